Context: an optimization exercise on an open-source flow, tuned for small area. The choices shown serve that exercise and are no tape-out recipe. At most, simulation tests tie the RTL to the original design; equivalence was not proved. Order is by start time. A run may have started before the one above it ended, and the first run may already hold edits. The series may have gaps, and a smaller design here may also do less where the tests do not look. No functional check of the RTL was part of runs 1 and 3 to 5. The clock cells of runs 13 and 14 come from the design's own scripts or RTL, not from TritonCTS. No driver is modelled on the clock port, so clock power and skew are understated where the tree is cut down; a real chip needs a root buffer or a tree. Power and IR drop assume default switching activity.

File: run.sh
#!/bin/bash
# synth_recipe.tcl (not shown) runs the flow's synth.tcl, then flattens the netlist and writes it again
# the make line also repeats each setting of config.mk as NAME=value (left out here)
make -C /OpenROAD-flow-scripts/flow DESIGN_CONFIG=/design/flow/config.mk WORK_HOME=/design/flow/orfs CLKGATE_MAP_FILE= SYNTH_SCRIPT=/design/flow/synth_recipe.tcl finish
File: config.mk
export PLATFORM = sky130hd
export DESIGN_NAME = tinyrf_core
export DESIGN_NICKNAME = tinyrf_core
export VERILOG_FILES = /design/flow/design.v
export SDC_FILE = /design/flow/constraint.sdc
export NUM_CORES = 4
export LEC_CHECK = 0
export CAP_MARGIN = 20
export CORE_MARGIN = 2
export CORE_UTILIZATION = 40
export PLACE_DENSITY = 0.6
export SLEW_MARGIN = 20
File: constraint.sdc
create_clock -name core_clock -period 10.0 [get_ports {clk}]
set_input_delay 2.0000 -clock core_clock [delete_from_list [all_inputs] [get_ports {clk}]]
set_output_delay 2.0000 -clock core_clock [all_outputs]
set_load 0.01 [all_outputs]
File: design.v
module tinyrf_enc (
    input  wire        clk,
    input  wire        rst,
    input  wire [9:0]  cfg_err,
    input  wire [7:0]  cfg_p,
    input  wire [3:0]  cfg_s,
    input  wire [3:0]  cfg_r,
    input  wire [10:0] cfg_tec,
    input  wire [7:0]  cfg_addr,
    input  wire        tx_start,
    input  wire [7:0]  tx_cmd,
    output reg         carrier,
    output wire        busy,
    output wire        fault_cfg,       
    output wire        fault_overlap    
);
    localparam ST_IDLE  = 3'd0;
    localparam ST_PRE   = 3'd1;
    localparam ST_START = 3'd2;
    localparam ST_DATA  = 3'd3;
    localparam ST_STOP  = 3'd4;
    localparam PH_BURST = 1'b0;
    localparam PH_SPACE = 1'b1;
    reg [2:0]  st;
    reg        ph;
    reg [7:0]  pc;       
    reg [3:0]  sc;       
    reg [3:0]  rc;       
    reg [4:0]  bi;       
    reg [23:0] fw;       
    reg [12:0] cnt;      
    wire [12:0] e      = {3'd0, cfg_err};
    wire [12:0] w_bit0 = e * 13'd2;
    wire [12:0] w_bit1 = e * 13'd4;
    wire [12:0] w_start = e * 13'd6;
    wire [12:0] w_stop = e * 13'd8;
    wire [12:0] w_pre_space = w_bit0 - {2'd0, cfg_tec};
    wire cfg_ok = (cfg_err != 10'd0) && (cfg_s != 4'd0) && (cfg_r != 4'd0) &&
                  ({2'd0, cfg_tec} < w_bit0);
    assign busy = (st != ST_IDLE);
    wire req = tx_start && !rst;
    assign fault_cfg     = req && !busy && !cfg_ok;
    assign fault_overlap = req && busy;
    reg [2:0]  n_st;
    reg        n_ph;
    reg [7:0]  n_pc;
    reg [3:0]  n_sc;
    reg [3:0]  n_rc;
    reg [4:0]  n_bi;
    always @(*) begin
        n_st = st;
        n_ph = ph;
        n_pc = pc;
        n_sc = sc;
        n_rc = rc;
        n_bi = bi;
        case (st)
            ST_PRE: begin
                if (ph == PH_BURST) begin
                    n_ph = PH_SPACE;
                end else begin
                    n_pc = pc + 8'd1;
                    n_ph = PH_BURST;
                    if (pc + 8'd1 == cfg_p)
                        n_st = ST_START;
                end
            end
            ST_START: begin
                if (ph == PH_BURST) begin
                    n_ph = PH_SPACE;
                end else begin
                    n_sc = sc + 4'd1;
                    n_ph = PH_BURST;
                    if (sc + 4'd1 == cfg_s) begin
                        n_st = ST_DATA;
                        n_bi = 5'd0;
                    end
                end
            end
            ST_DATA: begin
                if (ph == PH_BURST) begin
                    n_ph = PH_SPACE;
                end else begin
                    n_bi = bi + 5'd1;
                    n_ph = PH_BURST;
                    if (bi == 5'd23)
                        n_st = ST_STOP;
                end
            end
            ST_STOP: begin
                n_rc = rc + 4'd1;
                if (rc + 4'd1 == cfg_r) begin
                    n_st = ST_IDLE;
                end else begin
                    n_st = ST_START;
                    n_sc = 4'd0;
                end
            end
            default: ;
        endcase
    end
    wire        next_bit = (n_bi < 5'd24) ? fw[5'd23 - n_bi] : 1'b0;
    reg         next_lvl;
    reg  [12:0] next_w;
    always @(*) begin
        case (n_st)
            ST_PRE: begin
                next_lvl = (n_ph == PH_BURST);
                next_w   = (n_ph == PH_BURST) ? w_bit0 : w_pre_space;
            end
            ST_START: begin
                next_lvl = (n_ph == PH_BURST);
                next_w   = w_start;
            end
            ST_DATA: begin
                next_lvl = (n_ph == PH_BURST);
                next_w   = next_bit ? w_bit1 : w_bit0;
            end
            ST_STOP: begin
                next_lvl = 1'b0;
                next_w   = w_stop;
            end
            default: begin
                next_lvl = 1'b0;
                next_w   = 13'd1;
            end
        endcase
    end
    wire [23:0] new_fw   = {cfg_addr, tx_cmd, ~tx_cmd};
    wire [2:0]  first_st = (cfg_p != 8'd0) ? ST_PRE : ST_START;
    wire [12:0] first_w  = (cfg_p != 8'd0) ? w_bit0 : w_start;
    always @(posedge clk) begin
        if (rst) begin
            st      <= ST_IDLE;
            ph      <= PH_BURST;
            pc      <= 8'd0;
            sc      <= 4'd0;
            rc      <= 4'd0;
            bi      <= 5'd0;
            fw      <= 24'd0;
            cnt     <= 13'd0;
            carrier <= 1'b0;
        end else if (st == ST_IDLE) begin
            if (tx_start && cfg_ok) begin
                fw      <= new_fw;
                pc      <= 8'd0;
                sc      <= 4'd0;
                rc      <= 4'd0;
                bi      <= 5'd0;
                ph      <= PH_BURST;
                st      <= first_st;
                carrier <= 1'b1;
                cnt     <= first_w - 13'd1;
            end
        end else if (cnt != 13'd0) begin
            cnt <= cnt - 13'd1;
        end else begin
            st <= n_st;
            ph <= n_ph;
            pc <= n_pc;
            sc <= n_sc;
            rc <= n_rc;
            bi <= n_bi;
            if (n_st == ST_IDLE) begin
                carrier <= 1'b0;
                cnt     <= 13'd0;
            end else begin
                carrier <= next_lvl;
                cnt     <= next_w - 13'd1;
            end
        end
    end
endmodule
module tinyrf_dec (
    input  wire        clk,
    input  wire        rst,
    input  wire [9:0]  cfg_err,
    input  wire [3:0]  cfg_s,
    input  wire [7:0]  cfg_tries,
    input  wire        cfg_tries_inf,
    input  wire        cfg_tmo_ends,
    input  wire        rx_start,
    input  wire        rf_in,
    output wire        busy,
    output wire        done,
    output reg  [1:0]  result,
    output wire [7:0]  addr,
    output wire [7:0]  cmd,
    output wire [7:0]  inv,
    output wire        valid,
    output wire        fault_cfg,       
    output wire        fault_overlap    
);
    localparam ST_IDLE   = 3'd0;
    localparam ST_AWAIT  = 3'd1;
    localparam ST_SYNCED = 3'd2;
    localparam ST_READ   = 3'd3;
    localparam ST_DONE   = 3'd4;
    localparam RES_EMPTY      = 2'd0;
    localparam RES_FRAME      = 2'd1;
    localparam RES_INCOMPLETE = 2'd2;
    localparam RES_NOSTART    = 2'd3;
    localparam DUR_MAX = 14'h3FFF;
    reg [2:0]  st;
    reg        meas;      
    reg [13:0] tmr;       
    reg [13:0] dur;       
    reg [3:0]  sc;        
    reg [7:0]  tries;     
    reg [4:0]  n;         
    reg [23:0] acc;       
    reg        rf_prev;   
    wire [13:0] e         = {4'd0, cfg_err};
    wire [13:0] start_lo  = e * 14'd5;
    wire [13:0] start_hi  = e * 14'd7;
    wire [13:0] bit_min   = e;
    wire [13:0] bit_split = e * 14'd3;
    wire [13:0] bit_max   = e * 14'd5;
    wire [13:0] to_start  = e * 14'd14;
    wire [13:0] guard     = e * 14'd2;
    wire [13:0] to_bit    = e * 14'd10;
    wire cfg_ok = (cfg_err != 10'd0) && (cfg_s != 4'd0);
    assign busy  = (st == ST_AWAIT) || (st == ST_SYNCED) || (st == ST_READ);
    assign done  = (st == ST_DONE);
    assign addr  = acc[23:16];
    assign cmd   = acc[15:8];
    assign inv   = acc[7:0];
    assign valid = (result == RES_FRAME) && (acc[7:0] == ~acc[15:8]);
    wire req = rx_start && !rst;
    assign fault_cfg     = req && !busy && !cfg_ok;
    assign fault_overlap = req && busy;
    wire rise = rf_in && !rf_prev;
    wire fall = !rf_in;
    wire budget_spent = !cfg_tries_inf && (tries == cfg_tries);
    wire in_band  = (dur >= start_lo) && (dur <= start_hi);
    wire bit_bad  = (dur < bit_min) || (dur > bit_max);
    wire bit_one  = (dur > bit_split);
    wire [23:0] acc_next = {acc[22:0], bit_one};
    always @(posedge clk) begin
        if (rst) begin
            rf_prev <= 1'b0;
        end else begin
            rf_prev <= rf_in;
        end
    end
    always @(posedge clk) begin
        if (rst) begin
            st     <= ST_IDLE;
            meas   <= 1'b0;
            tmr    <= 14'd0;
            dur    <= 14'd0;
            sc     <= 4'd0;
            tries  <= 8'd0;
            n      <= 5'd0;
            acc    <= 24'd0;
            result <= RES_EMPTY;
        end else begin
            case (st)
                ST_IDLE, ST_DONE: begin
                    if (rx_start && cfg_ok) begin
                        sc     <= 4'd0;
                        tries  <= 8'd0;
                        n      <= 5'd0;
                        acc    <= 24'd0;
                        result <= RES_EMPTY;
                        meas   <= 1'b0;
                        tmr    <= 14'd0;
                        st     <= ST_AWAIT;
                    end
                end
                ST_AWAIT: begin
                    if (budget_spent) begin
                        result <= RES_NOSTART;
                        st     <= ST_DONE;
                    end else if (!meas) begin
                        if (rise) begin
                            meas <= 1'b1;
                            dur  <= 14'd1;
                        end else if (tmr == to_start - 14'd1) begin
                            tries <= tries + 8'd1;
                            tmr   <= 14'd0;
                            if (cfg_tmo_ends) begin
                                result <= RES_NOSTART;
                                st     <= ST_DONE;
                            end else begin
                                sc <= 4'd0;
                            end
                        end else begin
                            tmr <= tmr + 14'd1;
                        end
                    end else begin
                        if (!fall) begin
                            if (dur != DUR_MAX)
                                dur <= dur + 14'd1;
                        end else begin
                            tries <= tries + 8'd1;
                            meas  <= 1'b0;
                            tmr   <= 14'd0;
                            if (in_band) begin
                                sc <= sc + 4'd1;
                                if (sc + 4'd1 == cfg_s)
                                    st <= ST_SYNCED;
                            end else begin
                                sc <= 4'd0;
                            end
                        end
                    end
                end
                ST_SYNCED: begin
                    if (tmr == guard - 14'd1) begin
                        n    <= 5'd0;
                        acc  <= 24'd0;
                        tmr  <= 14'd0;
                        meas <= 1'b0;
                        st   <= ST_READ;
                    end else begin
                        tmr <= tmr + 14'd1;
                    end
                end
                ST_READ: begin
                    if (!meas) begin
                        if (rise) begin
                            meas <= 1'b1;
                            dur  <= 14'd1;
                        end else if (tmr == to_bit - 14'd1) begin
                            acc    <= 24'd0;
                            n      <= 5'd0;
                            result <= RES_INCOMPLETE;
                            st     <= ST_DONE;
                        end else begin
                            tmr <= tmr + 14'd1;
                        end
                    end else begin
                        if (!fall) begin
                            if (dur != DUR_MAX)
                                dur <= dur + 14'd1;
                        end else begin
                            meas <= 1'b0;
                            tmr  <= 14'd0;
                            if (bit_bad) begin
                                acc    <= 24'd0;
                                n      <= 5'd0;
                                result <= RES_INCOMPLETE;
                                st     <= ST_DONE;
                            end else begin
                                acc <= acc_next;
                                n   <= n + 5'd1;
                                if (n == 5'd23) begin
                                    result <= RES_FRAME;
                                    st     <= ST_DONE;
                                end
                            end
                        end
                    end
                end
                default: st <= ST_IDLE;
            endcase
        end
    end
endmodule
module tinyrf_core (
    input  wire        clk,
    input  wire        rst,
    input  wire [9:0]  enc_err,
    input  wire [7:0]  enc_p,
    input  wire [3:0]  enc_s,
    input  wire [3:0]  enc_r,
    input  wire [10:0] enc_tec,
    input  wire [7:0]  enc_addr,
    input  wire [9:0]  dec_err,
    input  wire [3:0]  dec_s,
    input  wire [7:0]  dec_tries,
    input  wire        dec_tries_inf,
    input  wire        dec_tmo_ends,
    input  wire        tx_start,
    input  wire [7:0]  tx_cmd,
    output wire        tx_carrier,
    output wire        tx_busy,
    input  wire        rx_start,
    input  wire        rf_in,
    output wire        rx_busy,
    output wire        rx_done,
    output wire [1:0]  rx_result,
    output wire [7:0]  rx_addr,
    output wire [7:0]  rx_cmd,
    output wire [7:0]  rx_inv,
    output wire        rx_valid,
    output reg  [2:0]  faults
);
    wire enc_fault_cfg, enc_fault_overlap;
    wire dec_fault_cfg, dec_fault_overlap;
    tinyrf_enc u_enc (
        .clk           (clk),
        .rst           (rst),
        .cfg_err       (enc_err),
        .cfg_p         (enc_p),
        .cfg_s         (enc_s),
        .cfg_r         (enc_r),
        .cfg_tec       (enc_tec),
        .cfg_addr      (enc_addr),
        .tx_start      (tx_start),
        .tx_cmd        (tx_cmd),
        .carrier       (tx_carrier),
        .busy          (tx_busy),
        .fault_cfg     (enc_fault_cfg),
        .fault_overlap (enc_fault_overlap)
    );
    tinyrf_dec u_dec (
        .clk           (clk),
        .rst           (rst),
        .cfg_err       (dec_err),
        .cfg_s         (dec_s),
        .cfg_tries     (dec_tries),
        .cfg_tries_inf (dec_tries_inf),
        .cfg_tmo_ends  (dec_tmo_ends),
        .rx_start      (rx_start),
        .rf_in         (rf_in),
        .busy          (rx_busy),
        .done          (rx_done),
        .result        (rx_result),
        .addr          (rx_addr),
        .cmd           (rx_cmd),
        .inv           (rx_inv),
        .valid         (rx_valid),
        .fault_cfg     (dec_fault_cfg),
        .fault_overlap (dec_fault_overlap)
    );
    always @(posedge clk) begin
        if (rst) begin
            faults <= 3'b000;
        end else begin
            faults <= faults | {dec_fault_overlap, enc_fault_overlap,
                                enc_fault_cfg | dec_fault_cfg};
        end
    end
endmodule
==> results.yml, run 1 <==
run_status:
  status: "complete, no violations"
place:
  io_buffers: 115
  gp_congestion: 0.9010
  dpl_cell_area_sq_um: 15270
  post-dp-hpwl_mm: 31.37
floorplan:
  fp.dieH_microns: 189.7
  io_pins: 116
  row_count: 68
  fp.coreArea_sq_um: 34290
  die_w_microns: 189.7
  die_area_sq_um: 35990
  start_util_pct: 40.24
layout:
  drive_gt1_share_pct: 5.812
  fin_area_sq_um: 15830
  nNetsFinal: 2055
  post-route-util_pct: 46.18
  syn_to_final_growth_pct: 14.77
  antenna_cells: 0
clock_tree:
  cts_tree: "built"
  root_buffer: "clkbuf_16"
  cts_max_path_buffers: 2
  cts_sinks: 142
  cts_buffers: 17
  cts.htree.levels: 4
  ctsResizeCount: 0
  insertion_delay_ps: 420
  hold_buffers: 0
  cts_setup_buffers: 0
  path_clk_slew_ps: 60
setup_path:
  cp_max_fo: 30
  cp.arrival_ps: 8090
  end_kind: "flip-flop"
  start_kind: "primary input"
  path_class: "primary input to flip-flop"
  required_ps: 10280
drt:
  ant_nets: 0
  first_pass_iters: 5
  first_iter_violations: 1024
  via_per_inst: 5.704
  wl_mm: 40.62
  drc: 0
  vias: 13100
  wl_per_cell_microns: 17.69
sta:
  max_freq_mhz: 128.0
  fin_tns_setup_ps: 0
  worst_slew_pin_slew_ps: 1065
  whs_ps: 455.2
  post-route-period-util_pct: 78.15
  final_max_slew_viol_count: 0
  grt_setup_unrepaired: "no"
  finalHoldViolations: 0
  setup_violations: 0
  max-slew-margin-rel_pct: 28.91
  fin_crit_ps: 7815
  clock_skew_ps: 12.75
yosys:
  syn_nets: 1981
  synth_seq_area_share_pct: 20.61
  syn_avg_cell_area_sq_um: 7.865
  ys_ff_latch: 142
  synth_cells: 1754
  ys.flop_type: "dfxtp_1"
  yosys_warnings: 3
  synth_edf_count: 0
  synthArstFlopShare_pct: 0
  yosysUniqueCellTypes: 104
  synthesis.area_sq_um: 13800
grt:
  grt_max_degree: 83
  antenna_found_initial: 0
  met1_usage_pct: 29.18
  busiest_layer: "met2"
  grt.total_usage_pct: 22.34
  grt-ovfl-total: 0
  grt_util_met2_pct: 38.26
  grt_use_met3_pct: 3.099
  grt_pass1_wl_mm: 65.40
  grt_pass1_vias: 12580
power:
  p_leak_nw: 6.525
  p_per_area_nw_per_um2: 163.4
  peakVddDrop_v: 0.0001628
run:
  max_cap_viol_count: 0
min_path:
  hold_class: "flip-flop to flip-flop"
-- stage by stage --
| step | power (W) | std cells | setup WS [ps] |
|---|---|---|---|
| finish | 0.002587 | 2296 | 2185 |
| global route | 0.002765 | 2296 | 1841 |
| CTS | 0.002590 | 2296 | 2164 |
| detailed placement | 0.001963 | 2264 | 1717 |
| global placement | 0.001947 | 2264 | 1834 |
| floorplan | 0.001628 | 1754 | 3860 |
-- flip-flops by register name, indices dropped and copies added, names as in the netlist, 3 cells and up --
register	count
u_enc.rc	4
u_enc.cnt	13
faults	3
u_enc.bi	5
u_dec.sc	4
u_dec.dur	14
u_dec.tmr	14
u_dec.n	5
u_dec.acc	24
u_enc.fw	24
u_dec.st	3
u_enc.sc	4
u_enc.pc	8
u_dec.tries	8
u_enc.st	3
-- report_power, final --
part / internal [W] / leakage, nW / total, W / switching, W
logic: 0.000515 / 5.11 / 0.00128 / 0.000767
clock network: 0.000347 / 0.267 / 0.000615 / 0.000268
registers: 0.000621 / 1.15 / 0.000690 / 0.0000688
total: 0.00148 / 6.52 / 0.00259 / 0.00110
-- metal layers --
| layer | part of all wire [%] | vias up |
|---|---|---|
| met2 | 47 | 329 |
| met1 | 46 | 6221 |
| li1 | - | 6493 |
| met5 | 0 | - |
| met4 | 2.4 | 0 |
| met3 | 4.6 | 53 |
-- cells in the final DEF (no fill, tap or decap), types with 8 or more instances in the layout --
| cell type | instances |
|---|---|
| dfxtp_1 | 142 |
| a211o_1 | 11 |
| clkdlybuf4s50_1 | 114 |
| or3_1 | 17 |
| nor3b_1 | 15 |
| a32o_1 | 9 |
| o211ai_1 | 13 |
| nand2b_1 | 17 |
| a21oi_1 | 124 |
| fa_1 | 14 |
| o21ai_1 | 8 |
| xnor2_1 | 95 |
| clkbuf_16 | 17 |
| buf_4 | 11 |
| and3_1 | 22 |
| nor2b_1 | 21 |
| nor3_1 | 62 |
| nand4_1 | 22 |
| nor2_1 | 174 |
| mux2_2 | 8 |
| o31ai_1 | 11 |
| o21ai_0 | 86 |
| a21o_1 | 32 |
| o22ai_1 | 8 |
| o21a_1 | 22 |
| inv_1 | 84 |
| a31oi_1 | 24 |
| nand3_1 | 50 |
| mux2i_1 | 44 |
| ha_1 | 131 |
| nand2_1 | 151 |
| xor2_1 | 61 |
| nor4_1 | 21 |
| o21bai_1 | 16 |
| and2_1 | 8 |
| a211oi_1 | 16 |
-- cells by family after synthesis --
logic type               count (synthesis)  synth area share (%)
AO/OA/AOI/OAI                          457                 22.13
buffers and inverters                  156                 4.816
adder cells (fa/ha/maj)                145                 13.91
multiplexers                            52                 3.845
XOR/XNOR                               163                 11.10
AND/OR/NAND/NOR                        639                 23.59
flip-flops                             142                 20.61
-- worst max-delay path: stages --
cell and delay (ps):
clkdlybuf4s50_1 810, ha_1 350, ha_1 290, a21o_1 170
a21o_1 220, a2111oi_0 700, nor2_1 160, xnor2_1 430
and4_1 270, o32ai_1 100, a2111oi_0 920, o21ai_1 300
nor2_4 160, buf_4 410, a21o_1 690, nor2_1 120
-- cell usage after synthesis, drive strengths merged (15+ instances only) --
cell type | number | share of area (%)
dfxtp | 142 | 21
a211oi | 17 | 0.96
o21a | 22 | 1.2
nor4 | 26 | 1.5
a21oi | 126 | 4.7
nand2 | 151 | 4.1
nand2b | 17 | 0.77
o21bai | 16 | 0.87
clkbuf | 60 | 2.0
nor3b | 15 | 0.82
ha | 131 | 12
nor2b | 21 | 0.95
a21o | 33 | 1.8
nor3 | 66 | 2.5
nor2 | 176 | 4.8
nand4 | 22 | 1.0
mux2i | 44 | 3.2
xnor2 | 95 | 6.0
o21ai | 94 | 3.4
or3 | 18 | 0.83
nand3 | 52 | 2.1
a31oi | 25 | 1.2
and3 | 23 | 1.1
inv | 84 | 2.3
xor2 | 62 | 4.1
-- final cells by class --
| type | count | area, sq um |
|---|---|---|
| Sequential cell | 142 | 2843 |
| Fill cell | 3433 | 18460 |
| Clock buffer | 22 | 484.2 |
| Clock inverter | 10 | 81.33 |
| Tap cell | 455 | 569.3 |
| Inverter | 85 | 319.1 |
| Timing Repair Buffer | 126 | 1229 |
| Multi-Input combinational cell | 1456 | 10310 |
-- path summary, 6_finish.rpt --
path | startpoint | endpoint | slack [ps] | cells past startpoint
setup / recovery | dec_err[2] | u_dec.acc[19] | 2190 | 16
hold reg to reg | u_enc.fw[13] | u_enc.fw[13] | 460 | 2
setup reg to reg | u_enc.sc[0] | u_enc.cnt[8] | 4380 | 19
hold / removal | u_enc.fw[13] | u_enc.fw[13] | 460 | 2
==> inputs of run 2 (changes only) <==
==> design.v (replaced) <==
module tinyrf_enc (
    input  wire        clk,
    input  wire        rst,
    input  wire [9:0]  cfg_err,
    input  wire [7:0]  cfg_p,
    input  wire [3:0]  cfg_s,
    input  wire [3:0]  cfg_r,
    input  wire [10:0] cfg_tec,
    input  wire [7:0]  cfg_addr,
    input  wire        tx_start,
    input  wire [7:0]  tx_cmd,
    output reg         carrier,
    output wire        busy,
    output wire        fault_cfg,       
    output wire        fault_overlap    
);
    localparam ST_IDLE  = 3'd0;
    localparam ST_PRE   = 3'd1;
    localparam ST_START = 3'd2;
    localparam ST_DATA  = 3'd3;
    localparam ST_STOP  = 3'd4;
    reg [2:0]  st;
    reg [7:0]  cmd;      
    reg [10:0] x;        
    reg [1:0]  u;        
    reg [7:0]  ic;       
    reg [3:0]  rc;       
    wire cfg_ok = (cfg_err != 10'd0) && (cfg_s != 4'd0) && (cfg_r != 4'd0) &&
                  (cfg_tec < {cfg_err, 1'b0});
    assign busy = (st != ST_IDLE);
    wire req = tx_start && !rst;
    assign fault_cfg     = req && !busy && !cfg_ok;
    assign fault_overlap = req && busy;
    wire [10:0] x1    = x + 11'd1;
    wire        xwrap = (x1 == {cfg_err, 1'b0});
    wire [2:0] bsel = 3'd7 - ic[2:0];
    wire cur_bit = (ic[4:3] == 2'd0) ? cfg_addr[bsel] :
                   (ic[4:3] == 2'd1) ? cmd[bsel] : ~cmd[bsel];
    reg [1:0] last_u;
    always @(*) begin
        case (st)
            ST_START: last_u = 2'd2;
            ST_DATA:  last_u = {1'b0, cur_bit};
            ST_STOP:  last_u = 2'd3;
            default:  last_u = 2'd0;
        endcase
    end
    wire seg_end = xwrap && (u == last_u);
    wire [7:0] ic1 = ic + 8'd1;
    wire [7:0] ic_last = (st == ST_PRE)   ? cfg_p :
                         (st == ST_START) ? {4'd0, cfg_s} : 8'd24;
    wire items_done = (ic1 == ic_last);
    wire [3:0] rc1 = rc + 4'd1;
    always @(posedge clk) begin
        if (rst) begin
            st      <= ST_IDLE;
            carrier <= 1'b0;
        end else if (st == ST_IDLE) begin
            if (tx_start && cfg_ok) begin
                cmd     <= tx_cmd;
                ic      <= 8'd0;
                rc      <= 4'd0;
                x       <= 11'd0;
                u       <= 2'd0;
                st      <= (cfg_p != 8'd0) ? ST_PRE : ST_START;
                carrier <= 1'b1;
            end
        end else if (!seg_end) begin
            x <= xwrap ? 11'd0 : x1;
            if (xwrap)
                u <= u + 2'd1;
        end else begin
            u <= 2'd0;
            x <= (st == ST_PRE && carrier) ? cfg_tec : 11'd0;
            if (st == ST_STOP) begin
                rc <= rc1;
                ic <= 8'd0;
                if (rc1 == cfg_r) begin
                    st <= ST_IDLE;
                end else begin
                    st      <= ST_START;
                    carrier <= 1'b1;
                end
            end else if (carrier) begin
                carrier <= 1'b0;
            end else if (items_done) begin
                ic <= 8'd0;
                if (st == ST_DATA) begin
                    st <= ST_STOP;
                end else begin
                    st      <= (st == ST_PRE) ? ST_START : ST_DATA;
                    carrier <= 1'b1;
                end
            end else begin
                ic      <= ic1;
                carrier <= 1'b1;
            end
        end
    end
endmodule
module tinyrf_dec (
    input  wire        clk,
    input  wire        rst,
    input  wire [9:0]  cfg_err,
    input  wire [3:0]  cfg_s,
    input  wire [7:0]  cfg_tries,
    input  wire        cfg_tries_inf,
    input  wire        cfg_tmo_ends,
    input  wire        rx_start,
    input  wire        rf_in,
    output wire        busy,
    output wire        done,
    output reg  [1:0]  result,
    output wire [7:0]  addr,
    output wire [7:0]  cmd,
    output wire [7:0]  inv,
    output wire        valid,
    output wire        fault_cfg,       
    output wire        fault_overlap    
);
    localparam ST_IDLE   = 2'd0;    
    localparam ST_AWAIT  = 2'd1;
    localparam ST_SYNCED = 2'd2;
    localparam ST_READ   = 2'd3;
    localparam RES_EMPTY      = 2'd0;
    localparam RES_FRAME      = 2'd1;
    localparam RES_INCOMPLETE = 2'd2;
    localparam RES_NOSTART    = 2'd3;
    reg [1:0]  st;
    reg        meas;      
    reg [9:0]  c;         
    reg [3:0]  u;         
    reg [23:0] acc;
    reg        rf_prev;   
    wire cfg_ok = (cfg_err != 10'd0) && (cfg_s != 4'd0);
    assign busy  = (st != ST_IDLE);
    assign done  = (st == ST_IDLE) && (result != RES_EMPTY);
    assign addr  = acc[23:16];
    assign cmd   = acc[15:8];
    assign inv   = acc[7:0];
    assign valid = (result == RES_FRAME) && (acc[7:0] == ~acc[15:8]);
    wire req = rx_start && !rst;
    assign fault_cfg     = req && !busy && !cfg_ok;
    assign fault_overlap = req && busy;
    wire rise = rf_in && !rf_prev;
    wire [9:0] c1   = c + 10'd1;
    wire       wrap = (c1 == cfg_err);
    wire [3:0] u1   = (u == 4'd15) ? u : u + 4'd1;
    wire budget_spent = !cfg_tries_inf && (acc[7:0] == cfg_tries);
    wire in_band = ((u == 4'd4 && wrap) || u >= 4'd5) && (u <= 4'd6);
    wire bit_bad = (u == 4'd0 && !wrap) || (u >= 4'd5);
    wire bit_one = (u >= 4'd3);
    wire [3:0] sc1 = acc[11:8] + 4'd1;
    always @(posedge clk) begin
        if (rst) begin
            rf_prev <= 1'b0;
        end else begin
            rf_prev <= rf_in;
        end
    end
    always @(posedge clk) begin
        if (rst) begin
            st     <= ST_IDLE;
            result <= RES_EMPTY;
        end else begin
            case (st)
                ST_IDLE: begin
                    if (rx_start && cfg_ok) begin
                        acc[11:0] <= 12'd0;
                        result    <= RES_EMPTY;
                        meas      <= 1'b0;
                        c         <= 10'd0;
                        u         <= 4'd0;
                        st        <= ST_AWAIT;
                    end
                end
                ST_AWAIT: begin
                    if (budget_spent) begin
                        result <= RES_NOSTART;
                        st     <= ST_IDLE;
                    end else if (!meas) begin
                        if (rise) begin
                            meas <= 1'b1;
                            c    <= 10'd0;
                            u    <= 4'd0;
                        end else if (u == 4'd13 && wrap) begin
                            acc[7:0] <= acc[7:0] + 8'd1;
                            c        <= 10'd0;
                            u        <= 4'd0;
                            if (cfg_tmo_ends) begin
                                result <= RES_NOSTART;
                                st     <= ST_IDLE;
                            end else begin
                                acc[11:8] <= 4'd0;
                            end
                        end else begin
                            c <= wrap ? 10'd0 : c1;
                            if (wrap) u <= u1;
                        end
                    end else begin
                        if (rf_in) begin
                            c <= wrap ? 10'd0 : c1;
                            if (wrap) u <= u1;
                        end else begin
                            acc[7:0] <= acc[7:0] + 8'd1;
                            meas     <= 1'b0;
                            c        <= 10'd0;
                            u        <= 4'd0;
                            if (in_band) begin
                                acc[11:8] <= sc1;
                                if (sc1 == cfg_s)
                                    st <= ST_SYNCED;
                            end else begin
                                acc[11:8] <= 4'd0;
                            end
                        end
                    end
                end
                ST_SYNCED: begin
                    if (u == 4'd1 && wrap) begin
                        acc  <= 24'd1;
                        c    <= 10'd0;
                        u    <= 4'd0;
                        meas <= 1'b0;
                        st   <= ST_READ;
                    end else begin
                        c <= wrap ? 10'd0 : c1;
                        if (wrap) u <= u1;
                    end
                end
                ST_READ: begin
                    if (!meas) begin
                        if (rise) begin
                            meas <= 1'b1;
                            c    <= 10'd0;
                            u    <= 4'd0;
                        end else if (u == 4'd9 && wrap) begin
                            result <= RES_INCOMPLETE;
                            st     <= ST_IDLE;
                        end else begin
                            c <= wrap ? 10'd0 : c1;
                            if (wrap) u <= u1;
                        end
                    end else begin
                        if (rf_in) begin
                            c <= wrap ? 10'd0 : c1;
                            if (wrap) u <= u1;
                        end else begin
                            meas <= 1'b0;
                            c    <= 10'd0;
                            u    <= 4'd0;
                            if (bit_bad) begin
                                result <= RES_INCOMPLETE;
                                st     <= ST_IDLE;
                            end else begin
                                acc <= {acc[22:0], bit_one};
                                if (acc[23]) begin
                                    result <= RES_FRAME;
                                    st     <= ST_IDLE;
                                end
                            end
                        end
                    end
                end
            endcase
        end
    end
endmodule
module tinyrf_core (
    input  wire        clk,
    input  wire        rst,
    input  wire [9:0]  enc_err,
    input  wire [7:0]  enc_p,
    input  wire [3:0]  enc_s,
    input  wire [3:0]  enc_r,
    input  wire [10:0] enc_tec,
    input  wire [7:0]  enc_addr,
    input  wire [9:0]  dec_err,
    input  wire [3:0]  dec_s,
    input  wire [7:0]  dec_tries,
    input  wire        dec_tries_inf,
    input  wire        dec_tmo_ends,
    input  wire        tx_start,
    input  wire [7:0]  tx_cmd,
    output wire        tx_carrier,
    output wire        tx_busy,
    input  wire        rx_start,
    input  wire        rf_in,
    output wire        rx_busy,
    output wire        rx_done,
    output wire [1:0]  rx_result,
    output wire [7:0]  rx_addr,
    output wire [7:0]  rx_cmd,
    output wire [7:0]  rx_inv,
    output wire        rx_valid,
    output reg  [2:0]  faults
);
    wire enc_fault_cfg, enc_fault_overlap;
    wire dec_fault_cfg, dec_fault_overlap;
    tinyrf_enc u_enc (
        .clk           (clk),
        .rst           (rst),
        .cfg_err       (enc_err),
        .cfg_p         (enc_p),
        .cfg_s         (enc_s),
        .cfg_r         (enc_r),
        .cfg_tec       (enc_tec),
        .cfg_addr      (enc_addr),
        .tx_start      (tx_start),
        .tx_cmd        (tx_cmd),
        .carrier       (tx_carrier),
        .busy          (tx_busy),
        .fault_cfg     (enc_fault_cfg),
        .fault_overlap (enc_fault_overlap)
    );
    tinyrf_dec u_dec (
        .clk           (clk),
        .rst           (rst),
        .cfg_err       (dec_err),
        .cfg_s         (dec_s),
        .cfg_tries     (dec_tries),
        .cfg_tries_inf (dec_tries_inf),
        .cfg_tmo_ends  (dec_tmo_ends),
        .rx_start      (rx_start),
        .rf_in         (rf_in),
        .busy          (rx_busy),
        .done          (rx_done),
        .result        (rx_result),
        .addr          (rx_addr),
        .cmd           (rx_cmd),
        .inv           (rx_inv),
        .valid         (rx_valid),
        .fault_cfg     (dec_fault_cfg),
        .fault_overlap (dec_fault_overlap)
    );
    always @(posedge clk) begin
        if (rst) begin
            faults <= 3'b000;
        end else begin
            faults <= faults | {dec_fault_overlap, enc_fault_overlap,
                                enc_fault_cfg | dec_fault_cfg};
        end
    end
endmodule
==> run 2 against run 1 <==
Against the previous run:
- sequential share of layout area grew 12 points
- register-to-register slack gained 1900 ps
- largest power group is now sequential cells
- flip-flop and latch count shrank 58
- first-iteration DRC count shrank 58%
- hold slack gained 11 ps
- setup slack gained 2800 ps
- global-route usage shrank 2.6 points
==> results.yml, run 2 <==
run_status:
  status: "complete, no violations"
setup_path:
  crit_family: "simple AND/OR/NAND/NOR gates"
  cpPeakStageDelay_ps: 720
  cp_max_fo: 12
  worst-path-buf-inv: 1
  path_class: "primary input to flip-flop"
  crit_chain: "clkdlybuf4s50_1 -> xnor2_2 -> nor2_1 -> o32a_1 -> or4b_4 -> nor2_4 -> o21bai_1 -> nor3_1 -> a21oi_1 -> nor3_2"
  start_kind: "primary input"
  end_kind: "flip-flop"
  cpMaxStageDelayCell: "nor3_2"
  cp.arrival_ps: 5030
  required_ps: 9980
sta:
  layout_setup_ws_ps: 4950
  grt_setup_unrepaired: "no"
  fin_crit_ps: 5050
  clock_skew_ps: 7.773
  fin_tns_setup_ps: 0
  finalHoldViolations: 0
  post-route-period-util_pct: 50.50
  setup_violations: 0
  worst_slew_pin_slew_ps: 1077
  max_freq_mhz: 198.0
  final_max_slew_viol_count: 0
  max-slew-margin-rel_pct: 27.63
layout:
  regArea_sq_um: 2402
  drive_gt1_share_pct: 4.713
  nFillCells: 1452
  largest_reg_flops: 24
  multiInputGateArea_sq_um: 3642
  final_common_cell: "clkdlybuf4s50_1"
  final_cell_mix: "115 x clkdlybuf4s50_1, 74 x nor2_1, 72 x edfxtp_1, 49 x xnor2_1, 44 x nand2_1"
  reg.largest.list: "u_dec.acc: 24 flops, u_enc.x: 11 flops, u_dec.c: 10 flops"
  nNetsFinal: 886
  antenna_cells: 0
  syn_to_final_growth_pct: 24.86
  post-route-util_pct: 51.62
  largest-register: "u_dec.acc"
floorplan:
  fp.coreArea_sq_um: 15310
  fp.dieH_microns: 129.8
  start_util_pct: 41.34
  die_w_microns: 129.8
  row_count: 45
  die_area_sq_um: 16850
  io_pins: 116
yosys:
  yosys_warnings: 3
  synthesis.area_sq_um: 6331
  synthArstFlopShare_pct: 0
  synth_area_leaders: "edfxtp_1 34%, xnor2_1 6.8%, ha_1 4.7%, nor2_1 4.4%, dfxtp_1 3.8%"
  ys_ff_latch: 84
  synth_seq_area_share_pct: 37.94
  synth_common_cells: "74 x nor2_1, 72 x edfxtp_1, 49 x xnor2_1, 44 x nand2_1, 35 x inv_1"
  syn_nets: 797
  syn_avg_cell_area_sq_um: 9.162
  yosysTopAreaCellShare_pct: 34.15
  yosysUniqueCellTypes: 72
  synth_edf_count: 72
  yosysMostFrequentCell: "nor2_1"
  ys.flop_type: "edfxtp_1"
  yosys.area.top_type: "edfxtp_1"
  synth_cells: 691
clock_tree:
  root_buffer: "clkbuf_16"
  cts_buffers: 9
  insertion_delay_ps: 350
  hold_buffers: 0
  cts_tree: "built"
  cts_setup_buffers: 0
  cts.htree.levels: 3
  cts_max_path_buffers: 2
  path_clk_slew_ps: 70
  ctsResizeCount: 0
  cts_sinks: 84
drt:
  wl_per_cell_microns: 16.46
  wl_mm: 16.39
  drc: 0
  vias: 5503
  via_per_inst: 5.525
  ant_nets: 0
  first_pass_iters: 5
  first_iter_violations: 429
power:
  peakVddDrop_v: 0.00009769
  p_leak_nw: 2.828
  p_per_area_nw_per_um2: 176.8
grt:
  grt.total_usage_pct: 19.71
  grt-ovfl-total: 0
  grt_pass1_wl_mm: 26.52
  grt_max_degree: 31
  antenna_found_initial: 0
  grt_pass1_vias: 5386
place:
  io_buffers: 115
  gp_congestion: 0.9234
  place_ws_ps: 4556
  post-dp-hpwl_mm: 12.45
min_path:
  hold_class: "flip-flop to flip-flop"
run:
  max_cap_viol_count: 0
## run 2: per-stage QoR
step	total power, W	hold WS, ps	instances	instance area [sq um]
floorplan	0.0008885	501.8	691	6331
global placement	0.001046	458.7	980	7600
detailed placement	0.001058	458.1	980	7600
CTS	0.001403	473.9	996	7903
global route	0.001482	508.9	996	7905
finish	0.001398	466.6	996	7905
## run 2: final timing paths
check | start | to | slack (ps) | cells past startpoint
setup reg to reg | u_enc.ic[0] | u_enc.ic[2] | 6240 | 9
hold / removal | faults[2] | faults[2] | 470 | 2
setup / recovery | dec_err[2] | u_dec.acc[12] | 4950 | 10
hold reg to reg | faults[2] | faults[2] | 470 | 2
## run 2: logic make-up after synthesis
family	share of synthesized area, %
simple gates	23.40
compound gates	13.32
flops	37.94
xor+xnor	12.49
buf+inv	4.862
fa+ha+maj	4.743
mux	3.241
## run 2: worst reg2reg max path, cell delays in order, from the launching register on
cell	delay, ps
edfxtp_1	770
mux2i_1	210
a22oi_1	450
a22o_1	230
a21o_1	130
a21oi_1	60
and2_1	170
or4_1	600
a211oi_2	440
or2_1	380
## run 2: final cells by class
type | instances | area share, %
clock inverter | 7 | 0.9813
tap | 211 | 3.340
timing repair buffer | 116 | 14.66
multi-input combinational | 533 | 46.07
clock buffer | 9 | 2.849
inverter | 36 | 1.709
sequential | 84 | 30.39
## run 2: report_power, final
group	total [W]	internal (W)	switching (W)
Clock	0.000344	0.000195	0.000149
Sequential	0.000547	0.000457	0.0000904
Combinational	0.000507	0.000244	0.000263
## run 2: layer usage
| layer | track usage [%] | share of wire, % | vias to the layer above | routed length (microns) |
|---|---|---|---|---|
| li1 | - | - | 2685 | - |
| met5 | 0 | 0 | - | 0 |
| met3 | 3.157 | 5.0 | 22 | 818 |
| met2 | 32.83 | 48 | 162 | 7822 |
| met1 | 25.72 | 45 | 2634 | 7404 |
| met4 | 7.843 | 2.1 | 0 | 346 |
==> inputs of run 3 (changes only) <==
--- a/design.v
+++ b/design.v
@@ -26,15 +26,18 @@
     reg [7:0]  ic;       
     reg [3:0]  rc;       
+    wire idle = (st == ST_IDLE);
     wire cfg_ok = (cfg_err != 10'd0) && (cfg_s != 4'd0) && (cfg_r != 4'd0) &&
                   (cfg_tec < {cfg_err, 1'b0});
-    assign busy = (st != ST_IDLE);
+    assign busy = !idle;
     wire req = tx_start && !rst;
-    assign fault_cfg     = req && !busy && !cfg_ok;
+    assign fault_cfg     = req && idle && !cfg_ok;
     assign fault_overlap = req && busy;
     wire [10:0] x1    = x + 11'd1;
     wire        xwrap = (x1 == {cfg_err, 1'b0});
-    wire [2:0] bsel = 3'd7 - ic[2:0];
-    wire cur_bit = (ic[4:3] == 2'd0) ? cfg_addr[bsel] :
-                   (ic[4:3] == 2'd1) ? cmd[bsel] : ~cmd[bsel];
+    wire [7:0] ic1  = ic - 8'd1;
+    wire       last = (ic1 == 8'd0);
+    wire [3:0] rc1  = rc - 4'd1;
+    wire cur_bit = (ic1[4:3] == 2'd2) ? cfg_addr[ic1[2:0]] :
+                   (ic1[4:3] == 2'd1) ? cmd[ic1[2:0]] : ~cmd[ic1[2:0]];
     reg [1:0] last_u;
     always @(*) begin
@@ -47,34 +50,16 @@
     end
     wire seg_end = xwrap && (u == last_u);
-    wire [7:0] ic1 = ic + 8'd1;
-    wire [7:0] ic_last = (st == ST_PRE)   ? cfg_p :
-                         (st == ST_START) ? {4'd0, cfg_s} : 8'd24;
-    wire items_done = (ic1 == ic_last);
-    wire [3:0] rc1 = rc + 4'd1;
     always @(posedge clk) begin
         if (rst) begin
             st      <= ST_IDLE;
             carrier <= 1'b0;
-        end else if (st == ST_IDLE) begin
+        end else if (idle) begin
             if (tx_start && cfg_ok) begin
-                cmd     <= tx_cmd;
-                ic      <= 8'd0;
-                rc      <= 4'd0;
-                x       <= 11'd0;
-                u       <= 2'd0;
                 st      <= (cfg_p != 8'd0) ? ST_PRE : ST_START;
                 carrier <= 1'b1;
             end
-        end else if (!seg_end) begin
-            x <= xwrap ? 11'd0 : x1;
-            if (xwrap)
-                u <= u + 2'd1;
-        end else begin
-            u <= 2'd0;
-            x <= (st == ST_PRE && carrier) ? cfg_tec : 11'd0;
+        end else if (seg_end) begin
             if (st == ST_STOP) begin
-                rc <= rc1;
-                ic <= 8'd0;
-                if (rc1 == cfg_r) begin
+                if (rc1 == 4'd0) begin
                     st <= ST_IDLE;
                 end else begin
@@ -84,18 +69,40 @@
             end else if (carrier) begin
                 carrier <= 1'b0;
-            end else if (items_done) begin
-                ic <= 8'd0;
-                if (st == ST_DATA) begin
-                    st <= ST_STOP;
-                end else begin
-                    st      <= (st == ST_PRE) ? ST_START : ST_DATA;
-                    carrier <= 1'b1;
-                end
+            end else if (last && st == ST_DATA) begin
+                st <= ST_STOP;
             end else begin
-                ic      <= ic1;
+                if (last)
+                    st <= (st == ST_PRE) ? ST_START : ST_DATA;
                 carrier <= 1'b1;
             end
         end
     end
+    always @(posedge clk) begin
+        if (idle) begin
+            cmd <= tx_cmd;
+            x   <= 11'd0;
+            u   <= 2'd0;
+            ic  <= (cfg_p != 8'd0) ? cfg_p : {4'd0, cfg_s};
+            rc  <= cfg_r;
+        end else if (!seg_end) begin
+            x <= xwrap ? 11'd0 : x1;
+            if (xwrap)
+                u <= u + 2'd1;
+        end else begin
+            u <= 2'd0;
+            x <= (st == ST_PRE && carrier) ? cfg_tec : 11'd0;
+            if (st == ST_STOP) begin
+                rc <= rc1;
+                ic <= {4'd0, cfg_s};
+            end else if (!carrier) begin
+                if (!last)
+                    ic <= ic1;
+                else if (st == ST_PRE)
+                    ic <= {4'd0, cfg_s};
+                else
+                    ic <= 8'd24;
+            end
+        end
+    end
 endmodule
 module tinyrf_dec (
@@ -144,12 +151,11 @@
     assign fault_overlap = req && busy;
     wire rise = rf_in && !rf_prev;
-    wire [9:0] c1   = c + 10'd1;
-    wire       wrap = (c1 == cfg_err);
-    wire [3:0] u1   = (u == 4'd15) ? u : u + 4'd1;
-    wire budget_spent = !cfg_tries_inf && (acc[7:0] == cfg_tries);
+    wire       wrap = (c == 10'd1);
+    wire [9:0] cn   = wrap ? cfg_err : c - 10'd1;
+    wire [3:0] un   = (wrap && u != 4'd15) ? u + 4'd1 : u;
+    wire budget_spent = !cfg_tries_inf && (acc[7:0] == 8'd0);
     wire in_band = ((u == 4'd4 && wrap) || u >= 4'd5) && (u <= 4'd6);
     wire bit_bad = (u == 4'd0 && !wrap) || (u >= 4'd5);
     wire bit_one = (u >= 4'd3);
-    wire [3:0] sc1 = acc[11:8] + 4'd1;
     always @(posedge clk) begin
         if (rst) begin
@@ -166,11 +172,11 @@
             case (st)
                 ST_IDLE: begin
+                    meas <= 1'b0;
+                    c    <= cfg_err;
+                    u    <= 4'd0;
                     if (rx_start && cfg_ok) begin
-                        acc[11:0] <= 12'd0;
+                        acc[11:0] <= {cfg_s, cfg_tries};
                         result    <= RES_EMPTY;
-                        meas      <= 1'b0;
-                        c         <= 10'd0;
-                        u         <= 4'd0;
-                        st        <= ST_AWAIT;
+                        st     <= ST_AWAIT;
                     end
                 end
@@ -182,9 +188,9 @@
                         if (rise) begin
                             meas <= 1'b1;
-                            c    <= 10'd0;
+                            c    <= cfg_err;
                             u    <= 4'd0;
                         end else if (u == 4'd13 && wrap) begin
-                            acc[7:0] <= acc[7:0] + 8'd1;
-                            c        <= 10'd0;
+                            acc[7:0] <= acc[7:0] - 8'd1;
+                            c        <= cfg_err;
                             u        <= 4'd0;
                             if (cfg_tmo_ends) begin
@@ -192,25 +198,25 @@
                                 st     <= ST_IDLE;
                             end else begin
-                                acc[11:8] <= 4'd0;
+                                acc[11:8] <= cfg_s;
                             end
                         end else begin
-                            c <= wrap ? 10'd0 : c1;
-                            if (wrap) u <= u1;
+                            c <= cn;
+                            u <= un;
                         end
                     end else begin
                         if (rf_in) begin
-                            c <= wrap ? 10'd0 : c1;
-                            if (wrap) u <= u1;
+                            c <= cn;
+                            u <= un;
                         end else begin
-                            acc[7:0] <= acc[7:0] + 8'd1;
+                            acc[7:0] <= acc[7:0] - 8'd1;
                             meas     <= 1'b0;
-                            c        <= 10'd0;
+                            c        <= cfg_err;
                             u        <= 4'd0;
                             if (in_band) begin
-                                acc[11:8] <= sc1;
-                                if (sc1 == cfg_s)
+                                acc[11:8] <= acc[11:8] - 4'd1;
+                                if (acc[11:8] == 4'd1)
                                     st <= ST_SYNCED;
                             end else begin
-                                acc[11:8] <= 4'd0;
+                                acc[11:8] <= cfg_s;
                             end
                         end
@@ -218,13 +224,12 @@
                 end
                 ST_SYNCED: begin
+                    acc <= 24'd1;
                     if (u == 4'd1 && wrap) begin
-                        acc  <= 24'd1;
-                        c    <= 10'd0;
+                        c    <= cfg_err;
                         u    <= 4'd0;
-                        meas <= 1'b0;
                         st   <= ST_READ;
                     end else begin
-                        c <= wrap ? 10'd0 : c1;
-                        if (wrap) u <= u1;
+                        c <= cn;
+                        u <= un;
                     end
                 end
@@ -233,5 +238,5 @@
                         if (rise) begin
                             meas <= 1'b1;
-                            c    <= 10'd0;
+                            c    <= cfg_err;
                             u    <= 4'd0;
                         end else if (u == 4'd9 && wrap) begin
@@ -239,14 +244,14 @@
                             st     <= ST_IDLE;
                         end else begin
-                            c <= wrap ? 10'd0 : c1;
-                            if (wrap) u <= u1;
+                            c <= cn;
+                            u <= un;
                         end
                     end else begin
                         if (rf_in) begin
-                            c <= wrap ? 10'd0 : c1;
-                            if (wrap) u <= u1;
+                            c <= cn;
+                            u <= un;
                         end else begin
                             meas <= 1'b0;
-                            c    <= 10'd0;
+                            c    <= cfg_err;
                             u    <= 4'd0;
                             if (bit_bad) begin
==> flow/run.sh (new file) <==
#!/bin/bash
# Layout flow: the standard ORFS flow (standard synthesis unchanged), with
# the smallest buffer on each port and no dummy loads in the clock tree.
set -euo pipefail
cd "$(dirname "$0")/.."
bash standard.sh \
  "BUFFER_PORTS_ARGS=-buffer_cell sky130_fd_sc_hd__buf_1" \
  finish > flow_make.log 2>&1
==> standard.sh (new file) <==
#!/bin/bash
# synth_recipe.tcl (not shown) runs the flow's synth.tcl, then flattens the netlist and writes it again
# the make line also repeats each setting of config.mk as NAME=value (left out here)
make -C /OpenROAD-flow-scripts/flow DESIGN_CONFIG=/design/flow/config.mk WORK_HOME=/design/flow/orfs CLKGATE_MAP_FILE= SYNTH_SCRIPT=/design/flow/synth_recipe.tcl "${@:-finish}"
removed: run.sh
==> run 3 against run 2 <==
Against the previous run:
- critical path depth decreased by 2
- largest cell class unchanged
- sequential share of layout area increased by 2.4 points
- cell count decreased by 2.9%
- via count increased by 0.89%
- utilization decreased by 5.6 points
- power decreased by 20%
- register-to-register slack improved by 80 ps
- still clean on timing, DRC and antenna
==> results.yml, run 3 <==
run_status:
  status: "complete, no violations"
floorplan:
  io_pins: 116
  die_area_sq_um: 16210
  fp.coreArea_sq_um: 15030
  row_count: 45
  fp.dieH_microns: 127.3
  die_w_microns: 127.3
  start_util_pct: 40.46
sta:
  finalHoldViolations: 0
  clock_skew_ps: 5.461
  whs_ps: 479.9
  worst_slew_pin_slew_ps: 1022
  fin_tns_setup_ps: 0
  final_max_slew_viol_count: 0
  max-slew-margin-rel_pct: 31.87
  setup_violations: 0
  layout_setup_ws_ps: 5675
  grt_setup_unrepaired: "no"
  post-route-period-util_pct: 43.25
  fin_crit_ps: 4325
  max_freq_mhz: 231.2
drt:
  drc: 0
  wl_per_cell_microns: 16.43
  first_pass_iters: 5
  first_iter_violations: 414
  vias: 5552
  wl_mm: 15.89
  via_per_inst: 5.741
  ant_nets: 0
setup_path:
  start_kind: "primary input"
  end_kind: "flip-flop"
  worst_r2r_path_depth: 9
  regToRegStartpoint: "u_enc.ic[0]"
  cpPeakStageDelay_ps: 680
  cpMaxStageDelayCell: "and4_1"
  worst-path-buf-inv: 1
  cp_max_fo: 18
  crit_family: "simple AND/OR/NAND/NOR gates"
  rr_endpoint: "u_enc.ic[7]"
  required_ps: 9980
  path_class: "primary input to flip-flop"
  crit_chain: "buf_1 -> nor2b_1 -> o21ai_0 -> nand4_1 -> nor4_1 -> and4_1 -> a21boi_1 -> o22ai_1"
  cp.arrival_ps: 4300
  r2r_slack_ps: 6320
place:
  post-dp-hpwl_mm: 11.90
  place_ws_ps: 5323
  dpl_cell_area_sq_um: 6648
  io_buffers: 115
  dp_cells: 951
  gp_congestion: 0.9109
clock_tree:
  path_clk_slew_ps: 60
  root_buffer: "clkbuf_16"
  cts.htree.levels: 3
  insertion_delay_ps: 350
  cts_max_path_buffers: 2
  ctsResizeCount: 0
  hold_buffers: 0
  cts_buffers: 9
  cts_tree: "built"
  cts_setup_buffers: 0
  cts_sinks: 84
yosys:
  synthArstFlopShare_pct: 0
  synth_cells: 677
  syn_avg_cell_area_sq_um: 8.984
  synth_common_cells: "68 x nand2_1, 59 x edfxtp_1, 51 x nor2_1, 41 x inv_1, 38 x a21oi_1"
  yosys_warnings: 3
  ys_ff_latch: 84
  syn_nets: 787
  yosysTopAreaCellShare_pct: 29.13
  yosysUniqueCellTypes: 75
  ys.flop_type: "edfxtp_1"
  synth_edf_count: 59
  synth_area_leaders: "edfxtp_1 29%, dfxtp_1 8.2%, ha_1 5.8%, nand2_1 4.2%, xnor2_1 4.2%"
  yosys.area.top_type: "edfxtp_1"
  synthesis.area_sq_um: 6082
  synth_seq_area_share_pct: 37.36
  yosysMostFrequentCell: "nand2_1"
layout:
  largest_reg_flops: 24
  syn_to_final_growth_pct: 13.76
  fin_cells: 967
  largest-register: "u_dec.acc"
  reg.largest.list: "u_dec.acc: 24 flops, u_enc.x: 11 flops, u_dec.c: 10 flops"
  final_cell_mix: "115 x buf_1, 68 x nand2_1, 59 x edfxtp_1, 51 x nor2_1, 41 x inv_1"
  antenna_cells: 0
  nNetsFinal: 884
  fin_area_sq_um: 6919
  final_common_cell: "buf_1"
  drive_gt1_share_pct: 4.365
grt:
  grt-ovfl-total: 0
  grt_pass1_vias: 5283
  grt_max_degree: 33
  antenna_found_initial: 0
  grt.total_usage_pct: 19.66
  grt_pass1_wl_mm: 25.69
power:
  p_per_area_nw_per_um2: 162.2
  p_leak_nw: 2.509
  peakVddDrop_v: 0.0001047
min_path:
  hold_class: "flip-flop to flip-flop"
  hold_path_depth: 2
  hold_end: "faults[0]"
  hp-start: "faults[0]"
run:
  max_cap_viol_count: 0
## run 3: changes by cell type after synthesis, sizes merged, moves of 15 or more
cell / change
nor2: -24
nand2: +24
a21oi: +15
xnor2: -21
nand3: -16
## run 3: cell families (layout without fill, tap and decap cells)
kind of cell	after synthesis	count (layout)	synth area share [%]
XOR/XNOR	52	52	8.167
AND/OR/NAND/NOR	267	267	23.00
multiplexers	19	19	4.114
buffers and inverters	78	180	4.978
adder cells (fa/ha/maj)	28	28	5.760
flip-flops	84	84	37.36
AO/OA/AOI/OAI	149	149	16.62
## run 3: worst max path at each step
stage                 from     endpoint  slack (ps)  cells after the start
2_1_floorplan  enc_addr[4]  u_enc.ic[0]        5780                      8
3_3_place_gp    enc_err[5]  u_enc.ic[5]        5450                      8
3_5_place_dp    enc_err[5]  u_enc.ic[6]        5320                      8
4_1_cts         enc_err[5]  u_enc.ic[7]        5680                      8
5_1_grt         enc_err[5]  u_enc.ic[7]        5380                      8
6_report        enc_err[5]  u_enc.ic[7]        5670                      8
## run 3: worst reg2reg max path: stages (launching register included)
cell	delay, ps
edfxtp_1	630
inv_1	160
ha_1	320
xor2_1	350
mux2_2	400
mux2i_1	180
mux2i_1	200
mux2_4	310
a21boi_1	120
o22ai_1	630
## run 3: metal layers
layer  global-route usage, %  wire [microns]  share of wire (%)  vias to the layer above
met5                       0               0                  0                        -
met4                   6.076             268                1.7                        0
met3                   4.648             845                5.3                       20
met2                   32.87            7702                 48                      187
met1                   25.28            7072                 45                     2654
li1                        -               -                  -                     2691
## run 3: final cells by class
class	instances	area, sq um
multi-input combinational	515	3512
inverter	45	168.9
sequential	84	2272
tap	188	235.2
clock inverter	5	28.78
timing repair buffer	119	459.2
fill	1476	8114
clock buffer	11	242.7
## run 3: stage by stage
step	power, W	util, %
floorplan	0.0007249	-
finish	0.001123	46.03
global placement	0.0008090	44.19
detailed placement	0.0008175	44.22
CTS	0.001133	46.03
global route	0.001191	46.03
## run 3: power breakdown
part	switching, W	internal, W
sequential	0.0000547	0.000428
clock	0.000138	0.000173
combinational	0.000187	0.000142
==> inputs of run 4 (changes only) <==
--- a/design.v
+++ b/design.v
@@ -140,28 +140,50 @@
     reg [23:0] acc;
     reg        rf_prev;   
+    reg        inv_ok;    
     wire cfg_ok = (cfg_err != 10'd0) && (cfg_s != 4'd0);
-    assign busy  = (st != ST_IDLE);
-    assign done  = (st == ST_IDLE) && (result != RES_EMPTY);
+    wire idle   = (st == ST_IDLE);
+    wire await  = (st == ST_AWAIT);
+    wire synced = (st == ST_SYNCED);
+    wire rd     = (st == ST_READ);
+    assign busy  = !idle;
+    assign done  = idle && (result != RES_EMPTY);
     assign addr  = acc[23:16];
     assign cmd   = acc[15:8];
     assign inv   = acc[7:0];
-    assign valid = (result == RES_FRAME) && (acc[7:0] == ~acc[15:8]);
+    assign valid = (result == RES_FRAME) && inv_ok;
     wire req = rx_start && !rst;
-    assign fault_cfg     = req && !busy && !cfg_ok;
+    assign fault_cfg     = req && idle && !cfg_ok;
     assign fault_overlap = req && busy;
-    wire rise = rf_in && !rf_prev;
-    wire       wrap = (c == 10'd1);
-    wire [9:0] cn   = wrap ? cfg_err : c - 10'd1;
-    wire [3:0] un   = (wrap && u != 4'd15) ? u + 4'd1 : u;
+    wire accept = rx_start && cfg_ok;
+    wire rise   = rf_in && !rf_prev;
+    wire answer = meas && !rf_in;            
+    wire pstart = (await || rd) && !meas && rise;   
+    wire wrap   = (c == 10'd1);
+    wire tmo_start = await  && !meas && !rise && (u == 4'd13) && wrap;
+    wire guard_end = synced && (u == 4'd1) && wrap;
+    wire tmo_bit   = rd     && !meas && !rise && (u == 4'd9) && wrap;
     wire budget_spent = !cfg_tries_inf && (acc[7:0] == 8'd0);
     wire in_band = ((u == 4'd4 && wrap) || u >= 4'd5) && (u <= 4'd6);
     wire bit_bad = (u == 4'd0 && !wrap) || (u >= 4'd5);
     wire bit_one = (u >= 4'd3);
+    wire synced_now = await && !budget_spent && answer && in_band && (acc[11:8] == 4'd1);
+    wire bit_ok     = rd && answer && !bit_bad;
+    wire nostart    = await && (budget_spent || (tmo_start && cfg_tmo_ends));
+    wire incomplete = tmo_bit || (rd && answer && bit_bad);
+    wire frame      = bit_ok && acc[23];
+    wire restart = idle || wrap || answer || pstart;
     always @(posedge clk) begin
-        if (rst) begin
+        if (rst)
             rf_prev <= 1'b0;
-        end else begin
+        else
             rf_prev <= rf_in;
-        end
+    end
+    always @(posedge clk) begin
+        c <= restart ? cfg_err : c - 10'd1;
+        if (idle || answer || pstart || tmo_start || guard_end)
+            u <= 4'd0;
+        else if (wrap && u != 4'd15)
+            u <= u + 4'd1;
+        meas <= (await || rd) && (meas ? rf_in : rise);
     end
     always @(posedge clk) begin
@@ -170,103 +192,44 @@
             result <= RES_EMPTY;
         end else begin
-            case (st)
-                ST_IDLE: begin
-                    meas <= 1'b0;
-                    c    <= cfg_err;
-                    u    <= 4'd0;
-                    if (rx_start && cfg_ok) begin
-                        acc[11:0] <= {cfg_s, cfg_tries};
-                        result    <= RES_EMPTY;
-                        st     <= ST_AWAIT;
-                    end
-                end
-                ST_AWAIT: begin
-                    if (budget_spent) begin
-                        result <= RES_NOSTART;
-                        st     <= ST_IDLE;
-                    end else if (!meas) begin
-                        if (rise) begin
-                            meas <= 1'b1;
-                            c    <= cfg_err;
-                            u    <= 4'd0;
-                        end else if (u == 4'd13 && wrap) begin
-                            acc[7:0] <= acc[7:0] - 8'd1;
-                            c        <= cfg_err;
-                            u        <= 4'd0;
-                            if (cfg_tmo_ends) begin
-                                result <= RES_NOSTART;
-                                st     <= ST_IDLE;
-                            end else begin
-                                acc[11:8] <= cfg_s;
-                            end
-                        end else begin
-                            c <= cn;
-                            u <= un;
-                        end
-                    end else begin
-                        if (rf_in) begin
-                            c <= cn;
-                            u <= un;
-                        end else begin
-                            acc[7:0] <= acc[7:0] - 8'd1;
-                            meas     <= 1'b0;
-                            c        <= cfg_err;
-                            u        <= 4'd0;
-                            if (in_band) begin
-                                acc[11:8] <= acc[11:8] - 4'd1;
-                                if (acc[11:8] == 4'd1)
-                                    st <= ST_SYNCED;
-                            end else begin
-                                acc[11:8] <= cfg_s;
-                            end
-                        end
-                    end
-                end
-                ST_SYNCED: begin
-                    acc <= 24'd1;
-                    if (u == 4'd1 && wrap) begin
-                        c    <= cfg_err;
-                        u    <= 4'd0;
-                        st   <= ST_READ;
-                    end else begin
-                        c <= cn;
-                        u <= un;
-                    end
-                end
-                ST_READ: begin
-                    if (!meas) begin
-                        if (rise) begin
-                            meas <= 1'b1;
-                            c    <= cfg_err;
-                            u    <= 4'd0;
-                        end else if (u == 4'd9 && wrap) begin
-                            result <= RES_INCOMPLETE;
-                            st     <= ST_IDLE;
-                        end else begin
-                            c <= cn;
-                            u <= un;
-                        end
-                    end else begin
-                        if (rf_in) begin
-                            c <= cn;
-                            u <= un;
-                        end else begin
-                            meas <= 1'b0;
-                            c    <= cfg_err;
-                            u    <= 4'd0;
-                            if (bit_bad) begin
-                                result <= RES_INCOMPLETE;
-                                st     <= ST_IDLE;
-                            end else begin
-                                acc <= {acc[22:0], bit_one};
-                                if (acc[23]) begin
-                                    result <= RES_FRAME;
-                                    st     <= ST_IDLE;
-                                end
-                            end
-                        end
-                    end
-                end
-            endcase
+            if (idle && accept) begin
+                st     <= ST_AWAIT;
+                result <= RES_EMPTY;
+            end
+            if (synced_now)
+                st <= ST_SYNCED;
+            if (guard_end)
+                st <= ST_READ;
+            if (nostart) begin
+                st     <= ST_IDLE;
+                result <= RES_NOSTART;
+            end
+            if (incomplete) begin
+                st     <= ST_IDLE;
+                result <= RES_INCOMPLETE;
+            end
+            if (frame) begin
+                st     <= ST_IDLE;
+                result <= RES_FRAME;
+            end
+        end
+    end
+    always @(posedge clk) begin
+        if (idle) begin
+            if (accept)
+                acc[11:0] <= {cfg_s, cfg_tries};
+        end else if (await) begin
+            if (answer || tmo_start)
+                acc[7:0] <= acc[7:0] - 8'd1;
+            if (answer && in_band)
+                acc[11:8] <= acc[11:8] - 4'd1;
+            else if (answer || tmo_start)
+                acc[11:8] <= cfg_s;
+        end else if (synced) begin
+            acc    <= 24'd1;
+            inv_ok <= 1'b1;
+        end else if (bit_ok) begin
+            acc <= {acc[22:0], bit_one};
+            if (acc[23:16] != 8'd0)
+                inv_ok <= inv_ok && (bit_one != acc[7]);
         end
     end
==> flow/run.sh (replaced) <==
#!/bin/bash
# Layout flow: the standard ORFS flow (standard synthesis unchanged), with
# the smallest buffer on each port and a smaller clock tree without dummy loads.
set -euo pipefail
cd "$(dirname "$0")/.."
bash standard.sh \
  "BUFFER_PORTS_ARGS=-buffer_cell sky130_fd_sc_hd__buf_1" \
  "CTS_ARGS=-sink_clustering_enable -repair_clock_nets -root_buf sky130_fd_sc_hd__clkbuf_16 -buf_list sky130_fd_sc_hd__clkbuf_4 -dont_use_dummy_load" \
  finish > flow_make.log 2>&1
==> run 4 against run 3 <==
Against the previous run:
- still clean
- clock skew increased by 7.5 ps
- design area decreased by 9.8%
- synthesized cell count decreased by 12%
- clock power decreased by 9.3%
- utilization increased by 1.1 points
- setup slack got worse by 670 ps
- sequential share of layout area increased by 1.7 points
- largest power group unchanged
- non-clock buffer count unchanged
==> results.yml, run 4 <==
layout:
  final_common_cell: "buf_1"
  multiInputGateArea_sq_um: 3010
  antenna_cells: 0
  nNetsFinal: 808
  regArea_sq_um: 2152
  nFillCells: 1345
  drive_gt1_share_pct: 4.571
  largest-register: "u_dec.acc"
  fin_area_sq_um: 6238
  final_cell_mix: "115 x buf_1, 66 x nor2_1, 47 x nand2_1, 45 x edfxtp_1, 44 x inv_1"
  largest_reg_flops: 24
  syn_to_final_growth_pct: 15.12
  post-route-util_pct: 47.11
  reg.largest.list: "u_dec.acc: 24 flops, u_enc.x: 11 flops, u_dec.c: 10 flops"
sta:
  fin_tns_setup_ps: 0
  grt_setup_unrepaired: "no"
  max-slew-margin-rel_pct: 35.64
  final_max_slew_viol_count: 0
  fin_crit_ps: 4991
  setup_violations: 0
  finalHoldViolations: 0
  clock_skew_ps: 13.00
  max_freq_mhz: 200.4
  worst_slew_pin_slew_ps: 964.3
  post-route-period-util_pct: 49.91
drt:
  wl_mm: 13.53
  via_per_inst: 5.370
  ant_nets: 0
  wl_per_cell_microns: 15.45
  first_pass_iters: 7
  first_iter_violations: 276
  drc: 0
  vias: 4704
yosys:
  yosys_warnings: 3
  synthesis.area_sq_um: 5419
  synth-simple-area-share_pct: 20.36
  synth_xor_xnor_area_share_pct: 9.998
  synthMuxAreaShare_pct: 3.256
  synth_area_leaders: "edfxtp_1 25%, dfxtp_1 15%, ha_1 5.5%, nor2_1 4.6%, xnor2_1 4.0%"
  syn_nets: 700
  yosysTopAreaCellShare_pct: 24.94
  synth_cells: 594
  synthAdderAreaFrac_pct: 5.726
  yosysUniqueCellTypes: 66
  syn_avg_cell_area_sq_um: 9.123
  synth_compound_area_share_pct: 16.21
  ys_ff_latch: 85
  yosysMostFrequentCell: "nor2_1"
  synth_common_cells: "66 x nor2_1, 47 x nand2_1, 45 x edfxtp_1, 44 x inv_1, 43 x a21oi_1"
  synth_edf_count: 45
  ys.flop_type: "edfxtp_1"
  synth_seq_area_share_pct: 39.71
  synth_comb_area_leader: "simple AND/OR/NAND/NOR gates"
  synthArstFlopShare_pct: 0
  yosys.area.top_type: "edfxtp_1"
grt:
  grt_pass1_vias: 4674
  grt-ovfl-total: 0
  antenna_found_initial: 0
  grt_use_met3_pct: 4.151
  busiest_layer: "met2"
  grt_max_degree: 28
  grt.total_usage_pct: 19.00
  grt_util_met2_pct: 31.07
  met1_usage_pct: 24.48
  grt_pass1_wl_mm: 21.96
floorplan:
  io_pins: 116
  fp.coreArea_sq_um: 13240
  start_util_pct: 40.92
  row_count: 42
  die_area_sq_um: 14500
  die_w_microns: 120.4
  fp.dieH_microns: 120.4
setup_path:
  start_kind: "primary input"
  crit_chain: "buf_1 -> inv_1 -> xnor3_1 -> a31o_2 -> or4_4 -> nor3_4 -> o211ai_2 -> maj3_1 -> o21bai_1 -> a21boi_1"
  cpPeakStageDelay_ps: 670
  path_class: "primary input to flip-flop"
  cp.arrival_ps: 4960
  cpMaxStageDelayCell: "a21boi_1"
  end_kind: "flip-flop"
  required_ps: 9970
  cp_max_fo: 8
power:
  swShare_pct: 35.35
  switchingPower_w: 0.0004306
  peakVddDrop_v: 0.00009350
  p_leak_nw: 2.311
  p_total_w: 0.001218
  p_per_area_nw_per_um2: 195.2
  p_int_w: 0.0007874
  seqPwrFrac_pct: 43.2
  comb_power_share_pct: 33.6
  clockPowerShare_pct: 23.2
clock_tree:
  cts_tree: "built"
  hold_buffers: 0
  cts_setup_buffers: 0
  insertion_delay_ps: 350
  path_clk_slew_ps: 50
  ctsResizeCount: 0
  cts_max_path_buffers: 2
  cts_buffers: 9
  cts.htree.levels: 3
  cts_sinks: 85
  root_buffer: "clkbuf_16"
run_status:
  status: "complete, no violations"
min_path:
  hold_class: "flip-flop to flip-flop"
place:
  post-dp-hpwl_mm: 10.31
  dpl_cell_area_sq_um: 6013
  io_buffers: 115
  gp_congestion: 0.8292
run:
  max_cap_viol_count: 0
## run 4: changes by cell type in the layout (fill, tap and decap cells not counted), moves of 6 or more
cell	before	now
edfxtp_1	59	45
a22oi_1	5	11
nand4_1	18	6
nor2_1	51	66
nand2_1	68	47
dfxtp_1	25	40
o21ai_1	11	0
nand3_1	14	8
## run 4: cells by family after synthesis
group                      after synthesis
DFF                                     85
adders and majority gates               25
muxes                                   12
AOI/OAI and AO/OA                      136
xor gates and xnor gates                50
and+or+nand+nor                        219
buffers and inverters                   67
## run 4: worst paths after layout
check,to,depth (start not counted),from,slack (ps)
worst max-delay path,u_enc.ic[4],10,enc_err[3],5010
worst min-delay path,u_dec.meas,1,u_dec.rf_prev,470
worst max register to register,u_enc.ic[4],11,u_enc.ic[0],5650
worst min register to register,u_dec.meas,1,u_dec.rf_prev,470
## run 4: layout make-up
class / count / area share (%)
clock buffers: 9 / 3.610
inverters: 45 / 2.708
multi-input cells: 442 / 48.26
flip-flops and latches: 85 / 34.50
well taps: 176 / 3.530
repair buffers: 119 / 7.401
## run 4: worst max-delay path, delay by kind of cell
kind            cells  cell delay [ps]
compound gates      4             1280
simple gates        2              760
xor+xnor            1              380
fa+ha+maj           1              370
buf+inv             2              150
## run 4: power by group through the flow
stage	clock network (W)	registers (W)	logic, W
2_1_floorplan	0	0.000505	0.000318
3_3_place_gp	0	0.000529	0.000394
3_5_place_dp	0	0.000533	0.000407
4_1_cts	0.000291	0.000527	0.000410
5_1_grt	0.000305	0.000536	0.000455
6_report	0.000282	0.000527	0.000409
## run 4: layer usage
layer | wire length [microns] | vias up
li1 | - | 2340
met1 | 6312 | 2233
met2 | 6272 | 114
met3 | 739 | 17
met4 | 207 | 0
met5 | 0 | -
## run 4: per-stage QoR
| step | cells | hold slack [ps] | setup WS [ps] |
|---|---|---|---|
| 3_3_place_gp | 867 | 445.6 | 4762 |
| 5_1_grt | 876 | 498.9 | 4802 |
| 4_1_cts | 876 | 467.3 | 4983 |
| 6_report | 876 | 466.3 | 5010 |
| 2_1_floorplan | 594 | 433.4 | 5098 |
| 3_5_place_dp | 867 | 458.0 | 4618 |
==> inputs of run 5 (changes only) <==
--- a/flow/run.sh
+++ b/flow/run.sh
@@ -6,4 +6,4 @@
 bash standard.sh \
   "BUFFER_PORTS_ARGS=-buffer_cell sky130_fd_sc_hd__buf_1" \
-  "CTS_ARGS=-sink_clustering_enable -repair_clock_nets -root_buf sky130_fd_sc_hd__clkbuf_16 -buf_list sky130_fd_sc_hd__clkbuf_4 -dont_use_dummy_load" \
+  "CTS_ARGS=-sink_clustering_enable -repair_clock_nets -buf_list sky130_fd_sc_hd__clkbuf_8 -dont_use_dummy_load" \
   finish > flow_make.log 2>&1
==> run 5 against run 4 <==
Against the previous run:
- cell count unchanged
- non-clock buffer count unchanged
- first-iteration DRC count up 17%
- die area unchanged
- clock power down 31%
- critical path depth unchanged
- area after synthesis unchanged
- hold slack about the same
- via count up 0.34%
==> results.yml, run 5 <==
run:
  max_cap_viol_count: 0
drt:
  ant_nets: 0
  wl_mm: 13.50
  first_iter_violations: 324
  first_pass_iters: 5
  wl_per_cell_microns: 15.41
  vias: 4720
  via_per_inst: 5.388
  drc: 0
sta:
  clock_skew_ps: 22.12
  setup_violations: 0
  finalHoldViolations: 0
  max-slew-margin-rel_pct: 34.51
  grt_setup_unrepaired: "no"
  fin_crit_ps: 4949
  final_max_slew_viol_count: 0
  worst_slew_pin_slew_ps: 981.2
  max_freq_mhz: 202.1
  fin_tns_setup_ps: 0
  post-route-period-util_pct: 49.49
min_path:
  hold_class: "flip-flop to flip-flop"
place:
  dpl_cell_area_sq_um: 6013
  gp_congestion: 0.8292
  post-dp-hpwl_mm: 10.31
  io_buffers: 115
grt:
  grt_pass1_wl_mm: 22.04
  grt.total_usage_pct: 19.10
  grt-ovfl-total: 0
  grt_pass1_vias: 4688
  grt_max_degree: 28
  antenna_found_initial: 0
setup_path:
  r2r_slack_ps: 5650
  required_ps: 10000
  cp_max_fo: 8
  cpMaxStageDelayCell: "a21boi_1"
  crit_chain: "buf_1 -> inv_1 -> xnor3_1 -> a31o_2 -> or4_4 -> nor3_4 -> o211ai_2 -> maj3_1 -> o21bai_1 -> a21boi_1"
  start_kind: "primary input"
  path_class: "primary input to flip-flop"
  cp.arrival_ps: 4950
  cpPeakStageDelay_ps: 670
  end_kind: "flip-flop"
yosys:
  ys.flop_type: "edfxtp_1"
  synthesis.area_sq_um: 5419
  synth_common_cells: "66 x nor2_1, 47 x nand2_1, 45 x edfxtp_1, 44 x inv_1, 43 x a21oi_1"
  yosysUniqueCellTypes: 66
  synth_area_leaders: "edfxtp_1 25%, dfxtp_1 15%, ha_1 5.5%, nor2_1 4.6%, xnor2_1 4.0%"
  synth_edf_count: 45
  synthArstFlopShare_pct: 0
  yosysMostFrequentCell: "nor2_1"
  ys_ff_latch: 85
  syn_avg_cell_area_sq_um: 9.123
  yosysTopAreaCellShare_pct: 24.94
  yosys.area.top_type: "edfxtp_1"
  synth_seq_area_share_pct: 39.71
  yosys_warnings: 3
  syn_nets: 700
  synth_cells: 594
clock_tree:
  root_buffer: "clkbuf_8"
  cts_buffers: 9
  path_clk_slew_ps: 70
  cts_tree: "built"
  insertion_delay_ps: 380
  cts_max_path_buffers: 2
  cts_sinks: 85
  cts_setup_buffers: 0
  ctsResizeCount: 0
  cts.htree.levels: 3
  hold_buffers: 0
layout:
  syn_to_final_growth_pct: 13.25
  largest_reg_flops: 24
  final_common_cell: "buf_1"
  nFillCells: 1354
  nNetsFinal: 808
  reg.largest.list: "u_dec.acc: 24 flops, u_enc.x: 11 flops, u_dec.c: 10 flops"
  largest-register: "u_dec.acc"
  antenna_cells: 0
  multiInputGateArea_sq_um: 3010
  drive_gt1_share_pct: 4.571
  fin_area_sq_um: 6137
  regArea_sq_um: 2152
  final_cell_mix: "115 x buf_1, 66 x nor2_1, 47 x nand2_1, 45 x edfxtp_1, 44 x inv_1"
floorplan:
  die_area_sq_um: 14500
  io_pins: 116
  fp.dieH_microns: 120.4
  start_util_pct: 40.92
  die_w_microns: 120.4
  fp.coreArea_sq_um: 13240
  row_count: 42
run_status:
  status: "complete, no violations"
power:
  p_total_w: 0.001131
  p_per_area_nw_per_um2: 184.2
  comb_power_share_pct: 36.2
  seqPwrFrac_pct: 46.5
  p_int_w: 0.0007090
  swShare_pct: 37.29
  clockPowerShare_pct: 17.3
  switchingPower_w: 0.0004215
  p_leak_nw: 2.265
  peakVddDrop_v: 0.00009084
-- run 5: cell counts after synthesis --
Identical to the previous run, type by type.
-- run 5: path summary, 6_finish.rpt --
kind | depth (start not counted) | endpoint | start
hold reg to reg | 1 | u_dec.meas | u_dec.rf_prev
hold / removal | 1 | u_dec.meas | u_dec.rf_prev
setup / recovery | 10 | u_enc.ic[6] | enc_err[3]
setup reg to reg | 11 | u_enc.ic[6] | u_enc.ic[0]
-- run 5: stage by stage --
stage / cells / hold WS (ps) / utilization, % / setup slack (ps)
finish: 876 / 466.3 / 46.34 / 5051
global route: 876 / 501.7 / 46.34 / 4843
CTS: 876 / 469.6 / 46.34 / 5022
detailed placement: 867 / 458.0 / 45.41 / 4618
global placement: 867 / 445.6 / 45.41 / 4762
floorplan: 594 / 433.4 / - / 5098
-- run 5: final cells by class --
| class | count | share of cell area [%] |
|---|---|---|
| Multi-Input combinational cell | 442 | 49.05 |
| Sequential cell | 85 | 35.07 |
| Tap cell | 176 | 3.588 |
| Inverter | 45 | 2.752 |
| Clock buffer | 9 | 2.018 |
| Timing Repair Buffer | 119 | 7.523 |
-- run 5: layer usage --
layer	track usage, %	vias up	routed length, microns
met5	0	-	0
met4	7.776	0	223
met3	4.198	18	744
met2	31.04	115	6220
met1	24.66	2243	6310
li1	-	2344	-
-- run 5: logic make-up after synthesis --
group / after synthesis / synth area share, %
and+or+nand+nor: 219 / 20.37
adders and majority gates: 25 / 5.726
xor gates and xnor gates: 50 / 9.998
buffers and inverters: 67 / 4.733
muxes: 12 / 3.256
DFF: 85 / 39.71
AOI/OAI and AO/OA: 136 / 16.21
-- run 5: critical path, delay by kind of cell --
| family | cells | cell delay, ps |
|---|---|---|
| compound gates | 4 | 1280 |
| simple gates | 2 | 750 |
| xor+xnor | 1 | 380 |
| fa+ha+maj | 1 | 370 |
| buf+inv | 2 | 150 |
-- run 5: power groups by stage --
stage / Clock, W / Combinational, W / Sequential [W]
after floorplan: 0 / 0.000318 / 0.000505
after global placement: 0 / 0.000394 / 0.000529
after detailed placement: 0 / 0.000407 / 0.000533
after CTS: 0.000204 / 0.000409 / 0.000526
after global routing: 0.000216 / 0.000455 / 0.000535
final: 0.000195 / 0.000409 / 0.000526
==> inputs of run 6 (changes only) <==
--- a/design.v
+++ b/design.v
@@ -24,5 +24,5 @@
     reg [10:0] x;        
     reg [1:0]  u;        
-    reg [7:0]  ic;       
+    reg [4:0]  ic;
     reg [3:0]  rc;       
     wire idle = (st == ST_IDLE);
@@ -35,7 +35,8 @@
     wire [10:0] x1    = x + 11'd1;
     wire        xwrap = (x1 == {cfg_err, 1'b0});
-    wire [7:0] ic1  = ic - 8'd1;
-    wire       last = (ic1 == 8'd0);
-    wire [3:0] rc1  = rc - 4'd1;
+    wire [4:0] ic1  = ic - 5'd1;
+    wire       bor  = (ic[3:0] == 4'd0);
+    wire [3:0] rc1  = rc - {3'd0, (st != ST_PRE) || bor};
+    wire       last = (st == ST_PRE) ? ({rc, ic[3:0]} == 8'd1) : (ic == 5'd1);
     wire cur_bit = (ic1[4:3] == 2'd2) ? cfg_addr[ic1[2:0]] :
                    (ic1[4:3] == 2'd1) ? cmd[ic1[2:0]] : ~cmd[ic1[2:0]];
@@ -61,5 +62,5 @@
         end else if (seg_end) begin
             if (st == ST_STOP) begin
-                if (rc1 == 4'd0) begin
+                if (rc == 4'd1) begin
                     st <= ST_IDLE;
                 end else begin
@@ -83,6 +84,11 @@
             x   <= 11'd0;
             u   <= 2'd0;
-            ic  <= (cfg_p != 8'd0) ? cfg_p : {4'd0, cfg_s};
-            rc  <= cfg_r;
+            if (cfg_p != 8'd0) begin
+                rc <= cfg_p[7:4];
+                ic <= {1'b0, cfg_p[3:0]};
+            end else begin
+                ic <= {1'b0, cfg_s};
+                rc <= cfg_r;
+            end
         end else if (!seg_end) begin
             x <= xwrap ? 11'd0 : x1;
@@ -94,12 +100,16 @@
             if (st == ST_STOP) begin
                 rc <= rc1;
-                ic <= {4'd0, cfg_s};
+                ic <= {1'b0, cfg_s};
             end else if (!carrier) begin
-                if (!last)
+                if (!last) begin
                     ic <= ic1;
-                else if (st == ST_PRE)
-                    ic <= {4'd0, cfg_s};
-                else
-                    ic <= 8'd24;
+                    if (st == ST_PRE)
+                        rc <= rc1;
+                end else if (st == ST_PRE) begin
+                    ic <= {1'b0, cfg_s};
+                    rc <= cfg_r;
+                end else begin
+                    ic <= 5'd24;
+                end
             end
         end
==> run 6 against run 5 <==
Against the previous run:
- still clean on timing, DRC and antenna
- maximum frequency grew 15%
- flip-flop and latch count shrank 3
- setup slack gained 640 ps
- register-to-register slack gained 590 ps
- design area shrank 2.6%
- cell count shrank 2.9%
- critical endpoint is now rx_done
==> results.yml, run 6 <==
place:
  gp_congestion: 0.8701
  post-dp-hpwl_mm: 9.837
  dp_cells: 842
  io_buffers: 115
yosys:
  syn_nets: 676
  yosys_warnings: 3
  yosysMostFrequentCell: "nand2_1"
  synthArstFlopShare_pct: 0
  synth_compound_area_share_pct: 18.98
  yosys.area.top_type: "edfxtp_1"
  synth_edf_count: 42
  synthMuxAreaShare_pct: 2.651
  yosysUniqueCellTypes: 74
  yosysTopAreaCellShare_pct: 23.86
  syn_avg_cell_area_sq_um: 9.291
  synth_comb_area_leader: "simple AND/OR/NAND/NOR gates"
  synth_area_leaders: "edfxtp_1 24%, dfxtp_1 15%, ha_1 5.9%, xnor2_1 5.1%, nand2_1 3.6%"
  ys_ff_latch: 82
  ys.flop_type: "edfxtp_1"
  synth_seq_area_share_pct: 39.01
  synth_cells: 569
  synthesis.area_sq_um: 5286
  synth_xor_xnor_area_share_pct: 8.024
  synthAdderAreaFrac_pct: 5.917
  synth_common_cells: "51 x nand2_1, 45 x inv_1, 42 x edfxtp_1, 40 x dfxtp_1, 38 x nor2_1"
  synth-simple-area-share_pct: 20.36
clock_tree:
  cts_buffers: 9
  cts_tree: "built"
  ctsResizeCount: 0
  cts_setup_buffers: 0
  insertion_delay_ps: 360
  cts.htree.levels: 3
  cts_max_path_buffers: 2
  path_clk_slew_ps: 80
  root_buffer: "clkbuf_8"
  cts_sinks: 82
  hold_buffers: 0
drt:
  drc: 0
  ant_nets: 0
  first_pass_iters: 4
  via_per_inst: 5.405
  vias: 4600
  wl_per_cell_microns: 15.09
  first_iter_violations: 328
  wl_mm: 12.84
power:
  comb_power_share_pct: 26.4
  swShare_pct: 32.15
  peakVddDrop_v: 0.00005637
  p_per_area_nw_per_um2: 140.1
  p_total_w: 0.0008374
  clockPowerShare_pct: 22.7
  p_int_w: 0.0005682
  seqPwrFrac_pct: 51.0
  p_leak_nw: 2.185
  switchingPower_w: 0.0002693
setup_path:
  required_ps: 8000
  cp.arrival_ps: 2310
  end_kind: "primary output"
  worst_r2r_path_depth: 10
  cpMaxStageDelayCell: "nor2_1"
  path_common_cell: "nor2_1"
  crit_chain: "nor2_1 -> inv_1 -> nor2_1 -> buf_1"
  path_class: "flip-flop to primary output"
  cp_max_fo: 30
  cpPeakStageDelay_ps: 690
  start_kind: "flip-flop"
layout:
  fin_cells: 851
  syn_to_final_growth_pct: 13.09
  reg.largest.list: "u_dec.acc: 24 flops, u_enc.x: 11 flops, u_dec.c: 10 flops"
  nNetsFinal: 784
  final_cell_mix: "115 x buf_1, 51 x nand2_1, 45 x inv_1, 42 x edfxtp_1, 40 x dfxtp_1"
  largest-register: "u_dec.acc"
  largest_reg_flops: 24
  final_common_cell: "buf_1"
  drive_gt1_share_pct: 5.481
  antenna_cells: 0
floorplan:
  fp.dieH_microns: 119.0
  die_area_sq_um: 14150
  fp.coreArea_sq_um: 13090
  io_pins: 116
  die_w_microns: 119.0
  start_util_pct: 40.40
  row_count: 42
sta:
  fin_crit_ps: 4312
  max_freq_mhz: 231.9
  grt_setup_unrepaired: "no"
  max-slew-margin-rel_pct: 37.51
  setup_violations: 0
  finalHoldViolations: 0
  final_max_slew_viol_count: 0
  clock_skew_ps: 17.00
  worst_slew_pin_slew_ps: 936.1
  fin_tns_setup_ps: 0
  whs_ps: 452.2
  post-route-period-util_pct: 43.12
grt:
  grt.total_usage_pct: 18.73
  grt_pass1_wl_mm: 21.57
  grt_pass1_vias: 4447
  antenna_found_initial: 1
  grt_max_degree: 31
  grt-ovfl-total: 0
min_path:
  hold_path_depth: 1
  hold_class: "flip-flop to flip-flop"
run_status:
  status: "complete, no violations"
run:
  max_cap_viol_count: 0
[run 6: cell count changes after synthesis, sizes merged, moves of 6 or more]
| cell | change |
|---|---|
| o21ai | +7 |
| xnor2 | +6 |
| xor2 | -6 |
| clkbuf | -8 |
| o22ai | +9 |
| a21oi | -18 |
| a221oi | +6 |
| nor2 | -28 |
[run 6: kinds of logic after synthesis]
kind of cell / after synthesis
flip-flops: 82
AO/OA/AOI/OAI: 140
AND/OR/NAND/NOR: 202
adder cells (fa/ha/maj): 25
multiplexers: 9
buffers and inverters: 66
XOR/XNOR: 45
[run 6: final timing paths]
path,start,endpoint,slack [ps]
setup reg to reg,u_enc.ic[0],u_enc.ic[0],6240
hold reg to reg,u_dec.rf_prev,u_dec.meas,450
setup / recovery,u_dec.st[1],rx_done,5690
hold / removal,u_dec.rf_prev,u_dec.meas,450
[run 6: layout make-up]
| class | count | area, sq um |
|---|---|---|
| tap | 176 | 220.2 |
| timing repair buffer | 116 | 439.2 |
| multi-input combinational | 421 | 2957 |
| inverter | 47 | 176.4 |
| sequential | 82 | 2062 |
| clock buffer | 9 | 123.9 |
| fill | 1305 | 7107 |
[run 6: power groups by stage]
stage / combinational (W) / clock, W / sequential [W]
CTS: 0.000222 / 0.000197 / 0.000427
finish: 0.000221 / 0.000190 / 0.000427
detailed placement: 0.000220 / 0 / 0.000434
floorplan: 0.000161 / 0 / 0.000423
global route: 0.000248 / 0.000212 / 0.000432
global placement: 0.000215 / 0 / 0.000432
[run 6: critical path: cells and delay by family (launching register included)]
kind,cells,cell delay (ps)
flip-flops,1,620
buffers and inverters,2,450
AND/OR/NAND/NOR,2,890
[run 6: routing by layer]
metal | GRT usage [%] | vias to the layer above | part of all wire (%)
li1 | - | 2311 | -
met1 | 25.23 | 2177 | 48
met2 | 29.85 | 90 | 45
met3 | 3.544 | 20 | 4.3
met4 | 7.068 | 2 | 1.8
met5 | 0 | - | 0.11
[run 6: per-stage QoR]
| stage | util [%] | area (sq um) | setup slack [ps] |
|---|---|---|---|
| floorplan | - | 5286 | 5921 |
| global placement | 44.74 | 5854 | 5420 |
| detailed placement | 44.74 | 5854 | 5307 |
| CTS | 45.69 | 5978 | 5685 |
| global route | 45.69 | 5978 | 5445 |
| finish | 45.69 | 5978 | 5688 |
==> inputs of run 7 (changes only) <==
==> flow/run.sh (replaced) <==
#!/bin/bash
# Layout flow: the standard ORFS flow with three changes.
# - Synthesis is the standard flow's own script (synth_recipe.tcl and ORFS's synth.tcl),
#   except that ABC maps the logic with the area-oriented script area.abc in
#   place of ORFS's speed script. Registers are mapped before ABC runs, so
#   they come out the same as in the standard synthesis.
# - Every port gets the smallest buffer, sky130_fd_sc_hd__buf_1.
# - The clock tree uses sky130_fd_sc_hd__clkbuf_8 and no dummy loads.
# Each tool's log is in orfs/logs/; make's own output is in flow_make.log.
set -euo pipefail
cd "$(dirname "$0")/.."
work=$PWD

# ORFS's synth.tcl with the ABC script swapped right after its preamble sets it
sed "s|^source \$::env(SCRIPTS_DIR)/synth_preamble.tcl\$|&\nset abc_args [lreplace \$abc_args 1 1 $work/flow/area.abc]|" \
  "$FLOW_HOME/scripts/synth.tcl" > synth_area.tcl
grep -q "flow/area.abc" synth_area.tcl
# The standard flow's synthesis script, sourcing the copy above
sed "s|\$::env(SCRIPTS_DIR)/synth.tcl|$work/synth_area.tcl|" synth_recipe.tcl > synth_recipe_area.tcl
grep -q "synth_area.tcl" synth_recipe_area.tcl

bash standard.sh \
  "SYNTH_SCRIPT=$work/synth_recipe_area.tcl" \
  "BUFFER_PORTS_ARGS=-buffer_cell sky130_fd_sc_hd__buf_1" \
  "CTS_ARGS=-sink_clustering_enable -repair_clock_nets -buf_list sky130_fd_sc_hd__clkbuf_8 -dont_use_dummy_load" \
  finish > flow_make.log 2>&1
==> flow/area.abc (new file) <==
strash
&get -n
&st
&syn2
&dch -f
&nf -R 1000 -p -F 8 -A 4
&put
topo
stime -c
buffer -c
upsize -c
dnsize -c
==> run 7 against run 6 <==
Against the previous run:
- still clean
- clock power about the same
- sequential power up 15%
- register-to-register slack worse by 410 ps
- maximum frequency down 6.7%
- design area down 8.4%
- utilization up 0.47 points
- power up 30%
- largest power group unchanged
==> results.yml, run 7 <==
yosys:
  synthesis.area_sq_um: 4812
  ys.flop_type: "edfxtp_1"
  yosysTopAreaCellShare_pct: 26.21
  yosys_warnings: 3
  syn_avg_cell_area_sq_um: 9.062
  synth_edf_count: 42
  synth_common_cells: "57 x nor2_1, 50 x nand2_1, 47 x a21oi_1, 42 x edfxtp_1, 40 x dfxtp_1"
  ys_ff_latch: 82
  synth_seq_area_share_pct: 42.85
  synth_cells: 531
  yosys.area.top_type: "edfxtp_1"
  yosysMostFrequentCell: "nor2_1"
  synthArstFlopShare_pct: 0
  synth_area_leaders: "edfxtp_1 26%, dfxtp_1 17%, ha_1 6.5%, xnor2_1 5.3%, a21oi_1 4.9%"
  yosysUniqueCellTypes: 52
  syn_nets: 638
layout:
  nNetsFinal: 744
  antenna_cells: 0
  nFillCells: 1182
  largest_reg_flops: 24
  final_common_cell: "buf_1"
  syn_to_final_growth_pct: 13.78
  final_cell_mix: "115 x buf_1, 56 x nor2_1, 50 x nand2_1, 47 x a21oi_1, 42 x edfxtp_1"
  reg.largest.list: "u_dec.acc: 24 flops, u_enc.x: 11 flops, u_dec.c: 10 flops"
  drive_gt1_share_pct: 2.835
  fin_cells: 782
  post-route-util_pct: 46.16
  multiInputGateArea_sq_um: 2561
  regArea_sq_um: 2062
  largest-register: "u_dec.acc"
sta:
  final_max_slew_viol_count: 0
  clock_skew_ps: 26.21
  max-slew-margin-rel_pct: 39.93
  max_freq_mhz: 216.3
  setup_violations: 0
  fin_crit_ps: 4622
  finalHoldViolations: 0
  fin_tns_setup_ps: 0
  post-route-period-util_pct: 46.22
  whs_ps: 462.6
  worst_slew_pin_slew_ps: 895.7
  grt_setup_unrepaired: "no"
clock_tree:
  root_buffer: "clkbuf_8"
  cts_buffers: 9
  cts_setup_buffers: 0
  insertion_delay_ps: 370
  cts.htree.levels: 3
  cts_max_path_buffers: 2
  path_clk_slew_ps: 80
  hold_buffers: 0
  cts_tree: "built"
  cts_sinks: 82
  ctsResizeCount: 0
grt:
  grt.total_usage_pct: 18.85
  grt_pass1_vias: 4024
  antenna_found_initial: 2
  grt_max_degree: 27
  grt_pass1_wl_mm: 19.38
  grt-ovfl-total: 0
power:
  clockPowerShare_pct: 17.3
  peakVddDrop_v: 0.00009394
  p_leak_nw: 1.953
  comb_power_share_pct: 37.7
  seqPwrFrac_pct: 45.0
  p_per_area_nw_per_um2: 198.7
  swShare_pct: 37.28
  p_int_w: 0.0006822
  switchingPower_w: 0.0004055
place:
  gp_congestion: 0.8725
  dp_cells: 773
  post-dp-hpwl_mm: 9.225
  io_buffers: 115
run:
  max_cap_viol_count: 0
drt:
  wl_mm: 11.86
  first_iter_violations: 222
  via_per_inst: 5.364
  wl_per_cell_microns: 15.17
  first_pass_iters: 4
  vias: 4195
  drc: 0
  ant_nets: 0
setup_path:
  required_ps: 10000
  start_kind: "primary input"
  path_class: "primary input to flip-flop"
  cp.arrival_ps: 4630
  end_kind: "flip-flop"
  cp_max_fo: 13
run_status:
  status: "complete, no violations"
floorplan:
  row_count: 40
  fp.coreArea_sq_um: 11860
  die_area_sq_um: 12920
  start_util_pct: 40.57
  fp.dieH_microns: 113.7
  io_pins: 116
  die_w_microns: 113.7
min_path:
  hold_class: "flip-flop to flip-flop"
run 7: cell types whose count changed after synthesis, sizes merged, moves of 8 or more:
cell   before  now
o22ai      15    1
nor2       38   57
nand3      13   21
inv        46   29
o21ai      30   14
a21oi      25   47
run 7: final cells by class:
class / instances / area share, %
flip-flops and latches: 82 / 37.66
repair buffers: 115 / 7.884
multi-input cells: 399 / 46.78
well taps: 147 / 3.359
clock buffers: 9 / 2.262
inverters: 30 / 2.057
run 7: critical path: stages:
cell      delay (ps)
buf_1            140
xnor2_1          140
nand4_1          110
nor4_1           180
nand4_1          470
nor3_2           720
nand2b_2         290
nand2_1          100
a211oi_1         480
run 7: path summary, 6_finish.rpt:
path                  from     endpoint  slack, ps  cells past startpoint
max reg2reg    u_enc.ic[0]  u_enc.rc[0]       5830                     13
min reg2reg  u_dec.rf_prev   u_dec.meas        460                      1
min          u_dec.rf_prev   u_dec.meas        460                      1
max             enc_err[0]  u_enc.rc[0]       5380                      9
run 7: through the flow:
step / setup slack [ps] / instance area, sq um / total power (W)
after floorplan: 5829 / 4812 / 0.0008044
after global placement: 5088 / 5344 / 0.0008971
after detailed placement: 4974 / 5349 / 0.0009071
after CTS: 5385 / 5473 / 0.001096
after global routing: 5033 / 5475 / 0.001169
final: 5378 / 5475 / 0.001088
run 7: cells by family (layout without fill, tap and decap cells):
logic type,after synthesis,after routing,synth area share [%]
AO/OA/AOI/OAI,108,108,14.04
multiplexers,9,9,2.912
flip-flops,82,82,42.85
buffers and inverters,50,154,4.082
adder cells (fa/ha/maj),25,25,6.500
AND/OR/NAND/NOR,213,213,21.61
XOR/XNOR,44,44,8.008
run 7: power by group through the flow:
stage | combinational, W | clock [W] | sequential, W
finish | 0.000410 | 0.000189 | 0.000489
detailed placement | 0.000410 | 0 | 0.000497
CTS | 0.000413 | 0.000194 | 0.000489
floorplan | 0.000324 | 0 | 0.000481
global route | 0.000467 | 0.000204 | 0.000498
global placement | 0.000403 | 0 | 0.000494
run 7: layer usage:
layer / GRT usage (%) / part of all wire (%) / wire (microns) / vias to the layer above
li1: - / - / - / 2118
met1: 24.22 / 45 / 5312 / 1929
met2: 31.06 / 47 / 5522 / 122
met3: 3.773 / 6.3 / 747 / 22
met4: 8.049 / 2.1 / 250 / 4
met5: 0 / 0.23 / 27 / -
==> inputs of run 8 (changes only) <==
--- a/flow/run.sh
+++ b/flow/run.sh
@@ -23,4 +23,4 @@
   "SYNTH_SCRIPT=$work/synth_recipe_area.tcl" \
   "BUFFER_PORTS_ARGS=-buffer_cell sky130_fd_sc_hd__buf_1" \
-  "CTS_ARGS=-sink_clustering_enable -repair_clock_nets -buf_list sky130_fd_sc_hd__clkbuf_8 -dont_use_dummy_load" \
+  "CTS_ARGS=-sink_clustering_enable -repair_clock_nets -buf_list sky130_fd_sc_hd__clkbuf_8 -sink_clustering_size 30 -dont_use_dummy_load" \
   finish > flow_make.log 2>&1
==> run 8 against run 7 <==
Against the previous run:
- combinational power about the same
- register-to-register slack about the same
- global-route usage is the same
- non-clock buffer count unchanged
- critical path type unchanged
- still clean on timing, DRC and antenna
- power unchanged
- cell count did not move
- hold slack unchanged
- clock power barely moved
- sequential power about the same
- count of clock-buffer cells in the layout did not move
- highest routed layer unchanged
==> results.yml, run 8 <==
drt:
  first_pass_iters: 4
  via_per_inst: 5.364
  wl_per_cell_microns: 15.17
  ant_nets: 0
  wl_mm: 11.86
  vias: 4195
  drc: 0
  first_iter_violations: 222
clock_tree:
  cts_setup_buffers: 0
  ctsResizeCount: 0
  hold_buffers: 0
  path_clk_slew_ps: 80
  insertion_delay_ps: 370
  cts_max_path_buffers: 2
  cts_tree: "built"
  cts_buffers: 9
  cts_sinks: 82
  root_buffer: "clkbuf_8"
  cts.htree.levels: 3
layout:
  nNetsFinal: 744
  largest_reg_flops: 24
  final_common_cell: "buf_1"
  largest-register: "u_dec.acc"
  drive_gt1_share_pct: 2.835
  multiInputGateArea_sq_um: 2561
  syn_to_final_growth_pct: 13.78
  final_cell_mix: "115 x buf_1, 56 x nor2_1, 50 x nand2_1, 47 x a21oi_1, 42 x edfxtp_1"
  reg.largest.list: "u_dec.acc: 24 flops, u_enc.x: 11 flops, u_dec.c: 10 flops"
  regArea_sq_um: 2062
  antenna_cells: 0
  nFillCells: 1182
  post-route-util_pct: 46.16
sta:
  grt_setup_unrepaired: "no"
  setup_violations: 0
  final_max_slew_viol_count: 0
  max_freq_mhz: 216.3
  fin_crit_ps: 4622
  whs_ps: 462.6
  worst_slew_pin_slew_ps: 895.7
  finalHoldViolations: 0
  max-slew-margin-rel_pct: 39.93
  post-route-period-util_pct: 46.22
  fin_tns_setup_ps: 0
  clock_skew_ps: 26.21
place:
  io_buffers: 115
  post-dp-hpwl_mm: 9.225
  gp_congestion: 0.8725
power:
  p_per_area_nw_per_um2: 198.7
  p_leak_nw: 1.953
  seqPwrFrac_pct: 45.0
  p_int_w: 0.0006822
  p_total_w: 0.001088
  swShare_pct: 37.28
  comb_power_share_pct: 37.7
  peakVddDrop_v: 0.00009394
  clockPowerShare_pct: 17.3
  switchingPower_w: 0.0004055
min_path:
  hold_class: "flip-flop to flip-flop"
yosys:
  synth_edf_count: 42
  syn_nets: 638
  ys.flop_type: "edfxtp_1"
  syn_avg_cell_area_sq_um: 9.062
  synthesis.area_sq_um: 4812
  synth_cells: 531
  synth_area_leaders: "edfxtp_1 26%, dfxtp_1 17%, ha_1 6.5%, xnor2_1 5.3%, a21oi_1 4.9%"
  yosys.area.top_type: "edfxtp_1"
  synthArstFlopShare_pct: 0
  yosysTopAreaCellShare_pct: 26.21
  ys_ff_latch: 82
  synth_seq_area_share_pct: 42.85
  yosysMostFrequentCell: "nor2_1"
  yosys_warnings: 3
  yosysUniqueCellTypes: 52
  synth_common_cells: "57 x nor2_1, 50 x nand2_1, 47 x a21oi_1, 42 x edfxtp_1, 40 x dfxtp_1"
floorplan:
  fp.coreArea_sq_um: 11860
  die_w_microns: 113.7
  row_count: 40
  io_pins: 116
  fp.dieH_microns: 113.7
  die_area_sq_um: 12920
  start_util_pct: 40.57
setup_path:
  path_class: "primary input to flip-flop"
  cp.arrival_ps: 4630
  start_kind: "primary input"
  required_ps: 10000
  end_kind: "flip-flop"
  cp_max_fo: 13
run_status:
  status: "complete, no violations"
grt:
  grt-ovfl-total: 0
  grt_max_degree: 27
  grt.total_usage_pct: 18.85
  grt_pass1_vias: 4024
  grt_pass1_wl_mm: 19.38
  antenna_found_initial: 2
run:
  max_cap_viol_count: 0
==> run 8: cell counts in the layout (fill, tap and decap cells not counted) <==
Identical to the previous run, type by type.
==> run 8: logic make-up (layout without fill, tap and decap cells) <==
group / Yosys count / after routing / share of synthesized area (%)
xor gates and xnor gates: 44 / 44 / 8.008
and+or+nand+nor: 213 / 213 / 21.61
muxes: 9 / 9 / 2.912
adders and majority gates: 25 / 25 / 6.500
AOI/OAI and AO/OA: 108 / 108 / 14.04
buffers and inverters: 50 / 154 / 4.082
DFF: 82 / 82 / 42.85
==> run 8: metal layers <==
layer  share of wire [%]  wire [microns]  track usage, %  vias to the layer above
met5                0.23              27               0                        -
met4                 2.1             250           8.049                        4
met3                 6.3             747           3.773                       22
met2                  47            5522           31.06                      122
met1                  45            5312           24.22                     1929
li1                    -               -               -                     2118
==> run 8: power groups by stage <==
stage               Sequential [W]  Clock (W)  Combinational [W]
global placement          0.000494          0           0.000403
floorplan                 0.000481          0           0.000324
detailed placement        0.000497          0           0.000410
global route              0.000498   0.000204           0.000467
CTS                       0.000489   0.000194           0.000413
finish                    0.000489   0.000189           0.000410
==> run 8: final timing paths <==
check                     start          end  slack, ps  cells past startpoint
setup / recovery     enc_err[0]  u_enc.rc[0]       5380                      9
hold / removal    u_dec.rf_prev   u_dec.meas        460                      1
setup reg to reg    u_enc.ic[0]  u_enc.rc[0]       5830                     13
hold reg to reg   u_dec.rf_prev   u_dec.meas        460                      1
==> run 8: per-stage QoR <==
stage / setup slack, ps / instances / cell area [sq um]
after floorplan: 5829 / 531 / 4812
after global placement: 5088 / 773 / 5344
after detailed placement: 4974 / 773 / 5349
after CTS: 5385 / 782 / 5473
after global routing: 5033 / 782 / 5475
final: 5378 / 782 / 5475
==> run 8: area by class of cell <==
cell class	instances	area share, %
flip-flops and latches	82	37.66
inverters	30	2.057
repair buffers	115	7.884
well taps	147	3.359
clock buffers	9	2.262
multi-input cells	399	46.78
==> run 8: critical path, cell delays in order <==
cell and delay [ps]:
buf_1 140, xnor2_1 140, nand4_1 110, nor4_1 180, nand4_1 470, nor3_2 720, nand2b_2 290, nand2_1 100
a211oi_1 480
==> inputs of run 9 (changes only) <==
--- a/design.v
+++ b/design.v
@@ -10,14 +10,13 @@
     input  wire        tx_start,
     input  wire [7:0]  tx_cmd,
-    output reg         carrier,
+    output wire        carrier,
     output wire        busy,
     output wire        fault_cfg,       
     output wire        fault_overlap    
 );
-    localparam ST_IDLE  = 3'd0;
-    localparam ST_PRE   = 3'd1;
-    localparam ST_START = 3'd2;
-    localparam ST_DATA  = 3'd3;
-    localparam ST_STOP  = 3'd4;
+    localparam GR_IDLE  = 2'd0;    
+    localparam GR_PRE   = 2'd1;
+    localparam GR_START = 2'd2;
+    localparam GR_DATA  = 2'd3;
     reg [2:0]  st;
     reg [7:0]  cmd;      
@@ -26,8 +25,14 @@
     reg [4:0]  ic;
     reg [3:0]  rc;       
-    wire idle = (st == ST_IDLE);
-    wire cfg_ok = (cfg_err != 10'd0) && (cfg_s != 4'd0) && (cfg_r != 4'd0) &&
-                  (cfg_tec < {cfg_err, 1'b0});
-    assign busy = !idle;
+    wire [1:0] gr    = st[2:1];
+    wire       idle  = (st == 3'd0);
+    wire       stop  = (st == 3'd1);
+    wire       pre   = (gr == GR_PRE);
+    wire       start = (gr == GR_START);
+    wire       data  = (gr == GR_DATA);
+    wire       burst = st[0] && (gr != GR_IDLE);
+    assign carrier = burst;
+    assign busy    = !idle;
+    wire cfg_ok = (cfg_s != 4'd0) && (cfg_r != 4'd0) && (cfg_tec < {cfg_err, 1'b0});
     wire req = tx_start && !rst;
     assign fault_cfg     = req && idle && !cfg_ok;
@@ -37,44 +42,27 @@
     wire [4:0] ic1  = ic - 5'd1;
     wire       bor  = (ic[3:0] == 4'd0);
-    wire [3:0] rc1  = rc - {3'd0, (st != ST_PRE) || bor};
-    wire       last = (st == ST_PRE) ? ({rc, ic[3:0]} == 8'd1) : (ic == 5'd1);
+    wire [3:0] rc1  = rc - {3'd0, !pre || bor};
+    wire       last = pre ? ({rc, ic[3:0]} == 8'd1) : (ic == 5'd1);
     wire cur_bit = (ic1[4:3] == 2'd2) ? cfg_addr[ic1[2:0]] :
                    (ic1[4:3] == 2'd1) ? cmd[ic1[2:0]] : ~cmd[ic1[2:0]];
-    reg [1:0] last_u;
-    always @(*) begin
-        case (st)
-            ST_START: last_u = 2'd2;
-            ST_DATA:  last_u = {1'b0, cur_bit};
-            ST_STOP:  last_u = 2'd3;
-            default:  last_u = 2'd0;
-        endcase
-    end
+    wire [1:0] last_u = stop  ? 2'd3 :
+                        start ? 2'd2 :
+                        data  ? {1'b0, cur_bit} : 2'd0;
     wire seg_end = xwrap && (u == last_u);
     always @(posedge clk) begin
         if (rst) begin
-            st      <= ST_IDLE;
-            carrier <= 1'b0;
+            st <= 3'd0;
         end else if (idle) begin
-            if (tx_start && cfg_ok) begin
-                st      <= (cfg_p != 8'd0) ? ST_PRE : ST_START;
-                carrier <= 1'b1;
-            end
+            if (tx_start && cfg_ok)
+                st <= {(cfg_p != 8'd0) ? GR_PRE : GR_START, 1'b1};
         end else if (seg_end) begin
-            if (st == ST_STOP) begin
-                if (rc == 4'd1) begin
-                    st <= ST_IDLE;
-                end else begin
-                    st      <= ST_START;
-                    carrier <= 1'b1;
-                end
-            end else if (carrier) begin
-                carrier <= 1'b0;
-            end else if (last && st == ST_DATA) begin
-                st <= ST_STOP;
-            end else begin
-                if (last)
-                    st <= (st == ST_PRE) ? ST_START : ST_DATA;
-                carrier <= 1'b1;
-            end
+            if (stop)
+                st <= (rc == 4'd1) ? 3'd0 : {GR_START, 1'b1};
+            else if (burst)
+                st[0] <= 1'b0;
+            else if (!last)
+                st[0] <= 1'b1;
+            else
+                st <= pre ? {GR_START, 1'b1} : start ? {GR_DATA, 1'b1} : 3'd1;
         end
     end
@@ -97,14 +85,14 @@
         end else begin
             u <= 2'd0;
-            x <= (st == ST_PRE && carrier) ? cfg_tec : 11'd0;
-            if (st == ST_STOP) begin
+            x <= (pre && burst) ? cfg_tec : 11'd0;
+            if (stop) begin
                 rc <= rc1;
                 ic <= {1'b0, cfg_s};
-            end else if (!carrier) begin
+            end else if (!burst) begin
                 if (!last) begin
                     ic <= ic1;
-                    if (st == ST_PRE)
+                    if (pre)
                         rc <= rc1;
-                end else if (st == ST_PRE) begin
+                end else if (pre) begin
                     ic <= {1'b0, cfg_s};
                     rc <= cfg_r;
@@ -193,5 +181,5 @@
         if (idle || answer || pstart || tmo_start || guard_end)
             u <= 4'd0;
-        else if (wrap && u != 4'd15)
+        else if (wrap && !(meas && u[3]))
             u <= u + 4'd1;
         meas <= (await || rd) && (meas ? rf_in : rise);
--- a/flow/run.sh
+++ b/flow/run.sh
@@ -23,4 +23,4 @@
   "SYNTH_SCRIPT=$work/synth_recipe_area.tcl" \
   "BUFFER_PORTS_ARGS=-buffer_cell sky130_fd_sc_hd__buf_1" \
-  "CTS_ARGS=-sink_clustering_enable -repair_clock_nets -buf_list sky130_fd_sc_hd__clkbuf_8 -sink_clustering_size 30 -dont_use_dummy_load" \
+  "CTS_ARGS=-sink_clustering_enable -repair_clock_nets -buf_list sky130_fd_sc_hd__clkbuf_8 -dont_use_dummy_load" \
   finish > flow_make.log 2>&1
==> flow/area.abc (replaced) <==
strash
&get -n
&st
&syn2
&dch -f
&nf -R 1000 -p -F 8 -A 4
&put
==> run 9 against run 8 <==
Against the previous run:
- register-to-register slack improved by 410 ps
- first-iteration DRC count is 7.7% lower
- critical path type unchanged
- largest power group unchanged
- setup slack improved by 240 ps
- die area decreased by 2.6%
- via count down 0.72%
- largest cell class unchanged
- still clean
- cell count is 1.0% lower
==> results.yml, run 9 <==
layout:
  largest_reg_flops: 24
  regArea_sq_um: 2042
  nNetsFinal: 744
  final_common_cell: "buf_1"
  multiInputGateArea_sq_um: 2512
  final_cell_mix: "115 x buf_1, 66 x nand2_1, 45 x nor2_1, 42 x edfxtp_1, 39 x dfxtp_1"
  largest-register: "u_dec.acc"
  fin_area_sq_um: 5424
  reg.largest.list: "u_dec.acc: 24 flops, u_enc.x: 11 flops, u_dec.c: 10 flops"
  syn_to_final_growth_pct: 15.79
  drive_gt1_share_pct: 2.219
  nFillCells: 1147
  antenna_cells: 0
yosys:
  yosysUniqueCellTypes: 45
  yosysMostFrequentCell: "nand2_1"
  synthesis.area_sq_um: 4684
  synth_common_cells: "66 x nand2_1, 45 x nor2_1, 42 x edfxtp_1, 39 x dfxtp_1, 37 x a21oi_1"
  yosys.area.top_type: "edfxtp_1"
  syn_nets: 618
  syn_avg_cell_area_sq_um: 9.240
  yosysTopAreaCellShare_pct: 26.92
  synthArstFlopShare_pct: 0
  ys_ff_latch: 81
  synth_cells: 507
  synth_edf_count: 42
  synth_area_leaders: "edfxtp_1 27%, dfxtp_1 17%, ha_1 7.7%, nand2_1 5.3%, a21oi_1 4.0%"
  ys.flop_type: "edfxtp_1"
  synth_seq_area_share_pct: 43.59
  yosys_warnings: 3
grt:
  grt_use_met3_pct: 4.212
  antenna_found_initial: 0
  busiest_layer: "met2"
  grt_pass1_wl_mm: 18.77
  grt_max_degree: 27
  grt_pass1_vias: 3959
  grt-ovfl-total: 0
  grt.total_usage_pct: 18.31
  grt_util_met2_pct: 30.12
  met1_usage_pct: 24.18
drt:
  first_iter_violations: 205
  vias: 4165
  via_per_inst: 5.381
  ant_nets: 0
  wl_per_cell_microns: 14.61
  first_pass_iters: 5
  wl_mm: 11.31
  drc: 0
setup_path:
  path_class: "primary input to flip-flop"
  end_kind: "flip-flop"
  cp.arrival_ps: 4650
  cp_max_fo: 14
  start_kind: "primary input"
  required_ps: 10270
sta:
  worst_slew_pin_slew_ps: 801.9
  finalHoldViolations: 0
  post-route-period-util_pct: 43.85
  clock_skew_ps: 22.28
  layout_setup_ws_ps: 5615
  max_freq_mhz: 228.0
  max-slew-margin-rel_pct: 46.35
  setup_violations: 0
  final_max_slew_viol_count: 0
  grt_setup_unrepaired: "no"
  fin_tns_setup_ps: 0
  fin_crit_ps: 4385
power:
  p_leak_nw: 1.834
  seqPwrFrac_pct: 49.1
  comb_power_share_pct: 30.5
  clockPowerShare_pct: 20.3
  p_int_w: 0.0006015
  switchingPower_w: 0.0003058
  peakVddDrop_v: 0.0001118
  swShare_pct: 33.70
  p_per_area_nw_per_um2: 167.3
clock_tree:
  insertion_delay_ps: 350
  hold_buffers: 0
  cts_setup_buffers: 0
  cts_max_path_buffers: 2
  cts_sinks: 81
  path_clk_slew_ps: 70
  cts.htree.levels: 3
  ctsResizeCount: 0
  cts_buffers: 9
  cts_tree: "built"
  root_buffer: "clkbuf_8"
run_status:
  status: "complete, no violations"
floorplan:
  start_util_pct: 41.03
  row_count: 39
  io_pins: 116
  fp.coreArea_sq_um: 11420
  die_w_microns: 112.2
  fp.dieH_microns: 112.2
  die_area_sq_um: 12590
place:
  io_buffers: 115
  gp_congestion: 0.8473
  dpl_cell_area_sq_um: 5295
  place_ws_ps: 5215
  post-dp-hpwl_mm: 8.987
run:
  max_cap_viol_count: 0
min_path:
  hold_class: "flip-flop to flip-flop"
-- run 9: area by class of cell --
class / count / share of cell area (%)
Inverter: 36 / 2.491
Clock buffer: 9 / 2.284
Timing Repair Buffer: 115 / 7.958
Multi-Input combinational cell: 390 / 46.32
Tap cell: 143 / 3.299
Sequential cell: 81 / 37.65
-- run 9: power groups by stage --
stage / sequential, W / combinational, W / clock [W]
after floorplan: 0.000445 / 0.000199 / 0
after global placement: 0.000451 / 0.000271 / 0
after detailed placement: 0.000453 / 0.000278 / 0
after CTS: 0.000446 / 0.000280 / 0.000194
after global routing: 0.000453 / 0.000318 / 0.000206
final: 0.000446 / 0.000277 / 0.000185
-- run 9: layer usage --
metal  up-vias  routed length, microns
li1       2103                       -
met1      1951                    5285
met2        96                    5310
met3        15                     516
met4         0                     196
met5         -                       0
-- run 9: logic make-up after synthesis --
| family | Yosys count | synth area share, % |
|---|---|---|
| AOI/OAI and AO/OA | 117 | 15.30 |
| xor gates and xnor gates | 37 | 6.918 |
| adders and majority gates | 29 | 7.746 |
| buffers and inverters | 36 | 2.885 |
| DFF | 81 | 43.59 |
| muxes | 11 | 3.526 |
| and+or+nand+nor | 196 | 20.03 |
-- run 9: through the flow --
step	power (W)	hold slack (ps)	std cells	utilization [%]
after detailed placement	0.0007314	457.8	765	46.37
after CTS	0.0009200	471.0	774	47.46
after global placement	0.0007225	449.9	765	46.37
after global routing	0.0009769	500.6	774	47.50
after floorplan	0.0006445	433.5	507	-
final	0.0009073	469.2	774	47.50
-- run 9: critical path: stages --
cell	delay [ps]
buf_1	110
o21ai_0	80
a221oi_1	210
o221ai_1	160
nor3_1	190
nand4_1	130
nor3_1	320
nand2b_1	110
or3_1	580
o21a_1	310
or3_1	350
a21oi_1	120
-- run 9: worst paths after layout --
path               startpoint     endpoint  slack [ps]  cells past startpoint
setup / recovery   enc_err[0]  u_enc.st[1]        5610                     12
hold / removal      faults[2]    faults[2]         470                      2
setup reg to reg  u_enc.ic[0]  u_enc.st[1]        6240                     12
hold reg to reg     faults[2]    faults[2]         470                      2
==> inputs of run 10 (changes only) <==
==> flow/run.sh (replaced) <==
#!/bin/bash
# Layout flow: the standard ORFS flow with these changes.
# - Synthesis is the standard flow's own script (synth_recipe.tcl sourcing ORFS's
#   synth.tcl), run on a copy of synth.tcl that differs in two places:
#   ABC maps the logic with the area-oriented script area.abc in place of
#   ORFS's speed script, and adders are left to ABC as plain logic instead
#   of being mapped to the library's half and full adder cells first.
#   Registers are mapped before either step, so they come out the same as in
#   the standard synthesis.
# - Every port gets the smallest buffer, sky130_fd_sc_hd__buf_1.
# - The clock tree uses sky130_fd_sc_hd__clkbuf_8 and no dummy loads.
# Each tool's log is in orfs/logs/; make's own output is in flow_make.log.
set -euo pipefail
cd "$(dirname "$0")/.."
work=$PWD

sed -e "s|^source \$::env(SCRIPTS_DIR)/synth_preamble.tcl\$|&\nset abc_args [lreplace \$abc_args 1 1 $work/flow/area.abc]|" \
    -e "s|^  \[env_var_exists_and_non_empty ADDER_MAP_FILE\] \&\&\$|  0 \&\&|" \
  "$FLOW_HOME/scripts/synth.tcl" > synth_area.tcl
grep -q "flow/area.abc" synth_area.tcl
grep -q "^  0 &&$" synth_area.tcl
# The standard flow's synthesis script, sourcing the copy above
sed "s|\$::env(SCRIPTS_DIR)/synth.tcl|$work/synth_area.tcl|" synth_recipe.tcl > synth_recipe_area.tcl
grep -q "synth_area.tcl" synth_recipe_area.tcl

bash standard.sh \
  "SYNTH_SCRIPT=$work/synth_recipe_area.tcl" \
  "BUFFER_PORTS_ARGS=-buffer_cell sky130_fd_sc_hd__buf_1" \
  "CTS_ARGS=-sink_clustering_enable -repair_clock_nets -buf_list sky130_fd_sc_hd__clkbuf_8 -dont_use_dummy_load" \
  finish > flow_make.log 2>&1
==> flow/area.abc (replaced) <==
strash
dc2
&get -n
&st
&dch -f
&nf -R 1000 -p -F 8 -A 4
&put
==> run 10 against run 9 <==
Against the previous run:
- non-clock buffer count up 1
- global-route usage up 0.18 points
- still clean on timing, DRC and antenna
- register-to-register slack worse by 440 ps
- largest power group unchanged
- sequential share of layout area up 2.5 points
- die area down 7.0%
- cell count down 3.6%
- first-iteration DRC count up 29%
- setup slack worse by 360 ps
- clock skew up 0.68 ps
- maximum frequency down 7.6%
- clock power about the same
- sequential power up 9.9%
==> results.yml, run 10 <==
place:
  post-dp-hpwl_mm: 8.110
  gp_congestion: 0.8277
  dpl_cell_area_sq_um: 4959
  place_ws_ps: 4532
  io_buffers: 115
clock_tree:
  hold_buffers: 0
  cts_setup_buffers: 0
  cts.htree.levels: 3
  ctsResizeCount: 0
  insertion_delay_ps: 350
  cts_buffers: 9
  root_buffer: "clkbuf_8"
  path_clk_slew_ps: 80
  cts_max_path_buffers: 2
  cts_sinks: 81
  cts_tree: "built"
layout:
  fin_area_sq_um: 5091
  nFillCells: 1077
  final_common_cell: "buf_1"
  drive_gt1_share_pct: 2.310
  syn_to_final_growth_pct: 17.19
  post-route-util_pct: 47.59
  reg.largest.list: "u_dec.acc: 24 flops, u_enc.x: 11 flops, u_dec.c: 10 flops"
  regArea_sq_um: 2042
  multiInputGateArea_sq_um: 2236
  largest-register: "u_dec.acc"
  antenna_cells: 0
  nNetsFinal: 690
  largest_reg_flops: 24
  final_cell_mix: "115 x buf_1, 58 x nor2_1, 49 x nand2_1, 42 x edfxtp_1, 39 x dfxtp_1"
sta:
  clock_skew_ps: 22.96
  whs_ps: 478.2
  post-route-period-util_pct: 47.44
  grt_setup_unrepaired: "no"
  finalHoldViolations: 0
  max_freq_mhz: 210.8
  fin_crit_ps: 4744
  setup_violations: 0
  final_max_slew_viol_count: 0
  layout_setup_ws_ps: 5256
  worst_slew_pin_slew_ps: 1003
  fin_tns_setup_ps: 0
  max-slew-margin-rel_pct: 32.91
run:
  max_cap_viol_count: 0
grt:
  grt-ovfl-total: 0
  grt.total_usage_pct: 18.49
  grt_pass1_wl_mm: 17.11
  antenna_found_initial: 0
  grt_pass1_vias: 3703
  grt_max_degree: 25
setup_path:
  cp.arrival_ps: 4970
  cpPeakStageDelay_ps: 780
  worst-path-buf-inv: 1
  required_ps: 10230
  crit_chain: "buf_1 -> o21ai_0 -> a21oi_1 -> nand4_1 -> nor4_1 -> nand4_1 -> nor3_2 -> nand2b_1 -> nand2b_1 -> nor3_1 -> o21ai_0 -> nor2_1 -> nor3_1"
  path_class: "primary input to flip-flop"
  end_kind: "flip-flop"
  cp_max_fo: 13
  crit_family: "simple AND/OR/NAND/NOR gates"
  cpMaxStageDelayCell: "nor3_2"
  start_kind: "primary input"
yosys:
  synth_edf_count: 42
  yosysMostFrequentCell: "nor2_1"
  yosys.area.top_type: "edfxtp_1"
  synth_area_leaders: "edfxtp_1 29%, dfxtp_1 18%, nor2_1 5.0%, xnor2_1 4.4%, a21oi_1 4.3%"
  syn_nets: 563
  ys.flop_type: "edfxtp_1"
  syn_avg_cell_area_sq_um: 9.032
  synth_cells: 481
  synth_common_cells: "58 x nor2_1, 49 x nand2_1, 42 x edfxtp_1, 39 x dfxtp_1, 37 x a21oi_1"
  yosys_warnings: 3
  ys_ff_latch: 81
  yosysUniqueCellTypes: 44
  synthArstFlopShare_pct: 0
  yosysTopAreaCellShare_pct: 29.03
  synthesis.area_sq_um: 4344
  synth_seq_area_share_pct: 47.00
drt:
  drc: 0
  wl_per_cell_microns: 14.16
  vias: 4050
  via_per_inst: 5.429
  ant_nets: 0
  first_pass_iters: 4
  wl_mm: 10.56
  first_iter_violations: 264
power:
  p_per_area_nw_per_um2: 194.7
  p_leak_nw: 1.664
  peakVddDrop_v: 0.0001036
floorplan:
  fp.dieH_microns: 108.2
  row_count: 38
  fp.coreArea_sq_um: 10700
  io_pins: 116
  start_util_pct: 40.61
  die_w_microns: 108.2
  die_area_sq_um: 11710
run_status:
  status: "complete, no violations"
min_path:
  hold_class: "flip-flop to flip-flop"
==> run 10: cell families (layout without fill, tap and decap cells) <==
group,Yosys count,count (layout),synth area share (%)
AOI/OAI and AO/OA,129,129,18.55
xor gates and xnor gates,36,36,7.258
and+or+nand+nor,211,211,23.91
DFF,81,81,47.00
muxes,4,4,1.555
buffers and inverters,20,145,1.728
==> run 10: worst paths after layout <==
path | from | end | slack [ps] | cells after the start
min | faults[1] | faults[1] | 480 | 2
max reg2reg | u_enc.x[1] | u_enc.st[1] | 5800 | 15
max | enc_err[0] | u_enc.st[1] | 5260 | 13
min reg2reg | faults[1] | faults[1] | 480 | 2
==> run 10: layout make-up <==
cell class                 instances  area share [%]
multi-input combinational        380           43.92
inverter                          20           1.475
sequential                        81           40.11
tap                              140           3.441
timing repair buffer             116           8.626
clock buffer                       9           2.433
==> run 10: per-layer routing <==
metal | GRT usage, % | vias to the layer above | wire [microns]
met4 | 5.769 | 0 | 98
met1 | 24.03 | 1904 | 5031
met2 | 30.32 | 110 | 4863
li1 | - | 2028 | -
met3 | 4.641 | 8 | 570
met5 | 0 | - | 0
==> run 10: where the power goes <==
group	switching, W	internal [W]
registers	0.0000611	0.000429
logic	0.000189	0.000127
clock network	0.000104	0.0000806
==> run 10: stage by stage <==
stage	power (W)	cells
global placement	0.0008030	737
detailed placement	0.0008111	737
CTS	0.0009969	746
global route	0.001064	746
floorplan	0.0007135	481
finish	0.0009915	746
==> run 10: worst min-delay path: stages (launching register included) <==
cell and delay (ps):
dfxtp_1 330, a21oi_1 40, nor2_1 70
==> inputs of run 11 (changes only) <==
--- a/design.v
+++ b/design.v
@@ -72,11 +72,4 @@
             x   <= 11'd0;
             u   <= 2'd0;
-            if (cfg_p != 8'd0) begin
-                rc <= cfg_p[7:4];
-                ic <= {1'b0, cfg_p[3:0]};
-            end else begin
-                ic <= {1'b0, cfg_s};
-                rc <= cfg_r;
-            end
         end else if (!seg_end) begin
             x <= xwrap ? 11'd0 : x1;
@@ -86,21 +79,29 @@
             u <= 2'd0;
             x <= (pre && burst) ? cfg_tec : 11'd0;
-            if (stop) begin
-                rc <= rc1;
-                ic <= {1'b0, cfg_s};
-            end else if (!burst) begin
-                if (!last) begin
-                    ic <= ic1;
-                    if (pre)
-                        rc <= rc1;
-                end else if (pre) begin
-                    ic <= {1'b0, cfg_s};
-                    rc <= cfg_r;
-                end else begin
-                    ic <= 5'd24;
-                end
-            end
         end
     end
+    wire       has_pre   = (cfg_p != 8'd0);
+    wire       space_end = busy && seg_end && !stop && !burst;
+    wire       ld_p      = idle && has_pre;                    
+    wire       ld_s      = (idle && !has_pre) ||               
+                           (busy && seg_end && stop) ||
+                           (space_end && last && pre);
+    wire       ld_24     = space_end && last && !pre;          
+    wire       dec_ic    = space_end && !last;
+    wire       hold_ic   = !(ld_p || ld_s || ld_24 || dec_ic);
+    wire       ld_r      = (idle && !has_pre) || (space_end && last && pre);
+    wire       dec_rc    = (busy && seg_end && stop) || (space_end && !last && pre);
+    wire       hold_rc   = !(ld_p || ld_r || dec_rc);
+    always @(posedge clk) begin
+        ic <= ({5{ld_p}}    & {1'b0, cfg_p[3:0]}) |
+              ({5{ld_s}}    & {1'b0, cfg_s}) |
+              ({5{ld_24}}   & 5'd24) |
+              ({5{dec_ic}}  & ic1) |
+              ({5{hold_ic}} & ic);
+        rc <= ({4{ld_p}}    & cfg_p[7:4]) |
+              ({4{ld_r}}    & cfg_r) |
+              ({4{dec_rc}}  & rc1) |
+              ({4{hold_rc}} & rc);
+    end
 endmodule
 module tinyrf_dec (
@@ -212,23 +213,29 @@
         end
     end
+    wire       ld    = idle && accept;
+    wire       tdec  = await && (answer || tmo_start);
+    wire       sdec  = await && answer && in_band;
+    wire       sld   = tdec && !sdec;
+    wire       sh    = bit_ok;
+    wire       hold_lo = !(ld || tdec || synced || sh);
+    wire       hold_sc = !(ld || sld || sdec || synced || sh);
+    wire       hold_hi = !(synced || sh);
+    wire [23:0] acc_sh = {acc[22:0], bit_one};
+    wire [7:0]  acc_lo = ({8{ld}}      & cfg_tries) |
+                         ({8{tdec}}    & (acc[7:0] - 8'd1)) |
+                         ({8{synced}}  & 8'd1) |
+                         ({8{sh}}      & acc_sh[7:0]) |
+                         ({8{hold_lo}} & acc[7:0]);
+    wire [3:0]  acc_sc = ({4{ld || sld}} & cfg_s) |
+                         ({4{sdec}}    & (acc[11:8] - 4'd1)) |
+                         ({4{sh}}      & acc_sh[11:8]) |
+                         ({4{hold_sc}} & acc[11:8]);
+    wire [11:0] acc_hi = ({12{sh}}      & acc_sh[23:12]) |
+                         ({12{hold_hi}} & acc[23:12]);
+    wire inv_next = synced ||
+                    (inv_ok && !(sh && (acc[23:16] != 8'd0) && (bit_one == acc[7])));
     always @(posedge clk) begin
-        if (idle) begin
-            if (accept)
-                acc[11:0] <= {cfg_s, cfg_tries};
-        end else if (await) begin
-            if (answer || tmo_start)
-                acc[7:0] <= acc[7:0] - 8'd1;
-            if (answer && in_band)
-                acc[11:8] <= acc[11:8] - 4'd1;
-            else if (answer || tmo_start)
-                acc[11:8] <= cfg_s;
-        end else if (synced) begin
-            acc    <= 24'd1;
-            inv_ok <= 1'b1;
-        end else if (bit_ok) begin
-            acc <= {acc[22:0], bit_one};
-            if (acc[23:16] != 8'd0)
-                inv_ok <= inv_ok && (bit_one != acc[7]);
-        end
+        acc    <= {acc_hi, acc_sc, acc_lo};
+        inv_ok <= inv_next;
     end
 endmodule
==> run 11 against run 10 <==
Against the previous run:
- wire length shrank 0.61%
- sequential power shrank 14%
- combinational power shrank 38%
- cell count shrank 1.7%
- area after synthesis shrank 5.2%
- still clean on timing, DRC and antenna
- synthesized cell count shrank 1.7%
- design area shrank 4.6%
- setup slack lost 710 ps
==> results.yml, run 11 <==
clock_tree:
  cts_buffers: 9
  root_buffer: "clkbuf_8"
  cts_sinks: 81
  cts_max_path_buffers: 2
  cts.htree.levels: 3
  hold_buffers: 0
  insertion_delay_ps: 360
  ctsResizeCount: 0
  cts_tree: "built"
  cts_setup_buffers: 0
  path_clk_slew_ps: 80
layout:
  fin_cells: 733
  fin_area_sq_um: 4856
  final_cell_mix: "115 x buf_1, 73 x dfxtp_1, 56 x nand2_1, 45 x nor2_1"
  largest-register: "u_dec.acc"
  drive_gt1_share_pct: 2.345
  syn_to_final_growth_pct: 17.93
  antenna_cells: 0
  reg.largest.list: "u_dec.acc: 24 flops, u_enc.x: 11 flops, u_dec.c: 10 flops"
  largest_reg_flops: 24
  final_common_cell: "buf_1"
  nNetsFinal: 681
  nFillCells: 1003
setup_path:
  endpoint: "u_enc.rc[3]"
  path_class: "primary input to flip-flop"
  rr_endpoint: "u_enc.rc[3]"
  crit_path_start: "enc_err[0]"
  worst_r2r_path_depth: 14
  cpPeakStageDelay_ps: 770
  required_ps: 10220
  cp.arrival_ps: 5680
  cp.depth: 12
  regToRegStartpoint: "u_enc.x[1]"
  worst-path-buf-inv: 1
  cpMaxStageDelayCell: "nor3_2"
  cp_max_fo: 13
  end_kind: "flip-flop"
  crit_chain: "buf_1 -> o21ai_0 -> a21oi_1 -> nand4_1 -> nor4_1 -> nand4_1 -> nor3_2 -> nand2_1 -> or3_1 -> o21ai_0 -> nor2_1 -> a221o_1"
  crit_family: "simple AND/OR/NAND/NOR gates"
  start_kind: "primary input"
  r2r_slack_ps: 5000
yosys:
  synth_cells: 473
  synthesis.area_sq_um: 4118
  syn_avg_cell_area_sq_um: 8.705
  yosys_warnings: 3
  yosysMostFrequentCell: "dfxtp_1"
  ys.flop_type: "dfxtp_1"
  synth_area_leaders: "dfxtp_1 35%, edfxtp_1 5.8%, nand2_1 5.1%, xnor2_1 4.9%, nor2_1 4.1%"
  synth_edf_count: 8
  synth_common_cells: "73 x dfxtp_1, 56 x nand2_1, 45 x nor2_1, 30 x a21oi_1, 30 x o21ai_0"
  synth_seq_area_share_pct: 41.32
  yosysTopAreaCellShare_pct: 35.49
  yosysUniqueCellTypes: 49
  syn_nets: 555
  synthArstFlopShare_pct: 0
  yosys.area.top_type: "dfxtp_1"
  ys_ff_latch: 81
drt:
  first_pass_iters: 4
  vias: 4010
  via_per_inst: 5.471
  wl_per_cell_microns: 14.32
  wl_mm: 10.50
  ant_nets: 0
  first_iter_violations: 168
  drc: 0
power:
  p_per_area_nw_per_um2: 165.1
  p_leak_nw: 1.678
  peakVddDrop_v: 0.00008063
grt:
  met1_usage_pct: 23.01
  busiest_layer: "met2"
  grt_max_degree: 30
  grt_pass1_wl_mm: 17.26
  grt.total_usage_pct: 19.10
  grt_util_met2_pct: 32.35
  grt_pass1_vias: 3758
  antenna_found_initial: 0
  grt_use_met3_pct: 5.133
  grt-ovfl-total: 0
floorplan:
  fp.dieH_microns: 105.5
  die_w_microns: 105.5
  row_count: 37
  start_util_pct: 40.61
  die_area_sq_um: 11120
  io_pins: 116
  fp.coreArea_sq_um: 10140
sta:
  max_freq_mhz: 183.3
  finalHoldViolations: 0
  fin_tns_setup_ps: 0
  post-route-period-util_pct: 54.56
  clock_skew_ps: 22.30
  setup_violations: 0
  worst_slew_pin_slew_ps: 911.2
  fin_crit_ps: 5456
  grt_setup_unrepaired: "no"
  final_max_slew_viol_count: 0
  max-slew-margin-rel_pct: 39.13
place:
  gp_congestion: 0.8988
  dpl_cell_area_sq_um: 4722
  post-dp-hpwl_mm: 7.945
  dp_cells: 724
  io_buffers: 115
min_path:
  hold_class: "flip-flop to flip-flop"
run:
  max_cap_viol_count: 0
run_status:
  status: "complete, no violations"
run 11: worst reg2reg max path, delay by kind of cell, from the launching register on:
kind / cells / cell delay, ps
simple gates: 10 / 3130
compound gates: 2 / 910
flops: 1 / 430
xor+xnor: 2 / 420
run 11: kinds of logic (layout without fill, tap and decap cells):
| family | count (synthesis) | count (layout) | synth area share, % |
|---|---|---|---|
| AOI/OAI and AO/OA | 133 | 133 | 22.42 |
| adders and majority gates | 3 | 3 | 0.7293 |
| DFF | 81 | 81 | 41.32 |
| xor gates and xnor gates | 39 | 39 | 8.295 |
| buffers and inverters | 17 | 141 | 1.550 |
| and+or+nand+nor | 195 | 195 | 23.55 |
| muxes | 5 | 5 | 2.127 |
run 11: metal layers:
| metal | wire (microns) | share of wire, % |
|---|---|---|
| met1 | 4756 | 45 |
| met2 | 4963 | 47 |
| met3 | 584 | 5.6 |
| met4 | 194 | 1.8 |
| met5 | 0 | 0 |
run 11: report_power, final:
group	switching, W	internal, W
clock network	0.000102	0.0000805
logic	0.000108	0.0000889
registers	0.0000532	0.000369
total	0.000263	0.000539
run 11: per-stage QoR:
step                      hold WS [ps]  setup slack, ps  utilization [%]  power [W]
final                            450.1             4544            47.90  0.0008017
after floorplan                  422.5             4923                -  0.0005570
after detailed placement         439.1             3884            46.58  0.0006250
after CTS                        454.4             4269            47.80  0.0008081
after global routing             499.2             4190            47.90  0.0008512
after global placement           434.0             4111            46.58  0.0006205
run 11: worst min-delay path by stage:
stage | startpoint | to | slack, ps | depth (start not counted)
finish | u_dec.inv_ok | u_dec.inv_ok | 450 | 2
global route | u_dec.rf_prev | u_dec.meas | 500 | 1
CTS | u_dec.inv_ok | u_dec.inv_ok | 450 | 2
detailed placement | u_dec.inv_ok | u_dec.inv_ok | 440 | 2
global placement | u_dec.inv_ok | u_dec.inv_ok | 430 | 2
floorplan | u_dec.inv_ok | u_dec.inv_ok | 420 | 2
run 11: layout make-up:
class                           instances  area (sq um)  share of cell area, %
Timing Repair Buffer                  115         431.7                  8.889
Clock buffer                            9         123.9                  2.551
Sequential cell                        81          1702                  35.04
Multi-Input combinational cell        375          2365                  48.70
Tap cell                              136         170.2                  3.504
Inverter                               17         63.81                  1.314
==> inputs of run 12 (changes only) <==
--- a/flow/run.sh
+++ b/flow/run.sh
@@ -9,5 +9,6 @@
 #   the standard synthesis.
 # - Every port gets the smallest buffer, sky130_fd_sc_hd__buf_1.
-# - The clock tree uses sky130_fd_sc_hd__clkbuf_8 and no dummy loads.
+# - After CTS, clock_tree.tcl (POST_CTS_TCL) replaces the clock tree with a
+#   smaller two-level tree of its own; see that file.
 # Each tool's log is in orfs/logs/; make's own output is in flow_make.log.
 set -euo pipefail
@@ -28,3 +29,4 @@
   "BUFFER_PORTS_ARGS=-buffer_cell sky130_fd_sc_hd__buf_1" \
   "CTS_ARGS=-sink_clustering_enable -repair_clock_nets -buf_list sky130_fd_sc_hd__clkbuf_8 -dont_use_dummy_load" \
+  "POST_CTS_TCL=$work/flow/clock_tree.tcl" \
   finish > flow_make.log 2>&1
==> flow/clock_tree.tcl (new file) <==
# POST_CTS_TCL: rebuild the clock tree that ORFS's CTS made as a two-level
# tree of sky130 clock buffers. The clock port drives one root buffer; the root
# drives NLEAF leaf buffers; each leaf drives one cluster of flip-flops, the
# clusters found by k-means on the flip-flops' positions, and sits at its
# cluster's centre. All leaves are the same cell at the same depth, so every
# flip-flop's clock passes two buffers. Then the placement is legalized again.
set nleaf 6
set leaf_master sky130_fd_sc_hd__clkbuf_8
set root_master sky130_fd_sc_hd__clkbuf_4

set db [ord::get_db]
set block [ord::get_db_block]
set clknet [$block findNet clk]

# the clock tree CTS built: its buffers, their nets and the clock pins it reaches
set old_bufs {}
set old_nets {}
set sinks {}
proc walk {net} {
  global old_bufs old_nets sinks
  foreach it [$net getITerms] {
    if {![$it isInputSignal]} { continue }
    set inst [$it getInst]
    set m [[$inst getMaster] getName]
    if {[string match sky130_fd_sc_hd__clkbuf_* $m]} {
      lappend old_bufs $inst
      set out [[$inst findITerm X] getNet]
      if {$out ne "NULL"} { lappend old_nets $out; walk $out }
    } else {
      lappend sinks $it
    }
  }
}
walk $clknet
puts "clock_tree: CTS made [llength $old_bufs] buffers reaching [llength $sinks] clock pins"
foreach it $sinks { $it disconnect }
foreach inst $old_bufs { odb::dbInst_destroy $inst }
foreach net $old_nets { odb::dbNet_destroy $net }

# k-means on the clock pins' instance centres
set pts {}
foreach it $sinks {
  set bb [[$it getInst] getBBox]
  lappend pts [list [expr {([$bb xMin] + [$bb xMax]) / 2.0}] [expr {([$bb yMin] + [$bb yMax]) / 2.0}]]
}
set n [llength $pts]
set byx [lsort -real -index 0 $pts]
set cs {}
for {set k 0} {$k < $nleaf} {incr k} {
  lappend cs [lindex $byx [expr {int(($k + 0.5) * $n / $nleaf)}]]
}
set assign [lrepeat $n 0]
for {set iter 0} {$iter < 100} {incr iter} {
  for {set i 0} {$i < $n} {incr i} {
    set p [lindex $pts $i]
    set best 0
    set bd 1e30
    for {set k 0} {$k < $nleaf} {incr k} {
      set c [lindex $cs $k]
      set d [expr {abs([lindex $p 0] - [lindex $c 0]) + abs([lindex $p 1] - [lindex $c 1])}]
      if {$d < $bd} { set bd $d; set best $k }
    }
    lset assign $i $best
  }
  set ncs {}
  for {set k 0} {$k < $nleaf} {incr k} {
    set sx 0.0; set sy 0.0; set m 0
    for {set i 0} {$i < $n} {incr i} {
      if {[lindex $assign $i] == $k} {
        set p [lindex $pts $i]
        set sx [expr {$sx + [lindex $p 0]}]
        set sy [expr {$sy + [lindex $p 1]}]
        incr m
      }
    }
    if {$m > 0} { lappend ncs [list [expr {$sx / $m}] [expr {$sy / $m}]] } else { lappend ncs [lindex $cs $k] }
  }
  set cs $ncs
}

# root buffer at the centre of the leaves, leaves at their clusters' centres
set root [odb::dbInst_create $block [$db findMaster $root_master] clkbuf_root]
set rnet [odb::dbNet_create $block clknet_root]
$rnet setSigType CLOCK
[$root findITerm A] connect $clknet
[$root findITerm X] connect $rnet
set sx 0.0; set sy 0.0
foreach c $cs { set sx [expr {$sx + [lindex $c 0]}]; set sy [expr {$sy + [lindex $c 1]}] }
$root setLocation [expr {int($sx / $nleaf)}] [expr {int($sy / $nleaf)}]
$root setPlacementStatus PLACED
for {set k 0} {$k < $nleaf} {incr k} {
  set leaf [odb::dbInst_create $block [$db findMaster $leaf_master] clkbuf_leaf_$k]
  set lnet [odb::dbNet_create $block clknet_leaf_$k]
  $lnet setSigType CLOCK
  [$leaf findITerm A] connect $rnet
  [$leaf findITerm X] connect $lnet
  set c [lindex $cs $k]
  $leaf setLocation [expr {int([lindex $c 0])}] [expr {int([lindex $c 1])}]
  $leaf setPlacementStatus PLACED
  set cnt 0
  for {set i 0} {$i < $n} {incr i} {
    if {[lindex $assign $i] == $k} { [lindex $sinks $i] connect $lnet; incr cnt }
  }
  puts "clock_tree: clkbuf_leaf_$k drives $cnt clock pins"
}

detailed_placement
check_placement -verbose
estimate_parasitics -placement
set worst 0
foreach pin [all_registers -clock_pins -edge_triggered] {
  foreach edge {rise fall} {
    foreach an {min max} {
      set s [expr {[sta::time_ui_sta [get_property $pin slew_${an}_$edge]] * 1e12}]
      if {$s > $worst} { set worst $s }
    }
  }
}
puts "clock_tree: largest clock-pin slew after placement $worst ps"
report_clock_skew
==> run 12 against run 11 <==
Against the previous run:
- the run now fails in 4_1_cts
- synthesized cell count stayed put
- area after synthesis stayed put
==> results.yml, run 12 <==
yosys:
  synth_area_leaders: "dfxtp_1 35%, edfxtp_1 5.8%, nand2_1 5.1%, xnor2_1 4.9%, nor2_1 4.1%"
  ys.flop_type: "dfxtp_1"
  synth_cells: 473
  syn_nets: 555
  yosysMostFrequentCell: "dfxtp_1"
  yosys_warnings: 3
  synth_common_cells: "73 x dfxtp_1, 56 x nand2_1, 45 x nor2_1, 30 x a21oi_1, 30 x o21ai_0"
  yosys.area.top_type: "dfxtp_1"
  yosysUniqueCellTypes: 49
  syn_avg_cell_area_sq_um: 8.705
  synthesis.area_sq_um: 4118
  yosysTopAreaCellShare_pct: 35.49
  synthArstFlopShare_pct: 0
  synth_edf_count: 8
  synth_seq_area_share_pct: 41.32
  ys_ff_latch: 81
place:
  io_buffers: 115
  post-dp-hpwl_mm: 7.945
  gp_congestion: 0.8988
  place_ws_ps: 3884
run_status:
  status: "did not finish"
  failed_stage: "4_1_cts"
  tool.error: "Error: cts.tcl, 90 can't use empty string as operand of \"+\""
floorplan:
  start_util_pct: 40.61
  row_count: 37
  die_w_microns: 105.5
  io_pins: 116
  fp.dieH_microns: 105.5
clock_tree:
  cts_sinks: 81
[run 12: cell counts after synthesis]
Identical to the previous run, type by type.
[run 12: worst max path at each step]
| stage | start | cells after the start | end |
|---|---|---|---|
| global placement | enc_err[0] | 12 | u_enc.rc[3] |
| detailed placement | enc_err[0] | 12 | u_enc.rc[3] |
| floorplan | enc_err[0] | 11 | u_enc.rc[3] |
[run 12: power by group through the flow]
| stage | registers, W | logic (W) | clock network [W] |
|---|---|---|---|
| 3_5_place_dp | 0.000428 | 0.000197 | 0 |
| 3_3_place_gp | 0.000427 | 0.000194 | 0 |
| 2_1_floorplan | 0.000419 | 0.000138 | 0 |
[run 12: per-stage QoR]
stage	utilization, %	cells	total power (W)	instance area [sq um]	hold WS (ps)
after floorplan	-	473	0.0005570	4118	422.5
after detailed placement	46.58	724	0.0006250	4722	439.1
after global placement	46.58	724	0.0006205	4722	434.0
[run 12: cell families after synthesis]
| kind of cell | synth area share (%) |
|---|---|
| XOR/XNOR | 8.295 |
| multiplexers | 2.127 |
| AO/OA/AOI/OAI | 22.42 |
| AND/OR/NAND/NOR | 23.55 |
| adder cells (fa/ha/maj) | 0.7293 |
| buffers and inverters | 1.550 |
| flip-flops | 41.32 |
==> inputs of run 13 (changes only) <==
--- a/flow/clock_tree.tcl
+++ b/flow/clock_tree.tcl
@@ -13,25 +13,37 @@
 set clknet [$block findNet clk]
 
-# the clock tree CTS built: its buffers, their nets and the clock pins it reaches
-set old_bufs {}
-set old_nets {}
-set sinks {}
-proc walk {net} {
-  global old_bufs old_nets sinks
-  foreach it [$net getITerms] {
-    if {![$it isInputSignal]} { continue }
-    set inst [$it getInst]
-    set m [[$inst getMaster] getName]
-    if {[string match sky130_fd_sc_hd__clkbuf_* $m]} {
-      lappend old_bufs $inst
-      set out [[$inst findITerm X] getNet]
-      if {$out ne "NULL"} { lappend old_nets $out; walk $out }
-    } else {
-      lappend sinks $it
+# the clock tree CTS built: its buffers, their nets and the clock pins it
+# reaches (ORFS sources this file inside a procedure, so the walk keeps its
+# lists in a namespace of its own)
+namespace eval ::clock_tree {
+  variable old_bufs {}
+  variable old_nets {}
+  variable sinks {}
+  proc walk {net} {
+    variable old_bufs
+    variable old_nets
+    variable sinks
+    foreach it [$net getITerms] {
+      if {![$it isInputSignal]} { continue }
+      set inst [$it getInst]
+      set m [[$inst getMaster] getName]
+      if {[string match sky130_fd_sc_hd__clkbuf_* $m]} {
+        lappend old_bufs $inst
+        set out [[$inst findITerm X] getNet]
+        if {$out ne "NULL"} { lappend old_nets $out; walk $out }
+      } else {
+        lappend sinks $it
+      }
     }
   }
 }
-walk $clknet
+::clock_tree::walk $clknet
+set old_bufs $::clock_tree::old_bufs
+set old_nets $::clock_tree::old_nets
+set sinks $::clock_tree::sinks
 puts "clock_tree: CTS made [llength $old_bufs] buffers reaching [llength $sinks] clock pins"
+if {[llength $sinks] == 0 || [llength $old_bufs] == 0} {
+  error "clock_tree: found no clock tree to rebuild"
+}
 foreach it $sinks { $it disconnect }
 foreach inst $old_bufs { odb::dbInst_destroy $inst }
==> run 13 against run 12 <==
Against the previous run:
- the run now finishes clean
- area after synthesis unchanged
- synthesized cell count unchanged
==> results.yml, run 13 <==
sta:
  max_freq_mhz: 186.4
  post-route-period-util_pct: 53.63
  layout_setup_ws_ps: 4637
  worst_slew_pin_slew_ps: 895.8
  finalHoldViolations: 0
  max-slew-margin-rel_pct: 40.16
  setup_violations: 0
  clock_skew_ps: 17.50
  grt_setup_unrepaired: "no"
  fin_crit_ps: 5363
  final_max_slew_viol_count: 0
  fin_tns_setup_ps: 0
power:
  peakVddDrop_v: 0.00009885
  swShare_pct: 33.45
  p_leak_nw: 1.661
  clockPowerShare_pct: 20.3
  switchingPower_w: 0.0002595
  p_per_area_nw_per_um2: 160.9
  seqPwrFrac_pct: 54.4
  comb_power_share_pct: 25.3
  p_int_w: 0.0005162
yosys:
  syn_nets: 555
  synth_common_cells: "73 x dfxtp_1, 56 x nand2_1, 45 x nor2_1, 30 x a21oi_1, 30 x o21ai_0"
  synth_area_leaders: "dfxtp_1 35%, edfxtp_1 5.8%, nand2_1 5.1%, xnor2_1 4.9%, nor2_1 4.1%"
  yosys.area.top_type: "dfxtp_1"
  yosysMostFrequentCell: "dfxtp_1"
  ys_ff_latch: 81
  yosys_warnings: 3
  yosysUniqueCellTypes: 49
  synth_seq_area_share_pct: 41.32
  synthArstFlopShare_pct: 0
  yosysTopAreaCellShare_pct: 35.49
  synth_cells: 473
  synthesis.area_sq_um: 4118
  ys.flop_type: "dfxtp_1"
  syn_avg_cell_area_sq_um: 8.705
  synth_edf_count: 8
min_path:
  hold_path_depth: 2
  hp-start: "u_dec.inv_ok"
  hold_class: "flip-flop to flip-flop"
  hold_end: "u_dec.inv_ok"
grt:
  grt-ovfl-total: 0
  antenna_found_initial: 0
  grt.total_usage_pct: 18.38
  grt_pass1_vias: 3762
  grt_max_degree: 30
  grt_pass1_wl_mm: 17.27
floorplan:
  fp.dieH_microns: 105.5
  die_area_sq_um: 11120
  start_util_pct: 40.61
  io_pins: 116
  fp.coreArea_sq_um: 10140
  row_count: 37
  die_w_microns: 105.5
layout:
  final_common_cell: "buf_1"
  reg.largest.list: "u_dec.acc: 24 flops, u_enc.x: 11 flops, u_dec.c: 10 flops"
  antenna_cells: 0
  largest-register: "u_dec.acc"
  syn_to_final_growth_pct: 17.11
  regArea_sq_um: 1702
  multiInputGateArea_sq_um: 2365
  drive_gt1_share_pct: 2.017
  nFillCells: 1003
  final_cell_mix: "115 x buf_1, 73 x dfxtp_1, 56 x nand2_1, 45 x nor2_1"
  largest_reg_flops: 24
  nNetsFinal: 679
clock_tree:
  path_clk_slew_ps: 90
  cts_sinks: 81
  insertion_delay_ps: 430
setup_path:
  worst_r2r_path_depth: 14
  regToRegStartpoint: "u_enc.x[1]"
  r2r_slack_ps: 4990
  cp.arrival_ps: 5690
  required_ps: 10320
  cp_max_fo: 13
  start_kind: "primary input"
  rr_endpoint: "u_enc.rc[3]"
  path_class: "primary input to flip-flop"
  end_kind: "flip-flop"
place:
  io_buffers: 115
  gp_congestion: 0.8988
  post-dp-hpwl_mm: 7.945
  place_ws_ps: 3884
drt:
  drc: 0
  ant_nets: 0
  first_pass_iters: 7
  wl_per_cell_microns: 14.30
  vias: 4024
  via_per_inst: 5.505
  first_iter_violations: 201
  wl_mm: 10.46
run:
  max_cap_viol_count: 0
run_status:
  status: "complete, no violations"
## run 13: cell counts after synthesis
Identical to the previous run, type by type.
## run 13: critical path: stages
cell and delay, ps:
buf_1 110, o21ai_0 80, a21oi_1 120, nand4_1 110, nor4_1 210, nand4_1 470
nor3_2 770, nand2_1 240, or3_1 460, o21ai_0 540, nor2_1 180, a221o_1 390
## run 13: cell type report
cell class / instances / share of cell area [%]
buffer: 7 / 1.868
timing repair buffer: 115 / 8.952
inverter: 17 / 1.323
sequential: 81 / 35.29
multi-input combinational: 375 / 49.04
tap: 136 / 3.529
## run 13: worst max-delay path by stage
stage                        to        from  slack, ps
global placement    u_enc.rc[3]  enc_err[0]       4110
finish              u_enc.rc[3]  enc_err[0]       4640
floorplan           u_enc.rc[3]  enc_err[0]       4920
global route        u_enc.rc[3]  enc_err[0]       4290
detailed placement  u_enc.rc[3]  enc_err[0]       3880
## run 13: layer usage
layer / vias to the layer above / track usage (%) / part of all wire (%)
met2: 100 / 32.53 / 48
met4: 0 / 5.143 / 2.0
met1: 1887 / 22.86 / 45
met3: 16 / 3.216 / 5.3
met5: - / 0 / 0
li1: 2021 / - / -
## run 13: logic make-up after synthesis
kind of cell,synth area share [%]
AND/OR/NAND/NOR,23.55
flip-flops,41.32
multiplexers,2.127
buffers and inverters,1.550
XOR/XNOR,8.295
adder cells (fa/ha/maj),0.7293
AO/OA/AOI/OAI,22.42
## run 13: through the flow
stage / util (%) / hold slack, ps / instance area (sq um) / power, W / std cells
3_5_place_dp: 46.58 / 439.1 / 4722 / 0.0006250 / 724
5_1_grt: 47.56 / 499.0 / 4822 / 0.0008224 / 731
6_report: 47.56 / 449.1 / 4822 / 0.0007757 / 731
2_1_floorplan: - / 422.5 / 4118 / 0.0005570 / 473
3_3_place_gp: 46.58 / 434.0 / 4722 / 0.0006205 / 724
## run 13: power by group through the flow
stage	combinational [W]	sequential (W)	clock, W
2_1_floorplan	0.000138	0.000419	0
3_3_place_gp	0.000194	0.000427	0
3_5_place_dp	0.000197	0.000428	0
5_1_grt	0.000221	0.000429	0.000172
6_report	0.000197	0.000422	0.000157
==> inputs of run 14 (changes only) <==
--- a/flow/clock_tree.tcl
+++ b/flow/clock_tree.tcl
@@ -5,5 +5,5 @@
 # cluster's centre. All leaves are the same cell at the same depth, so every
 # flip-flop's clock passes two buffers. Then the placement is legalized again.
-set nleaf 6
+set nleaf 5
 set leaf_master sky130_fd_sc_hd__clkbuf_8
 set root_master sky130_fd_sc_hd__clkbuf_4
--- a/config.mk
+++ b/config.mk
@@ -8,5 +8,5 @@
 export CAP_MARGIN = 20
 export CORE_MARGIN = 2
-export CORE_UTILIZATION = 40
-export PLACE_DENSITY = 0.6
+export CORE_UTILIZATION = 70
+export PLACE_DENSITY = 0.85
 export SLEW_MARGIN = 20
==> run 14 against run 13 <==
Against the previous run:
- sequential share of layout area grew 0.68 points
- global-route usage grew 14 points
- die area shrank 41%
- sequential power is essentially flat
- largest cell class unchanged
- highest routed layer unchanged
==> results.yml, run 14 <==
floorplan:
  start_util_pct: 73.43
  die_area_sq_um: 6512
  fp.coreArea_sq_um: 5608
  row_count: 27
  io_pins: 116
  fp.dieH_microns: 80.70
  die_w_microns: 80.70
yosys:
  synthArstFlopShare_pct: 0
  syn_nets: 555
  yosysMostFrequentCell: "dfxtp_1"
  ys_ff_latch: 81
  ys.flop_type: "dfxtp_1"
  yosys.area.top_type: "dfxtp_1"
  yosys_warnings: 3
  syn_avg_cell_area_sq_um: 8.705
  synth_edf_count: 8
  synth_seq_area_share_pct: 41.32
  synth_common_cells: "73 x dfxtp_1, 56 x nand2_1, 45 x nor2_1, 30 x a21oi_1, 30 x o21ai_0"
  synth_area_leaders: "dfxtp_1 35%, edfxtp_1 5.8%, nand2_1 5.1%, xnor2_1 4.9%, nor2_1 4.1%"
  yosysUniqueCellTypes: 49
  synthesis.area_sq_um: 4118
  synth_cells: 473
  yosysTopAreaCellShare_pct: 35.49
drt:
  vias: 4205
  first_iter_violations: 396
  drc: 0
  wl_mm: 10.50
  wl_per_cell_microns: 15.72
  first_pass_iters: 7
  via_per_inst: 6.295
  ant_nets: 0
clock_tree:
  insertion_delay_ps: 420
  path_clk_slew_ps: 100
  cts_sinks: 81
setup_path:
  cpPeakStageDelay_ps: 500
  crit_family: "simple AND/OR/NAND/NOR gates"
  end_kind: "flip-flop"
  required_ps: 10280
  cpMaxStageDelayCell: "o21ai_0"
  start_kind: "primary input"
  path_common_cell: "nand4_1"
  cp_max_fo: 13
  path_class: "primary input to flip-flop"
  cp.arrival_ps: 5300
  crit_chain: "buf_1 -> xnor2_1 -> nand4_1 -> nor4_1 -> nand4_1 -> nor3_1 -> buf_4 -> nand2_1 -> or3_1 -> o21ai_0 -> nor2_1 -> a221o_1"
  worst-path-buf-inv: 2
sta:
  max-slew-margin-rel_pct: 47.09
  post-route-period-util_pct: 50.16
  final_max_slew_viol_count: 0
  grt_setup_unrepaired: "no"
  fin_tns_setup_ps: 0
  clock_skew_ps: 29.09
  max_freq_mhz: 199.4
  fin_crit_ps: 5016
  finalHoldViolations: 0
  worst_slew_pin_slew_ps: 792.0
  setup_violations: 0
layout:
  final_cell_mix: "115 x buf_1, 73 x dfxtp_1, 56 x nand2_1, 45 x nor2_1"
  syn_to_final_growth_pct: 14.89
  nNetsFinal: 680
  fin_cells: 668
  antenna_cells: 0
  reg.largest.list: "u_dec.acc: 24 flops, u_enc.x: 11 flops, u_dec.c: 10 flops"
  final_common_cell: "buf_1"
  largest_reg_flops: 24
  largest-register: "u_dec.acc"
  drive_gt1_share_pct: 1.846
power:
  peakVddDrop_v: 0.0001295
  p_leak_nw: 1.665
  p_total_w: 0.0007685
  p_per_area_nw_per_um2: 162.4
place:
  post-dp-hpwl_mm: 7.815
  io_buffers: 115
  gp_congestion: 0.8272
  dp_cells: 662
grt:
  grt_pass1_wl_mm: 16.63
  grt_pass1_vias: 3803
  grt_max_degree: 30
  antenna_found_initial: 0
  grt-ovfl-total: 0
  grt.total_usage_pct: 31.89
run_status:
  status: "complete, no violations"
min_path:
  hold_class: "flip-flop to flip-flop"
run:
  max_cap_viol_count: 0
-- run 14: cell counts after synthesis --
Identical to the previous run, type by type.
-- run 14: worst register-to-register path: cells and delay by family (launching register included) --
kind	cells	cell delay, ps
compound gates	2	890
xor+xnor	2	440
buf+inv	1	220
flops	1	440
simple gates	10	2600
-- run 14: where the power goes --
group | switching, W | internal, W
clock | 0.0000954 | 0.0000499
sequential | 0.0000535 | 0.000369
combinational | 0.000112 | 0.0000890
total | 0.000261 | 0.000508
-- run 14: layer usage --
metal  part of all wire [%]  track usage, %
met1                     39           38.41
met4                    2.6           10.00
met5                      0               0
met2                     51           58.33
met3                    6.7           4.494
-- run 14: final timing paths --
check | to | startpoint | depth (start not counted) | slack (ps)
worst min register to register | u_dec.inv_ok | u_dec.inv_ok | 2 | 450
worst max register to register | u_enc.rc[3] | u_enc.x[0] | 15 | 5290
worst max-delay path | u_enc.rc[3] | enc_err[1] | 12 | 4980
worst min-delay path | u_dec.inv_ok | u_dec.inv_ok | 2 | 450
-- run 14: metrics by stage --
step | utilization [%] | setup WS, ps | hold WS (ps) | instance area [sq um]
2_1_floorplan | - | 4923 | 422.5 | 4118
3_3_place_gp | 83.00 | 4942 | 435.8 | 4654
3_5_place_dp | 83.00 | 4664 | 437.4 | 4654
5_1_grt | 84.36 | 4657 | 494.4 | 4731
6_report | 84.36 | 4984 | 449.5 | 4731
-- run 14: layout make-up --
cell class / instances / area, sq um
multi-input combinational: 375 / 2352
buffer: 6 / 76.32
tap: 72 / 90.09
fill: 355 / 877.1
sequential: 81 / 1702
inverter: 17 / 63.81
timing repair buffer: 117 / 446.7
-- run 14: kinds of logic after synthesis --
| kind of cell | Yosys count | synth area share (%) |
|---|---|---|
| adders and majority gates | 3 | 0.7293 |
| AOI/OAI and AO/OA | 133 | 22.42 |
| and+or+nand+nor | 195 | 23.55 |
| buffers and inverters | 17 | 1.550 |
| muxes | 5 | 2.127 |
| DFF | 81 | 41.32 |
| xor gates and xnor gates | 39 | 8.295 |

==> port drivers added, routing unchanged <==
The flow's constraints put no driver on any port. The routed layouts listed below were extracted and timed again, unchanged, in two steps. Step 1: set_driving_cell puts a clkbuf_16 on clk and a buf_2 on each other input, an assumption about the parent block. Step 2 also shifts input and output timing later by t, the mid clock arrival at the registers, as if the neighbouring blocks saw the same clock. Three values: no drivers, after step 1, after step 2; two values: the first two.
run	t, ns	setup WS [ns]	worst setup path at the end
run 1	0.472	2.185 / 2.214 / 1.743	input to register
run 2	0.391	4.950 / 4.969 / 4.578	input to register
run 3	0.383	5.675 / 5.692 / 5.309	input to register
run 4	0.382	5.009 / 5.030 / 4.648	input to register
run 5	0.402	5.051 / 5.067 / 4.665	input to register
run 6	0.382	5.688 / 5.653 / 5.354	input to register
run 7	0.391	5.378 / 5.381 / 4.990	input to register
run 8	0.391	5.378 / 5.381 / 4.990	input to register
run 9	0.375	5.615 / 5.626 / 5.251	input to register
run 10	0.373	5.256 / 5.269 / 4.896	input to register
run 11	0.379	4.544 / 4.554 / 4.175	input to register
run 13	0.455	4.637 / 4.646 / 4.191	input to register
run 14	0.431	4.984 / 4.984 / 4.552	input to register
After both steps every run listed still meets setup and hold. For run 13, which loses most, drivers alone change the setup slack by +0.009 ns; drivers and shift together by -0.446 ns.
